What follows belongs to an exercise in optimizing a design on an open flow for small area; a production flow would make more cautious choices.
Where RTL was checked, it was by simulation tests only, not by an equivalence proof against the original.
Runs are listed by start time; runs that overlapped did not see each other's results, and the first one shown may already differ from the original design.
The series may have gaps, and a smaller design here may also do less where the tests do not look.
No functional check of the RTL was part of runs 6 to 8.
The flow treats the clock pin as an ideal source, which a real chip does not have.
Power is estimated from default activity; no workload was simulated.

[flow/design.v]
module sp_parser (
    input  wire        clk,
    input  wire        rst,         
    input  wire        in_valid,    
    input  wire [7:0]  in_byte,
    input  wire        json_ok,     
    output reg         st_valid,    
    output reg  [7:0]  status,      
    output reg         pay_valid,   
    output reg  [7:0]  pay_byte,
    output reg  [1:0]  msg_state,   
    output reg  [1:0]  msg_tag,     
    output reg  [15:0] msg_props,
    output reg  [15:0] msg_cmd,
    output reg  [15:0] msg_plen,
    output reg         msg_stby,
    output reg  [31:0] hb_epoch,
    output reg  [31:0] hb_serial,
    output reg  [15:0] hb_volt,
    output reg  [7:0]  hb_temp,
    output reg  [7:0]  hb_mode
);
    localparam [7:0]  SIG       = 8'h54;
    localparam [15:0] CMD_SAR   = 16'hFF03;
    localparam [15:0] CMD_STBY  = 16'hFF05;
    localparam [15:0] CMD_HB    = 16'hFF08;
    localparam [15:0] HB_LEN    = 16'd15;
    localparam [15:0] SAR_LIMIT = 16'd1012;
    localparam [7:0] ST_DONE    = 8'h01;
    localparam [7:0] ST_E_SIG   = 8'h02;
    localparam [7:0] ST_E_CMD   = 8'h04;
    localparam [7:0] ST_E_LEN   = 8'h08;
    localparam [7:0] ST_E_HCK   = 8'h10;
    localparam [7:0] ST_E_PCK   = 8'h20;
    localparam [7:0] ST_E_CONT  = 8'h40;
    localparam [1:0] MS_EMPTY   = 2'd0;
    localparam [1:0] MS_VALID   = 2'd2;
    localparam [1:0] MS_CINV    = 2'd3;
    localparam [1:0] TAG_NONE   = 2'd0;
    localparam [1:0] TAG_SAR    = 2'd1;
    localparam [1:0] TAG_STBY   = 2'd2;
    localparam [1:0] TAG_HB     = 2'd3;
    reg  [10:0] idx;            
    reg  [15:0] cap_hck;
    reg  [15:0] cap_pck;
    reg  [15:0] cap_props;
    reg  [15:0] cap_cmd;
    reg  [15:0] cap_len;
    reg  [15:0] hsum;           
    reg  [15:0] psum;           
    reg  [7:0]  hb_buf [0:11];  
    wire [10:0] idx_inc = idx + 11'd1;
    wire [10:0] pidx    = idx - 11'd12;    
    wire [15:0] cmd_full = {in_byte, cap_cmd[7:0]};
    wire [15:0] len_full = {in_byte, cap_len[7:0]};
    wire [15:0] hsum_full = hsum + {8'd0, in_byte};
    wire [15:0] psum_full = psum + {8'd0, in_byte};
    wire cmd_known = (cmd_full == CMD_SAR) || (cmd_full == CMD_STBY) ||
                     (cmd_full == CMD_HB);
    wire len_bad = ((cap_cmd == CMD_STBY) && (len_full != 16'd1)) ||
                   ((cap_cmd == CMD_HB)   && (len_full != HB_LEN)) ||
                   ((cap_cmd == CMD_SAR)  && (len_full > SAR_LIMIT));
    wire hck_bad = (hsum_full != cap_hck);
    wire at_len_hi   = (idx == 11'd11);
    wire in_payload  = (idx >= 11'd12);
    wire complete_hdr = at_len_hi && !len_bad && !hck_bad && (len_full == 16'd0);
    wire complete_pay = in_payload && ({5'd0, idx_inc} == cap_len + 16'd12);
    wire [15:0] pay_sum = complete_hdr ? 16'd0 : psum_full;
    wire [15:0] pay_len = complete_hdr ? 16'd0 : cap_len;
    always @(posedge clk) begin
        if (rst) begin
            idx       <= 11'd0;
            st_valid  <= 1'b0;
            status    <= 8'h00;
            pay_valid <= 1'b0;
            msg_state <= MS_EMPTY;
            msg_tag   <= TAG_NONE;
        end else begin
            st_valid  <= in_valid;
            pay_valid <= 1'b0;
            if (in_valid) begin
                msg_state <= MS_EMPTY;
                msg_tag   <= TAG_NONE;
                pay_byte  <= in_byte;
                if (idx < 11'd2) begin
                    if (in_byte == SIG) begin
                        idx    <= idx_inc;
                        status <= 8'h00;
                    end else begin
                        idx    <= 11'd0;
                        status <= ST_E_SIG;
                    end
                end else begin
                    idx    <= idx_inc;
                    status <= 8'h00;
                    case (idx)
                        11'd2:  cap_hck[7:0]    <= in_byte;
                        11'd3:  cap_hck[15:8]   <= in_byte;
                        11'd4:  cap_pck[7:0]    <= in_byte;
                        11'd5:  cap_pck[15:8]   <= in_byte;
                        11'd6:  cap_props[7:0]  <= in_byte;
                        11'd7:  cap_props[15:8] <= in_byte;
                        11'd8:  cap_cmd[7:0]    <= in_byte;
                        11'd9:  cap_cmd[15:8]   <= in_byte;
                        11'd10: cap_len[7:0]    <= in_byte;
                        11'd11: cap_len[15:8]   <= in_byte;
                        default: ;
                    endcase
                    if (idx == 11'd6)
                        hsum <= {8'd0, in_byte};
                    else if (idx > 11'd6 && idx < 11'd12)
                        hsum <= hsum_full;
                    if (idx == 11'd11)
                        psum <= 16'd0;
                    else if (in_payload) begin
                        psum      <= psum_full;
                        pay_valid <= 1'b1;
                        if (idx < 11'd24)
                            hb_buf[pidx[3:0]] <= in_byte;
                    end
                    if (idx == 11'd9 && !cmd_known) begin
                        idx    <= 11'd0;
                        status <= ST_E_CMD;
                    end
                    if (at_len_hi && (len_bad || hck_bad)) begin
                        idx    <= 11'd0;
                        status <= (len_bad ? ST_E_LEN : 8'h00) |
                                  (hck_bad ? ST_E_HCK : 8'h00);
                    end
                    if (complete_hdr || complete_pay) begin
                        idx <= 11'd0;
                        if (pay_sum != cap_pck) begin
                            status <= ST_E_PCK;
                        end else if (cap_cmd == CMD_SAR && !json_ok) begin
                            status    <= ST_E_CONT;
                            msg_state <= MS_CINV;
                        end else begin
                            status    <= ST_DONE;
                            msg_state <= MS_VALID;
                            msg_props <= cap_props;
                            msg_cmd   <= cap_cmd;
                            msg_plen  <= pay_len;
                            case (cap_cmd)
                                CMD_SAR:  msg_tag <= TAG_SAR;
                                CMD_STBY: begin
                                    msg_tag  <= TAG_STBY;
                                    msg_stby <= (in_byte != 8'd0);
                                end
                                default: begin
                                    msg_tag   <= TAG_HB;
                                    hb_epoch  <= {hb_buf[3], hb_buf[2], hb_buf[1], hb_buf[0]};
                                    hb_serial <= {hb_buf[7], hb_buf[6], hb_buf[5], hb_buf[4]};
                                    hb_volt   <= {hb_buf[9], hb_buf[8]};
                                    hb_temp   <= hb_buf[10];
                                    hb_mode   <= hb_buf[11];
                                end
                            endcase
                        end
                    end
                end
            end
        end
    end
endmodule
[flow/run.sh]
#!/bin/bash
# synth_recipe.tcl (not shown) runs the flow's synth.tcl, then flattens the netlist and writes it again
# the make line also repeats each setting of config.mk as NAME=value (left out here)
make -C /OpenROAD-flow-scripts/flow DESIGN_CONFIG=/design/flow/config.mk WORK_HOME=/design/flow/orfs CLKGATE_MAP_FILE= SYNTH_SCRIPT=/design/flow/synth_recipe.tcl finish
[flow/config.mk]
export PLATFORM = sky130hd
export DESIGN_NAME = sp_parser
export DESIGN_NICKNAME = sp_parser
export VERILOG_FILES = /design/flow/design.v
export SDC_FILE = /design/flow/constraint.sdc
export NUM_CORES = 4
export LEC_CHECK = 0
export CAP_MARGIN = 20
export CORE_MARGIN = 2
export CORE_UTILIZATION = 40
export SLEW_MARGIN = 20
[flow/constraint.sdc]
create_clock -name core_clock -period 6.0 [get_ports {clk}]
set_input_delay 1.2000 -clock core_clock [delete_from_list [all_inputs] [get_ports {clk}]]
set_output_delay 1.2000 -clock core_clock [all_outputs]
set_load 0.01 [all_outputs]
==> load_flow_metrics.sql, run 1 <==
INSERT INTO impl_metrics (metric_group, metric, value, unit) VALUES
('placement', 'place.detailed.hpwl', '25.5', 'mm'),
('sta', 'achievable-frequency', '0.193', 'GHz'),
('power', 'clockPowerShare', '43.4', '%'),
('drt', 'ant_nets', '0', ''),
('logic_synthesis', 'synthDistinctLibCells', '81', ''),
('die', 'floorplan.die.width', '201', 'um'),
('worst_setup_path', 'timing.critical_path.cells', 'clkdlybuf4s50_1 > ha_1 > fa_1 > a211oi_1 > o21ai_0 > a31oi_1 > nor2_1 > xnor2_1 > nor4_1 > and4_1 > mux2i_4 > nor4_4 > buf_12 > buf_12', ''),
('logic_synthesis', 'synthFlopType', 'sky130_fd_sc_hd__edfxtp_1', ''),
('global_routing', 'grt_overflow', '0', ''),
('worst_setup_path', 'req_time_crit_path', '6.24', 'ns'),
('final_layout', 'fill_cells', '3267', ''),
('sta', 'timing_worst_slew_pin_value', '1.07', 'ns'),
('sta', 'max_slew_margin', '28.7', '%'),
('worst_setup_path', 'timing.critical_path.slowest_stage_cell', 'sky130_fd_sc_hd__clkdlybuf4s50_1', ''),
('clock_network', 'cts.clk_slew.worst_paths', '0.06', 'ns'),
('global_routing', 'grt_pass1_wl', '56.9', 'mm'),
('logic_synthesis', 'yosys_warnings', '1', ''),
('die', 'coreArea', '38500', 'um2'),
('final_layout', 'num-nets-final', '1290', ''),
('clock_network', 'clkSinkCount', '384', ''),
('outcome', 'outcome', 'no timing/DRC/antenna violations', ''),
('power', 'power.static_leakage', '6.40', 'nW'),
('worst_setup_path', 'worstSetupPathType', 'input pin to flop', ''),
('die', 'floorplan_row_count', '72', ''),
('final_layout', 'drive_gt1_share', '9.46', '%'),
('clock_network', 'tritoncts', 'built', ''),
('sta', 'finalWorstPathRequiredPeriod', '5.17', 'ns'),
('final_layout', 'max_reg_flops', '96', ''),
('worst_setup_path', 'critPathLaunchType', 'input pin', ''),
('sta', 'hold_violations', '0', ''),
('placement', 'gp_routability_congestion', '0.943', ''),
('global_routing', 'grt_most_used_layer', 'met2', ''),
('die', 'initial_utilization', '40.3', '%'),
('sta', 'final_max_slew_viol_count', '0', ''),
('drt', 'route.detailed.drc', '0', ''),
('logic_synthesis', 'synth_sequential_area_ratio', '72.8', '%'),
('sta', 'setup_viol', '0', ''),
('clock_network', 'clk_root_buf', 'sky130_fd_sc_hd__clkbuf_16', ''),
('power', 'comb_power_share', '3.2', '%'),
('worst_hold_path', 'min_delay_path_class', 'flop to flop', ''),
('worst_setup_path', 'critical_path.max_fanout', '30', ''),
('logic_synthesis', 'postSynthAreaPerCell', '15.0', 'um2'),
('global_routing', 'vias_in_the_first_global_route', '9409', ''),
('worst_setup_path', 'path_common_cell', 'sky130_fd_sc_hd__buf_12', ''),
('logic_synthesis', 'synth_area', '15500', 'um2'),
('global_routing', 'grt_usage', '18.5', '%'),
('die', 'die_area', '40400', 'um2'),
('drt', 'dr.first_iter.drc_count', '669', ''),
('power', 'maximum_resistive_drop_on_vdd', '171', 'uV'),
('clock_network', 'cts_setup_buffers', '0', ''),
('run', 'maxCapViolCount', '0', ''),
('clock_network', 'tritoncts.num_buffers', '40', ''),
('clock_network', 'clkLatencyLatePin', '0.55', 'ns'),
('logic_synthesis', 'synthDominantCellAreaShare', '69.8', '%'),
('power', 'power.switching_fraction', '20.1', '%'),
('logic_synthesis', 'post_synthesis_cell_count', '1036', ''),
('worst_setup_path', 'critPathArrivalTime', '5.41', 'ns'),
('power', 'report.power.total', '5.46', 'mW'),
('global_routing', 'met1_usage', '25.7', '%'),
('clock_network', 'count_of_hold_buffers_inserted_by_post_cts_repair', '0', ''),
('logic_synthesis', 'synth_top_area_cell', 'sky130_fd_sc_hd__edfxtp_1', ''),
('final_layout', 'area_growth', '25.7', '%'),
('power', 'power.density_cell_area', '280', 'nW/um2'),
('clock_network', 'cts_max_level', '2', ''),
('drt', 'via_count', '9389', ''),
('logic_synthesis', 'yosys-top-cells-count', 'sky130_fd_sc_hd__edfxtp_1, sky130_fd_sc_hd__nor2_1, sky130_fd_sc_hd__nand2_1', ''),
('final_layout', 'layout.cells.non_filler', '1797', ''),
('logic_synthesis', 'cell_with_the_most_instances_after_synthesis', 'sky130_fd_sc_hd__edfxtp_1', ''),
('logic_synthesis', 'cell_types_occupying_the_most_area_after_synthesis', 'sky130_fd_sc_hd__edfxtp_1, sky130_fd_sc_hd__dfxtp_1, sky130_fd_sc_hd__xnor2_1, sky130_fd_sc_hd__nor2_1, sky130_fd_sc_hd__ha_1', ''),
('final_layout', 'n_antenna_cell', '0', ''),
('sta', 'rsz0062_at_grt', 'false', '');
-- critical path: cells and delay by family --
family | cells | cell delay, ns
buf+inv | 3 | 1.08
simple gates | 4 | 1.08
compound gates | 3 | 1.00
fa+ha+maj | 2 | 0.76
xor+xnor | 1 | 0.16
mux | 1 | 0.09
-- path summary, 6_finish.rpt --
path | from | end | slack [ns] | depth (start not counted)
setup reg to reg | idx[5] | hb_serial[23] | 1.75 | 10
hold / removal | hb_buf[10][0] | hb_temp[0] | 0.41 | 0
hold reg to reg | hb_buf[10][0] | hb_temp[0] | 0.41 | 0
setup / recovery | in_byte[0] | hb_serial[23] | 0.83 | 14
-- routing by layer --
metal	vias up	share of wire, %
met5	-	0
li1	4384	-
met1	4585	45
met3	61	7.4
met2	359	45
met4	0	2.4
-- per-stage QoR --
step / cell area [um2] / setup TNS [ns] / hold WS, ns / worst slack (ns) / util, %
6_report: 19500 / 0 / 0.415 / 0.826 / 50.7
5_1_grt: 19500 / 0 / 0.421 / 0.480 / 50.7
4_1_cts: 19500 / 0 / 0.417 / 0.857 / 50.7
3_5_place_dp: 18200 / 0 / 0.405 / 0.300 / 47.4
3_3_place_gp: 18200 / 0 / 0.400 / 0.360 / 47.4
2_1_floorplan: 15600 / -106.52 / 0.400 / -1.11 / -
-- layout make-up --
class / count / area, um2 / share of cell area, %
sequential: 384 / 11300 / 57.9
multi-input combinational: 597 / 4140 / 21.2
timing repair buffer: 205 / 2070 / 10.6
clock buffer: 53 / 1100 / 5.64
tap: 518 / 648 / 3.32
clock inverter: 16 / 156 / 0.802
inverter: 24 / 90.1 / 0.462
-- kinds of logic (layout without fill, tap and decap cells) --
group | after synthesis | after routing | share of synthesized area, %
adder cells (fa/ha/maj) | 26 | 26 | 2.19
XOR/XNOR | 82 | 82 | 5.00
AND/OR/NAND/NOR | 334 | 334 | 11.3
AO/OA/AOI/OAI | 145 | 145 | 6.52
buffers and inverters | 55 | 298 | 1.52
flip-flops | 384 | 384 | 72.8
other | 1 | 1 | 0.0242
multiplexers | 9 | 9 | 0.629
-- cell usage in the layout, fill, tap and decap left out, types with 4 or more instances in the layout --
cell type and instances:
sky130_fd_sc_hd__nor4_1 19, sky130_fd_sc_hd__nor2b_1 20, sky130_fd_sc_hd__buf_4 21, sky130_fd_sc_hd__ha_1 19, sky130_fd_sc_hd__and2_1 20, sky130_fd_sc_hd__buf_12 7, sky130_fd_sc_hd__nor3_1 19, sky130_fd_sc_hd__a221oi_1 9
sky130_fd_sc_hd__a211oi_1 6, sky130_fd_sc_hd__o2111ai_1 9, sky130_fd_sc_hd__nand2b_1 11, sky130_fd_sc_hd__mux2i_1 5, sky130_fd_sc_hd__a21o_1 5, sky130_fd_sc_hd__xor2_1 31, sky130_fd_sc_hd__nand3b_1 6, sky130_fd_sc_hd__nand3_1 36
sky130_fd_sc_hd__clkinv_1 6, sky130_fd_sc_hd__nand4_1 19, sky130_fd_sc_hd__edfxtp_1 361, sky130_fd_sc_hd__a21oi_2 4, sky130_fd_sc_hd__nor2_1 79, sky130_fd_sc_hd__inv_1 24, sky130_fd_sc_hd__clkbuf_1 9, sky130_fd_sc_hd__dfxtp_1 23
sky130_fd_sc_hd__clkbuf_16 41, sky130_fd_sc_hd__xnor2_1 47, sky130_fd_sc_hd__o21ai_1 8, sky130_fd_sc_hd__o31ai_1 4, sky130_fd_sc_hd__clkinv_2 4, sky130_fd_sc_hd__and3_1 13, sky130_fd_sc_hd__a21oi_1 18, sky130_fd_sc_hd__clkdlybuf4s50_1 177
sky130_fd_sc_hd__or3_1 6, sky130_fd_sc_hd__or4_1 5, sky130_fd_sc_hd__nand2_1 53, sky130_fd_sc_hd__ha_4 4, sky130_fd_sc_hd__o21ai_0 34
-- power groups by stage --
stage / sequential, mW / combinational (mW) / clock, mW
floorplan: 2.98 / 0.0808 / 0
global placement: 2.97 / 0.175 / 0
detailed placement: 2.97 / 0.175 / 0
CTS: 2.92 / 0.176 / 2.43
global route: 2.91 / 0.191 / 2.53
finish: 2.92 / 0.175 / 2.37
==> run 2, diff against run 1 <==
==> flow/design.v (replaced) <==
module sp_parser (
    input  wire        clk,
    input  wire        rst,         
    input  wire        in_valid,    
    input  wire [7:0]  in_byte,
    input  wire        json_ok,     
    output wire        st_valid,    
    output wire [7:0]  status,      
    output wire        pay_valid,   
    output wire [7:0]  pay_byte,
    output wire [1:0]  msg_state,   
    output wire [1:0]  msg_tag,     
    output wire [15:0] msg_props,
    output wire [15:0] msg_cmd,
    output wire [15:0] msg_plen,
    output wire        msg_stby,
    output wire [31:0] hb_epoch,
    output wire [31:0] hb_serial,
    output wire [15:0] hb_volt,
    output wire [7:0]  hb_temp,
    output wire [7:0]  hb_mode
);
    localparam [1:0] TAG_SAR  = 2'd1;
    localparam [1:0] TAG_STBY = 2'd2;
    localparam [1:0] TAG_HB   = 2'd3;
    reg        r_st_valid;
    reg        r_pay_valid;
    reg  [7:0] r_pay_byte;
    reg        m_valid;         
    reg        m_cinv;          
    reg        e_sig, e_cmd, e_len, e_hck, e_pck;
    reg  [3:0] idx;             
    reg  [1:0] tag;             
    reg        hck_hi;          
    reg [10:0] acc;             
    reg [15:0] pck;             
    reg [15:0] props;
    reg  [7:0] sh [0:11];       
    wire       push    = in_valid;
    wire       scan    = (idx[3:1] == 3'd0);
    wire       is_sig  = (in_byte == 8'h54);
    wire       in_pay  = (idx == 4'd12);
    wire       at_cmd  = (idx == 4'd9);
    wire       at_len  = (idx == 4'd11);
    wire [1:0] code    = (in_byte == 8'h03) ? TAG_SAR  :
                         (in_byte == 8'h05) ? TAG_STBY :
                         (in_byte == 8'h08) ? TAG_HB   : 2'd0;
    wire       cmd_bad = !((in_byte == 8'hFF) && (tag != 2'd0));
    wire [15:0] len    = {in_byte, sh[0]};
    wire       len_bad = (tag == TAG_STBY) ? (len != 16'd1) :
                         (tag == TAG_HB)   ? (len != 16'd15) :
                                             (len > 16'd1012);
    wire       hck_bad = hck_hi || (acc != {3'd0, in_byte});
    wire       hdr_bad = len_bad || hck_bad;
    wire       len_zero = (len == 16'd0);
    wire       done_hdr = at_len && !hdr_bad && len_zero;
    wire       done_pay = in_pay && (acc == 11'd1);
    wire       done     = done_hdr || done_pay;
    wire       pck_ok   = done_hdr ? (pck == 16'd0) : (pck == {8'd0, in_byte});
    wire [10:0] acc_sub = acc - (in_pay ? 11'd1 : {3'd0, in_byte});
    wire       sh_en = (idx == 4'd10) || at_len ||
                       (in_pay && ((tag == TAG_STBY) ||
                                   ((tag == TAG_HB) && (acc[3] || acc[2]))));
    always @(posedge clk) begin
        r_pay_byte <= in_byte;
        if (rst) begin
            r_st_valid  <= 1'b0;
            r_pay_valid <= 1'b0;
            m_valid     <= 1'b0;
            m_cinv      <= 1'b0;
            e_sig       <= 1'b0;
            e_cmd       <= 1'b0;
            e_len       <= 1'b0;
            e_hck       <= 1'b0;
            e_pck       <= 1'b0;
            idx         <= 4'd0;
        end else begin
            r_st_valid  <= push;
            r_pay_valid <= push && in_pay;
            if (push) begin
                m_valid <= 1'b0;
                m_cinv  <= 1'b0;
                e_sig   <= 1'b0;
                e_cmd   <= 1'b0;
                e_len   <= 1'b0;
                e_hck   <= 1'b0;
                e_pck   <= 1'b0;
                if (scan) begin
                    if (is_sig) begin
                        idx <= idx + 4'd1;
                    end else begin
                        idx   <= 4'd0;
                        e_sig <= 1'b1;
                    end
                end else if (at_cmd && cmd_bad) begin
                    idx   <= 4'd0;
                    e_cmd <= 1'b1;
                end else if (at_len && hdr_bad) begin
                    idx   <= 4'd0;
                    e_len <= len_bad;
                    e_hck <= hck_bad;
                end else if (done) begin
                    idx <= 4'd0;
                    if (!pck_ok)
                        e_pck <= 1'b1;
                    else if (tag == TAG_SAR && !json_ok)
                        m_cinv <= 1'b1;
                    else
                        m_valid <= 1'b1;
                end else if (!in_pay) begin
                    idx <= idx + 4'd1;
                end
            end
        end
    end
    integer k;
    always @(posedge clk) begin
        if (push) begin
            case (idx)
                4'd2: acc[7:0]  <= in_byte;
                4'd3: begin
                    acc[10:8] <= in_byte[2:0];
                    hck_hi    <= (in_byte[7:3] != 5'd0);
                end
                4'd4: pck[7:0]  <= in_byte;
                4'd5: pck[15:8] <= in_byte;
                4'd6: props[7:0]  <= in_byte;
                4'd7: props[15:8] <= in_byte;
                4'd8: tag <= code;
                4'd11: acc <= {1'b0, in_byte[1:0], sh[0]};
                default: ;
            endcase
            if ((idx >= 4'd6 && idx <= 4'd10) || in_pay)
                acc <= acc_sub;
            if (in_pay)
                pck <= pck - {8'd0, in_byte};
            if (sh_en) begin
                sh[0] <= in_byte;
                for (k = 1; k < 12; k = k + 1)
                    sh[k] <= sh[k-1];
            end
        end
    end
    wire [1:0] vtag = m_valid ? tag : 2'd0;
    assign st_valid  = r_st_valid;
    assign pay_valid = r_pay_valid;
    assign pay_byte  = r_pay_byte;
    assign status    = {1'b0, m_cinv, e_pck, e_hck, e_len, e_cmd, e_sig, m_valid};
    assign msg_state = {m_valid | m_cinv, m_cinv};
    assign msg_tag   = vtag;
    assign msg_props = props;
    assign msg_cmd   = {8'hFF, 4'h0, tag == TAG_HB, tag == TAG_STBY,
                        tag == TAG_SAR, tag != TAG_HB};
    assign msg_plen  = (tag == TAG_SAR)  ? {6'd0, sh[0][1:0], sh[1]} :
                       (tag == TAG_STBY) ? 16'd1 : 16'd15;
    assign msg_stby  = (sh[0] != 8'd0);
    assign hb_epoch  = {sh[8], sh[9], sh[10], sh[11]};
    assign hb_serial = {sh[4], sh[5], sh[6], sh[7]};
    assign hb_volt   = {sh[2], sh[3]};
    assign hb_temp   = sh[1];
    assign hb_mode   = sh[0];
endmodule
==> load_flow_metrics.sql, run 2 <==
INSERT INTO impl_metrics (metric_group, metric, value, unit) VALUES
('worst_setup_path', 'cpLargestDelayFamily', 'compound AO/OA/AOI/OAI gates', ''),
('outcome', 'outcome', 'no timing/DRC/antenna violations', ''),
('drt', 'route.detailed.drc', '0', ''),
('global_routing', 'grt_max_degree', '52', ''),
('worst_setup_path', 'worstSetupStartpoint', 'in_byte[1]', ''),
('logic_synthesis', 'cell_with_the_most_instances_after_synthesis', 'sky130_fd_sc_hd__edfxtp_1', ''),
('die', 'initial_utilization', '40.4', '%'),
('worst_setup_path', 'crit_end', 'pck[15]', ''),
('logic_synthesis', 'synthDistinctLibCells', '61', ''),
('drt', 'ant_nets', '0', ''),
('sta', 'final_max_slew_viol_count', '0', ''),
('worst_hold_path', 'min_delay_path_class', 'flop to flop', ''),
('final_layout', 'max_reg_flops', '96', ''),
('run', 'maxCapViolCount', '0', ''),
('logic_synthesis', 'synth-edff-count', '142', ''),
('placement', 'io_buffers', '159', ''),
('clock_network', 'clkSinkCount', '163', ''),
('logic_synthesis', 'postSynthAreaPerCell', '13.2', 'um2'),
('logic_synthesis', 'post_synthesis_cell_count', '546', ''),
('power', 'power.density_cell_area', '255', 'nW/um2'),
('logic_synthesis', 'cell_types_occupying_the_most_area_after_synthesis', 'sky130_fd_sc_hd__edfxtp_1, sky130_fd_sc_hd__dfxtp_1, sky130_fd_sc_hd__ha_1, sky130_fd_sc_hd__buf_4, sky130_fd_sc_hd__inv_1', ''),
('drt', 'via_count', '4978', ''),
('clock_network', 'count_of_hold_buffers_inserted_by_post_cts_repair', '0', ''),
('worst_setup_path', 'timing.critical_path.slowest_stage_cell', 'sky130_fd_sc_hd__clkdlybuf4s50_1', ''),
('final_layout', 'drive_gt1_share', '7.81', '%'),
('final_layout', 'area_growth', '32.7', '%'),
('global_routing', 'grt_usage', '19.0', '%'),
('worst_setup_path', 'timing.critical_path.to_type', 'flop', ''),
('die', 'io-pin-count', '179', ''),
('worst_setup_path', 'critPathLaunchType', 'input pin', ''),
('sta', 'rsz0062_at_grt', 'false', ''),
('power', 'switching_power', '0.509', 'mW'),
('worst_setup_path', 'crit-reg2reg-launch', 'idx[1]', ''),
('power', 'clockPowerShare', '45.6', '%'),
('worst_setup_path', 'ff2ff_path_depth', '15', ''),
('sta', 'post-route-period-util', '66.0', '%'),
('die', 'floorplan_row_count', '49', ''),
('logic_synthesis', 'yosys_register_bits', '163', ''),
('power', 'maximum_resistive_drop_on_vdd', '190', 'uV'),
('global_routing', 'grt_pass1_wl', '28.2', 'mm'),
('die', 'die_h', '138', 'um'),
('worst_setup_path', 'timing.critical_path.cells', 'clkdlybuf4s50_1 > inv_1 > ha_1 > nor2b_1 > o21ai_1 > a21oi_1 > o31a_1 > o41a_1 > or4_1 > nand3_1', ''),
('drt', 'routed_wirelength', '18.1', 'mm'),
('clock_network', 'cts_max_level', '4', ''),
('worst_setup_path', 'critical_path.max_fanout', '15', ''),
('worst_setup_path', 'reg2reg_setup_slack', '2.12', 'ns'),
('drt', 'avgViaCountPerCell', '5.26', ''),
('worst_setup_path', 'critPathMaxStageDelay', '0.84', 'ns'),
('logic_synthesis', 'synthArstFlopShare', '0', '%'),
('worst_setup_path', 'critPathArrivalTime', '4.25', 'ns'),
('clock_network', 'clkLatencyLatePin', '0.42', 'ns'),
('clock_network', 'cts_setup_buffers', '0', ''),
('logic_synthesis', 'synth_area', '7180', 'um2'),
('die', 'die_area', '19000', 'um2'),
('global_routing', 'grt_overflow', '0', ''),
('worst_setup_path', 'reg2reg_to', 'acc[8]', ''),
('sta', 'hold_violations', '0', ''),
('sta', 'fin_tns_setup', '0', 'ns'),
('clock_network', 'post_cts_resize_count', '0', ''),
('sta', 'setup_viol', '0', ''),
('placement', 'place.detailed.hpwl', '13.4', 'mm'),
('worst_setup_path', 'worst-path-buf-inv', '2', ''),
('logic_synthesis', 'yosys-top-cells-count', 'sky130_fd_sc_hd__edfxtp_1, sky130_fd_sc_hd__inv_1, sky130_fd_sc_hd__nand2_1', ''),
('logic_synthesis', 'synth_sequential_area_ratio', '65.2', '%'),
('global_routing', 'vias_in_the_first_global_route', '4750', ''),
('drt', 'drt_pre_antenna_iters', '4', ''),
('power', 'comb_power_share', '4.1', '%'),
('sta', 'finalWorstPathRequiredPeriod', '3.96', 'ns'),
('power', 'power.switching_fraction', '20.9', '%'),
('logic_synthesis', 'yosys_warnings', '2', ''),
('sta', 'timing_worst_slew_pin_value', '1.08', 'ns'),
('clock_network', 'clk_path_buf_depth', '2', ''),
('clock_network', 'tritoncts', 'built', ''),
('power', 'intPower', '1.92', 'mW'),
('global_routing', 'antenna_found_initial', '0', ''),
('power', 'seqPwrFrac', '50.3', '%'),
('final_layout', 'final_cell_mix', 'sky130_fd_sc_hd__clkdlybuf4s50_1, sky130_fd_sc_hd__edfxtp_1, sky130_fd_sc_hd__inv_1, sky130_fd_sc_hd__nand2_1, sky130_fd_sc_hd__nor2_1', ''),
('worst_setup_path', 'path_depth', '10', ''),
('logic_synthesis', 'synthDominantCellAreaShare', '59.4', '%'),
('sta', 'max_slew_margin', '28.0', '%'),
('logic_synthesis', 'synthFlopType', 'sky130_fd_sc_hd__edfxtp_1', ''),
('power', 'power.static_leakage', '3.36', 'nW'),
('final_layout', 'final_core_utilization', '53.6', '%'),
('clock_network', 'tritoncts.num_buffers', '17', ''),
('logic_synthesis', 'synth_top_area_cell', 'sky130_fd_sc_hd__edfxtp_1', ''),
('final_layout', 'final_common_cell', 'sky130_fd_sc_hd__clkdlybuf4s50_1', ''),
('clock_network', 'cts.clk_slew.worst_paths', '0.07', 'ns'),
('clock_network', 'clk_root_buf', 'sky130_fd_sc_hd__clkbuf_16', ''),
('drt', 'dr.first_iter.drc_count', '335', ''),
('final_layout', 'num-nets-final', '738', ''),
('worst_setup_path', 'req_time_crit_path', '6.29', 'ns'),
('sta', 'achievable-frequency', '0.253', 'GHz'),
('die', 'floorplan.die.width', '138', 'um'),
('sta', 'timing.clock.skew', '0.00891', 'ns'),
('drt', 'routedWlPerCell', '19.2', 'um'),
('final_layout', 'n_antenna_cell', '0', ''),
('die', 'coreArea', '17800', 'um2'),
('worst_setup_path', 'worstSetupPathType', 'input pin to flop', ''),
('placement', 'gp_routability_congestion', '0.879', '');
run 2: cell types whose count changed after synthesis, sizes merged, moves of 11 or more:
cell	previous run	this run
nor4	22	11
xor2	31	12
nor2	81	31
xnor2	47	8
nand4	19	2
o21ai	43	26
edfxtp	361	142
nor2b	20	4
buf	8	27
and2	21	9
nand2	54	32
nand3	37	15
run 2: metrics by stage:
step	setup WS (ns)	hold WS, ns	power, mW	instance area, um2	instances
2_1_floorplan	1.46	0.417	1.32	7250	563
3_3_place_gp	1.73	0.430	1.34	8930	914
3_5_place_dp	1.64	0.433	1.35	8930	914
4_1_cts	2.08	0.443	2.46	9530	946
5_1_grt	1.66	0.456	2.52	9530	946
6_report	2.04	0.442	2.43	9530	946
run 2: area by class of cell:
class | count | area [um2]
fill | 1502 | 8250
sequential | 163 | 4680
multi-input combinational | 327 | 2200
timing repair buffer | 163 | 1630
clock buffer | 19 | 433
tap | 229 | 287
clock inverter | 13 | 173
inverter | 32 | 120
run 2: worst register-to-register path, cell delays in order, from the launching register on:
cell and delay [ns]:
sky130_fd_sc_hd__dfxtp_1 0.39, sky130_fd_sc_hd__inv_1 0.14, sky130_fd_sc_hd__ha_1 0.24, sky130_fd_sc_hd__nand2_1 0.11
sky130_fd_sc_hd__nor2_1 0.77, sky130_fd_sc_hd__nor2_1 0.17, sky130_fd_sc_hd__inv_1 0.10, sky130_fd_sc_hd__ha_1 0.19
sky130_fd_sc_hd__fa_1 0.21, sky130_fd_sc_hd__nor2b_1 0.06, sky130_fd_sc_hd__o21ai_0 0.17, sky130_fd_sc_hd__a21boi_0 0.16
sky130_fd_sc_hd__o21a_1 0.20, sky130_fd_sc_hd__o311a_1 0.30, sky130_fd_sc_hd__o21a_1 0.17, sky130_fd_sc_hd__o31a_1 0.27
run 2: power by group through the flow:
stage,clock (mW),combinational (mW),sequential [mW]
6_report,1.11,0.0991,1.22
5_1_grt,1.19,0.109,1.22
4_1_cts,1.14,0.0987,1.22
3_5_place_dp,0,0.0978,1.25
3_3_place_gp,0,0.0960,1.25
2_1_floorplan,0,0.0671,1.25
run 2: cell families (layout without fill, tap and decap cells):
| kind of cell | after synthesis | count (layout) | synth area share, % |
|---|---|---|---|
| AND/OR/NAND/NOR | 164 | 164 | 12.5 |
| flip-flops | 163 | 163 | 65.2 |
| AO/OA/AOI/OAI | 91 | 91 | 8.80 |
| buffers and inverters | 73 | 227 | 5.23 |
| adder cells (fa/ha/maj) | 22 | 22 | 4.04 |
| XOR/XNOR | 20 | 20 | 2.44 |
| multiplexers | 11 | 11 | 1.65 |
| other | 2 | 19 | 0.105 |
run 2: worst min path at each step:
stage | end | slack [ns] | from | cells after the start
2_1_floorplan | e_pck | 0.42 | e_pck | 2
3_3_place_gp | sh[6][4] | 0.43 | sh[5][4] | 0
3_5_place_dp | sh[5][1] | 0.43 | sh[4][1] | 0
4_1_cts | e_pck | 0.44 | e_pck | 2
5_1_grt | e_pck | 0.46 | e_pck | 2
6_report | e_pck | 0.44 | e_pck | 2
run 2: metal layers:
layer | part of all wire, % | global-route usage [%] | vias up
li1 | - | - | 2303
met4 | 2.1 | 6.50 | 0
met5 | 0 | 0 | -
met1 | 43 | 25.2 | 2429
met3 | 7.4 | 5.26 | 27
met2 | 48 | 30.3 | 219
==> run 3, diff against run 2 <==
--- a/flow/design.v
+++ b/flow/design.v
@@ -30,3 +30,3 @@
     reg        m_cinv;          
-    reg        e_sig, e_cmd, e_len, e_hck, e_pck;
+    reg        ez, ex, ey;
     reg  [3:0] idx;             
@@ -37,3 +37,3 @@
     reg [15:0] props;
-    reg  [7:0] sh [0:11];       
+    reg  [7:0] sh [0:10];       
     wire       push    = in_valid;
@@ -44,2 +44,3 @@
     wire       at_len  = (idx == 4'd11);
+    wire       is_hb   = (tag == TAG_HB);
     wire [1:0] code    = (in_byte == 8'h03) ? TAG_SAR  :
@@ -48,7 +49,11 @@
     wire       cmd_bad = !((in_byte == 8'hFF) && (tag != 2'd0));
+    wire [10:0] acc_sub = acc - (in_pay ? 11'd1 : {3'd0, in_byte});
+    wire [15:0] pck_sub = pck - {8'd0, in_byte};
     wire [15:0] len    = {in_byte, sh[0]};
     wire       len_bad = (tag == TAG_STBY) ? (len != 16'd1) :
-                         (tag == TAG_HB)   ? (len != 16'd15) :
+                         is_hb             ? (len != 16'd15) :
                                              (len > 16'd1012);
-    wire       hck_bad = hck_hi || (acc != {3'd0, in_byte});
+    wire       acc_lo0 = (acc_sub[3:0] == 4'd0);
+    wire       acc_hi0 = (acc_sub[10:4] == 7'd0);
+    wire       hck_bad = hck_hi || !(acc_lo0 && acc_hi0);
     wire       hdr_bad = len_bad || hck_bad;
@@ -56,9 +61,8 @@
     wire       done_hdr = at_len && !hdr_bad && len_zero;
-    wire       done_pay = in_pay && (acc == 11'd1);
+    wire       done_pay = in_pay && acc_lo0 && (is_hb || acc_hi0);
     wire       done     = done_hdr || done_pay;
-    wire       pck_ok   = done_hdr ? (pck == 16'd0) : (pck == {8'd0, in_byte});
-    wire [10:0] acc_sub = acc - (in_pay ? 11'd1 : {3'd0, in_byte});
-    wire       sh_en = (idx == 4'd10) || at_len ||
-                       (in_pay && ((tag == TAG_STBY) ||
-                                   ((tag == TAG_HB) && (acc[3] || acc[2]))));
+    wire       pck_ok   = (pck_sub == 16'd0);
+    wire       sh_pay   = in_pay && ((tag == TAG_STBY) ||
+                                     (is_hb && (acc[3] || acc[2])));
+    wire       sh_en    = (idx[3:1] == 3'd5) || sh_pay;
     always @(posedge clk) begin
@@ -70,7 +74,5 @@
             m_cinv      <= 1'b0;
-            e_sig       <= 1'b0;
-            e_cmd       <= 1'b0;
-            e_len       <= 1'b0;
-            e_hck       <= 1'b0;
-            e_pck       <= 1'b0;
+            ez          <= 1'b0;
+            ex          <= 1'b0;
+            ey          <= 1'b0;
             idx         <= 4'd0;
@@ -82,7 +84,5 @@
                 m_cinv  <= 1'b0;
-                e_sig   <= 1'b0;
-                e_cmd   <= 1'b0;
-                e_len   <= 1'b0;
-                e_hck   <= 1'b0;
-                e_pck   <= 1'b0;
+                ez      <= 1'b0;
+                ex      <= 1'b0;
+                ey      <= 1'b0;
                 if (scan) begin
@@ -91,17 +91,19 @@
                     end else begin
-                        idx   <= 4'd0;
-                        e_sig <= 1'b1;
+                        idx <= 4'd0;
+                        ez  <= 1'b1;
                     end
                 end else if (at_cmd && cmd_bad) begin
-                    idx   <= 4'd0;
-                    e_cmd <= 1'b1;
+                    idx <= 4'd0;
+                    ez  <= 1'b1;
+                    ey  <= 1'b1;
                 end else if (at_len && hdr_bad) begin
-                    idx   <= 4'd0;
-                    e_len <= len_bad;
-                    e_hck <= hck_bad;
+                    idx <= 4'd0;
+                    ex  <= len_bad;
+                    ey  <= hck_bad;
                 end else if (done) begin
                     idx <= 4'd0;
-                    if (!pck_ok)
-                        e_pck <= 1'b1;
-                    else if (tag == TAG_SAR && !json_ok)
+                    if (!pck_ok) begin
+                        ez <= 1'b1;
+                        ex <= 1'b1;
+                    end else if (tag == TAG_SAR && !json_ok)
                         m_cinv <= 1'b1;
@@ -135,11 +137,13 @@
             if (in_pay)
-                pck <= pck - {8'd0, in_byte};
+                pck <= pck_sub;
             if (sh_en) begin
                 sh[0] <= in_byte;
-                for (k = 1; k < 12; k = k + 1)
+                for (k = 1; k < 11; k = k + 1)
                     sh[k] <= sh[k-1];
             end
+            if (sh_pay)
+                {acc[10:4], hck_hi} <= sh[10];
         end
     end
-    wire [1:0] vtag = m_valid ? tag : 2'd0;
+    wire [7:0] hb_b0 = {acc[10:4], hck_hi};
     assign st_valid  = r_st_valid;
@@ -147,8 +151,9 @@
     assign pay_byte  = r_pay_byte;
-    assign status    = {1'b0, m_cinv, e_pck, e_hck, e_len, e_cmd, e_sig, m_valid};
+    assign status    = {1'b0, m_cinv, ez & ex, !ez & ey, !ez & ex,
+                        ez & ey, ez & !ex & !ey, m_valid};
     assign msg_state = {m_valid | m_cinv, m_cinv};
-    assign msg_tag   = vtag;
+    assign msg_tag   = m_valid ? tag : 2'd0;
     assign msg_props = props;
-    assign msg_cmd   = {8'hFF, 4'h0, tag == TAG_HB, tag == TAG_STBY,
-                        tag == TAG_SAR, tag != TAG_HB};
+    assign msg_cmd   = {8'hFF, 4'h0, is_hb, tag == TAG_STBY,
+                        tag == TAG_SAR, !is_hb};
     assign msg_plen  = (tag == TAG_SAR)  ? {6'd0, sh[0][1:0], sh[1]} :
@@ -156,3 +161,3 @@
     assign msg_stby  = (sh[0] != 8'd0);
-    assign hb_epoch  = {sh[8], sh[9], sh[10], sh[11]};
+    assign hb_epoch  = {sh[8], sh[9], sh[10], hb_b0};
     assign hb_serial = {sh[4], sh[5], sh[6], sh[7]};
--- a/flow/config.mk
+++ b/flow/config.mk
@@ -10,2 +10,5 @@
 export CORE_UTILIZATION = 40
+export CTS_BUF_LIST = sky130_fd_sc_hd__clkbuf_8
+export CTS_CLUSTER_DIAMETER = 100
+export CTS_CLUSTER_SIZE = 30
 export SLEW_MARGIN = 20
==> load_flow_metrics.sql, run 3 <==
INSERT INTO impl_metrics (metric_group, metric, value, unit) VALUES
('outcome', 'outcome', 'no timing/DRC/antenna violations', ''),
('sta', 'setup_slack', '1.42', 'ns'),
('worst_setup_path', 'reg2reg_setup_slack', '1.42', 'ns'),
('sta', 'finalWorstPathRequiredPeriod', '4.58', 'ns'),
('sta', 'achievable-frequency', '0.219', 'GHz'),
('die', 'floorplan_row_count', '48', ''),
('logic_synthesis', 'synth-edff-count', '134', ''),
('logic_synthesis', 'postSynthAreaPerCell', '12.2', 'um2'),
('clock_network', 'clk_root_buf', 'sky130_fd_sc_hd__clkbuf_8', ''),
('die', 'initial_utilization', '41.0', '%'),
('clock_network', 'cts_setup_buffers', '0', ''),
('power', 'power.static_leakage', '3.30', 'nW'),
('global_routing', 'grt_overflow', '0', ''),
('logic_synthesis', 'synth_area', '7100', 'um2'),
('die', 'io-pin-count', '179', ''),
('logic_synthesis', 'cell_types_occupying_the_most_area_after_synthesis', 'sky130_fd_sc_hd__edfxtp_1, sky130_fd_sc_hd__dfxtp_1, sky130_fd_sc_hd__ha_1, sky130_fd_sc_hd__buf_4, sky130_fd_sc_hd__o21ai_0', ''),
('sta', 'rsz0062_at_grt', 'false', ''),
('run', 'maxCapViolCount', '0', ''),
('final_layout', 'n_antenna_cell', '0', ''),
('logic_synthesis', 'yosys_register_bits', '153', ''),
('worst_setup_path', 'critPathLaunchType', 'flop', ''),
('drt', 'ant_nets', '0', ''),
('clock_network', 'clkLatencyLatePin', '0.45', 'ns'),
('placement', 'pre_cts_slack', '1.06', 'ns'),
('global_routing', 'grt_most_used_layer', 'met2', ''),
('sta', 'timing_worst_slew_pin_value', '0.961', 'ns'),
('logic_synthesis', 'synth_compound_area_share', '10.7', '%'),
('worst_setup_path', 'timing.critical_path.to_type', 'flop', ''),
('power', 'maximum_resistive_drop_on_vdd', '147', 'uV'),
('global_routing', 'grt_usage', '21.2', '%'),
('sta', 'hold_violations', '0', ''),
('clock_network', 'count_of_hold_buffers_inserted_by_post_cts_repair', '0', ''),
('drt', 'route.detailed.drc', '0', ''),
('logic_synthesis', 'synthDominantCellAreaShare', '56.7', '%'),
('logic_synthesis', 'muxShareOfSynthArea', '1.08', '%'),
('global_routing', 'global_route.usage.met3', '5.74', '%'),
('global_routing', 'grt_pass1_wl', '29.3', 'mm'),
('worst_setup_path', 'worstSetupPathType', 'flop to flop', ''),
('drt', 'routed_wirelength', '19.2', 'mm'),
('global_routing', 'vias_in_the_first_global_route', '5050', ''),
('drt', 'avgViaCountPerCell', '5.29', ''),
('worst_hold_path', 'min_delay_path_class', 'flop to flop', ''),
('logic_synthesis', 'cell_with_the_most_instances_after_synthesis', 'sky130_fd_sc_hd__edfxtp_1', ''),
('drt', 'drt_pre_antenna_iters', '5', ''),
('global_routing', 'met1_usage', '29.6', '%'),
('placement', 'io_buffers', '159', ''),
('clock_network', 'cts_max_level', '4', ''),
('logic_synthesis', 'synth-adder-area-share', '4.09', '%'),
('drt', 'routedWlPerCell', '19.7', 'um'),
('logic_synthesis', 'synth_sequential_area_ratio', '62.1', '%'),
('final_layout', 'final_core_utilization', '53.2', '%'),
('die', 'die_h', '137', 'um'),
('die', 'floorplan.die.width', '137', 'um'),
('clock_network', 'tritoncts.num_buffers', '17', ''),
('logic_synthesis', 'synthDistinctLibCells', '68', ''),
('final_layout', 'final_cell_mix', 'sky130_fd_sc_hd__clkdlybuf4s50_1, sky130_fd_sc_hd__edfxtp_1, sky130_fd_sc_hd__nand2_1', ''),
('sta', 'setup_viol', '0', ''),
('sta', 'final_max_slew_viol_count', '0', ''),
('logic_synthesis', 'post_synthesis_cell_count', '580', ''),
('global_routing', 'grt_max_degree', '40', ''),
('clock_network', 'tritoncts', 'built', ''),
('drt', 'dr.first_iter.drc_count', '347', ''),
('global_routing', 'antenna_found_initial', '0', ''),
('sta', 'max_slew_margin', '35.9', '%'),
('logic_synthesis', 'yosys-top-cells-count', 'sky130_fd_sc_hd__edfxtp_1, sky130_fd_sc_hd__nand2_1, sky130_fd_sc_hd__nor2_1', ''),
('clock_network', 'cts.clk_slew.worst_paths', '0.09', 'ns'),
('final_layout', 'max_reg_flops', '88', ''),
('worst_setup_path', 'critPathArrivalTime', '4.95', 'ns'),
('die', 'die_area', '18800', 'um2'),
('clock_network', 'clkSinkCount', '153', ''),
('logic_synthesis', 'synthSimpleGateAreaFrac', '13.7', '%'),
('final_layout', 'area_growth', '29.7', '%'),
('final_layout', 'drive_gt1_share', '8.11', '%'),
('placement', 'gp_routability_congestion', '0.903', ''),
('global_routing', 'grtUsageMet2', '31.7', '%'),
('placement', 'place.detailed.hpwl', '14.1', 'mm'),
('final_layout', 'final_common_cell', 'sky130_fd_sc_hd__clkdlybuf4s50_1', ''),
('drt', 'via_count', '5166', ''),
('worst_setup_path', 'req_time_crit_path', '6.38', 'ns'),
('logic_synthesis', 'yosys_warnings', '2', ''),
('sta', 'timing.clock.skew', '0.0115', 'ns'),
('worst_setup_path', 'critical_path.max_fanout', '15', ''),
('logic_synthesis', 'synthArstFlopShare', '0', '%'),
('clock_network', 'post_cts_resize_count', '0', ''),
('logic_synthesis', 'main_combinational_cell_family_by_area_after_synthesis', 'simple AND/OR/NAND/NOR gates', ''),
('sta', 'fin_tns_setup', '0', 'ns'),
('final_layout', 'num-nets-final', '773', ''),
('power', 'power.density_cell_area', '221', 'nW/um2'),
('logic_synthesis', 'synthXorXnorAreaFrac', '2.84', '%'),
('die', 'coreArea', '17300', 'um2'),
('logic_synthesis', 'synthFlopType', 'sky130_fd_sc_hd__edfxtp_1', ''),
('sta', 'post-route-period-util', '76.3', '%'),
('logic_synthesis', 'synth_top_area_cell', 'sky130_fd_sc_hd__edfxtp_1', ''),
('clock_network', 'clk_path_buf_depth', '2', '');
-- run 3: cell count changes after synthesis, sizes merged, moves of 6 or more --
cell,previous run,this run
and2,9,16
o21ai,26,37
nand2,32,49
inv,32,25
buf,27,33
nor2,31,42
o31ai,7,1
a211oi,1,7
edfxtp,142,134
-- run 3: kinds of logic (layout without fill, tap and decap cells) --
family / Yosys count / in the layout
fa+ha+maj: 22 / 22
flops: 153 / 153
simple gates: 188 / 188
other cells: 2 / 19
xor+xnor: 23 / 23
mux: 7 / 7
compound gates: 113 / 113
buf+inv: 72 / 227
-- run 3: area by class of cell --
class	count	area [um2]
Timing Repair Buffer	170	1670
Inverter	25	93.8
Tap cell	225	282
Fill cell	1522	8090
Multi-Input combinational cell	372	2380
Sequential cell	153	4400
Clock buffer	17	234
Clock inverter	15	133
-- run 3: worst max-delay path: stages (launching register included) --
cell and delay [ns]:
sky130_fd_sc_hd__dfxtp_1 0.48, sky130_fd_sc_hd__inv_1 0.13, sky130_fd_sc_hd__ha_1 0.28, sky130_fd_sc_hd__nand3_1 0.39, sky130_fd_sc_hd__buf_4 0.31, sky130_fd_sc_hd__nand2_1 0.18, sky130_fd_sc_hd__ha_1 0.44, sky130_fd_sc_hd__nor2_1 0.07
sky130_fd_sc_hd__a2111oi_0 0.66, sky130_fd_sc_hd__nor2_1 0.14, sky130_fd_sc_hd__xor2_1 0.22, sky130_fd_sc_hd__or4_4 0.57, sky130_fd_sc_hd__a211oi_2 0.31, sky130_fd_sc_hd__nand2b_1 0.11, sky130_fd_sc_hd__a211oi_2 0.21
-- run 3: report_power, final --
group	internal [mW]	leakage, nW	switching, mW
combinational	0.0559	1.75	0.0838
clock	0.301	0.192	0.437
sequential	1.15	1.37	0.00463
total	1.51	3.30	0.525
-- run 3: metrics by stage --
| stage | cells | cell area, um2 | power, mW | hold WS (ns) |
|---|---|---|---|---|
| final | 977 | 9200 | 2.03 | 0.450 |
| after global routing | 977 | 9200 | 2.11 | 0.451 |
| after CTS | 977 | 9200 | 2.05 | 0.456 |
| after detailed placement | 945 | 8840 | 1.32 | 0.434 |
| after global placement | 945 | 8840 | 1.32 | 0.431 |
| after floorplan | 597 | 7160 | 1.27 | 0.455 |
-- run 3: metal layers --
metal  share of wire (%)  up-vias
met5                   0        -
met4                 2.3        0
met3                 7.6       25
met2                  45      246
met1                  45     2490
li1                    -     2405
-- run 3: path summary, 6_finish.rpt --
kind,cells after the start,to,start
setup / recovery,14,idx[2],idx[1]
hold / removal,0,sh[9][1],sh[8][1]
setup reg to reg,14,idx[2],idx[1]
hold reg to reg,0,sh[9][1],sh[8][1]
==> run 4, diff against run 3 <==
==> flow/flow/run.sh (new file) <==
#!/bin/bash
set -euo pipefail
bash standard.sh "BUFFER_PORTS_ARGS=-buffer_cell sky130_fd_sc_hd__buf_1" finish > flow_standard.log 2>&1
==> flow/standard.sh (new file) <==
#!/bin/bash
# synth_recipe.tcl (not shown) runs the flow's synth.tcl, then flattens the netlist and writes it again
# the make line also repeats each setting of config.mk as NAME=value (left out here)
make -C /OpenROAD-flow-scripts/flow DESIGN_CONFIG=/design/flow/config.mk WORK_HOME=/design/flow/orfs CLKGATE_MAP_FILE= SYNTH_SCRIPT=/design/flow/synth_recipe.tcl "${@:-finish}"
--- a/flow/config.mk
+++ b/flow/config.mk
@@ -10,5 +10,2 @@
 export CORE_UTILIZATION = 40
-export CTS_BUF_LIST = sky130_fd_sc_hd__clkbuf_8
-export CTS_CLUSTER_DIAMETER = 100
-export CTS_CLUSTER_SIZE = 30
 export SLEW_MARGIN = 20
removed: flow/run.sh
==> load_flow_metrics.sql, run 4 <==
INSERT INTO impl_metrics (metric_group, metric, value, unit) VALUES
('die', 'floorplan.die.width', '137', 'um'),
('global_routing', 'global_route.usage.met3', '5.45', '%'),
('worst_setup_path', 'cpLargestDelayFamily', 'simple AND/OR/NAND/NOR gates', ''),
('power', 'power.static_leakage', '2.96', 'nW'),
('logic_synthesis', 'synthDominantCellAreaShare', '56.7', '%'),
('clock_network', 'cts_max_level', '4', ''),
('logic_synthesis', 'synthSimpleGateAreaFrac', '13.7', '%'),
('die', 'die_area', '18800', 'um2'),
('sta', 'final_max_slew_viol_count', '0', ''),
('sta', 'max_slew_margin', '50.8', '%'),
('sta', 'post-route-period-util', '78.4', '%'),
('power', 'intPower', '1.86', 'mW'),
('logic_synthesis', 'synth-edff-count', '134', ''),
('logic_synthesis', 'synthDistinctLibCells', '68', ''),
('power', 'report.power.total', '2.40', 'mW'),
('final_layout', 'max_reg_flops', '88', ''),
('worst_setup_path', 'worstSetupPathType', 'flop to flop', ''),
('final_layout', 'final_core_utilization', '48.8', '%'),
('global_routing', 'grtUsageMet2', '30.6', '%'),
('worst_setup_path', 'worst-path-buf-inv', '2', ''),
('global_routing', 'grt_max_degree', '75', ''),
('die', 'die_h', '137', 'um'),
('logic_synthesis', 'synth_sequential_area_ratio', '62.1', '%'),
('final_layout', 'final_common_cell', 'sky130_fd_sc_hd__buf_1', ''),
('power', 'power.density_cell_area', '285', 'nW/um2'),
('run', 'maxCapViolCount', '0', ''),
('worst_setup_path', 'critical_path.max_fanout', '20', ''),
('sta', 'timing.clock.skew', '0.00895', 'ns'),
('final_layout', 'multi_input_comb_area', '2380', 'um2'),
('logic_synthesis', 'cell_types_occupying_the_most_area_after_synthesis', 'sky130_fd_sc_hd__edfxtp_1, sky130_fd_sc_hd__dfxtp_1, sky130_fd_sc_hd__ha_1, sky130_fd_sc_hd__buf_4, sky130_fd_sc_hd__o21ai_0', ''),
('worst_setup_path', 'timing.critical_path.cells', 'inv_1 > ha_1 > nand3_1 > nand2_1 > inv_1 > fa_1 > nand2b_1 > a2111oi_0 > nor2_1 > xor2_1 > or4_4 > a211oi_2 > nand2b_1 > a211oi_2', ''),
('logic_synthesis', 'synth_top_area_cell', 'sky130_fd_sc_hd__edfxtp_1', ''),
('power', 'switching_power', '0.540', 'mW'),
('global_routing', 'grt_most_used_layer', 'met2', ''),
('sta', 'setup_slack', '1.30', 'ns'),
('global_routing', 'met1_usage', '27.6', '%'),
('logic_synthesis', 'yosys_warnings', '2', ''),
('clock_network', 'post_cts_resize_count', '0', ''),
('worst_setup_path', 'timing.critical_path.to_type', 'flop', ''),
('global_routing', 'antenna_found_initial', '0', ''),
('clock_network', 'clk_root_buf', 'sky130_fd_sc_hd__clkbuf_16', ''),
('sta', 'rsz0062_at_grt', 'false', ''),
('clock_network', 'tritoncts.num_buffers', '17', ''),
('logic_synthesis', 'synthArstFlopShare', '0', '%'),
('placement', 'io_buffers', '159', ''),
('final_layout', 'drive_gt1_share', '7.35', '%'),
('logic_synthesis', 'cell_with_the_most_instances_after_synthesis', 'sky130_fd_sc_hd__edfxtp_1', ''),
('drt', 'via_count', '5132', ''),
('logic_synthesis', 'synth_area', '7100', 'um2'),
('logic_synthesis', 'synth_compound_area_share', '10.7', '%'),
('final_layout', 'n_antenna_cell', '0', ''),
('die', 'initial_utilization', '41.0', '%'),
('logic_synthesis', 'muxShareOfSynthArea', '1.08', '%'),
('clock_network', 'clk_path_buf_depth', '2', ''),
('final_layout', 'num-nets-final', '770', ''),
('final_layout', 'final_cell_mix', 'sky130_fd_sc_hd__buf_1, sky130_fd_sc_hd__edfxtp_1, sky130_fd_sc_hd__nand2_1', ''),
('logic_synthesis', 'synthFlopType', 'sky130_fd_sc_hd__edfxtp_1', ''),
('worst_hold_path', 'min_delay_path_class', 'flop to flop', ''),
('clock_network', 'tritoncts', 'built', ''),
('clock_network', 'cts_setup_buffers', '0', ''),
('drt', 'route.detailed.drc', '0', ''),
('clock_network', 'clkLatencyLatePin', '0.42', 'ns'),
('logic_synthesis', 'postSynthAreaPerCell', '12.2', 'um2'),
('placement', 'pre_cts_slack', '1.26', 'ns'),
('die', 'io-pin-count', '179', ''),
('logic_synthesis', 'main_combinational_cell_family_by_area_after_synthesis', 'simple AND/OR/NAND/NOR gates', ''),
('power', 'power.switching_fraction', '22.5', '%'),
('sta', 'achievable-frequency', '0.213', 'GHz'),
('logic_synthesis', 'yosys_register_bits', '153', ''),
('global_routing', 'grt_pass1_wl', '27.7', 'mm'),
('placement', 'placed_cell_area', '7830', 'um2'),
('power', 'clockPowerShare', '46.5', '%'),
('drt', 'drt_pre_antenna_iters', '5', ''),
('die', 'floorplan_row_count', '48', ''),
('final_layout', 'layout.cells.non_filler', '973', ''),
('final_layout', 'regArea', '4400', 'um2'),
('global_routing', 'grt_usage', '19.9', '%'),
('logic_synthesis', 'post_synthesis_cell_count', '580', ''),
('logic_synthesis', 'synthXorXnorAreaFrac', '2.84', '%'),
('final_layout', 'fin_area', '8440', 'um2'),
('outcome', 'outcome', 'no timing/DRC/antenna violations', ''),
('placement', 'place.detailed.hpwl', '13.4', 'mm'),
('sta', 'finalWorstPathRequiredPeriod', '4.70', 'ns'),
('drt', 'routedWlPerCell', '18.8', 'um'),
('sta', 'hold_violations', '0', ''),
('power', 'comb_power_share', '5.3', '%'),
('logic_synthesis', 'yosys-top-cells-count', 'sky130_fd_sc_hd__edfxtp_1, sky130_fd_sc_hd__nand2_1, sky130_fd_sc_hd__nor2_1', ''),
('drt', 'avgViaCountPerCell', '5.27', ''),
('sta', 'fin_tns_setup', '0', 'ns'),
('logic_synthesis', 'synth-adder-area-share', '4.09', '%'),
('worst_setup_path', 'critPathArrivalTime', '5.05', 'ns'),
('sta', 'timing_worst_slew_pin_value', '0.720', 'ns'),
('drt', 'ant_nets', '0', ''),
('sta', 'hold-worst-slack', '0.444', 'ns'),
('power', 'maximum_resistive_drop_on_vdd', '230', 'uV'),
('final_layout', 'fill_cells', '1592', ''),
('worst_setup_path', 'timing.critical_path.slowest_stage_cell', 'sky130_fd_sc_hd__a2111oi_0', ''),
('global_routing', 'grt_overflow', '0', ''),
('clock_network', 'clkSinkCount', '153', ''),
('global_routing', 'vias_in_the_first_global_route', '4932', ''),
('drt', 'routed_wirelength', '18.3', 'mm'),
('final_layout', 'area_growth', '19.0', '%'),
('placement', 'gp_routability_congestion', '0.875', ''),
('clock_network', 'cts.clk_slew.worst_paths', '0.06', 'ns'),
('worst_setup_path', 'critPathLaunchType', 'flop', ''),
('die', 'coreArea', '17300', 'um2'),
('worst_setup_path', 'critPathMaxStageDelay', '0.64', 'ns'),
('clock_network', 'count_of_hold_buffers_inserted_by_post_cts_repair', '0', ''),
('placement', 'placed_cells', '942', ''),
('worst_setup_path', 'req_time_crit_path', '6.34', 'ns'),
('power', 'seqPwrFrac', '48.2', '%'),
('drt', 'dr.first_iter.drc_count', '390', ''),
('sta', 'setup_viol', '0', '');
[run 4: cell counts after synthesis]
No cell type changed its count.
[run 4: path summary, 6_finish.rpt]
check	from	end	slack, ns	cells past startpoint
hold / removal	sh[5][7]	sh[6][7]	0.44	0
hold reg to reg	sh[5][7]	sh[6][7]	0.44	0
setup reg to reg	idx[1]	idx[2]	1.30	14
setup / recovery	idx[1]	idx[2]	1.30	14
[run 4: logic make-up (layout without fill, tap and decap cells)]
kind of cell	count (synthesis)	count (layout)
multiplexers	7	7
buffers and inverters	72	223
AND/OR/NAND/NOR	188	188
adder cells (fa/ha/maj)	22	22
flip-flops	153	153
other	2	19
AO/OA/AOI/OAI	113	113
XOR/XNOR	23	23
[run 4: per-layer routing]
metal	routed length, um	part of all wire (%)
met1	8160	45
met2	8460	46
met3	1450	7.9
met4	255	1.4
met5	0	0
[run 4: layout make-up]
| type | count | area share (%) |
|---|---|---|
| well taps | 225 | 3.33 |
| flip-flops and latches | 153 | 52.2 |
| repair buffers | 167 | 7.93 |
| clock buffers | 17 | 5.04 |
| inverters | 25 | 1.11 |
| clock inverters | 14 | 2.25 |
| multi-input cells | 372 | 28.2 |
[run 4: power groups by stage]
stage	combinational, mW	clock [mW]	sequential (mW)
after floorplan	0.0942	0	1.18
after global placement	0.122	0	1.18
after detailed placement	0.124	0	1.18
after CTS	0.125	1.14	1.16
after global routing	0.140	1.18	1.16
final	0.127	1.12	1.16
==> run 5, diff against run 4 <==
==> flow/flow/run.sh (replaced) <==
#!/bin/bash
set -euo pipefail
bash standard.sh \
  "BUFFER_PORTS_ARGS=-buffer_cell sky130_fd_sc_hd__buf_1" \
  "CTS_ARGS=-sink_clustering_enable -repair_clock_nets -dont_use_dummy_load -buf_list sky130_fd_sc_hd__clkbuf_8 -sink_clustering_size 30 -sink_clustering_max_diameter 80" \
  finish > flow_standard.log 2>&1
--- a/flow/config.mk
+++ b/flow/config.mk
@@ -9,3 +9,3 @@
 export CORE_MARGIN = 2
-export CORE_UTILIZATION = 40
+export CORE_UTILIZATION = 65
 export SLEW_MARGIN = 20
==> load_flow_metrics.sql, run 5 <==
INSERT INTO impl_metrics (metric_group, metric, value, unit) VALUES
('outcome', 'outcome', 'no timing/DRC/antenna violations', ''),
('drt', 'avgViaCountPerCell', '6.03', ''),
('global_routing', 'vias_in_the_first_global_route', '4954', ''),
('global_routing', 'grt_pass1_wl', '26.3', 'mm'),
('final_layout', 'max_reg_flops', '88', ''),
('final_layout', 'n_antenna_cell', '0', ''),
('worst_setup_path', 'critPathArrivalTime', '4.99', 'ns'),
('run', 'maxCapViolCount', '0', ''),
('final_layout', 'final_cell_mix', 'sky130_fd_sc_hd__buf_1, sky130_fd_sc_hd__edfxtp_1, sky130_fd_sc_hd__nand2_1', ''),
('worst_setup_path', 'timing.critical_path.cells', 'inv_1 > ha_1 > nand3_1 > buf_4 > nand2_1 > ha_1 > nor4b_1 > a211oi_1 > nor4bb_1 > o2111ai_1 > or4_4 > a211oi_2 > nand2b_1 > a211oi_2', ''),
('clock_network', 'cts_setup_buffers', '0', ''),
('worst_hold_path', 'min_delay_path_class', 'flop to flop', ''),
('logic_synthesis', 'cell_with_the_most_instances_after_synthesis', 'sky130_fd_sc_hd__edfxtp_1', ''),
('logic_synthesis', 'synthDominantCellAreaShare', '56.7', '%'),
('placement', 'gp_routability_congestion', '0.944', ''),
('logic_synthesis', 'yosys-top-cells-count', 'sky130_fd_sc_hd__edfxtp_1, sky130_fd_sc_hd__nand2_1, sky130_fd_sc_hd__nor2_1', ''),
('global_routing', 'grt_overflow', '0', ''),
('sta', 'setup_viol', '0', ''),
('sta', 'hold_violations', '0', ''),
('placement', 'place.detailed.hpwl', '12.6', 'mm'),
('clock_network', 'clk_path_buf_depth', '2', ''),
('logic_synthesis', 'synth-edff-count', '134', ''),
('power', 'power.static_leakage', '2.81', 'nW'),
('logic_synthesis', 'yosys_warnings', '2', ''),
('final_layout', 'num-nets-final', '772', ''),
('die', 'coreArea', '10700', 'um2'),
('global_routing', 'grt_usage', '30.3', '%'),
('placement', 'io_buffers', '159', ''),
('sta', 'timing_worst_slew_pin_value', '0.837', 'ns'),
('worst_setup_path', 'cpLargestDelayFamily', 'simple AND/OR/NAND/NOR gates', ''),
('logic_synthesis', 'yosys_register_bits', '153', ''),
('clock_network', 'cts.clk_slew.worst_paths', '0.07', 'ns'),
('clock_network', 'count_of_hold_buffers_inserted_by_post_cts_repair', '0', ''),
('global_routing', 'antenna_found_initial', '0', ''),
('drt', 'via_count', '5286', ''),
('final_layout', 'area_growth', '12.6', '%'),
('placement', 'pre_cts_slack', '1.28', 'ns'),
('worst_setup_path', 'worstSetupPathType', 'flop to flop', ''),
('die', 'die_h', '108', 'um'),
('drt', 'routed_wirelength', '17.4', 'mm'),
('die', 'floorplan.die.width', '108', 'um'),
('placement', 'placed_cells', '858', ''),
('final_layout', 'drive_gt1_share', '5.98', '%'),
('final_layout', 'final_common_cell', 'sky130_fd_sc_hd__buf_1', ''),
('power', 'maximum_resistive_drop_on_vdd', '189', 'uV'),
('drt', 'route.detailed.drc', '0', ''),
('final_layout', 'layout.cells.non_filler', '876', ''),
('logic_synthesis', 'synth_area', '7100', 'um2'),
('logic_synthesis', 'postSynthAreaPerCell', '12.2', 'um2'),
('global_routing', 'grt_max_degree', '61', ''),
('worst_setup_path', 'req_time_crit_path', '6.33', 'ns'),
('die', 'die_area', '11800', 'um2'),
('worst_setup_path', 'critPathMaxStageDelay', '0.59', 'ns'),
('die', 'io-pin-count', '179', ''),
('worst_hold_path', 'hold_path_startpoint', 'sh[7][7]', ''),
('worst_setup_path', 'worst-path-buf-inv', '2', ''),
('worst_setup_path', 'worstSetupStartpoint', 'idx[1]', ''),
('clock_network', 'tritoncts', 'built', ''),
('worst_setup_path', 'crit-reg2reg-launch', 'idx[1]', ''),
('sta', 'finalWorstPathRequiredPeriod', '4.67', 'ns'),
('drt', 'drt_pre_antenna_iters', '7', ''),
('logic_synthesis', 'synthDistinctLibCells', '68', ''),
('logic_synthesis', 'synth_sequential_area_ratio', '62.1', '%'),
('logic_synthesis', 'synthArstFlopShare', '0', '%'),
('clock_network', 'cts_max_level', '4', ''),
('sta', 'final_max_slew_viol_count', '0', ''),
('clock_network', 'tritoncts.num_buffers', '17', ''),
('sta', 'max_slew_margin', '44.0', '%'),
('sta', 'setup_slack', '1.33', 'ns'),
('logic_synthesis', 'synth_top_area_cell', 'sky130_fd_sc_hd__edfxtp_1', ''),
('sta', 'post-route-period-util', '77.8', '%'),
('clock_network', 'clkLatencyLatePin', '0.43', 'ns'),
('die', 'initial_utilization', '66.0', '%'),
('drt', 'ant_nets', '0', ''),
('sta', 'fin_tns_setup', '0', 'ns'),
('sta', 'rsz0062_at_grt', 'false', ''),
('clock_network', 'clk_root_buf', 'sky130_fd_sc_hd__clkbuf_8', ''),
('worst_setup_path', 'timing.critical_path.slowest_stage_cell', 'sky130_fd_sc_hd__or4_4', ''),
('drt', 'dr.first_iter.drc_count', '689', ''),
('worst_setup_path', 'critical_path.max_fanout', '15', ''),
('drt', 'routedWlPerCell', '19.8', 'um'),
('die', 'floorplan_row_count', '38', ''),
('worst_setup_path', 'timing.critical_path.to_type', 'flop', ''),
('worst_setup_path', 'reg2reg_setup_slack', '1.33', 'ns'),
('logic_synthesis', 'synthFlopType', 'sky130_fd_sc_hd__edfxtp_1', ''),
('power', 'power.density_cell_area', '231', 'nW/um2'),
('final_layout', 'final_core_utilization', '74.4', '%'),
('clock_network', 'clkSinkCount', '153', ''),
('clock_network', 'post_cts_resize_count', '0', ''),
('sta', 'achievable-frequency', '0.214', 'GHz'),
('sta', 'timing.clock.skew', '0.0256', 'ns'),
('final_layout', 'fill_cells', '750', ''),
('logic_synthesis', 'post_synthesis_cell_count', '580', ''),
('worst_setup_path', 'critPathLaunchType', 'flop', ''),
('logic_synthesis', 'cell_types_occupying_the_most_area_after_synthesis', 'sky130_fd_sc_hd__edfxtp_1, sky130_fd_sc_hd__dfxtp_1, sky130_fd_sc_hd__ha_1, sky130_fd_sc_hd__buf_4, sky130_fd_sc_hd__o21ai_0', '');
run 5: final timing paths:
check,endpoint,cells past startpoint
worst max-delay path,idx[2],14
worst min-delay path,sh[8][7],0
worst max register to register,idx[2],14
worst min register to register,sh[8][7],0
run 5: through the flow:
| step | instance area [um2] | power (mW) | hold slack, ns |
|---|---|---|---|
| 2_1_floorplan | 7160 | 1.27 | 0.455 |
| 6_report | 7990 | 1.85 | 0.438 |
| 5_1_grt | 7990 | 1.91 | 0.455 |
| 3_5_place_dp | 7730 | 1.30 | 0.433 |
| 3_3_place_gp | 7730 | 1.30 | 0.426 |
| 4_1_cts | 7960 | 1.85 | 0.443 |
run 5: routing by layer:
| metal | global-route usage [%] | vias up | share of wire (%) |
|---|---|---|---|
| met5 | 0 | - | 0 |
| met2 | 46.3 | 332 | 47 |
| met1 | 42.8 | 2541 | 40 |
| li1 | - | 2381 | - |
| met3 | 8.02 | 32 | 11 |
| met4 | 9.89 | 0 | 1.8 |
run 5: area by class of cell:
type / instances / area [um2] / share of cell area [%]
flip-flops and latches: 153 / 4400 / 55.1
multi-input cells: 372 / 2380 / 29.8
repair buffers: 169 / 704 / 8.82
clock buffers: 17 / 234 / 2.93
well taps: 140 / 175 / 2.19
inverters: 25 / 93.8 / 1.17
run 5: kinds of logic after synthesis:
| family | Yosys count | synth area share, % |
|---|---|---|
| simple gates | 188 | 13.7 |
| flops | 153 | 62.1 |
| compound gates | 113 | 10.7 |
| buf+inv | 72 | 5.47 |
| xor+xnor | 23 | 2.84 |
| fa+ha+maj | 22 | 4.09 |
| mux | 7 | 1.08 |
| other cells | 2 | 0.106 |
run 5: where the power goes:
group	internal, mW	switching [mW]	total (mW)
registers	1.15	0.00470	1.16
logic	0.0451	0.0836	0.129
clock network	0.250	0.311	0.561
==> run 6, diff against run 5 <==
--- a/flow/design.v
+++ b/flow/design.v
@@ -49,4 +49,29 @@
     wire       cmd_bad = !((in_byte == 8'hFF) && (tag != 2'd0));
-    wire [10:0] acc_sub = acc - (in_pay ? 11'd1 : {3'd0, in_byte});
-    wire [15:0] pck_sub = pck - {8'd0, in_byte};
+    wire [7:0]  acc_op  = in_pay ? 8'd1 : in_byte;
+    reg  [10:0] acc_sub;
+    reg  [15:0] pck_sub;
+    reg         abr, pbr;
+    integer j;
+    always @* begin
+        abr = 1'b0;
+        for (j = 0; j < 11; j = j + 1) begin
+            if (j < 8) begin
+                acc_sub[j] = acc[j] ^ acc_op[j] ^ abr;
+                abr = (~acc[j] & acc_op[j]) | (~acc[j] & abr) | (acc_op[j] & abr);
+            end else begin
+                acc_sub[j] = acc[j] ^ abr;
+                abr = ~acc[j] & abr;
+            end
+        end
+        pbr = 1'b0;
+        for (j = 0; j < 16; j = j + 1) begin
+            if (j < 8) begin
+                pck_sub[j] = pck[j] ^ in_byte[j] ^ pbr;
+                pbr = (~pck[j] & in_byte[j]) | (~pck[j] & pbr) | (in_byte[j] & pbr);
+            end else begin
+                pck_sub[j] = pck[j] ^ pbr;
+                pbr = ~pck[j] & pbr;
+            end
+        end
+    end
     wire [15:0] len    = {in_byte, sh[0]};
==> load_flow_metrics.sql, run 6 <==
INSERT INTO impl_metrics (metric_group, metric, value, unit) VALUES
('outcome', 'outcome', 'no timing/DRC/antenna violations', ''),
('clock_network', 'tritoncts', 'built', ''),
('final_layout', 'n_antenna_cell', '0', ''),
('worst_setup_path', 'critPathLaunchType', 'input pin', ''),
('final_layout', 'final_common_cell', 'sky130_fd_sc_hd__buf_1', ''),
('drt', 'route.detailed.drc', '0', ''),
('placement', 'io_buffers', '159', ''),
('power', 'maximum_resistive_drop_on_vdd', '207', 'uV'),
('final_layout', 'final_cell_mix', 'sky130_fd_sc_hd__buf_1, sky130_fd_sc_hd__edfxtp_1, sky130_fd_sc_hd__inv_1', ''),
('final_layout', 'num-nets-final', '710', ''),
('clock_network', 'count_of_hold_buffers_inserted_by_post_cts_repair', '0', ''),
('logic_synthesis', 'synthArstFlopShare', '0', '%'),
('logic_synthesis', 'post_synthesis_cell_count', '493', ''),
('sta', 'finalWorstPathRequiredPeriod', '5.86', 'ns'),
('logic_synthesis', 'synthSimpleGateAreaFrac', '10.8', '%'),
('sta', 'setup_viol', '0', ''),
('logic_synthesis', 'muxShareOfSynthArea', '2.20', '%'),
('clock_network', 'clk_path_buf_depth', '2', ''),
('final_layout', 'final_core_utilization', '79.7', '%'),
('clock_network', 'clkSinkCount', '153', ''),
('clock_network', 'cts.clk_slew.worst_paths', '0.09', 'ns'),
('drt', 'avgViaCountPerCell', '5.61', ''),
('logic_synthesis', 'postSynthAreaPerCell', '13.4', 'um2'),
('drt', 'ant_nets', '0', ''),
('die', 'die_area', '11000', 'um2'),
('worst_setup_path', 'timing.critical_path.cells', 'buf_4 > ha_4 > fa_2 > fa_2 > fa_2 > fa_2 > fa_2 > fa_2 > fa_2 > ha_4 > ha_4 > ha_4 > ha_4 > ha_4 > ha_4 > ha_4 > nand3_2 > nor2_2 > nand3_2 > nor4_4 > nand3_1 > a21oi_1', ''),
('logic_synthesis', 'synthFlopType', 'sky130_fd_sc_hd__edfxtp_1', ''),
('placement', 'place.detailed.hpwl', '11.2', 'mm'),
('logic_synthesis', 'synth_area', '6600', 'um2'),
('logic_synthesis', 'cell_with_the_most_instances_after_synthesis', 'sky130_fd_sc_hd__edfxtp_1', ''),
('placement', 'gp_routability_congestion', '0.890', ''),
('worst_setup_path', 'req_time_crit_path', '6.36', 'ns'),
('logic_synthesis', 'main_combinational_cell_family_by_area_after_synthesis', 'simple AND/OR/NAND/NOR gates', ''),
('die', 'initial_utilization', '67.2', '%'),
('logic_synthesis', 'yosys-top-cells-count', 'sky130_fd_sc_hd__edfxtp_1, sky130_fd_sc_hd__inv_1, sky130_fd_sc_hd__nor2_1', ''),
('die', 'die_h', '105', 'um'),
('logic_synthesis', 'synth_compound_area_share', '6.03', '%'),
('worst_setup_path', 'worstSetupPathType', 'input pin to flop', ''),
('logic_synthesis', 'yosys_register_bits', '153', ''),
('clock_network', 'clk_root_buf', 'sky130_fd_sc_hd__clkbuf_8', ''),
('sta', 'post-route-period-util', '97.6', '%'),
('worst_setup_path', 'critPathArrivalTime', '6.21', 'ns'),
('logic_synthesis', 'synth_top_area_cell', 'sky130_fd_sc_hd__edfxtp_1', ''),
('worst_setup_path', 'path_common_cell', 'sky130_fd_sc_hd__ha_4', ''),
('logic_synthesis', 'synthDominantCellAreaShare', '61.0', '%'),
('sta', 'rsz0062_at_grt', 'false', ''),
('die', 'io-pin-count', '179', ''),
('drt', 'via_count', '4485', ''),
('drt', 'dr.first_iter.drc_count', '479', ''),
('logic_synthesis', 'synthDistinctLibCells', '48', ''),
('run', 'maxCapViolCount', '0', ''),
('logic_synthesis', 'cell_types_occupying_the_most_area_after_synthesis', 'sky130_fd_sc_hd__edfxtp_1, sky130_fd_sc_hd__dfxtp_1, sky130_fd_sc_hd__fa_1, sky130_fd_sc_hd__buf_4, sky130_fd_sc_hd__ha_1', ''),
('power', 'switching_power', '0.364', 'mW'),
('logic_synthesis', 'synthXorXnorAreaFrac', '0.265', '%'),
('power', 'seqPwrFrac', '64.1', '%'),
('global_routing', 'grt_usage', '29.1', '%'),
('worst_setup_path', 'timing.critical_path.to_type', 'flop', ''),
('sta', 'timing_worst_slew_pin_value', '0.922', 'ns'),
('worst_setup_path', 'critPathMaxStageDelay', '0.40', 'ns'),
('logic_synthesis', 'synth-adder-area-share', '7.09', '%'),
('power', 'power.density_cell_area', '230', 'nW/um2'),
('sta', 'hold-worst-slack', '0.435', 'ns'),
('worst_setup_path', 'timing.critical_path.slowest_stage_cell', 'sky130_fd_sc_hd__fa_2', ''),
('power', 'power.switching_fraction', '20.3', '%'),
('power', 'power.static_leakage', '2.71', 'nW'),
('global_routing', 'antenna_found_initial', '0', ''),
('global_routing', 'grt_pass1_wl', '23.8', 'mm'),
('final_layout', 'max_reg_flops', '88', ''),
('drt', 'routed_wirelength', '15.5', 'mm'),
('power', 'comb_power_share', '4.9', '%'),
('die', 'floorplan_row_count', '36', ''),
('sta', 'hold_violations', '0', ''),
('final_layout', 'drive_gt1_share', '14.8', '%'),
('die', 'coreArea', '9820', 'um2'),
('global_routing', 'vias_in_the_first_global_route', '4455', ''),
('logic_synthesis', 'synth_sequential_area_ratio', '66.7', '%'),
('sta', 'achievable-frequency', '0.171', 'GHz'),
('drt', 'drt_pre_antenna_iters', '5', ''),
('worst_setup_path', 'critical_path.max_fanout', '3', ''),
('worst_hold_path', 'min_delay_path_class', 'flop to flop', ''),
('logic_synthesis', 'yosys_warnings', '2', ''),
('power', 'intPower', '1.43', 'mW'),
('global_routing', 'grt_max_degree', '36', ''),
('clock_network', 'clkLatencyLatePin', '0.45', 'ns'),
('sta', 'max_slew_margin', '38.4', '%'),
('sta', 'timing.clock.skew', '0.0297', 'ns'),
('logic_synthesis', 'synth-edff-count', '134', ''),
('die', 'floorplan.die.width', '105', 'um'),
('power', 'clockPowerShare', '31.0', '%'),
('clock_network', 'tritoncts.num_buffers', '17', ''),
('global_routing', 'grt_overflow', '0', ''),
('sta', 'final_max_slew_viol_count', '0', ''),
('clock_network', 'cts_max_level', '4', ''),
('final_layout', 'area_growth', '18.5', '%'),
('drt', 'routedWlPerCell', '19.4', 'um');
-- run 6: cell count changes after synthesis, sizes merged, moves of 6 or more --
cell | previous run | this run
o21ai | 37 | 16
fa | 2 | 14
inv | 25 | 40
nor3 | 14 | 4
nand2 | 49 | 35
a21oi | 21 | 31
xor2 | 12 | 1
xnor2 | 11 | 1
mux2 | 5 | 12
nor2b | 9 | 3
-- run 6: routing by layer --
metal  up-vias  share of wire [%]  track usage [%]  wire length, um
met5         -                  0                0                0
met4         0                2.0             10.3              311
met3        31                 12             11.5             1820
met2       283                 48             44.1             7380
met1      2121                 39             38.6             6020
li1       2050                  -                -                -
-- run 6: worst max-delay path, delay by kind of cell --
family	cells	cell delay (ns)
simple gates	5	0.71
buf+inv	1	0.13
fa+ha+maj	15	4.01
compound gates	1	0.14
-- run 6: through the flow --
step	worst slack (ns)	TNS (ns)	instances	cell area [um2]	power (mW)
after floorplan	0.00949	0	510	6710	1.23
after global placement	-0.292	-1.85	781	7380	1.25
after detailed placement	-0.484	-3.15	781	7380	1.25
after CTS	0.00566	0	798	7620	1.80
after global routing	0.00669	0	800	7830	1.86
final	0.141	0	800	7830	1.80
-- run 6: cells by family (layout without fill, tap and decap cells) --
logic type                 after synthesis  count (layout)
AOI/OAI and AO/OA                       65              65
muxes                                   13              13
adders and majority gates               29              29
DFF                                    153             153
xor gates and xnor gates                 2               2
other                                    2              19
and+or+nand+nor                        141             141
buffers and inverters                   88             245
-- run 6: power groups by stage --
stage | clock network [mW] | logic [mW] | registers [mW]
2_1_floorplan | 0 | 0.0527 | 1.18
3_3_place_gp | 0 | 0.0780 | 1.17
3_5_place_dp | 0 | 0.0804 | 1.17
4_1_cts | 0.564 | 0.0809 | 1.15
5_1_grt | 0.607 | 0.0979 | 1.15
6_report | 0.556 | 0.0887 | 1.15
-- run 6: layout make-up --
cell class | instances | area, um2
sequential | 153 | 4400
multi-input combinational | 269 | 2050
fill | 613 | 1990
timing repair buffer | 188 | 818
clock buffer | 17 | 234
tap | 133 | 166
inverter | 40 | 150
-- run 6: repair_timing --
action,4_1_cts,5_1_grt
setup buffers,0,2
endpoints found under the hold margin,0,0
endpoints found under the setup margin,2,9
gates resized for setup,0,36
pin swaps,1,21
-- run 6: path summary, 6_finish.rpt --
kind,startpoint,endpoint,slack (ns),depth (start not counted)
max,in_byte[0],m_cinv,0.14,22
min,sh[6][0],sh[7][0],0.43,0
max reg2reg,idx[0],idx[3],0.31,24
min reg2reg,sh[6][0],sh[7][0],0.43,0
==> run 7, diff against run 6 <==
--- a/flow/design.v
+++ b/flow/design.v
@@ -39,2 +39,3 @@
     wire       push    = in_valid;
+    wire [3:0] idx_inc = {idx[3] ^ (&idx[2:0]), idx[2] ^ (&idx[1:0]), idx[1] ^ idx[0], ~idx[0]};
     wire       scan    = (idx[3:1] == 3'd0);
@@ -77,5 +78,7 @@
     wire [15:0] len    = {in_byte, sh[0]};
+    wire       len_gt  = (len[15:10] != 6'd0) ||
+                         ((len[9:4] == 6'h3F) && (len[3] || (len[2] && (len[1] || len[0]))));
     wire       len_bad = (tag == TAG_STBY) ? (len != 16'd1) :
                          is_hb             ? (len != 16'd15) :
-                                             (len > 16'd1012);
+                                             len_gt;
     wire       acc_lo0 = (acc_sub[3:0] == 4'd0);
@@ -114,3 +117,3 @@
                     if (is_sig) begin
-                        idx <= idx + 4'd1;
+                        idx <= idx_inc;
                     end else begin
@@ -137,3 +140,3 @@
                 end else if (!in_pay) begin
-                    idx <= idx + 4'd1;
+                    idx <= idx_inc;
                 end
==> load_flow_metrics.sql, run 7 <==
INSERT INTO impl_metrics (metric_group, metric, value, unit) VALUES
('placement', 'place.detailed.hpwl', '10.6', 'mm'),
('drt', 'avgViaCountPerCell', '5.69', ''),
('worst_hold_path', 'hold_path_startpoint', 'sh[8][1]', ''),
('clock_network', 'clk_path_buf_depth', '2', ''),
('clock_network', 'tritoncts.num_buffers', '17', ''),
('logic_synthesis', 'synthFlopType', 'sky130_fd_sc_hd__edfxtp_1', ''),
('outcome', 'outcome', 'no timing/DRC/antenna violations', ''),
('final_layout', 'final_core_utilization', '79.0', '%'),
('die', 'coreArea', '9820', 'um2'),
('drt', 'routedWlPerCell', '19.3', 'um'),
('logic_synthesis', 'yosys_register_bits', '153', ''),
('power', 'power.density_cell_area', '232', 'nW/um2'),
('placement', 'io_buffers', '159', ''),
('run', 'maxCapViolCount', '0', ''),
('logic_synthesis', 'postSynthAreaPerCell', '13.7', 'um2'),
('worst_setup_path', 'worstSetupStartpoint', 'in_byte[0]', ''),
('clock_network', 'tritoncts', 'built', ''),
('global_routing', 'grt_pass1_wl', '23.1', 'mm'),
('sta', 'setup_slack', '0.112', 'ns'),
('worst_setup_path', 'req_time_crit_path', '6.36', 'ns'),
('placement', 'placed_cell_area', '7360', 'um2'),
('sta', 'achievable-frequency', '0.170', 'GHz'),
('logic_synthesis', 'synth_area', '6610', 'um2'),
('clock_network', 'cts_setup_buffers', '0', ''),
('clock_network', 'cts_max_level', '4', ''),
('drt', 'route.detailed.drc', '0', ''),
('placement', 'gp_routability_congestion', '0.905', ''),
('logic_synthesis', 'synthDominantCellAreaShare', '60.9', '%'),
('sta', 'finalWorstPathRequiredPeriod', '5.89', 'ns'),
('clock_network', 'cts.clk_slew.worst_paths', '0.08', 'ns'),
('clock_network', 'clkLatencyLatePin', '0.45', 'ns'),
('final_layout', 'area_growth', '17.4', '%'),
('worst_hold_path', 'min_delay_path_class', 'flop to flop', ''),
('logic_synthesis', 'yosys_warnings', '2', ''),
('die', 'die_area', '11000', 'um2'),
('global_routing', 'grt_usage', '28.0', '%'),
('global_routing', 'grt_overflow', '0', ''),
('drt', 'via_count', '4470', ''),
('logic_synthesis', 'synth_top_area_cell', 'sky130_fd_sc_hd__edfxtp_1', ''),
('logic_synthesis', 'synth_sequential_area_ratio', '66.7', '%'),
('drt', 'ant_nets', '0', ''),
('final_layout', 'final_cell_mix', 'sky130_fd_sc_hd__buf_1, sky130_fd_sc_hd__edfxtp_1, sky130_fd_sc_hd__nor2_1', ''),
('logic_synthesis', 'synthArstFlopShare', '0', '%'),
('sta', 'timing.clock.skew', '0.0370', 'ns'),
('final_layout', 'n_antenna_cell', '0', ''),
('worst_setup_path', 'critical_path.max_fanout', '2', ''),
('drt', 'routed_wirelength', '15.2', 'mm'),
('final_layout', 'num-nets-final', '697', ''),
('global_routing', 'grt_max_degree', '34', ''),
('sta', 'max_slew_margin', '30.4', '%'),
('logic_synthesis', 'post_synthesis_cell_count', '483', ''),
('power', 'power.static_leakage', '2.68', 'nW'),
('sta', 'rsz0062_at_grt', 'true', ''),
('drt', 'drt_pre_antenna_iters', '5', ''),
('worst_setup_path', 'crit-reg2reg-launch', 'idx[0]', ''),
('worst_setup_path', 'worstSetupPathType', 'input pin to flop', ''),
('worst_setup_path', 'critPathLaunchType', 'input pin', ''),
('worst_setup_path', 'critPathArrivalTime', '6.25', 'ns'),
('logic_synthesis', 'synth-edff-count', '134', ''),
('final_layout', 'drive_gt1_share', '12.4', '%'),
('placement', 'placed_cells', '769', ''),
('logic_synthesis', 'synthDistinctLibCells', '54', ''),
('placement', 'pre_cts_slack', '-0.623', 'ns'),
('final_layout', 'final_common_cell', 'sky130_fd_sc_hd__buf_1', ''),
('final_layout', 'fin_area', '7750', 'um2'),
('sta', 'final_max_slew_viol_count', '0', ''),
('clock_network', 'clkSinkCount', '153', ''),
('logic_synthesis', 'cell_types_occupying_the_most_area_after_synthesis', 'sky130_fd_sc_hd__edfxtp_1, sky130_fd_sc_hd__dfxtp_1, sky130_fd_sc_hd__fa_1, sky130_fd_sc_hd__buf_4, sky130_fd_sc_hd__ha_1', ''),
('sta', 'setup_viol', '0', ''),
('worst_setup_path', 'timing.critical_path.to_type', 'flop', ''),
('sta', 'post-route-period-util', '98.1', '%'),
('global_routing', 'antenna_found_initial', '0', ''),
('clock_network', 'clk_root_buf', 'sky130_fd_sc_hd__clkbuf_8', ''),
('power', 'maximum_resistive_drop_on_vdd', '185', 'uV'),
('drt', 'dr.first_iter.drc_count', '351', ''),
('global_routing', 'vias_in_the_first_global_route', '4301', ''),
('logic_synthesis', 'yosys-top-cells-count', 'sky130_fd_sc_hd__edfxtp_1, sky130_fd_sc_hd__nor2_1, sky130_fd_sc_hd__a21oi_1', ''),
('sta', 'hold-worst-slack', '0.441', 'ns'),
('die', 'die_h', '105', 'um'),
('die', 'initial_utilization', '67.3', '%'),
('sta', 'hold_violations', '0', ''),
('die', 'floorplan.die.width', '105', 'um'),
('logic_synthesis', 'cell_with_the_most_instances_after_synthesis', 'sky130_fd_sc_hd__edfxtp_1', ''),
('final_layout', 'max_reg_flops', '88', ''),
('final_layout', 'layout.cells.non_filler', '786', ''),
('clock_network', 'count_of_hold_buffers_inserted_by_post_cts_repair', '0', ''),
('sta', 'timing_worst_slew_pin_value', '1.04', 'ns'),
('die', 'floorplan_row_count', '36', ''),
('die', 'io-pin-count', '179', '');
run 7: critical path, stage by stage:
cell	delay (ns)
sky130_fd_sc_hd__buf_8	0.10
sky130_fd_sc_hd__ha_4	0.15
sky130_fd_sc_hd__fa_2	0.33
sky130_fd_sc_hd__fa_2	0.34
sky130_fd_sc_hd__fa_2	0.35
sky130_fd_sc_hd__fa_2	0.35
sky130_fd_sc_hd__fa_2	0.36
sky130_fd_sc_hd__fa_2	0.36
sky130_fd_sc_hd__fa_2	0.38
sky130_fd_sc_hd__ha_4	0.18
sky130_fd_sc_hd__ha_4	0.15
sky130_fd_sc_hd__ha_4	0.16
sky130_fd_sc_hd__ha_4	0.16
sky130_fd_sc_hd__ha_4	0.15
sky130_fd_sc_hd__ha_4	0.15
sky130_fd_sc_hd__ha_4	0.26
sky130_fd_sc_hd__and4_1	0.19
sky130_fd_sc_hd__nand2_1	0.05
sky130_fd_sc_hd__or4_4	0.46
sky130_fd_sc_hd__nor3_4	0.16
sky130_fd_sc_hd__o211ai_1	0.12
sky130_fd_sc_hd__a21oi_1	0.14
run 7: metal layers:
metal  GRT usage (%)  vias up  routed length, um
li1                -     2023                  -
met1            38.6     2152               6210
met2            43.3      276               7220
met3            8.42       19               1550
met4            8.95        0                204
met5               0        -                  0
run 7: power breakdown:
group / leakage, nW / internal (mW) / switching [mW]
Sequential: 1.36 / 1.15 / 0.00175
Combinational: 1.20 / 0.0316 / 0.0532
Clock: 0.122 / 0.249 / 0.314
Total: 2.68 / 1.43 / 0.368
run 7: final timing paths:
kind                            endpoint  slack [ns]  cells past startpoint
worst max-delay path             m_valid        0.11                     22
worst max register to register    idx[0]        0.45                     22
worst min register to register  sh[9][1]        0.44                      0
worst min-delay path            sh[9][1]        0.44                      0
run 7: cells by family after synthesis:
| group | after synthesis | share of synthesized area, % |
|---|---|---|
| buffers and inverters | 80 | 6.32 |
| flip-flops | 153 | 66.7 |
| AO/OA/AOI/OAI | 71 | 6.87 |
| XOR/XNOR | 2 | 0.265 |
| adder cells (fa/ha/maj) | 30 | 7.27 |
| other | 2 | 0.114 |
| AND/OR/NAND/NOR | 136 | 11.0 |
| multiplexers | 9 | 1.50 |
run 7: through the flow:
step,total power [mW],TNS [ns]
finish,1.80,0
global route,1.85,0
CTS,1.80,-0.0167
detailed placement,1.25,-3.14
global placement,1.25,-2.18
floorplan,1.23,-0.367
run 7: final cells by class:
cell class              count  area (um2)
flip-flops and latches    153        4400
fillers                   618        2060
multi-input cells         267        2040
repair buffers            181         777
clock buffers              17         234
well taps                 133         166
inverters                  35         131
run 7: repair_timing:
action                                 CTS  global route
setup endpoints to repair                2             8
endpoints found under the hold margin    0             0
pin swaps                                3             4
gates resized for setup                  6            22
==> run 8, diff against run 7 <==
--- a/flow/design.v
+++ b/flow/design.v
@@ -83,5 +83,4 @@
                                              len_gt;
-    wire       acc_lo0 = (acc_sub[3:0] == 4'd0);
-    wire       acc_hi0 = (acc_sub[10:4] == 7'd0);
-    wire       hck_bad = hck_hi || !(acc_lo0 && acc_hi0);
+    wire       acc_hi0 = (acc[10:4] == 7'd0);
+    wire       hck_bad = hck_hi || (acc != {3'd0, in_byte});
     wire       hdr_bad = len_bad || hck_bad;
@@ -89,5 +88,5 @@
     wire       done_hdr = at_len && !hdr_bad && len_zero;
-    wire       done_pay = in_pay && acc_lo0 && (is_hb || acc_hi0);
+    wire       done_pay = in_pay && (acc[3:0] == 4'd1) && (is_hb || acc_hi0);
     wire       done     = done_hdr || done_pay;
-    wire       pck_ok   = (pck_sub == 16'd0);
+    wire       pck_ok   = (pck == {8'd0, in_byte});
     wire       sh_pay   = in_pay && ((tag == TAG_STBY) ||
==> load_flow_metrics.sql, run 8 <==
INSERT INTO impl_metrics (metric_group, metric, value, unit) VALUES
('logic_synthesis', 'synth_compound_area_share', '6.87', '%'),
('outcome', 'outcome', 'no timing/DRC/antenna violations', ''),
('run', 'maxCapViolCount', '0', ''),
('placement', 'placed_cells', '796', ''),
('power', 'power.static_leakage', '2.71', 'nW'),
('placement', 'gp_routability_congestion', '0.853', ''),
('global_routing', 'grt_overflow', '0', ''),
('final_layout', 'drive_gt1_share', '7.53', '%'),
('die', 'io-pin-count', '179', ''),
('sta', 'setup_slack', '0.315', 'ns'),
('global_routing', 'grt_usage', '27.4', '%'),
('power', 'maximum_resistive_drop_on_vdd', '194', 'uV'),
('global_routing', 'vias_in_the_first_global_route', '4369', ''),
('drt', 'routedWlPerCell', '18.3', 'um'),
('logic_synthesis', 'synth_top_area_cell', 'sky130_fd_sc_hd__edfxtp_1', ''),
('global_routing', 'grt_max_degree', '89', ''),
('global_routing', 'grt_pass1_wl', '23.0', 'mm'),
('final_layout', 'fill_cells', '703', ''),
('sta', 'final_max_slew_viol_count', '0', ''),
('sta', 'post-route-period-util', '94.8', '%'),
('final_layout', 'final_common_cell', 'sky130_fd_sc_hd__buf_1', ''),
('logic_synthesis', 'synth_area', '6840', 'um2'),
('clock_network', 'count_of_hold_buffers_inserted_by_post_cts_repair', '0', ''),
('clock_network', 'clk_path_buf_depth', '2', ''),
('clock_network', 'cts_max_level', '4', ''),
('clock_network', 'cts.clk_slew.worst_paths', '0.07', 'ns'),
('logic_synthesis', 'synthXorXnorAreaFrac', '1.28', '%'),
('placement', 'io_buffers', '159', ''),
('logic_synthesis', 'post_synthesis_cell_count', '520', ''),
('die', 'floorplan_row_count', '37', ''),
('placement', 'place.detailed.hpwl', '10.5', 'mm'),
('logic_synthesis', 'postSynthAreaPerCell', '13.2', 'um2'),
('drt', 'dr.first_iter.drc_count', '396', ''),
('sta', 'timing_worst_slew_pin_value', '1.08', 'ns'),
('logic_synthesis', 'synthSimpleGateAreaFrac', '11.2', '%'),
('worst_setup_path', 'critical_path.max_fanout', '9', ''),
('sta', 'fin_tns_setup', '0', 'ns'),
('final_layout', 'max_reg_flops', '88', ''),
('drt', 'avgViaCountPerCell', '5.67', ''),
('logic_synthesis', 'yosys_register_bits', '153', ''),
('die', 'coreArea', '10300', 'um2'),
('worst_setup_path', 'worstSetupPathType', 'flop to flop', ''),
('die', 'initial_utilization', '66.6', '%'),
('logic_synthesis', 'yosys_warnings', '2', ''),
('logic_synthesis', 'synthFlopType', 'sky130_fd_sc_hd__edfxtp_1', ''),
('drt', 'route.detailed.drc', '0', ''),
('worst_setup_path', 'timing.critical_path.to_type', 'flop', ''),
('drt', 'via_count', '4612', ''),
('final_layout', 'final_core_utilization', '75.2', '%'),
('worst_setup_path', 'critPathLaunchType', 'flop', ''),
('final_layout', 'layout.cells.non_filler', '813', ''),
('die', 'floorplan.die.width', '107', 'um'),
('sta', 'max_slew_margin', '28.0', '%'),
('sta', 'rsz0062_at_grt', 'false', ''),
('sta', 'achievable-frequency', '0.176', 'GHz'),
('die', 'die_area', '11400', 'um2'),
('clock_network', 'post_cts_resize_count', '0', ''),
('worst_hold_path', 'min_delay_path_class', 'flop to flop', ''),
('placement', 'pre_cts_slack', '-0.0466', 'ns'),
('logic_synthesis', 'synthDistinctLibCells', '54', ''),
('worst_setup_path', 'req_time_crit_path', '6.16', 'ns'),
('drt', 'routed_wirelength', '14.9', 'mm'),
('die', 'die_h', '107', 'um'),
('worst_setup_path', 'critPathArrivalTime', '5.85', 'ns'),
('logic_synthesis', 'synthArstFlopShare', '0', '%'),
('logic_synthesis', 'synth_sequential_area_ratio', '64.4', '%'),
('placement', 'placed_cell_area', '7490', 'um2'),
('final_layout', 'fin_area', '7730', 'um2'),
('global_routing', 'antenna_found_initial', '0', ''),
('logic_synthesis', 'cell_types_occupying_the_most_area_after_synthesis', 'sky130_fd_sc_hd__edfxtp_1, sky130_fd_sc_hd__dfxtp_1, sky130_fd_sc_hd__ha_1, sky130_fd_sc_hd__fa_1, sky130_fd_sc_hd__buf_4', ''),
('power', 'report.power.total', '1.80', 'mW'),
('drt', 'ant_nets', '0', ''),
('clock_network', 'clkSinkCount', '153', ''),
('final_layout', 'area_growth', '12.9', '%'),
('logic_synthesis', 'muxShareOfSynthArea', '1.32', '%'),
('logic_synthesis', 'synth-adder-area-share', '8.30', '%'),
('drt', 'drt_pre_antenna_iters', '4', ''),
('clock_network', 'clkLatencyLatePin', '0.44', 'ns'),
('clock_network', 'clk_root_buf', 'sky130_fd_sc_hd__clkbuf_8', ''),
('clock_network', 'tritoncts.num_buffers', '17', ''),
('final_layout', 'num-nets-final', '728', ''),
('logic_synthesis', 'main_combinational_cell_family_by_area_after_synthesis', 'simple AND/OR/NAND/NOR gates', ''),
('sta', 'hold_violations', '0', ''),
('sta', 'timing.clock.skew', '0.0193', 'ns'),
('final_layout', 'n_antenna_cell', '0', ''),
('power', 'power.density_cell_area', '232', 'nW/um2'),
('logic_synthesis', 'yosys-top-cells-count', 'sky130_fd_sc_hd__edfxtp_1, sky130_fd_sc_hd__nor2_1, sky130_fd_sc_hd__inv_1, sky130_fd_sc_hd__nand2_1, sky130_fd_sc_hd__buf_4', ''),
('logic_synthesis', 'synthDominantCellAreaShare', '58.8', '%'),
('sta', 'setup_viol', '0', ''),
('clock_network', 'tritoncts', 'built', ''),
('sta', 'finalWorstPathRequiredPeriod', '5.69', 'ns'),
('clock_network', 'cts_setup_buffers', '0', ''),
('final_layout', 'final_cell_mix', 'sky130_fd_sc_hd__buf_1, sky130_fd_sc_hd__edfxtp_1, sky130_fd_sc_hd__nor2_1', ''),
('logic_synthesis', 'synth-edff-count', '134', ''),
('sta', 'hold-worst-slack', '0.446', 'ns'),
('logic_synthesis', 'cell_with_the_most_instances_after_synthesis', 'sky130_fd_sc_hd__edfxtp_1', '');
==> run 8: per-layer routing <==
metal | track usage [%] | routed length [um]
met5 | 0 | 0
met4 | 10.8 | 319
met3 | 8.88 | 1560
met2 | 40.7 | 6860
met1 | 38.0 | 6160
==> run 8: cell families (layout without fill, tap and decap cells) <==
kind of cell | count (synthesis) | in the layout
AO/OA/AOI/OAI | 73 | 73
XOR/XNOR | 10 | 10
adder cells (fa/ha/maj) | 37 | 37
buffers and inverters | 88 | 228
flip-flops | 153 | 153
multiplexers | 8 | 8
other | 2 | 19
AND/OR/NAND/NOR | 149 | 149
==> run 8: area by class of cell <==
class | count | area [um2] | area share, %
inverters | 37 | 139 | 1.80
flip-flops and latches | 153 | 4400 | 57.0
multi-input cells | 296 | 2070 | 26.8
well taps | 136 | 170 | 2.20
repair buffers | 174 | 709 | 9.18
clock buffers | 17 | 234 | 3.03
==> run 8: worst max-delay path, cell delays in order (launching register included) <==
cell and delay (ns):
sky130_fd_sc_hd__dfxtp_1 0.50, sky130_fd_sc_hd__inv_1 0.15, sky130_fd_sc_hd__ha_1 0.26, sky130_fd_sc_hd__and3_1 0.22, sky130_fd_sc_hd__nor2_1 0.14, sky130_fd_sc_hd__inv_1 0.06, sky130_fd_sc_hd__ha_1 0.20, sky130_fd_sc_hd__fa_1 0.42
sky130_fd_sc_hd__fa_1 0.42, sky130_fd_sc_hd__fa_1 0.44, sky130_fd_sc_hd__fa_1 0.46, sky130_fd_sc_hd__fa_1 0.44, sky130_fd_sc_hd__fa_1 0.44, sky130_fd_sc_hd__fa_1 0.44, sky130_fd_sc_hd__ha_1 0.21, sky130_fd_sc_hd__ha_1 0.19
sky130_fd_sc_hd__xnor2_1 0.15, sky130_fd_sc_hd__nor2_1 0.05, sky130_fd_sc_hd__a31oi_1 0.15, sky130_fd_sc_hd__o21ai_1 0.08
==> run 8: report_power, final <==
part | leakage, nW | total, mW | internal (mW) | switching [mW]
sequential | 1.36 | 1.15 | 1.15 | 0.00249
clock | 0.122 | 0.561 | 0.249 | 0.312
combinational | 1.22 | 0.0821 | 0.0286 | 0.0535
==> run 8: final timing paths <==
kind | start | endpoint | slack (ns) | cells after the start
setup / recovery | idx[1] | acc[10] | 0.31 | 19
hold / removal | sh[9][0] | sh[10][0] | 0.45 | 0
setup reg to reg | idx[1] | acc[10] | 0.31 | 19
hold reg to reg | sh[9][0] | sh[10][0] | 0.45 | 0
==> run 9, diff against run 8 <==
--- a/flow/design.v
+++ b/flow/design.v
@@ -53,3 +53,3 @@
     reg  [15:0] pck_sub;
-    reg         abr, pbr;
+    reg         abr, pbr, azc, pzc;
     integer j;
@@ -57,20 +57,20 @@
         abr = 1'b0;
-        for (j = 0; j < 11; j = j + 1) begin
-            if (j < 8) begin
-                acc_sub[j] = acc[j] ^ acc_op[j] ^ abr;
-                abr = (~acc[j] & acc_op[j]) | (~acc[j] & abr) | (acc_op[j] & abr);
-            end else begin
-                acc_sub[j] = acc[j] ^ abr;
-                abr = ~acc[j] & abr;
-            end
+        for (j = 0; j < 8; j = j + 1) begin
+            acc_sub[j] = acc[j] ^ acc_op[j] ^ abr;
+            abr = (~acc[j] & acc_op[j]) | (~acc[j] & abr) | (acc_op[j] & abr);
+        end
+        azc = 1'b1;
+        for (j = 8; j < 11; j = j + 1) begin
+            acc_sub[j] = acc[j] ^ (abr & azc);
+            azc = azc & ~acc[j];
         end
         pbr = 1'b0;
-        for (j = 0; j < 16; j = j + 1) begin
-            if (j < 8) begin
-                pck_sub[j] = pck[j] ^ in_byte[j] ^ pbr;
-                pbr = (~pck[j] & in_byte[j]) | (~pck[j] & pbr) | (in_byte[j] & pbr);
-            end else begin
-                pck_sub[j] = pck[j] ^ pbr;
-                pbr = ~pck[j] & pbr;
-            end
+        for (j = 0; j < 8; j = j + 1) begin
+            pck_sub[j] = pck[j] ^ in_byte[j] ^ pbr;
+            pbr = (~pck[j] & in_byte[j]) | (~pck[j] & pbr) | (in_byte[j] & pbr);
+        end
+        pzc = 1'b1;
+        for (j = 8; j < 16; j = j + 1) begin
+            pck_sub[j] = pck[j] ^ (pbr & pzc);
+            pzc = pzc & ~pck[j];
         end
--- a/flow/config.mk
+++ b/flow/config.mk
@@ -10,2 +10,3 @@
 export CORE_UTILIZATION = 65
+export GPL_TIMING_DRIVEN = 0
 export SLEW_MARGIN = 20
==> load_flow_metrics.sql, run 9 <==
INSERT INTO impl_metrics (metric_group, metric, value, unit) VALUES
('sta', 'timing_worst_slew_pin_value', '0.856', 'ns'),
('logic_synthesis', 'synthDominantCellAreaShare', '59.8', '%'),
('global_routing', 'grt_usage', '28.6', '%'),
('power', 'switching_power', '0.376', 'mW'),
('worst_setup_path', 'timing.critical_path.to_type', 'flop', ''),
('power', 'report.power.total', '1.81', 'mW'),
('power', 'seqPwrFrac', '63.7', '%'),
('worst_setup_path', 'reg2reg_setup_slack', '0.37', 'ns'),
('global_routing', 'grt_overflow', '0', ''),
('clock_network', 'clkSinkCount', '153', ''),
('global_routing', 'grtUsageMet2', '44.3', '%'),
('final_layout', 'final_common_cell', 'sky130_fd_sc_hd__buf_1', ''),
('sta', 'max_slew_margin', '43.0', '%'),
('worst_setup_path', 'crit-reg2reg-launch', 'idx[0]', ''),
('worst_setup_path', 'critPathArrivalTime', '5.84', 'ns'),
('worst_setup_path', 'worstSetupStartpoint', 'in_byte[0]', ''),
('logic_synthesis', 'cell_with_the_most_instances_after_synthesis', 'sky130_fd_sc_hd__edfxtp_1', ''),
('final_layout', 'final_cell_mix', 'sky130_fd_sc_hd__buf_1, sky130_fd_sc_hd__edfxtp_1, sky130_fd_sc_hd__nand2_1, sky130_fd_sc_hd__inv_1, sky130_fd_sc_hd__nor2_1', ''),
('global_routing', 'global_route.usage.met3', '8.16', '%'),
('drt', 'route.detailed.drc', '0', ''),
('sta', 'final_max_slew_viol_count', '0', ''),
('die', 'coreArea', '10200', 'um2'),
('sta', 'rsz0062_at_grt', 'false', ''),
('die', 'die_area', '11200', 'um2'),
('drt', 'drt_pre_antenna_iters', '5', ''),
('sta', 'achievable-frequency', '0.177', 'GHz'),
('final_layout', 'max_reg_flops', '88', ''),
('power', 'power.switching_fraction', '20.8', '%'),
('worst_setup_path', 'timing.critical_path.slowest_stage_cell', 'sky130_fd_sc_hd__fa_1', ''),
('worst_setup_path', 'critPathMaxStageDelay', '0.47', 'ns'),
('clock_network', 'clk_root_buf', 'sky130_fd_sc_hd__clkbuf_8', ''),
('global_routing', 'antenna_found_initial', '0', ''),
('sta', 'timing.clock.skew', '0.0235', 'ns'),
('logic_synthesis', 'synth_top_area_cell', 'sky130_fd_sc_hd__edfxtp_1', ''),
('power', 'intPower', '1.43', 'mW'),
('logic_synthesis', 'synthFlopType', 'sky130_fd_sc_hd__edfxtp_1', ''),
('worst_setup_path', 'critPathLaunchType', 'input pin', ''),
('final_layout', 'fin_area', '7940', 'um2'),
('die', 'floorplan_row_count', '37', ''),
('clock_network', 'tritoncts.num_buffers', '17', ''),
('power', 'power.density_cell_area', '228', 'nW/um2'),
('worst_setup_path', 'ff2ff_path_depth', '19', ''),
('logic_synthesis', 'synth_compound_area_share', '6.88', '%'),
('sta', 'hold_violations', '0', ''),
('global_routing', 'grt_most_used_layer', 'met2', ''),
('placement', 'pre_cts_slack', '-0.200', 'ns'),
('placement', 'placed_cell_area', '7690', 'um2'),
('clock_network', 'cts_setup_buffers', '0', ''),
('logic_synthesis', 'yosys-top-cells-count', 'sky130_fd_sc_hd__edfxtp_1, sky130_fd_sc_hd__inv_1, sky130_fd_sc_hd__nand2_1, sky130_fd_sc_hd__nor2_1, sky130_fd_sc_hd__buf_4', ''),
('drt', 'ant_nets', '0', ''),
('logic_synthesis', 'muxShareOfSynthArea', '1.28', '%'),
('outcome', 'outcome', 'no timing/DRC/antenna violations', ''),
('final_layout', 'fill_cells', '669', ''),
('logic_synthesis', 'post_synthesis_cell_count', '507', ''),
('die', 'floorplan.die.width', '106', 'um'),
('sta', 'setup_viol', '0', ''),
('logic_synthesis', 'synth-adder-area-share', '7.14', '%'),
('final_layout', 'final_core_utilization', '77.9', '%'),
('logic_synthesis', 'cell_types_occupying_the_most_area_after_synthesis', 'sky130_fd_sc_hd__edfxtp_1, sky130_fd_sc_hd__dfxtp_1, sky130_fd_sc_hd__fa_1, sky130_fd_sc_hd__buf_4, sky130_fd_sc_hd__ha_1', ''),
('global_routing', 'grt_max_degree', '27', ''),
('sta', 'finalWorstPathRequiredPeriod', '5.64', 'ns'),
('logic_synthesis', 'postSynthAreaPerCell', '13.3', 'um2'),
('clock_network', 'clkLatencyLatePin', '0.46', 'ns'),
('final_layout', 'n_antenna_cell', '0', ''),
('logic_synthesis', 'synthDistinctLibCells', '53', ''),
('power', 'maximum_resistive_drop_on_vdd', '206', 'uV'),
('logic_synthesis', 'yosys_register_bits', '153', ''),
('worst_setup_path', 'timing.critical_path.cells', 'buf_1 > clkbuf_1 > nor2_4 > inv_1 > ha_1 > fa_1 > inv_1 > fa_1 > inv_1 > fa_1 > fa_1 > fa_1 > fa_1 > fa_1 > ha_1 > xnor2_1 > a21oi_1 > mux2_2', ''),
('logic_synthesis', 'synth-edff-count', '134', ''),
('worst_hold_path', 'min_delay_path_class', 'flop to flop', ''),
('drt', 'avgViaCountPerCell', '5.53', ''),
('final_layout', 'drive_gt1_share', '9.96', '%'),
('die', 'initial_utilization', '66.1', '%'),
('run', 'maxCapViolCount', '0', ''),
('final_layout', 'area_growth', '17.9', '%'),
('worst_setup_path', 'path_depth', '18', ''),
('power', 'comb_power_share', '4.7', '%'),
('worst_setup_path', 'path_common_cell', 'sky130_fd_sc_hd__fa_1', ''),
('logic_synthesis', 'synth_area', '6730', 'um2'),
('logic_synthesis', 'synth_sequential_area_ratio', '65.4', '%'),
('final_layout', 'num-nets-final', '747', ''),
('global_routing', 'grt_pass1_wl', '23.5', 'mm'),
('worst_setup_path', 'critical_path.max_fanout', '10', ''),
('logic_synthesis', 'yosys_warnings', '2', ''),
('clock_network', 'clk_path_buf_depth', '2', ''),
('logic_synthesis', 'synthSimpleGateAreaFrac', '11.0', '%'),
('drt', 'via_count', '4643', ''),
('drt', 'routed_wirelength', '15.2', 'mm'),
('sta', 'post-route-period-util', '93.9', '%'),
('final_layout', 'regArea', '4410', 'um2'),
('drt', 'routedWlPerCell', '18.1', 'um'),
('worst_setup_path', 'cpLargestDelayFamily', 'adder cells', ''),
('worst_setup_path', 'reg2reg_to', 'acc[9]', ''),
('die', 'io-pin-count', '179', ''),
('worst_setup_path', 'worstSetupPathType', 'input pin to flop', ''),
('global_routing', 'vias_in_the_first_global_route', '4390', ''),
('clock_network', 'cts.clk_slew.worst_paths', '0.08', 'ns'),
('power', 'clockPowerShare', '31.7', '%'),
('global_routing', 'met1_usage', '39.8', '%'),
('sta', 'setup_slack', '0.364', 'ns'),
('drt', 'dr.first_iter.drc_count', '325', ''),
('die', 'die_h', '106', 'um'),
('sta', 'hold-worst-slack', '0.433', 'ns'),
('worst_setup_path', 'worst-path-buf-inv', '5', ''),
('worst_setup_path', 'req_time_crit_path', '6.20', 'ns'),
('clock_network', 'cts_max_level', '4', ''),
('final_layout', 'multi_input_comb_area', '1990', 'um2'),
('power', 'power.static_leakage', '2.82', 'nW'),
('logic_synthesis', 'main_combinational_cell_family_by_area_after_synthesis', 'simple AND/OR/NAND/NOR gates', ''),
('placement', 'io_buffers', '158', ''),
('logic_synthesis', 'synthXorXnorAreaFrac', '1.82', '%'),
('placement', 'gp_routability_congestion', '0.935', ''),
('worst_setup_path', 'crit_end', 'acc[9]', ''),
('clock_network', 'tritoncts', 'built', ''),
('logic_synthesis', 'synthArstFlopShare', '0', '%'),
('placement', 'place.detailed.hpwl', '11.1', 'mm');
==> run 9: changes by cell type in the layout (fill, tap and decap cells not counted), moves of 7 or more <==
cell,delta
sky130_fd_sc_hd__clkbuf_1,+13
sky130_fd_sc_hd__o21ai_1,-13
sky130_fd_sc_hd__o21ai_0,+9
sky130_fd_sc_hd__ha_1,-7
sky130_fd_sc_hd__buf_4,+16
==> run 9: final cells by class <==
cell class / count / share of cell area [%]
plain buffers: 45 / 3.60
clock buffers: 17 / 2.95
well taps: 136 / 2.14
flip-flops and latches: 153 / 55.5
multi-input cells: 288 / 25.1
repair buffers: 163 / 8.92
inverters: 37 / 1.75
==> run 9: cell families after synthesis <==
logic type	after synthesis
AO/OA/AOI/OAI	70
buffers and inverters	83
XOR/XNOR	14
adder cells (fa/ha/maj)	30
other	2
flip-flops	153
AND/OR/NAND/NOR	147
multiplexers	8
==> run 9: worst min-delay path by stage <==
stage / start / end / depth (start not counted)
final: sh[2][0] / sh[3][0] / 0
after floorplan: m_valid / m_valid / 2
after global routing: sh[7][7] / sh[8][7] / 0
after detailed placement: sh[7][3] / sh[8][3] / 0
after CTS: sh[2][0] / sh[3][0] / 0
after global placement: sh[6][5] / sh[7][5] / 0
==> run 9: what timing repair did <==
item	4_1_cts	5_1_grt
hold buffers	0	0
endpoints found under the setup margin	0	3
endpoints found under the hold margin	0	0
resized for setup	0	3
==> run 9: power groups by stage <==
| stage | Combinational, mW | Sequential [mW] | Clock, mW |
|---|---|---|---|
| after floorplan | 0.0519 | 1.18 | 0 |
| after global placement | 0.0801 | 1.17 | 0 |
| after detailed placement | 0.0819 | 1.17 | 0 |
| after CTS | 0.0827 | 1.15 | 0.575 |
| after global routing | 0.0938 | 1.15 | 0.616 |
| final | 0.0842 | 1.15 | 0.572 |
==> run 9: layer usage <==
metal / up-vias / routed length, um
met3: 19 / 1460
met1: 2233 / 6160
li1: 2142 / -
met4: 0 / 195
met2: 249 / 7330
met5: - / 0
==> run 9: metrics by stage <==
| stage | setup TNS [ns] | instances |
|---|---|---|
| floorplan | 0 | 524 |
| global placement | -0.181 | 818 |
| detailed placement | -0.360 | 823 |
| CTS | 0 | 840 |
| global route | 0 | 839 |
| finish | 0 | 839 |
==> run 10, diff against run 9 <==
--- a/flow/config.mk
+++ b/flow/config.mk
@@ -10,3 +10,2 @@
 export CORE_UTILIZATION = 65
-export GPL_TIMING_DRIVEN = 0
 export SLEW_MARGIN = 20
==> load_flow_metrics.sql, run 10 <==
INSERT INTO impl_metrics (metric_group, metric, value, unit) VALUES
('sta', 'timing_worst_slew_pin_value', '1.00', 'ns'),
('global_routing', 'grt_pass1_wl', '22.9', 'mm'),
('global_routing', 'antenna_found_initial', '0', ''),
('final_layout', 'final_common_cell', 'sky130_fd_sc_hd__buf_1', ''),
('drt', 'routed_wirelength', '15.0', 'mm'),
('logic_synthesis', 'synth_area', '6730', 'um2'),
('worst_setup_path', 'critPathArrivalTime', '5.82', 'ns'),
('sta', 'max_slew_margin', '32.8', '%'),
('clock_network', 'clkLatencyLatePin', '0.45', 'ns'),
('clock_network', 'post_cts_resize_count', '0', ''),
('logic_synthesis', 'synthDominantCellAreaShare', '59.8', '%'),
('global_routing', 'grt_max_degree', '89', ''),
('worst_setup_path', 'critPathLaunchType', 'flop', ''),
('drt', 'dr.first_iter.drc_count', '449', ''),
('drt', 'route.detailed.drc', '0', ''),
('worst_setup_path', 'worstSetupPathType', 'flop to flop', ''),
('sta', 'achievable-frequency', '0.178', 'GHz'),
('placement', 'io_buffers', '159', ''),
('die', 'io-pin-count', '179', ''),
('placement', 'gp_routability_congestion', '0.844', ''),
('placement', 'pre_cts_slack', '0.252', 'ns'),
('final_layout', 'n_antenna_cell', '0', ''),
('clock_network', 'clkSinkCount', '153', ''),
('worst_hold_path', 'min_delay_path_class', 'flop to flop', ''),
('die', 'die_h', '106', 'um'),
('die', 'coreArea', '10200', 'um2'),
('power', 'report.power.total', '1.79', 'mW'),
('logic_synthesis', 'yosys_warnings', '2', ''),
('placement', 'placed_cell_area', '7370', 'um2'),
('logic_synthesis', 'synthDistinctLibCells', '53', ''),
('logic_synthesis', 'cell_with_the_most_instances_after_synthesis', 'sky130_fd_sc_hd__edfxtp_1', ''),
('clock_network', 'count_of_hold_buffers_inserted_by_post_cts_repair', '0', ''),
('sta', 'setup_slack', '0.374', 'ns'),
('clock_network', 'clk_root_buf', 'sky130_fd_sc_hd__clkbuf_8', ''),
('sta', 'rsz0062_at_grt', 'false', ''),
('placement', 'place.detailed.hpwl', '10.6', 'mm'),
('sta', 'hold_violations', '0', ''),
('final_layout', 'max_reg_flops', '88', ''),
('die', 'floorplan.die.width', '106', 'um'),
('clock_network', 'clk_path_buf_depth', '2', ''),
('drt', 'via_count', '4532', ''),
('worst_setup_path', 'reg2reg_setup_slack', '0.37', 'ns'),
('global_routing', 'grt_usage', '27.9', '%'),
('drt', 'avgViaCountPerCell', '5.66', ''),
('final_layout', 'fin_area', '7620', 'um2'),
('clock_network', 'cts_setup_buffers', '0', ''),
('drt', 'routedWlPerCell', '18.8', 'um'),
('clock_network', 'tritoncts.num_buffers', '17', ''),
('worst_setup_path', 'timing.critical_path.to_type', 'flop', ''),
('drt', 'ant_nets', '0', ''),
('final_layout', 'drive_gt1_share', '6.47', '%'),
('power', 'power.static_leakage', '2.65', 'nW'),
('final_layout', 'fill_cells', '694', ''),
('logic_synthesis', 'synth-edff-count', '134', ''),
('sta', 'timing.clock.skew', '0.0249', 'ns'),
('clock_network', 'cts.clk_slew.worst_paths', '0.08', 'ns'),
('logic_synthesis', 'synth_sequential_area_ratio', '65.4', '%'),
('global_routing', 'grt_overflow', '0', ''),
('sta', 'post-route-period-util', '93.8', '%'),
('logic_synthesis', 'synthFlopType', 'sky130_fd_sc_hd__edfxtp_1', ''),
('sta', 'finalWorstPathRequiredPeriod', '5.63', 'ns'),
('clock_network', 'tritoncts', 'built', ''),
('power', 'power.density_cell_area', '235', 'nW/um2'),
('worst_setup_path', 'timing.critical_path.slowest_stage_cell', 'sky130_fd_sc_hd__dfxtp_1', ''),
('die', 'initial_utilization', '66.1', '%'),
('logic_synthesis', 'cell_types_occupying_the_most_area_after_synthesis', 'sky130_fd_sc_hd__edfxtp_1, sky130_fd_sc_hd__dfxtp_1, sky130_fd_sc_hd__fa_1, sky130_fd_sc_hd__buf_4, sky130_fd_sc_hd__ha_1', ''),
('drt', 'drt_pre_antenna_iters', '6', ''),
('logic_synthesis', 'synthArstFlopShare', '0', '%'),
('worst_setup_path', 'path_common_cell', 'sky130_fd_sc_hd__fa_1', ''),
('outcome', 'outcome', 'no timing/DRC/antenna violations', ''),
('final_layout', 'multi_input_comb_area', '1990', 'um2'),
('worst_setup_path', 'req_time_crit_path', '6.19', 'ns'),
('global_routing', 'vias_in_the_first_global_route', '4284', ''),
('logic_synthesis', 'yosys-top-cells-count', 'sky130_fd_sc_hd__edfxtp_1, sky130_fd_sc_hd__inv_1, sky130_fd_sc_hd__nand2_1, sky130_fd_sc_hd__nor2_1, sky130_fd_sc_hd__buf_4', ''),
('final_layout', 'regArea', '4400', 'um2'),
('final_layout', 'num-nets-final', '709', ''),
('final_layout', 'final_cell_mix', 'sky130_fd_sc_hd__buf_1, sky130_fd_sc_hd__edfxtp_1, sky130_fd_sc_hd__nand2_1, sky130_fd_sc_hd__nor2_1, sky130_fd_sc_hd__inv_1', ''),
('clock_network', 'cts_max_level', '4', ''),
('logic_synthesis', 'postSynthAreaPerCell', '13.3', 'um2'),
('worst_setup_path', 'timing.critical_path.cells', 'inv_1 > ha_1 > and3_1 > nor2_1 > inv_1 > ha_1 > fa_1 > inv_1 > fa_1 > inv_1 > fa_1 > fa_1 > fa_1 > fa_1 > fa_1 > ha_1 > xnor2_1 > a21oi_1 > mux2_2', ''),
('power', 'maximum_resistive_drop_on_vdd', '188', 'uV'),
('logic_synthesis', 'post_synthesis_cell_count', '507', ''),
('worst_setup_path', 'critical_path.max_fanout', '9', ''),
('sta', 'fin_tns_setup', '0', 'ns'),
('die', 'die_area', '11200', 'um2'),
('die', 'floorplan_row_count', '37', ''),
('run', 'maxCapViolCount', '0', ''),
('final_layout', 'area_growth', '13.1', '%'),
('worst_setup_path', 'critPathMaxStageDelay', '0.49', 'ns'),
('sta', 'setup_viol', '0', ''),
('sta', 'final_max_slew_viol_count', '0', ''),
('logic_synthesis', 'synth_top_area_cell', 'sky130_fd_sc_hd__edfxtp_1', ''),
('logic_synthesis', 'yosys_register_bits', '153', '');
-- run 10: final timing paths --
check,from,end,cells past startpoint
setup reg to reg,idx[1],acc[9],19
hold / removal,sh[8][4],sh[9][4],0
hold reg to reg,sh[8][4],sh[9][4],0
setup / recovery,idx[1],acc[9],19
-- run 10: final cells by class --
type	instances	share of cell area [%]
timing repair buffer	170	8.97
clock buffer	17	3.07
sequential	153	57.8
inverter	37	1.82
multi-input combinational	288	26.1
tap	136	2.23
-- run 10: cells by family after synthesis --
family / count (synthesis) / synth area share, %
XOR/XNOR: 14 / 1.82
AO/OA/AOI/OAI: 70 / 6.88
adder cells (fa/ha/maj): 30 / 7.14
multiplexers: 8 / 1.28
buffers and inverters: 83 / 6.36
flip-flops: 153 / 65.4
AND/OR/NAND/NOR: 147 / 11.0
other: 2 / 0.112
-- run 10: where the power goes --
part           internal [mW]  leakage (nW)  switching [mW]
clock network          0.249         0.122           0.313
registers               1.15          1.36         0.00151
logic                 0.0266          1.17          0.0522
total                   1.43          2.65           0.367
-- run 10: through the flow --
| step | hold slack, ns | std cells | util [%] |
|---|---|---|---|
| floorplan | 0.451 | 524 | - |
| global placement | 0.427 | 784 | 72.4 |
| detailed placement | 0.432 | 784 | 72.4 |
| CTS | 0.440 | 801 | 74.7 |
| global route | 0.441 | 801 | 74.8 |
| finish | 0.439 | 801 | 74.8 |
-- run 10: critical path, delay by kind of cell (launching register included) --
| family | cells | cell delay (ns) |
|---|---|---|
| flops | 1 | 0.49 |
| mux | 1 | 0.27 |
| xor+xnor | 1 | 0.16 |
| buf+inv | 4 | 0.42 |
| simple gates | 2 | 0.45 |
| compound gates | 1 | 0.08 |
| fa+ha+maj | 10 | 3.53 |
-- run 10: metal layers --
layer  routed length (um)  global-route usage (%)  vias to the layer above  part of all wire (%)
li1                     -                       -                     2057                     -
met1                 5820                    38.3                     2175                    39
met2                 7420                    43.8                      272                    49
met3                 1550                    7.85                       28                    10
met4                  248                    8.65                        0                   1.6
met5                    0                       0                        -                     0
==> run 11, diff against run 10 <==
==> flow/flow/run.sh (replaced) <==
#!/bin/bash
set -euo pipefail
here=$(pwd)
POST_CTS_TCL=$here/flow/post_cts.tcl bash standard.sh \
  "BUFFER_PORTS_ARGS=-buffer_cell sky130_fd_sc_hd__buf_1" \
  "CTS_ARGS=-sink_clustering_enable -repair_clock_nets -dont_use_dummy_load -buf_list sky130_fd_sc_hd__clkbuf_4 -root_buf sky130_fd_sc_hd__clkbuf_8 -sink_clustering_size 20 -sink_clustering_max_diameter 40" \
  finish > flow_standard.log 2>&1
==> flow/flow/post_cts.tcl (new file) <==
set limit 0.110
set bigger sky130_fd_sc_hd__clkbuf_8
estimate_parasitics -placement
set n 0
foreach inst [get_cells *] {
  set m [get_property $inst ref_name]
  if {![string match sky130_fd_sc_hd__clkbuf_4 $m] && ![string match sky130_fd_sc_hd__clkbuf_2 $m]} continue
  set worst 0
  foreach opin [get_pins -of_objects $inst -filter "direction == output"] {
    set net [get_nets -of_objects $opin]
    foreach p [get_pins -of_objects $net -filter "direction == input"] {
      foreach rf {rise fall} {
        set s [get_property $p slew_max_$rf]
        if {$s > $worst} {set worst $s}
      }
    }
  }
  if {$worst > $limit} {
    replace_cell $inst $bigger
    incr n
  }
}
puts "post_cts: upsized $n clock buffers to $bigger"
estimate_parasitics -placement
--- a/flow/config.mk
+++ b/flow/config.mk
@@ -9,3 +9,3 @@
 export CORE_MARGIN = 2
-export CORE_UTILIZATION = 65
+export CORE_UTILIZATION = 78
 export SLEW_MARGIN = 20
==> load_flow_metrics.sql, run 11 <==
INSERT INTO impl_metrics (metric_group, metric, value, unit) VALUES
('outcome', 'outcome', 'no timing/DRC/antenna violations', ''),
('worst_setup_path', 'critPathMaxStageDelay', '0.51', 'ns'),
('drt', 'drt_pre_antenna_iters', '6', ''),
('logic_synthesis', 'synthDistinctLibCells', '53', ''),
('worst_setup_path', 'worstSetupPathType', 'flop to flop', ''),
('power', 'report.power.total', '1.69', 'mW'),
('worst_hold_path', 'min_delay_path_class', 'flop to flop', ''),
('worst_setup_path', 'timing.critical_path.slowest_stage_cell', 'sky130_fd_sc_hd__dfxtp_1', ''),
('logic_synthesis', 'post_synthesis_cell_count', '507', ''),
('logic_synthesis', 'synth_area', '6730', 'um2'),
('logic_synthesis', 'synthArstFlopShare', '0', '%'),
('final_layout', 'area_growth', '11.1', '%'),
('logic_synthesis', 'yosys_register_bits', '153', ''),
('global_routing', 'grt_max_degree', '89', ''),
('logic_synthesis', 'yosys_warnings', '2', ''),
('clock_network', 'clkLatencyLatePin', '0.43', 'ns'),
('global_routing', 'grt_pass1_wl', '26.4', 'mm'),
('run', 'maxCapViolCount', '0', ''),
('final_layout', 'fill_cells', '337', ''),
('final_layout', 'n_antenna_cell', '0', ''),
('final_layout', 'final_common_cell', 'sky130_fd_sc_hd__buf_1', ''),
('logic_synthesis', 'postSynthAreaPerCell', '13.3', 'um2'),
('logic_synthesis', 'synth-edff-count', '134', ''),
('die', 'die_area', '9390', 'um2'),
('logic_synthesis', 'synth_top_area_cell', 'sky130_fd_sc_hd__edfxtp_1', ''),
('worst_setup_path', 'critPathLaunchType', 'flop', ''),
('clock_network', 'clkSinkCount', '153', ''),
('drt', 'routed_wirelength', '17.8', 'mm'),
('drt', 'routedWlPerCell', '23.2', 'um'),
('drt', 'via_count', '4933', ''),
('clock_network', 'tritoncts', 'built', ''),
('sta', 'max_slew_margin', '27.0', '%'),
('worst_setup_path', 'reg2reg_setup_slack', '0.31', 'ns'),
('global_routing', 'antenna_found_initial', '0', ''),
('sta', 'finalWorstPathRequiredPeriod', '5.69', 'ns'),
('die', 'floorplan_row_count', '33', ''),
('sta', 'timing_worst_slew_pin_value', '1.09', 'ns'),
('worst_setup_path', 'crit-reg2reg-launch', 'idx[1]', ''),
('worst_setup_path', 'path_depth', '19', ''),
('worst_setup_path', 'worst-path-buf-inv', '4', ''),
('sta', 'post-route-period-util', '94.9', '%'),
('worst_setup_path', 'ff2ff_path_depth', '19', ''),
('logic_synthesis', 'synthFlopType', 'sky130_fd_sc_hd__edfxtp_1', ''),
('worst_setup_path', 'critical_path.max_fanout', '9', ''),
('final_layout', 'drive_gt1_share', '6.04', '%'),
('sta', 'setup_viol', '0', ''),
('worst_hold_path', 'holdPathEnd', 'sh[4][1]', ''),
('worst_setup_path', 'timing.critical_path.cells', 'inv_1 > ha_1 > and3_1 > nor2_1 > inv_1 > ha_1 > fa_1 > inv_1 > fa_1 > inv_1 > fa_1 > fa_1 > fa_1 > fa_1 > fa_1 > ha_1 > xnor2_1 > a21oi_1 > mux2_2', ''),
('drt', 'avgViaCountPerCell', '6.43', ''),
('die', 'initial_utilization', '81.1', '%'),
('final_layout', 'num-nets-final', '706', ''),
('clock_network', 'cts.clk_slew.worst_paths', '0.11', 'ns'),
('power', 'power.static_leakage', '2.60', 'nW'),
('global_routing', 'grt_overflow', '0', ''),
('worst_setup_path', 'req_time_crit_path', '6.19', 'ns'),
('final_layout', 'max_reg_flops', '88', ''),
('worst_setup_path', 'critPathArrivalTime', '5.88', 'ns'),
('logic_synthesis', 'cell_with_the_most_instances_after_synthesis', 'sky130_fd_sc_hd__edfxtp_1', ''),
('worst_hold_path', 'hold_path_startpoint', 'sh[3][1]', ''),
('global_routing', 'grt_usage', '37.6', '%'),
('worst_setup_path', 'timing.critical_path.to_type', 'flop', ''),
('sta', 'hold_violations', '0', ''),
('sta', 'timing.clock.skew', '0.0304', 'ns'),
('sta', 'fin_tns_setup', '0', 'ns'),
('global_routing', 'vias_in_the_first_global_route', '4724', ''),
('placement', 'pre_cts_slack', '0.235', 'ns'),
('power', 'power.density_cell_area', '226', 'nW/um2'),
('die', 'die_h', '96.9', 'um'),
('sta', 'final_max_slew_viol_count', '0', ''),
('sta', 'achievable-frequency', '0.176', 'GHz'),
('worst_setup_path', 'cpLargestDelayFamily', 'adder cells', ''),
('sta', 'rsz0062_at_grt', 'false', ''),
('sta', 'setup_slack', '0.309', 'ns'),
('logic_synthesis', 'cell_types_occupying_the_most_area_after_synthesis', 'sky130_fd_sc_hd__edfxtp_1, sky130_fd_sc_hd__dfxtp_1, sky130_fd_sc_hd__fa_1, sky130_fd_sc_hd__buf_4, sky130_fd_sc_hd__ha_1', ''),
('worst_setup_path', 'reg2reg_to', 'acc[9]', ''),
('final_layout', 'final_cell_mix', 'sky130_fd_sc_hd__buf_1, sky130_fd_sc_hd__edfxtp_1, sky130_fd_sc_hd__nand2_1, sky130_fd_sc_hd__nor2_1, sky130_fd_sc_hd__inv_1', ''),
('logic_synthesis', 'synth_sequential_area_ratio', '65.4', '%'),
('placement', 'gp_routability_congestion', '0.882', ''),
('die', 'io-pin-count', '179', ''),
('die', 'floorplan.die.width', '96.9', 'um'),
('die', 'coreArea', '8300', 'um2'),
('drt', 'dr.first_iter.drc_count', '667', ''),
('logic_synthesis', 'yosys-top-cells-count', 'sky130_fd_sc_hd__edfxtp_1, sky130_fd_sc_hd__inv_1, sky130_fd_sc_hd__nand2_1, sky130_fd_sc_hd__nor2_1, sky130_fd_sc_hd__buf_4', ''),
('power', 'maximum_resistive_drop_on_vdd', '208', 'uV'),
('placement', 'place.detailed.hpwl', '12.3', 'mm'),
('placement', 'io_buffers', '159', ''),
('drt', 'ant_nets', '0', ''),
('worst_hold_path', 'worstHoldPathCells', '0', ''),
('sta', 'hold-worst-slack', '0.425', 'ns'),
('drt', 'route.detailed.drc', '0', ''),
('logic_synthesis', 'synthDominantCellAreaShare', '59.8', '%'),
('worst_setup_path', 'path_common_cell', 'sky130_fd_sc_hd__fa_1', '');
## run 11: cell count changes in the layout (fill, tap and decap cells not counted)
cell	previous run	this run
sky130_fd_sc_hd__buf_6	1	0
sky130_fd_sc_hd__nor4_2	1	0
sky130_fd_sc_hd__nor4_4	0	1
sky130_fd_sc_hd__buf_4	10	8
sky130_fd_sc_hd__clkbuf_8	17	4
sky130_fd_sc_hd__clkbuf_4	0	13
## run 11: metrics by stage
stage,std cells,cell area [um2],utilization (%)
2_1_floorplan,524,6800,-
3_3_place_gp,750,7310,88.1
3_5_place_dp,750,7310,88.1
5_1_grt,767,7480,90.1
6_report,767,7480,90.1
## run 11: cell type report
| cell class | count | area (um2) | share of cell area (%) |
|---|---|---|---|
| flip-flops and latches | 153 | 4400 | 58.9 |
| clock buffers | 17 | 153 | 2.04 |
| inverters | 37 | 139 | 1.86 |
| well taps | 105 | 131 | 1.76 |
| repair buffers | 167 | 657 | 8.78 |
| multi-input cells | 288 | 1990 | 26.7 |
## run 11: worst max path at each step
stage          startpoint      to
2_1_floorplan  in_byte[0]  acc[9]
3_3_place_gp   in_byte[0]  acc[9]
3_5_place_dp   in_byte[0]  acc[9]
5_1_grt            idx[1]  acc[9]
6_report           idx[1]  acc[9]
## run 11: cells by family after synthesis
logic type               count (synthesis)  share of synthesized area, %
other                                    2                         0.112
flip-flops                             153                          65.4
AND/OR/NAND/NOR                        147                          11.0
AO/OA/AOI/OAI                           70                          6.88
adder cells (fa/ha/maj)                 30                          7.14
multiplexers                             8                          1.28
buffers and inverters                   83                          6.36
XOR/XNOR                                14                          1.82
## run 11: power breakdown
group	leakage [nW]	switching, mW	internal (mW)
combinational	1.15	0.0568	0.0260
sequential	1.36	0.00156	1.15
clock	0.0886	0.300	0.160
total	2.60	0.358	1.33
## run 11: metal layers
metal	share of wire [%]	vias up	track usage (%)	routed length, um
met5	0	-	0	0
met4	4.8	0	19.1	856
met3	14	98	8.67	2440
met2	51	483	62.6	9050
met1	31	2291	46.7	5430
li1	-	2061	-	-
==> run 12, diff against run 11 <==
--- a/flow/design.v
+++ b/flow/design.v
@@ -84,3 +84,3 @@
     wire       acc_hi0 = (acc[10:4] == 7'd0);
-    wire       hck_bad = hck_hi || (acc != {3'd0, in_byte});
+    wire       hck_bad = (acc != {3'd0, in_byte});
     wire       hdr_bad = len_bad || hck_bad;
@@ -93,3 +93,3 @@
                                      (is_hb && (acc[3] || acc[2])));
-    wire       sh_en    = (idx[3:1] == 3'd5) || sh_pay;
+    wire       sh_en    = (!scan && !in_pay) || sh_pay;
     always @(posedge clk) begin
@@ -148,15 +148,9 @@
             case (idx)
-                4'd2: acc[7:0]  <= in_byte;
-                4'd3: begin
-                    acc[10:8] <= in_byte[2:0];
-                    hck_hi    <= (in_byte[7:3] != 5'd0);
-                end
-                4'd4: pck[7:0]  <= in_byte;
-                4'd5: pck[15:8] <= in_byte;
-                4'd6: props[7:0]  <= in_byte;
-                4'd7: props[15:8] <= in_byte;
+                4'd5: pck   <= {in_byte, sh[0]};
+                4'd7: props <= {in_byte, sh[0]};
                 4'd8: tag <= code;
-                4'd11: acc <= {1'b0, in_byte[1:0], sh[0]};
                 default: ;
             endcase
+            if (idx == 4'd3 || at_len)
+                acc <= {in_byte[2:0] | {3{in_byte[7:3] != 5'd0}}, sh[0]};
             if ((idx >= 4'd6 && idx <= 4'd10) || in_pay)
--- a/flow/config.mk
+++ b/flow/config.mk
@@ -9,3 +9,3 @@
 export CORE_MARGIN = 2
-export CORE_UTILIZATION = 78
+export CORE_UTILIZATION = 70
 export SLEW_MARGIN = 20
==> load_flow_metrics.sql, run 12 <==
INSERT INTO impl_metrics (metric_group, metric, value, unit) VALUES
('final_layout', 'num-nets-final', '698', ''),
('logic_synthesis', 'synth_top_area_cell', 'sky130_fd_sc_hd__edfxtp_1', ''),
('drt', 'route.detailed.drc', '0', ''),
('sta', 'hold-worst-slack', '0.433', 'ns'),
('power', 'switching_power', '0.344', 'mW'),
('final_layout', 'max_reg_flops', '88', ''),
('logic_synthesis', 'synthDistinctLibCells', '52', ''),
('worst_setup_path', 'critical_path.max_fanout', '28', ''),
('logic_synthesis', 'synth_sequential_area_ratio', '66.4', '%'),
('sta', 'achievable-frequency', '0.201', 'GHz'),
('drt', 'via_count', '4552', ''),
('final_layout', 'final_cell_mix', 'sky130_fd_sc_hd__buf_1, sky130_fd_sc_hd__edfxtp_1, sky130_fd_sc_hd__nand2_1', ''),
('logic_synthesis', 'synthArstFlopShare', '0', '%'),
('die', 'die_area', '10300', 'um2'),
('global_routing', 'grt_usage', '30.7', '%'),
('logic_synthesis', 'yosys-top-cells-count', 'sky130_fd_sc_hd__edfxtp_1, sky130_fd_sc_hd__nand2_1, sky130_fd_sc_hd__inv_1', ''),
('drt', 'routedWlPerCell', '19.9', 'um'),
('logic_synthesis', 'synth_area', '6630', 'um2'),
('logic_synthesis', 'synthFlopType', 'sky130_fd_sc_hd__edfxtp_1', ''),
('final_layout', 'drive_gt1_share', '5.19', '%'),
('clock_network', 'clkLatencyLatePin', '0.42', 'ns'),
('clock_network', 'clkSinkCount', '153', ''),
('power', 'intPower', '1.32', 'mW'),
('worst_hold_path', 'min_delay_path_class', 'flop to flop', ''),
('power', 'report.power.total', '1.67', 'mW'),
('final_layout', 'area_growth', '11.2', '%'),
('logic_synthesis', 'yosys_warnings', '2', ''),
('global_routing', 'vias_in_the_first_global_route', '4400', ''),
('worst_setup_path', 'critPathLaunchType', 'flop', ''),
('power', 'power.static_leakage', '2.60', 'nW'),
('sta', 'fin_tns_setup', '0', 'ns'),
('sta', 'hold_violations', '0', ''),
('power', 'power.switching_fraction', '20.6', '%'),
('worst_setup_path', 'req_time_crit_path', '6.12', 'ns'),
('drt', 'drt_pre_antenna_iters', '4', ''),
('final_layout', 'fill_cells', '564', ''),
('power', 'power.density_cell_area', '226', 'nW/um2'),
('final_layout', 'final_common_cell', 'sky130_fd_sc_hd__buf_1', ''),
('sta', 'timing.clock.skew', '0.0319', 'ns'),
('final_layout', 'n_antenna_cell', '0', ''),
('drt', 'routed_wirelength', '15.3', 'mm'),
('drt', 'ant_nets', '0', ''),
('die', 'floorplan_row_count', '35', ''),
('sta', 'finalWorstPathRequiredPeriod', '4.97', 'ns'),
('placement', 'placed_cells', '749', ''),
('worst_setup_path', 'ff2ff_path_depth', '18', ''),
('power', 'clockPowerShare', '27.6', '%'),
('sta', 'timing_worst_slew_pin_value', '0.902', 'ns'),
('outcome', 'outcome', 'no timing/DRC/antenna violations', ''),
('logic_synthesis', 'post_synthesis_cell_count', '500', ''),
('final_layout', 'layout.cells.non_filler', '766', ''),
('sta', 'setup_viol', '0', ''),
('worst_setup_path', 'critPathArrivalTime', '5.09', 'ns'),
('global_routing', 'antenna_found_initial', '0', ''),
('global_routing', 'grt_max_degree', '51', ''),
('power', 'seqPwrFrac', '68.8', '%'),
('logic_synthesis', 'synth-edff-count', '134', ''),
('logic_synthesis', 'yosys_register_bits', '153', ''),
('logic_synthesis', 'cell_types_occupying_the_most_area_after_synthesis', 'sky130_fd_sc_hd__edfxtp_1, sky130_fd_sc_hd__dfxtp_1, sky130_fd_sc_hd__fa_1, sky130_fd_sc_hd__buf_4, sky130_fd_sc_hd__ha_1', ''),
('die', 'io-pin-count', '179', ''),
('run', 'maxCapViolCount', '0', ''),
('worst_hold_path', 'worstHoldPathCells', '0', ''),
('sta', 'post-route-period-util', '82.8', '%'),
('placement', 'gp_routability_congestion', '0.942', ''),
('power', 'maximum_resistive_drop_on_vdd', '153', 'uV'),
('clock_network', 'cts.clk_slew.worst_paths', '0.11', 'ns'),
('logic_synthesis', 'cell_with_the_most_instances_after_synthesis', 'sky130_fd_sc_hd__edfxtp_1', ''),
('sta', 'rsz0062_at_grt', 'false', ''),
('worst_setup_path', 'worstSetupPathType', 'flop to flop', ''),
('drt', 'dr.first_iter.drc_count', '290', ''),
('drt', 'avgViaCountPerCell', '5.94', ''),
('sta', 'max_slew_margin', '39.3', '%'),
('logic_synthesis', 'postSynthAreaPerCell', '13.3', 'um2'),
('global_routing', 'grt_pass1_wl', '23.1', 'mm'),
('clock_network', 'tritoncts', 'built', ''),
('global_routing', 'grt_overflow', '0', ''),
('die', 'die_h', '101', 'um'),
('power', 'comb_power_share', '3.6', '%'),
('placement', 'io_buffers', '159', ''),
('logic_synthesis', 'synthDominantCellAreaShare', '60.7', '%'),
('die', 'floorplan.die.width', '101', 'um'),
('worst_setup_path', 'timing.critical_path.to_type', 'flop', ''),
('die', 'initial_utilization', '72.1', '%'),
('die', 'coreArea', '9200', 'um2'),
('placement', 'place.detailed.hpwl', '10.9', 'mm'),
('sta', 'final_max_slew_viol_count', '0', '');
==> run 12: critical path, cell delays in order, from the launching register on <==
cell,delay (ns)
sky130_fd_sc_hd__dfxtp_1,0.40
sky130_fd_sc_hd__inv_1,0.11
sky130_fd_sc_hd__ha_1,0.28
sky130_fd_sc_hd__nand3_1,0.14
sky130_fd_sc_hd__buf_4,0.27
sky130_fd_sc_hd__and2_1,0.22
sky130_fd_sc_hd__fa_1,0.39
sky130_fd_sc_hd__inv_1,0.09
sky130_fd_sc_hd__fa_1,0.17
sky130_fd_sc_hd__inv_1,0.05
sky130_fd_sc_hd__fa_1,0.41
sky130_fd_sc_hd__fa_1,0.41
sky130_fd_sc_hd__fa_1,0.39
sky130_fd_sc_hd__fa_1,0.39
sky130_fd_sc_hd__fa_1,0.40
sky130_fd_sc_hd__ha_1,0.20
sky130_fd_sc_hd__xor2_1,0.14
sky130_fd_sc_hd__o21ai_0,0.14
sky130_fd_sc_hd__o21ai_0,0.09
==> run 12: cell type report <==
cell class              instances  area [um2]  share of cell area (%)
flip-flops and latches        153        4400                    59.7
multi-input cells             282        1880                    25.5
repair buffers                168         664                    9.01
clock buffers                  17         153                    2.07
well taps                     111         139                    1.88
inverters                      35         131                    1.78
==> run 12: stage by stage <==
step           worst slack [ns]  area [um2]  utilization [%]
6_report                   1.03        7370             80.2
5_1_grt                   0.792        7370             80.2
3_3_place_gp              0.828        7220             78.5
2_1_floorplan             0.994        6700                -
3_5_place_dp              0.685        7220             78.5
==> run 12: power groups by stage <==
stage | clock network, mW | logic (mW) | registers [mW]
floorplan | 0 | 0.0429 | 1.17
global placement | 0 | 0.0561 | 1.17
detailed placement | 0 | 0.0581 | 1.17
global route | 0.503 | 0.0668 | 1.15
finish | 0.461 | 0.0600 | 1.15
==> run 12: cell families after synthesis <==
family | after synthesis | synth area share [%]
adder cells (fa/ha/maj) | 29 | 7.06
other | 2 | 0.113
AO/OA/AOI/OAI | 70 | 6.56
buffers and inverters | 82 | 6.41
multiplexers | 3 | 0.490
XOR/XNOR | 15 | 1.98
AND/OR/NAND/NOR | 146 | 11.0
flip-flops | 153 | 66.4
==> run 12: worst paths after layout <==
kind | startpoint | end | slack [ns]
setup / recovery | idx[1] | acc[9] | 1.03
hold / removal | sh[6][6] | sh[7][6] | 0.43
setup reg to reg | idx[1] | acc[9] | 1.03
hold reg to reg | sh[6][6] | sh[7][6] | 0.43
==> run 12: routing by layer <==
metal	part of all wire [%]	up-vias	GRT usage, %
met1	38	2216	40.5
li1	-	2029	-
met3	10	31	9.80
met2	50	276	49.6
met4	1.7	0	9.46
met5	0	-	0
==> run 13, diff against run 12 <==
--- a/flow/design.v
+++ b/flow/design.v
@@ -84,3 +84,3 @@
     wire       acc_hi0 = (acc[10:4] == 7'd0);
-    wire       hck_bad = (acc != {3'd0, in_byte});
+    wire       hck_bad = (acc_sub != 11'd0);
     wire       hdr_bad = len_bad || hck_bad;
@@ -90,3 +90,3 @@
     wire       done     = done_hdr || done_pay;
-    wire       pck_ok   = (pck == {8'd0, in_byte});
+    wire       pck_ok   = (pck_sub == 16'd0);
     wire       sh_pay   = in_pay && ((tag == TAG_STBY) ||
==> load_flow_metrics.sql, run 13 <==
INSERT INTO impl_metrics (metric_group, metric, value, unit) VALUES
('final_layout', 'num-nets-final', '672', ''),
('power', 'maximum_resistive_drop_on_vdd', '300', 'uV'),
('worst_hold_path', 'min_delay_path_class', 'flop to flop', ''),
('global_routing', 'grt_usage', '29.2', '%'),
('drt', 'met2WireLength', '6.84', 'mm'),
('sta', 'finalWorstPathRequiredPeriod', '5.45', 'ns'),
('die', 'die_area', '10100', 'um2'),
('worst_setup_path', 'timing.critical_path.slowest_stage_cell', 'sky130_fd_sc_hd__dfxtp_1', ''),
('logic_synthesis', 'synth-edff-count', '134', ''),
('drt', 'met3_length', '1.72', 'mm'),
('worst_setup_path', 'reg2reg_setup_slack', '0.55', 'ns'),
('drt', 'topRoutingLayerUsed', 'met4', ''),
('worst_setup_path', 'critPathMaxStageDelay', '0.48', 'ns'),
('clock_network', 'cts.clk_slew.worst_paths', '0.10', 'ns'),
('logic_synthesis', 'synth_area', '6500', 'um2'),
('logic_synthesis', 'yosys_register_bits', '153', ''),
('global_routing', 'grt_max_degree', '89', ''),
('sta', 'hold_violations', '0', ''),
('logic_synthesis', 'post_synthesis_cell_count', '475', ''),
('die', 'die_h', '100', 'um'),
('sta', 'setup_viol', '0', ''),
('final_layout', 'layout.cells.non_filler', '747', ''),
('logic_synthesis', 'synthFlopType', 'sky130_fd_sc_hd__edfxtp_1', ''),
('logic_synthesis', 'postSynthAreaPerCell', '13.7', 'um2'),
('worst_setup_path', 'path_common_cell', 'sky130_fd_sc_hd__fa_1', ''),
('placement', 'io_buffers', '159', ''),
('final_layout', 'drive_gt1_share', '7.86', '%'),
('worst_setup_path', 'worstSetupPathType', 'flop to flop', ''),
('logic_synthesis', 'cell_types_occupying_the_most_area_after_synthesis', 'sky130_fd_sc_hd__edfxtp_1, sky130_fd_sc_hd__dfxtp_1, sky130_fd_sc_hd__fa_1, sky130_fd_sc_hd__buf_4, sky130_fd_sc_hd__nand2_1', ''),
('sta', 'timing.clock.skew', '0.0334', 'ns'),
('global_routing', 'vias_in_the_first_global_route', '4151', ''),
('sta', 'timing_worst_slew_pin_value', '1.08', 'ns'),
('worst_setup_path', 'worstSetupStartpoint', 'idx[1]', ''),
('logic_synthesis', 'yosys_warnings', '2', ''),
('logic_synthesis', 'synth_top_area_cell', 'sky130_fd_sc_hd__edfxtp_1', ''),
('drt', 'routedWlPerCell', '19.0', 'um'),
('logic_synthesis', 'synthDistinctLibCells', '54', ''),
('final_layout', 'n_antenna_cell', '0', ''),
('sta', 'fin_tns_setup', '0', 'ns'),
('final_layout', 'final_common_cell', 'sky130_fd_sc_hd__buf_1', ''),
('clock_network', 'tritoncts', 'built', ''),
('die', 'io-pin-count', '179', ''),
('drt', 'route.detailed.drc', '0', ''),
('placement', 'place.detailed.hpwl', '10.2', 'mm'),
('drt', 'via_count', '4360', ''),
('final_layout', 'area_growth', '11.8', '%'),
('worst_setup_path', 'crit-reg2reg-launch', 'idx[1]', ''),
('worst_setup_path', 'timing.critical_path.cells', 'inv_1 > ha_1 > nand3_1 > nand2b_1 > ha_1 > fa_1 > inv_1 > fa_1 > inv_1 > fa_1 > fa_1 > fa_1 > fa_1 > fa_1 > ha_1 > nor3b_1 > and3_2 > nand2_1 > o311ai_1 > a32o_1', ''),
('logic_synthesis', 'synthArstFlopShare', '0', '%'),
('worst_setup_path', 'req_time_crit_path', '6.36', 'ns'),
('final_layout', 'max_reg_flops', '88', ''),
('worst_setup_path', 'reg2reg_to', 'idx[3]', ''),
('worst_setup_path', 'critical_path.max_fanout', '7', ''),
('drt', 'dr.first_iter.drc_count', '301', ''),
('global_routing', 'grt_pass1_wl', '21.6', 'mm'),
('die', 'coreArea', '9110', 'um2'),
('die', 'floorplan_row_count', '35', ''),
('clock_network', 'clkSinkCount', '153', ''),
('drt', 'avgViaCountPerCell', '5.84', ''),
('power', 'report.power.total', '1.66', 'mW'),
('drt', 'drt_pre_antenna_iters', '5', ''),
('sta', 'post-route-period-util', '90.8', '%'),
('clock_network', 'clkLatencyLatePin', '0.41', 'ns'),
('sta', 'rsz0062_at_grt', 'false', ''),
('worst_setup_path', 'ff2ff_path_depth', '20', ''),
('drt', 'routedLengthMet1', '5.36', 'mm'),
('outcome', 'outcome', 'no timing/DRC/antenna violations', ''),
('global_routing', 'antenna_found_initial', '0', ''),
('worst_setup_path', 'crit_end', 'idx[3]', ''),
('worst_setup_path', 'critPathArrivalTime', '5.81', 'ns'),
('sta', 'achievable-frequency', '0.184', 'GHz'),
('power', 'power.static_leakage', '2.53', 'nW'),
('logic_synthesis', 'synth_sequential_area_ratio', '67.8', '%'),
('logic_synthesis', 'cell_with_the_most_instances_after_synthesis', 'sky130_fd_sc_hd__edfxtp_1', ''),
('placement', 'placed_cells', '730', ''),
('die', 'floorplan.die.width', '100', 'um'),
('sta', 'final_max_slew_viol_count', '0', ''),
('die', 'initial_utilization', '71.3', '%'),
('sta', 'max_slew_margin', '27.8', '%'),
('drt', 'ant_nets', '0', ''),
('run', 'maxCapViolCount', '0', ''),
('logic_synthesis', 'yosys-top-cells-count', 'sky130_fd_sc_hd__edfxtp_1, sky130_fd_sc_hd__nand2_1, sky130_fd_sc_hd__buf_4, sky130_fd_sc_hd__nor2_1, sky130_fd_sc_hd__inv_1', ''),
('worst_setup_path', 'timing.critical_path.to_type', 'flop', ''),
('global_routing', 'grt_overflow', '0', ''),
('drt', 'routed_wirelength', '14.2', 'mm'),
('worst_setup_path', 'critPathLaunchType', 'flop', ''),
('logic_synthesis', 'synthDominantCellAreaShare', '61.9', '%'),
('placement', 'gp_routability_congestion', '0.900', ''),
('power', 'power.density_cell_area', '228', 'nW/um2'),
('final_layout', 'final_cell_mix', 'sky130_fd_sc_hd__buf_1, sky130_fd_sc_hd__edfxtp_1, sky130_fd_sc_hd__nand2_1', '');
## run 13: changes by cell type after synthesis, sizes merged, moves of 3 or more
cell | previous run | this run
nor3 | 13 | 9
inv | 35 | 29
or3 | 5 | 2
and4 | 0 | 3
xor2 | 11 | 3
clkbuf | 15 | 9
o31ai | 3 | 0
ha | 15 | 8
or4 | 1 | 4
nand2 | 39 | 43
## run 13: area by class of cell
cell class              count  area (um2)
clock buffers              17         153
multi-input cells         267        1780
repair buffers            170         679
inverters                  29         109
fillers                   553        1840
well taps                 111         139
flip-flops and latches    153        4400
## run 13: worst min-delay path by stage
| stage | start | to | cells after the start |
|---|---|---|---|
| 2_1_floorplan | m_valid | m_valid | 2 |
| 3_3_place_gp | sh[4][7] | sh[5][7] | 0 |
| 3_5_place_dp | sh[5][5] | sh[6][5] | 0 |
| 5_1_grt | sh[8][4] | sh[9][4] | 0 |
| 6_report | sh[8][4] | sh[9][4] | 0 |
## run 13: power by group
group	switching [mW]	internal (mW)	total, mW	leakage (nW)
sequential	0.00132	1.14	1.15	1.36
combinational	0.0402	0.0199	0.0601	1.09
clock	0.289	0.161	0.450	0.0886
total	0.331	1.33	1.66	2.53
## run 13: per-stage QoR
| stage | hold WS [ns] | worst slack [ns] | instance area [um2] | utilization [%] |
|---|---|---|---|---|
| after floorplan | 0.451 | 0.637 | 6570 | - |
| after global placement | 0.428 | 0.309 | 7120 | 78.1 |
| after detailed placement | 0.432 | 0.204 | 7120 | 78.1 |
| after global routing | 0.440 | 0.207 | 7270 | 79.8 |
| final | 0.433 | 0.553 | 7270 | 79.8 |
## run 13: cells by family (layout without fill, tap and decap cells)
family	Yosys count	count (layout)	share of synthesized area, %
AOI/OAI and AO/OA	66	66	6.85
buffers and inverters	72	216	6.01
other	2	19	0.116
DFF	153	153	67.8
muxes	5	5	0.847
and+or+nand+nor	149	149	11.7
xor gates and xnor gates	6	6	0.809
adders and majority gates	22	22	5.85
## run 13: layer usage
layer  GRT usage (%)  vias to the layer above
li1                -                     1973
met5               0                        -
met1            38.1                     2085
met2            45.9                      275
met4            10.4                        0
met3            10.4                       27
## run 13: critical path, delay by kind of cell, from the launching register on
| family | cells | cell delay, ns |
|---|---|---|
| AOI/OAI and AO/OA | 2 | 0.50 |
| buffers and inverters | 3 | 0.24 |
| and+or+nand+nor | 5 | 0.79 |
| adders and majority gates | 10 | 3.36 |
| DFF | 1 | 0.48 |
==> run 14, diff against run 13 <==
--- a/flow/config.mk
+++ b/flow/config.mk
@@ -9,3 +9,3 @@
 export CORE_MARGIN = 2
-export CORE_UTILIZATION = 70
+export CORE_UTILIZATION = 60
 export SLEW_MARGIN = 20
==> load_flow_metrics.sql, run 14 <==
INSERT INTO impl_metrics (metric_group, metric, value, unit) VALUES
('outcome', 'outcome', 'no timing/DRC/antenna violations', ''),
('die', 'coreArea', '10400', 'um2'),
('global_routing', 'grt_overflow', '0', ''),
('clock_network', 'tritoncts', 'built', ''),
('logic_synthesis', 'synth-edff-count', '134', ''),
('power', 'power.static_leakage', '2.54', 'nW'),
('placement', 'io_buffers', '159', ''),
('worst_hold_path', 'min_delay_path_class', 'flop to flop', ''),
('global_routing', 'grtUsageMet2', '39.2', '%'),
('power', 'intPower', '1.33', 'mW'),
('worst_setup_path', 'reg2reg_setup_slack', '0.52', 'ns'),
('global_routing', 'grt_usage', '25.6', '%'),
('logic_synthesis', 'cell_with_the_most_instances_after_synthesis', 'sky130_fd_sc_hd__edfxtp_1', ''),
('global_routing', 'grt_pass1_wl', '21.8', 'mm'),
('die', 'die_h', '108', 'um'),
('final_layout', 'drive_gt1_share', '7.86', '%'),
('global_routing', 'met1_usage', '35.1', '%'),
('worst_setup_path', 'timing.critical_path.to_type', 'flop', ''),
('global_routing', 'grt_most_used_layer', 'met2', ''),
('drt', 'ant_nets', '0', ''),
('global_routing', 'vias_in_the_first_global_route', '4084', ''),
('logic_synthesis', 'synth_top_area_cell', 'sky130_fd_sc_hd__edfxtp_1', ''),
('sta', 'setup_viol', '0', ''),
('die', 'initial_utilization', '62.4', '%'),
('drt', 'routed_wirelength', '14.4', 'mm'),
('final_layout', 'n_antenna_cell', '0', ''),
('sta', 'timing_worst_slew_pin_value', '0.878', 'ns'),
('logic_synthesis', 'synthArstFlopShare', '0', '%'),
('sta', 'fin_tns_setup', '0', 'ns'),
('worst_setup_path', 'path_depth', '21', ''),
('placement', 'gp_routability_congestion', '0.940', ''),
('sta', 'hold_violations', '0', ''),
('worst_setup_path', 'path_common_cell', 'sky130_fd_sc_hd__fa_1', ''),
('final_layout', 'final_common_cell', 'sky130_fd_sc_hd__buf_1', ''),
('logic_synthesis', 'synthDistinctLibCells', '54', ''),
('worst_setup_path', 'worst-path-buf-inv', '3', ''),
('clock_network', 'cts.clk_slew.worst_paths', '0.10', 'ns'),
('logic_synthesis', 'yosys_register_bits', '153', ''),
('logic_synthesis', 'cell_types_occupying_the_most_area_after_synthesis', 'sky130_fd_sc_hd__edfxtp_1, sky130_fd_sc_hd__dfxtp_1, sky130_fd_sc_hd__fa_1, sky130_fd_sc_hd__buf_4, sky130_fd_sc_hd__nand2_1', ''),
('drt', 'via_count', '4290', ''),
('sta', 'finalWorstPathRequiredPeriod', '5.48', 'ns'),
('clock_network', 'clkLatencyLatePin', '0.42', 'ns'),
('power', 'seqPwrFrac', '68.5', '%'),
('drt', 'dr.first_iter.drc_count', '340', ''),
('final_layout', 'num-nets-final', '672', ''),
('logic_synthesis', 'yosys-top-cells-count', 'sky130_fd_sc_hd__edfxtp_1, sky130_fd_sc_hd__nand2_1, sky130_fd_sc_hd__buf_4, sky130_fd_sc_hd__nor2_1, sky130_fd_sc_hd__inv_1', ''),
('clock_network', 'clkSinkCount', '153', ''),
('logic_synthesis', 'synth_area', '6500', 'um2'),
('sta', 'post-route-period-util', '91.3', '%'),
('placement', 'place.detailed.hpwl', '10.4', 'mm'),
('sta', 'rsz0062_at_grt', 'false', ''),
('drt', 'drt_pre_antenna_iters', '5', ''),
('sta', 'achievable-frequency', '0.183', 'GHz'),
('drt', 'route.detailed.drc', '0', ''),
('worst_setup_path', 'critPathLaunchType', 'flop', ''),
('worst_setup_path', 'cpLargestDelayFamily', 'adder cells', ''),
('power', 'power.density_cell_area', '229', 'nW/um2'),
('power', 'comb_power_share', '3.6', '%'),
('worst_setup_path', 'timing.critical_path.slowest_stage_cell', 'sky130_fd_sc_hd__dfxtp_1', ''),
('global_routing', 'grt_max_degree', '89', ''),
('sta', 'final_max_slew_viol_count', '0', ''),
('die', 'die_area', '11700', 'um2'),
('final_layout', 'max_reg_flops', '88', ''),
('power', 'maximum_resistive_drop_on_vdd', '222', 'uV'),
('logic_synthesis', 'post_synthesis_cell_count', '475', ''),
('worst_setup_path', 'critPathMaxStageDelay', '0.45', 'ns'),
('worst_setup_path', 'worstSetupPathType', 'flop to flop', ''),
('worst_setup_path', 'ff2ff_path_depth', '21', ''),
('die', 'io-pin-count', '179', ''),
('final_layout', 'area_growth', '12.5', '%'),
('run', 'maxCapViolCount', '0', ''),
('worst_setup_path', 'timing.critical_path.cells', 'inv_1 > ha_1 > nand3_1 > nand2b_1 > ha_1 > fa_1 > inv_1 > fa_1 > inv_1 > fa_1 > fa_1 > fa_1 > fa_1 > fa_1 > ha_1 > xor2_1 > nor2_1 > and3_2 > a21oi_1 > a211oi_2 > mux2_2', ''),
('logic_synthesis', 'synth_sequential_area_ratio', '67.8', '%'),
('power', 'switching_power', '0.342', 'mW'),
('worst_setup_path', 'critPathArrivalTime', '5.79', 'ns'),
('global_routing', 'antenna_found_initial', '0', ''),
('logic_synthesis', 'yosys_warnings', '2', ''),
('drt', 'avgViaCountPerCell', '5.56', ''),
('logic_synthesis', 'postSynthAreaPerCell', '13.7', 'um2'),
('worst_setup_path', 'critical_path.max_fanout', '7', ''),
('sta', 'timing.clock.skew', '0.0245', 'ns'),
('global_routing', 'global_route.usage.met3', '8.26', '%'),
('sta', 'max_slew_margin', '40.9', '%'),
('worst_hold_path', 'worstHoldPathCells', '0', ''),
('drt', 'routedWlPerCell', '18.7', 'um'),
('final_layout', 'final_cell_mix', 'sky130_fd_sc_hd__buf_1, sky130_fd_sc_hd__edfxtp_1, sky130_fd_sc_hd__nand2_1', ''),
('power', 'clockPowerShare', '27.9', '%'),
('final_layout', 'layout.cells.non_filler', '772', ''),
('power', 'power.switching_fraction', '20.4', '%'),
('placement', 'placed_cells', '755', ''),
('die', 'floorplan.die.width', '108', 'um'),
('logic_synthesis', 'synthFlopType', 'sky130_fd_sc_hd__edfxtp_1', ''),
('die', 'floorplan_row_count', '37', ''),
('logic_synthesis', 'synthDominantCellAreaShare', '61.9', '%'),
('worst_setup_path', 'req_time_crit_path', '6.31', 'ns');
[run 14: cell counts after synthesis]
No cell type changed its count.
[run 14: metal layers]
metal,vias to the layer above,wire length [um]
met1,2055,5850
met3,20,1440
met2,234,6920
li1,1981,-
met4,0,235
met5,-,0
[run 14: final cells by class]
type,count,area (um2)
timing repair buffer,170,683
multi-input combinational,267,1780
fill,764,3110
tap,136,170
inverter,29,109
clock buffer,17,159
sequential,153,4400
[run 14: final timing paths]
path | startpoint | endpoint
hold reg to reg | sh[3][3] | sh[4][3]
hold / removal | sh[3][3] | sh[4][3]
setup reg to reg | idx[1] | idx[0]
setup / recovery | idx[1] | idx[0]
[run 14: per-stage QoR]
stage                     instance area (um2)  hold WS, ns  total power, mW  setup slack [ns]  utilization (%)
after global routing                     7310        0.444             1.73             0.156             70.2
after global placement                   7150        0.428             1.23             0.325             68.6
after floorplan                          6570        0.451             1.21             0.637                -
final                                    7310        0.435             1.67             0.525             70.2
after detailed placement                 7150        0.432             1.23             0.218             68.6
[run 14: logic make-up (layout without fill, tap and decap cells)]
family	Yosys count	count (layout)	share of synthesized area, %
xor gates and xnor gates	6	6	0.809
adders and majority gates	22	22	5.85
other	2	19	0.116
buffers and inverters	72	216	6.01
muxes	5	5	0.847
AOI/OAI and AO/OA	66	66	6.85
and+or+nand+nor	149	149	11.7
DFF	153	153	67.8
[run 14: power by group through the flow]
stage	sequential [mW]	clock [mW]	combinational, mW
2_1_floorplan	1.17	0	0.0411
5_1_grt	1.15	0.513	0.0666
3_3_place_gp	1.17	0	0.0578
3_5_place_dp	1.17	0	0.0592
6_report	1.15	0.467	0.0605
==> run 15, diff against run 14 <==
--- a/flow/flow/run.sh
+++ b/flow/flow/run.sh
@@ -4,2 +4,3 @@
 POST_CTS_TCL=$here/flow/post_cts.tcl bash standard.sh \
+  "REMOVE_ABC_BUFFERS=1" \
   "BUFFER_PORTS_ARGS=-buffer_cell sky130_fd_sc_hd__buf_1" \
--- a/flow/config.mk
+++ b/flow/config.mk
@@ -9,3 +9,4 @@
 export CORE_MARGIN = 2
-export CORE_UTILIZATION = 60
+export CORE_UTILIZATION = 70
+export GPL_TIMING_DRIVEN = 0
 export SLEW_MARGIN = 20
==> load_flow_metrics.sql, run 15 <==
INSERT INTO impl_metrics (metric_group, metric, value, unit) VALUES
('logic_synthesis', 'postSynthAreaPerCell', '13.7', 'um2'),
('drt', 'via_count', '4429', ''),
('drt', 'routedWlPerCell', '19.5', 'um'),
('worst_hold_path', 'min_delay_path_class', 'flop to flop', ''),
('final_layout', 'final_cell_mix', 'sky130_fd_sc_hd__buf_1, sky130_fd_sc_hd__edfxtp_1, sky130_fd_sc_hd__nand2_1', ''),
('logic_synthesis', 'yosys_register_bits', '153', ''),
('drt', 'dr.first_iter.drc_count', '425', ''),
('logic_synthesis', 'yosys-top-cells-count', 'sky130_fd_sc_hd__edfxtp_1, sky130_fd_sc_hd__nand2_1, sky130_fd_sc_hd__buf_4, sky130_fd_sc_hd__nor2_1, sky130_fd_sc_hd__inv_1', ''),
('clock_network', 'clkSinkCount', '153', ''),
('final_layout', 'drive_gt1_share', '7.61', '%'),
('worst_setup_path', 'worst-path-buf-inv', '3', ''),
('logic_synthesis', 'cell_types_occupying_the_most_area_after_synthesis', 'sky130_fd_sc_hd__edfxtp_1, sky130_fd_sc_hd__dfxtp_1, sky130_fd_sc_hd__fa_1, sky130_fd_sc_hd__buf_4, sky130_fd_sc_hd__nand2_1', ''),
('placement', 'pre_cts_slack', '-0.119', 'ns'),
('outcome', 'outcome', 'no timing/DRC/antenna violations', ''),
('global_routing', 'grt_overflow', '0', ''),
('worst_setup_path', 'critPathLaunchType', 'input pin', ''),
('global_routing', 'grt_usage', '29.3', '%'),
('clock_network', 'tritoncts', 'built', ''),
('die', 'die_area', '10100', 'um2'),
('sta', 'timing.clock.skew', '0.0364', 'ns'),
('drt', 'avgViaCountPerCell', '5.97', ''),
('logic_synthesis', 'post_synthesis_cell_count', '475', ''),
('power', 'maximum_resistive_drop_on_vdd', '167', 'uV'),
('placement', 'place.detailed.hpwl', '10.1', 'mm'),
('worst_setup_path', 'req_time_crit_path', '6.33', 'ns'),
('worst_setup_path', 'critPathArrivalTime', '6.08', 'ns'),
('die', 'io-pin-count', '179', ''),
('power', 'power.density_cell_area', '229', 'nW/um2'),
('die', 'floorplan.die.width', '100', 'um'),
('global_routing', 'vias_in_the_first_global_route', '4042', ''),
('logic_synthesis', 'synthArstFlopShare', '0', '%'),
('logic_synthesis', 'synthDistinctLibCells', '54', ''),
('drt', 'route.detailed.drc', '0', ''),
('worst_setup_path', 'path_common_cell', 'sky130_fd_sc_hd__fa_1', ''),
('worst_setup_path', 'critical_path.max_fanout', '12', ''),
('drt', 'ant_nets', '0', ''),
('sta', 'post-route-period-util', '95.8', '%'),
('sta', 'hold_violations', '0', ''),
('logic_synthesis', 'synth_top_area_cell', 'sky130_fd_sc_hd__edfxtp_1', ''),
('worst_setup_path', 'critPathMaxStageDelay', '0.53', 'ns'),
('clock_network', 'cts.clk_slew.worst_paths', '0.09', 'ns'),
('sta', 'setup_viol', '0', ''),
('sta', 'hold-worst-slack', '0.428', 'ns'),
('die', 'die_h', '100', 'um'),
('worst_setup_path', 'timing.critical_path.to_type', 'flop', ''),
('worst_setup_path', 'timing.critical_path.slowest_stage_cell', 'sky130_fd_sc_hd__fa_1', ''),
('die', 'initial_utilization', '71.3', '%'),
('worst_setup_path', 'cpLargestDelayFamily', 'adder cells', ''),
('drt', 'drt_pre_antenna_iters', '6', ''),
('logic_synthesis', 'synth_area', '6500', 'um2'),
('final_layout', 'final_common_cell', 'sky130_fd_sc_hd__buf_1', ''),
('global_routing', 'grt_pass1_wl', '21.6', 'mm'),
('sta', 'final_max_slew_viol_count', '0', ''),
('sta', 'finalWorstPathRequiredPeriod', '5.75', 'ns'),
('die', 'floorplan_row_count', '35', ''),
('sta', 'rsz0062_at_grt', 'false', ''),
('logic_synthesis', 'cell_with_the_most_instances_after_synthesis', 'sky130_fd_sc_hd__edfxtp_1', ''),
('sta', 'timing_worst_slew_pin_value', '0.910', 'ns'),
('placement', 'gp_routability_congestion', '0.887', ''),
('sta', 'achievable-frequency', '0.174', 'GHz'),
('run', 'maxCapViolCount', '0', ''),
('final_layout', 'n_antenna_cell', '0', ''),
('global_routing', 'grt_max_degree', '29', ''),
('global_routing', 'antenna_found_initial', '0', ''),
('clock_network', 'clkLatencyLatePin', '0.42', 'ns'),
('worst_setup_path', 'timing.critical_path.cells', 'buf_1 > nand2b_1 > ha_1 > fa_1 > inv_1 > fa_1 > inv_1 > fa_1 > fa_1 > fa_1 > fa_1 > fa_1 > nand4_1 > nor3b_1 > and3_2 > a21oi_1 > a211oi_2 > mux2_2', ''),
('drt', 'routed_wirelength', '14.5', 'mm'),
('final_layout', 'area_growth', '12.7', '%'),
('sta', 'setup_slack', '0.251', 'ns'),
('logic_synthesis', 'synthFlopType', 'sky130_fd_sc_hd__edfxtp_1', ''),
('logic_synthesis', 'synthDominantCellAreaShare', '61.9', '%'),
('logic_synthesis', 'synth_sequential_area_ratio', '67.8', '%'),
('die', 'coreArea', '9110', 'um2'),
('final_layout', 'num-nets-final', '667', ''),
('placement', 'io_buffers', '159', ''),
('logic_synthesis', 'yosys_warnings', '2', ''),
('sta', 'max_slew_margin', '38.5', '%'),
('worst_setup_path', 'worstSetupPathType', 'input pin to flop', ''),
('logic_synthesis', 'synth-edff-count', '134', ''),
('power', 'power.static_leakage', '2.54', 'nW'),
('final_layout', 'max_reg_flops', '88', '');
## run 15: cell counts after synthesis
Identical to the previous run, type by type.
## run 15: kinds of logic (layout without fill, tap and decap cells)
family	Yosys count	count (layout)	synth area share, %
compound gates	66	66	6.85
xor+xnor	6	6	0.809
fa+ha+maj	22	22	5.85
buf+inv	72	211	6.01
flops	153	153	67.8
mux	5	5	0.847
other cells	2	19	0.116
simple gates	149	149	11.7
## run 15: through the flow
step                utilization [%]  TNS [ns]  power, mW  area, um2  std cells
floorplan                         -     -8.21       1.20       6280        449
global placement               77.0   -178.75       1.23       7020        719
detailed placement             78.5    -0.700       1.23       7150        725
global route                   80.4         0       1.72       7330        742
finish                         80.4         0       1.68       7330        742
## run 15: metal layers
layer | global-route usage (%) | wire length, um | vias to the layer above
met2 | 45.6 | 6960 | 319
li1 | - | - | 1972
met1 | 40.3 | 5480 | 2099
met5 | 0 | 0 | -
met3 | 8.01 | 1750 | 39
met4 | 10.6 | 277 | 0
## run 15: final cells by class
type	count	area, um2
repair buffers	165	704
well taps	111	139
clock buffers	17	165
multi-input cells	267	1810
flip-flops and latches	153	4400
fillers	529	1780
inverters	29	109
## run 15: path summary, 6_finish.rpt
path | start | slack [ns] | cells after the start | to
max | in_byte[0] | 0.25 | 18 | idx[0]
min reg2reg | sh[5][7] | 0.43 | 0 | sh[6][7]
max reg2reg | idx[1] | 0.35 | 20 | idx[0]
min | sh[5][7] | 0.43 | 0 | sh[6][7]
## run 15: report_power, final
group          leakage (nW)  internal (mW)  switching [mW]  total (mW)
combinational          1.09         0.0182          0.0402      0.0585
sequential             1.36           1.14         0.00123        1.15
clock                0.0937          0.175           0.299       0.474
total                  2.54           1.34           0.341        1.68
## run 15: worst register-to-register path, delay by kind of cell, from the launching register on
family	cells	cell delay, ns
buf+inv	3	0.24
simple gates	5	1.06
compound gates	2	0.36
flops	1	0.48
fa+ha+maj	9	3.23
mux	1	0.21
==> run 16, diff against run 15 <==
--- a/flow/config.mk
+++ b/flow/config.mk
@@ -7,6 +7,5 @@
 export LEC_CHECK = 0
-export CAP_MARGIN = 20
+export CAP_MARGIN = 0
 export CORE_MARGIN = 2
 export CORE_UTILIZATION = 70
-export GPL_TIMING_DRIVEN = 0
-export SLEW_MARGIN = 20
+export SLEW_MARGIN = 0
==> load_flow_metrics.sql, run 16 <==
INSERT INTO impl_metrics (metric_group, metric, value, unit) VALUES
('sta', 'setup_viol', '0', ''),
('logic_synthesis', 'yosys_warnings', '2', ''),
('logic_synthesis', 'main_combinational_cell_family_by_area_after_synthesis', 'simple AND/OR/NAND/NOR gates', ''),
('sta', 'fin_tns_setup', '0', 'ns'),
('die', 'initial_utilization', '71.3', '%'),
('logic_synthesis', 'synthDistinctLibCells', '54', ''),
('drt', 'dr.first_iter.drc_count', '424', ''),
('placement', 'place.detailed.hpwl', '10.6', 'mm'),
('final_layout', 'n_antenna_cell', '0', ''),
('final_layout', 'drive_gt1_share', '7.42', '%'),
('die', 'floorplan.die.width', '100', 'um'),
('final_layout', 'max_reg_flops', '88', ''),
('clock_network', 'tritoncts', 'built', ''),
('drt', 'routedWlPerCell', '19.8', 'um'),
('worst_setup_path', 'worstSetupPathType', 'input pin to flop', ''),
('final_layout', 'area_growth', '11.6', '%'),
('logic_synthesis', 'synth_sequential_area_ratio', '67.8', '%'),
('worst_setup_path', 'reg2reg_setup_slack', '0.57', 'ns'),
('logic_synthesis', 'synth-adder-area-share', '5.85', '%'),
('worst_setup_path', 'critPathLaunchType', 'input pin', ''),
('clock_network', 'cts.clk_slew.worst_paths', '0.10', 'ns'),
('worst_setup_path', 'req_time_crit_path', '6.32', 'ns'),
('logic_synthesis', 'synthDominantCellAreaShare', '61.9', '%'),
('logic_synthesis', 'synth_compound_area_share', '6.85', '%'),
('logic_synthesis', 'post_synthesis_cell_count', '475', ''),
('global_routing', 'grt_max_degree', '89', ''),
('worst_setup_path', 'critical_path.max_fanout', '4', ''),
('die', 'coreArea', '9110', 'um2'),
('clock_network', 'clkSinkCount', '153', ''),
('drt', 'drt_pre_antenna_iters', '5', ''),
('die', 'floorplan_row_count', '35', ''),
('power', 'power.static_leakage', '2.52', 'nW'),
('sta', 'achievable-frequency', '0.184', 'GHz'),
('sta', 'max_slew_margin', '29.1', '%'),
('drt', 'avgViaCountPerCell', '5.92', ''),
('placement', 'gp_routability_congestion', '0.892', ''),
('logic_synthesis', 'synthFlopType', 'sky130_fd_sc_hd__edfxtp_1', ''),
('final_layout', 'final_common_cell', 'sky130_fd_sc_hd__buf_1', ''),
('sta', 'hold_violations', '0', ''),
('sta', 'rsz0062_at_grt', 'false', ''),
('global_routing', 'grt_overflow', '0', ''),
('final_layout', 'final_core_utilization', '79.6', '%'),
('die', 'die_h', '100', 'um'),
('run', 'maxCapViolCount', '0', ''),
('logic_synthesis', 'postSynthAreaPerCell', '13.7', 'um2'),
('drt', 'ant_nets', '0', ''),
('worst_setup_path', 'timing.critical_path.to_type', 'flop', ''),
('logic_synthesis', 'synthArstFlopShare', '0', '%'),
('global_routing', 'grt_usage', '29.7', '%'),
('worst_setup_path', 'crit-reg2reg-launch', 'idx[1]', ''),
('logic_synthesis', 'cell_types_occupying_the_most_area_after_synthesis', 'sky130_fd_sc_hd__edfxtp_1, sky130_fd_sc_hd__dfxtp_1, sky130_fd_sc_hd__fa_1, sky130_fd_sc_hd__buf_4, sky130_fd_sc_hd__nand2_1', ''),
('final_layout', 'num-nets-final', '669', ''),
('worst_setup_path', 'worstSetupStartpoint', 'in_byte[0]', ''),
('power', 'maximum_resistive_drop_on_vdd', '224', 'uV'),
('outcome', 'outcome', 'no timing/DRC/antenna violations', ''),
('global_routing', 'vias_in_the_first_global_route', '4112', ''),
('sta', 'finalWorstPathRequiredPeriod', '5.43', 'ns'),
('worst_hold_path', 'hold_path_startpoint', 'sh[5][7]', ''),
('worst_hold_path', 'min_delay_path_class', 'flop to flop', ''),
('placement', 'io_buffers', '159', ''),
('global_routing', 'grt_pass1_wl', '21.8', 'mm'),
('sta', 'timing.clock.skew', '0.0351', 'ns'),
('sta', 'timing_worst_slew_pin_value', '1.06', 'ns'),
('die', 'io-pin-count', '179', ''),
('die', 'die_area', '10100', 'um2'),
('logic_synthesis', 'yosys_register_bits', '153', ''),
('logic_synthesis', 'synth_area', '6500', 'um2'),
('logic_synthesis', 'synthSimpleGateAreaFrac', '11.7', '%'),
('sta', 'final_max_slew_viol_count', '0', ''),
('logic_synthesis', 'synthXorXnorAreaFrac', '0.809', '%'),
('drt', 'via_count', '4403', ''),
('sta', 'post-route-period-util', '90.5', '%'),
('power', 'power.density_cell_area', '230', 'nW/um2'),
('final_layout', 'final_cell_mix', 'sky130_fd_sc_hd__buf_1, sky130_fd_sc_hd__edfxtp_1, sky130_fd_sc_hd__nand2_1', ''),
('drt', 'route.detailed.drc', '0', ''),
('global_routing', 'antenna_found_initial', '0', ''),
('drt', 'routed_wirelength', '14.7', 'mm'),
('worst_setup_path', 'critPathArrivalTime', '5.76', 'ns'),
('logic_synthesis', 'cell_with_the_most_instances_after_synthesis', 'sky130_fd_sc_hd__edfxtp_1', ''),
('logic_synthesis', 'synth-edff-count', '134', ''),
('logic_synthesis', 'synth_top_area_cell', 'sky130_fd_sc_hd__edfxtp_1', ''),
('logic_synthesis', 'muxShareOfSynthArea', '0.847', '%'),
('logic_synthesis', 'yosys-top-cells-count', 'sky130_fd_sc_hd__edfxtp_1, sky130_fd_sc_hd__nand2_1, sky130_fd_sc_hd__buf_4, sky130_fd_sc_hd__nor2_1, sky130_fd_sc_hd__inv_1', ''),
('clock_network', 'clkLatencyLatePin', '0.41', 'ns');
[run 16: changes by cell type in the layout (fill, tap and decap cells not counted), sizes merged]
cell / previous run / this run
buf: 165 / 167
[run 16: per-layer routing]
| metal | GRT usage, % | wire length (um) | up-vias |
|---|---|---|---|
| met2 | 47.3 | 7180 | 310 |
| met5 | 0 | 0 | - |
| met4 | 10.6 | 354 | 0 |
| met1 | 38.8 | 5380 | 2084 |
| met3 | 9.82 | 1800 | 37 |
| li1 | - | - | 1972 |
[run 16: worst max-delay path, cell delays in order]
cell                       delay (ns)
sky130_fd_sc_hd__buf_1           0.09
sky130_fd_sc_hd__nand2b_1        0.16
sky130_fd_sc_hd__ha_1            0.20
sky130_fd_sc_hd__fa_1            0.37
sky130_fd_sc_hd__inv_1           0.08
sky130_fd_sc_hd__fa_1            0.17
sky130_fd_sc_hd__inv_1           0.06
sky130_fd_sc_hd__fa_1            0.43
sky130_fd_sc_hd__fa_1            0.43
sky130_fd_sc_hd__fa_1            0.42
sky130_fd_sc_hd__fa_1            0.38
sky130_fd_sc_hd__fa_1            0.41
sky130_fd_sc_hd__ha_1            0.31
sky130_fd_sc_hd__nor3b_1         0.21
sky130_fd_sc_hd__and3_2          0.29
sky130_fd_sc_hd__nand2_1         0.07
sky130_fd_sc_hd__o311ai_1        0.26
sky130_fd_sc_hd__a32o_1          0.21
[run 16: logic make-up (layout without fill, tap and decap cells)]
family,count (synthesis),count (layout)
XOR/XNOR,6,6
AO/OA/AOI/OAI,66,66
flip-flops,153,153
adder cells (fa/ha/maj),22,22
AND/OR/NAND/NOR,149,149
buffers and inverters,72,213
multiplexers,5,5
other,2,19
[run 16: through the flow]
step	cell area, um2	hold WS (ns)	power (mW)	instances	setup slack [ns]
after floorplan	6280	0.452	1.20	449	-0.0933
after global placement	7090	0.427	1.23	727	0.329
after detailed placement	7090	0.432	1.23	727	0.186
after global routing	7250	0.443	1.72	744	0.175
final	7250	0.429	1.67	744	0.567
[run 16: area by class of cell]
cell class | count | area [um2]
clock buffer | 17 | 159
fill | 555 | 1860
inverter | 29 | 109
multi-input combinational | 267 | 1780
sequential | 153 | 4400
tap | 111 | 139
timing repair buffer | 167 | 657
[run 16: path summary, 6_finish.rpt]
path | to | cells past startpoint
worst max-delay path | idx[3] | 18
worst min-delay path | sh[6][7] | 0
worst max register to register | idx[3] | 20
worst min register to register | sh[6][7] | 0
[run 16: report_power, final]
| part | internal (mW) | switching [mW] | total (mW) | leakage, nW |
|---|---|---|---|---|
| sequential | 1.14 | 0.00142 | 1.15 | 1.36 |
| combinational | 0.0191 | 0.0406 | 0.0597 | 1.08 |
| clock | 0.168 | 0.293 | 0.461 | 0.0912 |
| total | 1.33 | 0.335 | 1.67 | 2.52 |
==> run 17, diff against run 16 <==
--- a/flow/config.mk
+++ b/flow/config.mk
@@ -7,5 +7,5 @@
 export LEC_CHECK = 0
-export CAP_MARGIN = 0
+export CAP_MARGIN = 20
 export CORE_MARGIN = 2
 export CORE_UTILIZATION = 70
-export SLEW_MARGIN = 0
+export SLEW_MARGIN = 20
==> load_flow_metrics.sql, run 17 <==
INSERT INTO impl_metrics (metric_group, metric, value, unit) VALUES
('outcome', 'outcome', 'no timing/DRC/antenna violations', ''),
('die', 'die_h', '100', 'um'),
('logic_synthesis', 'synthFlopType', 'sky130_fd_sc_hd__edfxtp_1', ''),
('worst_setup_path', 'timing.critical_path.cells', 'buf_1 > nand2b_1 > ha_1 > fa_1 > inv_1 > fa_1 > inv_1 > fa_1 > fa_1 > fa_1 > fa_1 > fa_1 > ha_1 > nor3b_1 > and3_2 > nand2_1 > o311ai_1 > a32o_1', ''),
('final_layout', 'n_antenna_cell', '0', ''),
('clock_network', 'tritoncts', 'built', ''),
('placement', 'io_buffers', '159', ''),
('die', 'io-pin-count', '179', ''),
('worst_hold_path', 'min_delay_path_class', 'flop to flop', ''),
('sta', 'post-route-period-util', '90.5', '%'),
('logic_synthesis', 'postSynthAreaPerCell', '13.7', 'um2'),
('sta', 'timing_worst_slew_pin_value', '1.06', 'ns'),
('placement', 'gp_routability_congestion', '0.892', ''),
('drt', 'via_count', '4403', ''),
('logic_synthesis', 'cell_types_occupying_the_most_area_after_synthesis', 'sky130_fd_sc_hd__edfxtp_1, sky130_fd_sc_hd__dfxtp_1, sky130_fd_sc_hd__fa_1, sky130_fd_sc_hd__buf_4, sky130_fd_sc_hd__nand2_1', ''),
('placement', 'pre_cts_slack', '0.186', 'ns'),
('logic_synthesis', 'synth_top_area_cell', 'sky130_fd_sc_hd__edfxtp_1', ''),
('worst_setup_path', 'ff2ff_path_depth', '20', ''),
('sta', 'hold-worst-slack', '0.429', 'ns'),
('global_routing', 'vias_in_the_first_global_route', '4112', ''),
('final_layout', 'area_growth', '11.6', '%'),
('global_routing', 'grt_usage', '29.7', '%'),
('logic_synthesis', 'synth-edff-count', '134', ''),
('power', 'maximum_resistive_drop_on_vdd', '224', 'uV'),
('logic_synthesis', 'cell_with_the_most_instances_after_synthesis', 'sky130_fd_sc_hd__edfxtp_1', ''),
('clock_network', 'clkLatencyLatePin', '0.41', 'ns'),
('worst_setup_path', 'critPathArrivalTime', '5.76', 'ns'),
('final_layout', 'num-nets-final', '669', ''),
('logic_synthesis', 'synthArstFlopShare', '0', '%'),
('drt', 'routedWlPerCell', '19.8', 'um'),
('logic_synthesis', 'synth_area', '6500', 'um2'),
('die', 'coreArea', '9110', 'um2'),
('die', 'floorplan_row_count', '35', ''),
('sta', 'achievable-frequency', '0.184', 'GHz'),
('drt', 'drt_pre_antenna_iters', '5', ''),
('final_layout', 'drive_gt1_share', '7.42', '%'),
('worst_setup_path', 'timing.critical_path.to_type', 'flop', ''),
('logic_synthesis', 'yosys-top-cells-count', 'sky130_fd_sc_hd__edfxtp_1, sky130_fd_sc_hd__nand2_1, sky130_fd_sc_hd__buf_4, sky130_fd_sc_hd__nor2_1, sky130_fd_sc_hd__inv_1', ''),
('power', 'power.static_leakage', '2.52', 'nW'),
('global_routing', 'grt_overflow', '0', ''),
('logic_synthesis', 'yosys_register_bits', '153', ''),
('power', 'power.density_cell_area', '230', 'nW/um2'),
('worst_setup_path', 'critPathMaxStageDelay', '0.43', 'ns'),
('drt', 'avgViaCountPerCell', '5.92', ''),
('global_routing', 'global_route.usage.met3', '9.82', '%'),
('worst_setup_path', 'path_common_cell', 'sky130_fd_sc_hd__fa_1', ''),
('sta', 'hold_violations', '0', ''),
('global_routing', 'grtUsageMet2', '47.3', '%'),
('sta', 'setup_viol', '0', ''),
('sta', 'timing.clock.skew', '0.0351', 'ns'),
('drt', 'routed_wirelength', '14.7', 'mm'),
('worst_setup_path', 'timing.critical_path.slowest_stage_cell', 'sky130_fd_sc_hd__fa_1', ''),
('sta', 'finalWorstPathRequiredPeriod', '5.43', 'ns'),
('sta', 'rsz0062_at_grt', 'false', ''),
('logic_synthesis', 'synthDistinctLibCells', '54', ''),
('sta', 'fin_tns_setup', '0', 'ns'),
('drt', 'ant_nets', '0', ''),
('run', 'maxCapViolCount', '0', ''),
('global_routing', 'grt_pass1_wl', '21.8', 'mm'),
('drt', 'route.detailed.drc', '0', ''),
('logic_synthesis', 'yosys_warnings', '2', ''),
('global_routing', 'met1_usage', '38.8', '%'),
('global_routing', 'grt_most_used_layer', 'met2', ''),
('worst_setup_path', 'req_time_crit_path', '6.32', 'ns'),
('power', 'report.power.total', '1.67', 'mW'),
('drt', 'dr.first_iter.drc_count', '424', ''),
('clock_network', 'clkSinkCount', '153', ''),
('logic_synthesis', 'synth_sequential_area_ratio', '67.8', '%'),
('clock_network', 'cts.clk_slew.worst_paths', '0.10', 'ns'),
('logic_synthesis', 'synthDominantCellAreaShare', '61.9', '%'),
('global_routing', 'grt_max_degree', '89', ''),
('worst_setup_path', 'critical_path.max_fanout', '4', ''),
('sta', 'max_slew_margin', '29.1', '%'),
('logic_synthesis', 'post_synthesis_cell_count', '475', ''),
('die', 'floorplan.die.width', '100', 'um'),
('sta', 'setup_slack', '0.567', 'ns'),
('global_routing', 'antenna_found_initial', '0', ''),
('final_layout', 'final_common_cell', 'sky130_fd_sc_hd__buf_1', ''),
('worst_setup_path', 'worstSetupPathType', 'input pin to flop', ''),
('sta', 'final_max_slew_viol_count', '0', ''),
('die', 'initial_utilization', '71.3', '%'),
('worst_setup_path', 'critPathLaunchType', 'input pin', ''),
('placement', 'place.detailed.hpwl', '10.6', 'mm'),
('final_layout', 'final_cell_mix', 'sky130_fd_sc_hd__buf_1, sky130_fd_sc_hd__edfxtp_1, sky130_fd_sc_hd__nand2_1', ''),
('final_layout', 'max_reg_flops', '88', ''),
('worst_hold_path', 'worstHoldPathCells', '0', ''),
('die', 'die_area', '10100', 'um2');
## run 17: critical path: cells and delay by family
family / cells / cell delay, ns
adder cells (fa/ha/maj): 9 / 3.12
buffers and inverters: 3 / 0.23
AND/OR/NAND/NOR: 4 / 0.73
AO/OA/AOI/OAI: 2 / 0.47
## run 17: worst paths after layout
kind | start | endpoint | slack (ns)
setup / recovery | in_byte[0] | idx[3] | 0.57
hold / removal | sh[5][7] | sh[6][7] | 0.43
setup reg to reg | idx[1] | idx[3] | 0.57
hold reg to reg | sh[5][7] | sh[6][7] | 0.43
## run 17: power breakdown
| group | internal (mW) | switching (mW) | leakage [nW] |
|---|---|---|---|
| Clock | 0.168 | 0.293 | 0.0912 |
| Sequential | 1.14 | 0.00142 | 1.36 |
| Combinational | 0.0191 | 0.0406 | 1.08 |
## run 17: cells by family after synthesis
group | count (synthesis) | synth area share, %
buffers and inverters | 72 | 6.01
XOR/XNOR | 6 | 0.809
AO/OA/AOI/OAI | 66 | 6.85
flip-flops | 153 | 67.8
adder cells (fa/ha/maj) | 22 | 5.85
multiplexers | 5 | 0.847
other | 2 | 0.116
AND/OR/NAND/NOR | 149 | 11.7
## run 17: layout make-up
cell class / instances / area (um2)
fillers: 555 / 1860
repair buffers: 167 / 657
inverters: 29 / 109
multi-input cells: 267 / 1780
well taps: 111 / 139
clock buffers: 17 / 159
flip-flops and latches: 153 / 4400
## run 17: stage by stage
| step | cells | area, um2 | util, % |
|---|---|---|---|
| final | 744 | 7250 | 79.6 |
| after global routing | 744 | 7250 | 79.6 |
| after detailed placement | 727 | 7090 | 77.9 |
| after global placement | 727 | 7090 | 77.9 |
| after floorplan | 449 | 6280 | - |
## run 17: per-layer routing
| layer | up-vias | part of all wire, % |
|---|---|---|
| met5 | - | 0 |
| met4 | 0 | 2.4 |
| met3 | 37 | 12 |
| met2 | 310 | 49 |
| met1 | 2084 | 37 |
| li1 | 1972 | - |
==> run 18, diff against run 17 <==
--- a/flow/flow/run.sh
+++ b/flow/flow/run.sh
@@ -4,3 +4,3 @@
 POST_CTS_TCL=$here/flow/post_cts.tcl bash standard.sh \
-  "REMOVE_ABC_BUFFERS=1" \
+  "REMOVE_ABC_BUFFERS=1" "SKIP_REPAIR_TIE_FANOUT=1" \
   "BUFFER_PORTS_ARGS=-buffer_cell sky130_fd_sc_hd__buf_1" \
==> load_flow_metrics.sql, run 18 <==
INSERT INTO impl_metrics (metric_group, metric, value, unit) VALUES
('drt', 'route.detailed.drc', '0', ''),
('global_routing', 'vias_in_the_first_global_route', '4105', ''),
('clock_network', 'tritoncts', 'built', ''),
('worst_setup_path', 'crit-reg2reg-launch', 'idx[1]', ''),
('drt', 'avgViaCountPerCell', '6.02', ''),
('outcome', 'outcome', 'no timing/DRC/antenna violations', ''),
('logic_synthesis', 'cell_types_occupying_the_most_area_after_synthesis', 'sky130_fd_sc_hd__edfxtp_1, sky130_fd_sc_hd__dfxtp_1, sky130_fd_sc_hd__fa_1, sky130_fd_sc_hd__buf_4, sky130_fd_sc_hd__nand2_1', ''),
('logic_synthesis', 'yosys_warnings', '2', ''),
('logic_synthesis', 'synth_area', '6500', 'um2'),
('worst_setup_path', 'timing.critical_path.to_type', 'flop', ''),
('worst_setup_path', 'critical_path.max_fanout', '7', ''),
('die', 'coreArea', '9110', 'um2'),
('worst_setup_path', 'worstSetupStartpoint', 'idx[1]', ''),
('sta', 'timing_worst_slew_pin_value', '1.06', 'ns'),
('drt', 'dr.first_iter.drc_count', '412', ''),
('sta', 'setup_slack', '0.496', 'ns'),
('worst_hold_path', 'min_delay_path_class', 'flop to flop', ''),
('global_routing', 'grt_pass1_wl', '21.5', 'mm'),
('logic_synthesis', 'postSynthAreaPerCell', '13.7', 'um2'),
('drt', 'via_count', '4373', ''),
('worst_setup_path', 'worstSetupPathType', 'flop to flop', ''),
('drt', 'routed_wirelength', '14.4', 'mm'),
('logic_synthesis', 'yosys-top-cells-count', 'sky130_fd_sc_hd__edfxtp_1, sky130_fd_sc_hd__nand2_1, sky130_fd_sc_hd__buf_4, sky130_fd_sc_hd__nor2_1, sky130_fd_sc_hd__inv_1', ''),
('sta', 'finalWorstPathRequiredPeriod', '5.50', 'ns'),
('die', 'initial_utilization', '71.3', '%'),
('final_layout', 'final_common_cell', 'sky130_fd_sc_hd__buf_1', ''),
('drt', 'drt_pre_antenna_iters', '5', ''),
('worst_hold_path', 'hold_path_startpoint', 'sh[3][3]', ''),
('sta', 'rsz0062_at_grt', 'false', ''),
('sta', 'max_slew_margin', '28.1', '%'),
('placement', 'io_buffers', '159', ''),
('logic_synthesis', 'synthFlopType', 'sky130_fd_sc_hd__edfxtp_1', ''),
('final_layout', 'area_growth', '10.6', '%'),
('die', 'floorplan.die.width', '100', 'um'),
('sta', 'post-route-period-util', '91.7', '%'),
('placement', 'place.detailed.hpwl', '10.3', 'mm'),
('logic_synthesis', 'synthDistinctLibCells', '54', ''),
('final_layout', 'final_cell_mix', 'sky130_fd_sc_hd__buf_1, sky130_fd_sc_hd__edfxtp_1, sky130_fd_sc_hd__nand2_1', ''),
('logic_synthesis', 'synthDominantCellAreaShare', '61.9', '%'),
('placement', 'pre_cts_slack', '0.237', 'ns'),
('worst_setup_path', 'critPathArrivalTime', '5.83', 'ns'),
('final_layout', 'n_antenna_cell', '0', ''),
('power', 'report.power.total', '1.66', 'mW'),
('logic_synthesis', 'yosys_register_bits', '153', ''),
('global_routing', 'antenna_found_initial', '0', ''),
('clock_network', 'cts.clk_slew.worst_paths', '0.10', 'ns'),
('placement', 'gp_routability_congestion', '0.885', ''),
('clock_network', 'clkSinkCount', '153', ''),
('die', 'floorplan_row_count', '35', ''),
('global_routing', 'grt_max_degree', '89', ''),
('logic_synthesis', 'synth_top_area_cell', 'sky130_fd_sc_hd__edfxtp_1', ''),
('logic_synthesis', 'synthArstFlopShare', '0', '%'),
('die', 'die_area', '10100', 'um2'),
('final_layout', 'max_reg_flops', '88', ''),
('logic_synthesis', 'cell_with_the_most_instances_after_synthesis', 'sky130_fd_sc_hd__edfxtp_1', ''),
('clock_network', 'clkLatencyLatePin', '0.41', 'ns'),
('sta', 'final_max_slew_viol_count', '0', ''),
('logic_synthesis', 'post_synthesis_cell_count', '475', ''),
('global_routing', 'grt_overflow', '0', ''),
('logic_synthesis', 'synth_sequential_area_ratio', '67.8', '%'),
('sta', 'hold_violations', '0', ''),
('drt', 'routedWlPerCell', '19.8', 'um'),
('die', 'die_h', '100', 'um'),
('run', 'maxCapViolCount', '0', ''),
('power', 'power.density_cell_area', '232', 'nW/um2'),
('worst_setup_path', 'req_time_crit_path', '6.33', 'ns'),
('final_layout', 'drive_gt1_share', '7.63', '%'),
('sta', 'setup_viol', '0', ''),
('power', 'maximum_resistive_drop_on_vdd', '192', 'uV'),
('global_routing', 'grt_usage', '29.4', '%'),
('worst_setup_path', 'critPathLaunchType', 'flop', ''),
('final_layout', 'num-nets-final', '652', ''),
('sta', 'achievable-frequency', '0.182', 'GHz'),
('sta', 'timing.clock.skew', '0.0344', 'ns'),
('power', 'power.static_leakage', '2.47', 'nW'),
('die', 'io-pin-count', '179', ''),
('sta', 'hold-worst-slack', '0.422', 'ns'),
('drt', 'ant_nets', '0', ''),
('logic_synthesis', 'synth-edff-count', '134', '');
run 18: cell counts after synthesis:
Identical to the previous run, type by type.
run 18: final timing paths:
check / slack (ns) / depth (start not counted) / endpoint
setup / recovery: 0.50 / 20 / idx[3]
hold reg to reg: 0.42 / 0 / sh[4][3]
setup reg to reg: 0.50 / 20 / idx[3]
hold / removal: 0.42 / 0 / sh[4][3]
run 18: report_power, final:
group / internal [mW] / leakage (nW) / switching [mW] / total, mW
clock network: 0.168 / 0.0912 / 0.290 / 0.458
logic: 0.0194 / 1.02 / 0.0407 / 0.0602
registers: 1.14 / 1.36 / 0.00135 / 1.15
run 18: cell families (layout without fill, tap and decap cells):
group	after synthesis	count (layout)	synth area share, %
xor+xnor	6	6	0.809
mux	5	5	0.847
simple gates	149	149	11.7
compound gates	66	66	6.85
fa+ha+maj	22	22	5.85
buf+inv	72	213	6.01
flops	153	153	67.8
other cells	2	2	0.116
run 18: critical path, cell delays in order (launching register included):
cell,delay (ns)
sky130_fd_sc_hd__dfxtp_1,0.47
sky130_fd_sc_hd__inv_1,0.10
sky130_fd_sc_hd__ha_1,0.25
sky130_fd_sc_hd__nand3_1,0.22
sky130_fd_sc_hd__nand2b_1,0.12
sky130_fd_sc_hd__ha_1,0.20
sky130_fd_sc_hd__fa_1,0.38
sky130_fd_sc_hd__inv_1,0.09
sky130_fd_sc_hd__fa_1,0.16
sky130_fd_sc_hd__inv_1,0.05
sky130_fd_sc_hd__fa_1,0.42
sky130_fd_sc_hd__fa_1,0.44
sky130_fd_sc_hd__fa_1,0.43
sky130_fd_sc_hd__fa_1,0.39
sky130_fd_sc_hd__fa_1,0.39
sky130_fd_sc_hd__ha_1,0.30
sky130_fd_sc_hd__nor3b_1,0.18
sky130_fd_sc_hd__and3_2,0.28
sky130_fd_sc_hd__nand2_1,0.07
sky130_fd_sc_hd__o311ai_1,0.28
sky130_fd_sc_hd__a32o_1,0.21
run 18: layout make-up:
| type | instances | area, um2 |
|---|---|---|
| Sequential cell | 153 | 4400 |
| Fill cell | 584 | 1920 |
| Multi-Input combinational cell | 250 | 1720 |
| Timing Repair Buffer | 167 | 657 |
| Clock buffer | 17 | 159 |
| Tap cell | 111 | 139 |
| Inverter | 29 | 109 |
run 18: layer usage:
layer | wire [um] | part of all wire, % | track usage, % | vias to the layer above
met2 | 6940 | 48 | 46.1 | 306
met1 | 5480 | 38 | 39.3 | 2086
li1 | - | - | - | 1952
met3 | 1670 | 12 | 9.40 | 29
met5 | 0 | 0 | 0 | -
met4 | 297 | 2.1 | 10.4 | 0
run 18: stage by stage:
stage,utilization [%],cell area [um2],instances,setup TNS (ns)
global route,78.9,7190,727,0
detailed placement,77.2,7030,710,0
finish,78.9,7190,727,0
floorplan,-,6220,432,-8.21
global placement,77.2,7030,710,0
==> run 19, diff against run 18 <==
--- a/flow/config.mk
+++ b/flow/config.mk
@@ -7,5 +7,6 @@
 export LEC_CHECK = 0
-export CAP_MARGIN = 20
+export CAP_MARGIN = 0
 export CORE_MARGIN = 2
 export CORE_UTILIZATION = 70
-export SLEW_MARGIN = 20
+export GPL_TIMING_DRIVEN = 0
+export SLEW_MARGIN = 0
==> load_flow_metrics.sql, run 19 <==
INSERT INTO impl_metrics (metric_group, metric, value, unit) VALUES
('power', 'power.static_leakage', '2.47', 'nW'),
('outcome', 'outcome', 'no timing/DRC/antenna violations', ''),
('worst_hold_path', 'holdPathEnd', 'sh[6][2]', ''),
('worst_setup_path', 'critPathArrivalTime', '6.06', 'ns'),
('final_layout', 'fill_cells', '545', ''),
('die', 'io-pin-count', '179', ''),
('power', 'maximum_resistive_drop_on_vdd', '186', 'uV'),
('final_layout', 'n_antenna_cell', '0', ''),
('die', 'floorplan_row_count', '35', ''),
('global_routing', 'grt_max_degree', '32', ''),
('global_routing', 'grt_usage', '29.5', '%'),
('worst_setup_path', 'timing.critical_path.slowest_stage_cell', 'sky130_fd_sc_hd__fa_1', ''),
('worst_setup_path', 'crit-reg2reg-launch', 'idx[1]', ''),
('clock_network', 'clkLatencyLatePin', '0.42', 'ns'),
('final_layout', 'regArea', '4400', 'um2'),
('clock_network', 'clkSinkCount', '153', ''),
('worst_setup_path', 'critical_path.max_fanout', '12', ''),
('final_layout', 'layout.cells.non_filler', '723', ''),
('drt', 'routedWlPerCell', '19.7', 'um'),
('logic_synthesis', 'synthDominantCellAreaShare', '61.9', '%'),
('sta', 'hold_violations', '0', ''),
('placement', 'placed_cells', '706', ''),
('worst_setup_path', 'reg2reg_setup_slack', '0.29', 'ns'),
('drt', 'avgViaCountPerCell', '6.01', ''),
('worst_setup_path', 'req_time_crit_path', '6.28', 'ns'),
('logic_synthesis', 'synth_sequential_area_ratio', '67.8', '%'),
('final_layout', 'multi_input_comb_area', '1740', 'um2'),
('final_layout', 'final_core_utilization', '79.4', '%'),
('drt', 'route.detailed.drc', '0', ''),
('clock_network', 'tritoncts', 'built', ''),
('worst_setup_path', 'timing.critical_path.to_type', 'flop', ''),
('worst_hold_path', 'min_delay_path_class', 'flop to flop', ''),
('logic_synthesis', 'synth-edff-count', '134', ''),
('sta', 'fin_tns_setup', '0', 'ns'),
('drt', 'routed_wirelength', '14.3', 'mm'),
('worst_setup_path', 'critPathLaunchType', 'input pin', ''),
('die', 'coreArea', '9110', 'um2'),
('power', 'report.power.total', '1.68', 'mW'),
('logic_synthesis', 'cell_with_the_most_instances_after_synthesis', 'sky130_fd_sc_hd__edfxtp_1', ''),
('worst_setup_path', 'path_common_cell', 'sky130_fd_sc_hd__fa_1', ''),
('power', 'power.density_cell_area', '232', 'nW/um2'),
('run', 'maxCapViolCount', '0', ''),
('logic_synthesis', 'yosys_warnings', '2', ''),
('worst_setup_path', 'critPathMaxStageDelay', '0.45', 'ns'),
('sta', 'hold-worst-slack', '0.425', 'ns'),
('logic_synthesis', 'synthDistinctLibCells', '54', ''),
('logic_synthesis', 'cell_types_occupying_the_most_area_after_synthesis', 'sky130_fd_sc_hd__edfxtp_1, sky130_fd_sc_hd__dfxtp_1, sky130_fd_sc_hd__fa_1, sky130_fd_sc_hd__buf_4, sky130_fd_sc_hd__nand2_1', ''),
('logic_synthesis', 'synthArstFlopShare', '0', '%'),
('worst_setup_path', 'timing.critical_path.cells', 'buf_1 > nand2b_1 > ha_1 > fa_1 > inv_1 > fa_1 > inv_1 > fa_1 > fa_1 > fa_1 > fa_1 > fa_1 > ha_1 > xor2_1 > nor2_1 > and3_2 > a32o_2 > a21oi_2 > a211oi_2', ''),
('final_layout', 'drive_gt1_share', '7.35', '%'),
('die', 'die_area', '10100', 'um2'),
('logic_synthesis', 'synthFlopType', 'sky130_fd_sc_hd__edfxtp_1', ''),
('sta', 'rsz0062_at_grt', 'false', ''),
('worst_setup_path', 'worstSetupPathType', 'input pin to flop', ''),
('final_layout', 'final_common_cell', 'sky130_fd_sc_hd__buf_1', ''),
('worst_setup_path', 'cpLargestDelayFamily', 'adder cells', ''),
('die', 'initial_utilization', '71.3', '%'),
('global_routing', 'grt_pass1_wl', '21.6', 'mm'),
('logic_synthesis', 'postSynthAreaPerCell', '13.7', 'um2'),
('global_routing', 'antenna_found_initial', '0', ''),
('sta', 'timing_worst_slew_pin_value', '1.31', 'ns'),
('die', 'floorplan.die.width', '100', 'um'),
('logic_synthesis', 'synth_top_area_cell', 'sky130_fd_sc_hd__edfxtp_1', ''),
('sta', 'achievable-frequency', '0.173', 'GHz'),
('worst_hold_path', 'hold_path_startpoint', 'sh[5][2]', ''),
('sta', 'max_slew_margin', '12.2', '%'),
('worst_setup_path', 'reg2reg_to', 'ex', ''),
('worst_setup_path', 'path_depth', '19', ''),
('drt', 'ant_nets', '0', ''),
('clock_network', 'cts.clk_slew.worst_paths', '0.09', 'ns'),
('drt', 'via_count', '4347', ''),
('final_layout', 'num-nets-final', '648', ''),
('logic_synthesis', 'yosys_register_bits', '153', ''),
('placement', 'io_buffers', '159', ''),
('logic_synthesis', 'yosys-top-cells-count', 'sky130_fd_sc_hd__edfxtp_1, sky130_fd_sc_hd__nand2_1, sky130_fd_sc_hd__buf_4, sky130_fd_sc_hd__nor2_1, sky130_fd_sc_hd__inv_1', ''),
('global_routing', 'grt_overflow', '0', ''),
('final_layout', 'final_cell_mix', 'sky130_fd_sc_hd__buf_1, sky130_fd_sc_hd__edfxtp_1, sky130_fd_sc_hd__nand2_1', ''),
('final_layout', 'max_reg_flops', '88', ''),
('sta', 'post-route-period-util', '96.4', '%'),
('worst_setup_path', 'worst-path-buf-inv', '3', ''),
('sta', 'finalWorstPathRequiredPeriod', '5.79', 'ns'),
('sta', 'timing.clock.skew', '0.0261', 'ns'),
('drt', 'dr.first_iter.drc_count', '449', ''),
('global_routing', 'vias_in_the_first_global_route', '4103', ''),
('drt', 'drt_pre_antenna_iters', '5', ''),
('logic_synthesis', 'post_synthesis_cell_count', '475', ''),
('placement', 'gp_routability_congestion', '0.913', ''),
('sta', 'setup_viol', '0', ''),
('worst_setup_path', 'ff2ff_path_depth', '21', ''),
('final_layout', 'area_growth', '11.3', '%'),
('worst_hold_path', 'worstHoldPathCells', '0', ''),
('die', 'die_h', '100', 'um'),
('sta', 'final_max_slew_viol_count', '0', ''),
('placement', 'place.detailed.hpwl', '10.2', 'mm'),
('logic_synthesis', 'synth_area', '6500', 'um2');
-- run 19: area by class of cell --
class                      instances  area share (%)
clock buffer                      17            2.28
inverter                          29            1.50
tap                              111            1.92
timing repair buffer             163            9.39
sequential                       153            60.9
multi-input combinational        250            24.0
-- run 19: stage by stage --
| step | setup slack (ns) | area [um2] |
|---|---|---|
| 2_1_floorplan | -0.0933 | 6220 |
| 3_3_place_gp | -2.07 | 6950 |
| 6_report | 0.213 | 7240 |
| 5_1_grt | 0.0203 | 7240 |
| 3_5_place_dp | -0.172 | 7050 |
-- run 19: worst max-delay path by stage --
| stage | start | to | slack [ns] |
|---|---|---|---|
| after floorplan | in_valid | sh[0][0] | -0.09 |
| after global placement | in_valid | sh[9][4] | -2.07 |
| after detailed placement | in_byte[0] | idx[0] | -0.17 |
| after global routing | idx[1] | ex | 0.02 |
| final | in_byte[0] | ex | 0.21 |
-- run 19: routing by layer --
layer	vias to the layer above	part of all wire (%)	track usage [%]
met5	-	0	0
li1	1946	-	-
met2	285	48	45.8
met3	39	11	8.50
met4	0	2.5	11.8
met1	2077	38	39.9
-- run 19: power breakdown --
part	total, mW	internal, mW	switching [mW]
Combinational	0.0582	0.0182	0.0400
Clock	0.475	0.174	0.300
Sequential	1.15	1.14	0.00124
-- run 19: logic make-up after synthesis --
kind of cell,Yosys count,share of synthesized area [%]
AOI/OAI and AO/OA,66,6.85
other,2,0.116
xor gates and xnor gates,6,0.809
DFF,153,67.8
and+or+nand+nor,149,11.7
muxes,5,0.847
adders and majority gates,22,5.85
buffers and inverters,72,6.01
==> run 20, diff against run 19 <==
--- a/flow/config.mk
+++ b/flow/config.mk
@@ -7,3 +7,3 @@
 export LEC_CHECK = 0
-export CAP_MARGIN = 0
+export CAP_MARGIN = 20
 export CORE_MARGIN = 2
@@ -11,2 +11,2 @@
 export GPL_TIMING_DRIVEN = 0
-export SLEW_MARGIN = 0
+export SLEW_MARGIN = 20
==> load_flow_metrics.sql, run 20 <==
INSERT INTO impl_metrics (metric_group, metric, value, unit) VALUES
('global_routing', 'grt_overflow', '0', ''),
('die', 'die_area', '10100', 'um2'),
('sta', 'final_max_slew_viol_count', '0', ''),
('power', 'maximum_resistive_drop_on_vdd', '177', 'uV'),
('sta', 'achievable-frequency', '0.173', 'GHz'),
('worst_setup_path', 'cpLargestDelayFamily', 'adder cells', ''),
('sta', 'hold_violations', '0', ''),
('placement', 'io_buffers', '159', ''),
('sta', 'post-route-period-util', '96.6', '%'),
('placement', 'place.detailed.hpwl', '10.5', 'mm'),
('die', 'coreArea', '9110', 'um2'),
('worst_setup_path', 'critPathLaunchType', 'input pin', ''),
('die', 'floorplan.die.width', '100', 'um'),
('sta', 'timing_worst_slew_pin_value', '0.982', 'ns'),
('logic_synthesis', 'postSynthAreaPerCell', '13.7', 'um2'),
('clock_network', 'tritoncts', 'built', ''),
('final_layout', 'final_common_cell', 'sky130_fd_sc_hd__buf_1', ''),
('drt', 'routed_wirelength', '14.9', 'mm'),
('sta', 'setup_slack', '0.204', 'ns'),
('clock_network', 'cts.clk_slew.worst_paths', '0.09', 'ns'),
('final_layout', 'n_antenna_cell', '0', ''),
('clock_network', 'clkLatencyLatePin', '0.42', 'ns'),
('worst_hold_path', 'min_delay_path_class', 'flop to flop', ''),
('worst_setup_path', 'worst-path-buf-inv', '3', ''),
('sta', 'fin_tns_setup', '0', 'ns'),
('placement', 'gp_routability_congestion', '0.913', ''),
('logic_synthesis', 'synth_top_area_cell', 'sky130_fd_sc_hd__edfxtp_1', ''),
('logic_synthesis', 'synthFlopType', 'sky130_fd_sc_hd__edfxtp_1', ''),
('power', 'report.power.total', '1.69', 'mW'),
('clock_network', 'clkSinkCount', '153', ''),
('final_layout', 'num-nets-final', '652', ''),
('sta', 'setup_viol', '0', ''),
('power', 'power.density_cell_area', '232', 'nW/um2'),
('logic_synthesis', 'yosys-top-cells-count', 'sky130_fd_sc_hd__edfxtp_1, sky130_fd_sc_hd__nand2_1, sky130_fd_sc_hd__buf_4, sky130_fd_sc_hd__nor2_1, sky130_fd_sc_hd__inv_1', ''),
('logic_synthesis', 'post_synthesis_cell_count', '475', ''),
('power', 'power.static_leakage', '2.49', 'nW'),
('global_routing', 'grt_usage', '30.1', '%'),
('global_routing', 'grt_pass1_wl', '22.3', 'mm'),
('sta', 'hold-worst-slack', '0.431', 'ns'),
('logic_synthesis', 'synth_sequential_area_ratio', '67.8', '%'),
('logic_synthesis', 'yosys_register_bits', '153', ''),
('sta', 'max_slew_margin', '33.7', '%'),
('drt', 'avgViaCountPerCell', '6.08', ''),
('worst_setup_path', 'timing.critical_path.to_type', 'flop', ''),
('placement', 'pre_cts_slack', '-0.207', 'ns'),
('final_layout', 'layout.cells.non_filler', '727', ''),
('sta', 'finalWorstPathRequiredPeriod', '5.80', 'ns'),
('final_layout', 'final_cell_mix', 'sky130_fd_sc_hd__buf_1, sky130_fd_sc_hd__edfxtp_1, sky130_fd_sc_hd__nand2_1', ''),
('global_routing', 'antenna_found_initial', '0', ''),
('drt', 'drt_pre_antenna_iters', '6', ''),
('worst_setup_path', 'timing.critical_path.slowest_stage_cell', 'sky130_fd_sc_hd__fa_1', ''),
('sta', 'rsz0062_at_grt', 'false', ''),
('drt', 'via_count', '4420', ''),
('worst_setup_path', 'critical_path.max_fanout', '12', ''),
('final_layout', 'max_reg_flops', '88', ''),
('global_routing', 'vias_in_the_first_global_route', '4164', ''),
('die', 'die_h', '100', 'um'),
('drt', 'ant_nets', '0', ''),
('logic_synthesis', 'synth-edff-count', '134', ''),
('outcome', 'outcome', 'no timing/DRC/antenna violations', ''),
('logic_synthesis', 'synthArstFlopShare', '0', '%'),
('logic_synthesis', 'yosys_warnings', '2', ''),
('drt', 'routedWlPerCell', '20.5', 'um'),
('logic_synthesis', 'synth_area', '6500', 'um2'),
('worst_setup_path', 'req_time_crit_path', '6.28', 'ns'),
('logic_synthesis', 'synthDominantCellAreaShare', '61.9', '%'),
('run', 'maxCapViolCount', '0', ''),
('sta', 'timing.clock.skew', '0.0298', 'ns'),
('worst_setup_path', 'critPathMaxStageDelay', '0.46', 'ns'),
('logic_synthesis', 'cell_types_occupying_the_most_area_after_synthesis', 'sky130_fd_sc_hd__edfxtp_1, sky130_fd_sc_hd__dfxtp_1, sky130_fd_sc_hd__fa_1, sky130_fd_sc_hd__buf_4, sky130_fd_sc_hd__nand2_1', ''),
('logic_synthesis', 'cell_with_the_most_instances_after_synthesis', 'sky130_fd_sc_hd__edfxtp_1', ''),
('worst_setup_path', 'critPathArrivalTime', '6.07', 'ns'),
('drt', 'dr.first_iter.drc_count', '560', ''),
('worst_setup_path', 'timing.critical_path.cells', 'buf_1 > nand2b_1 > ha_1 > fa_1 > inv_1 > fa_1 > inv_1 > fa_1 > fa_1 > fa_1 > fa_1 > fa_1 > ha_1 > xor2_1 > nor2_1 > and3_2 > a32o_2 > a21oi_2 > a211oi_2', ''),
('final_layout', 'drive_gt1_share', '8.12', '%'),
('die', 'floorplan_row_count', '35', ''),
('final_layout', 'area_growth', '12.3', '%'),
('global_routing', 'grt_max_degree', '29', ''),
('worst_setup_path', 'path_common_cell', 'sky130_fd_sc_hd__fa_1', ''),
('worst_setup_path', 'worstSetupPathType', 'input pin to flop', ''),
('placement', 'placed_cells', '709', ''),
('drt', 'route.detailed.drc', '0', ''),
('die', 'io-pin-count', '179', ''),
('logic_synthesis', 'synthDistinctLibCells', '54', ''),
('die', 'initial_utilization', '71.3', '%');
==> run 20: cell type report <==
cell class	count	area, um2
inverters	29	109
multi-input cells	251	1750
repair buffers	166	724
flip-flops and latches	153	4400
well taps	111	139
fillers	531	1810
clock buffers	17	171
==> run 20: cell families (layout without fill, tap and decap cells) <==
family / after synthesis / after routing / synth area share, %
AO/OA/AOI/OAI: 66 / 66 / 6.85
AND/OR/NAND/NOR: 149 / 150 / 11.7
multiplexers: 5 / 5 / 0.847
flip-flops: 153 / 153 / 67.8
adder cells (fa/ha/maj): 22 / 22 / 5.85
other: 2 / 2 / 0.116
XOR/XNOR: 6 / 6 / 0.809
buffers and inverters: 72 / 212 / 6.01
==> run 20: worst register-to-register path: cells and delay by family, from the launching register on <==
kind,cells,cell delay [ns]
flip-flops,1,0.47
AO/OA/AOI/OAI,3,0.53
AND/OR/NAND/NOR,4,0.67
adder cells (fa/ha/maj),10,3.44
XOR/XNOR,1,0.21
buffers and inverters,3,0.24
==> run 20: final timing paths <==
path	from	end	slack, ns	cells past startpoint
worst max-delay path	in_byte[0]	ex	0.20	19
worst min-delay path	sh[6][2]	sh[7][2]	0.43	0
worst max register to register	idx[1]	ex	0.30	21
worst min register to register	sh[6][2]	sh[7][2]	0.43	0
==> run 20: per-stage QoR <==
stage / cell area, um2 / util, %
floorplan: 6220 / -
global placement: 6950 / 76.3
detailed placement: 7110 / 78.0
global route: 7300 / 80.1
finish: 7300 / 80.1
==> run 20: power by group <==
| group | total [mW] | switching (mW) | internal, mW |
|---|---|---|---|
| Sequential | 1.15 | 0.00119 | 1.14 |
| Combinational | 0.0590 | 0.0407 | 0.0183 |
| Clock | 0.487 | 0.305 | 0.182 |
| Total | 1.69 | 0.347 | 1.34 |
==> run 20: metal layers <==
| layer | track usage, % | up-vias | wire, um |
|---|---|---|---|
| met5 | 0 | - | 0 |
| met4 | 9.91 | 0 | 280 |
| met3 | 7.59 | 38 | 1670 |
| met2 | 49.0 | 298 | 7360 |
| met1 | 40.5 | 2131 | 5600 |
| li1 | - | 1953 | - |
==> run 21, diff against run 20 <==
==> flow/flow/run.sh (replaced) <==
#!/bin/bash
set -euo pipefail
here=$(pwd)
PRE_GLOBAL_PLACE_TCL=$here/flow/pre_gpl.tcl POST_CTS_TCL=$here/flow/post_cts.tcl bash standard.sh \
  "REMOVE_ABC_BUFFERS=1" "SKIP_REPAIR_TIE_FANOUT=1" \
  "BUFFER_PORTS_ARGS=-outputs -buffer_cell sky130_fd_sc_hd__buf_1" \
  "CTS_ARGS=-sink_clustering_enable -repair_clock_nets -dont_use_dummy_load -buf_list sky130_fd_sc_hd__clkbuf_4 -root_buf sky130_fd_sc_hd__clkbuf_8 -sink_clustering_size 20 -sink_clustering_max_diameter 40" \
  finish > flow_standard.log 2>&1
==> flow/flow/pre_gpl.tcl (new file) <==
# Before global placement: buffer the input ports with a mid-size buffer
# (they drive many loads), kept through the buffer removal that follows;
# the output ports are buffered by the flow itself.
buffer_ports -inputs -buffer_cell sky130_fd_sc_hd__buf_4
foreach inst [get_cells input*] { set_dont_touch $inst }
--- a/flow/config.mk
+++ b/flow/config.mk
@@ -10,3 +10,2 @@
 export CORE_UTILIZATION = 70
-export GPL_TIMING_DRIVEN = 0
 export SLEW_MARGIN = 20
==> load_flow_metrics.sql, run 21 <==
INSERT INTO impl_metrics (metric_group, metric, value, unit) VALUES
('worst_setup_path', 'timing.critical_path.cells', 'inv_1 > ha_1 > nand3_1 > buf_4 > and2_1 > fa_1 > inv_1 > fa_1 > inv_1 > fa_1 > fa_1 > fa_1 > fa_1 > fa_1 > ha_1 > nor3b_1 > and3_2 > a32o_2 > a21oi_2 > a211oi_2', ''),
('placement', 'place.detailed.hpwl', '10.1', 'mm'),
('worst_hold_path', 'holdPathEnd', 'sh[5][3]', ''),
('logic_synthesis', 'synth_top_area_cell', 'sky130_fd_sc_hd__edfxtp_1', ''),
('clock_network', 'cts.clk_slew.worst_paths', '0.09', 'ns'),
('logic_synthesis', 'synth-edff-count', '134', ''),
('worst_setup_path', 'cpLargestDelayFamily', 'adder cells', ''),
('die', 'die_area', '10100', 'um2'),
('worst_setup_path', 'reg2reg_setup_slack', '0.49', 'ns'),
('worst_setup_path', 'critPathLaunchType', 'flop', ''),
('final_layout', 'max_reg_flops', '88', ''),
('worst_setup_path', 'worstSetupStartpoint', 'idx[1]', ''),
('global_routing', 'grt_usage', '28.8', '%'),
('run', 'maxCapViolCount', '0', ''),
('drt', 'drt_pre_antenna_iters', '5', ''),
('power', 'power.static_leakage', '2.50', 'nW'),
('sta', 'max_slew_margin', '27.7', '%'),
('logic_synthesis', 'synthDistinctLibCells', '54', ''),
('logic_synthesis', 'synth_sequential_area_ratio', '67.8', '%'),
('drt', 'avgViaCountPerCell', '5.88', ''),
('clock_network', 'tritoncts', 'built', ''),
('sta', 'final_max_slew_viol_count', '0', ''),
('worst_setup_path', 'timing.critical_path.slowest_stage_cell', 'sky130_fd_sc_hd__fa_1', ''),
('drt', 'route.detailed.drc', '0', ''),
('placement', 'io_buffers', '159', ''),
('logic_synthesis', 'cell_with_the_most_instances_after_synthesis', 'sky130_fd_sc_hd__edfxtp_1', ''),
('sta', 'finalWorstPathRequiredPeriod', '5.51', 'ns'),
('power', 'power.density_cell_area', '231', 'nW/um2'),
('logic_synthesis', 'synthArstFlopShare', '0', '%'),
('global_routing', 'antenna_found_initial', '0', ''),
('final_layout', 'num-nets-final', '650', ''),
('sta', 'setup_viol', '0', ''),
('logic_synthesis', 'synth_area', '6500', 'um2'),
('logic_synthesis', 'yosys-top-cells-count', 'sky130_fd_sc_hd__edfxtp_1, sky130_fd_sc_hd__nand2_1, sky130_fd_sc_hd__buf_4, sky130_fd_sc_hd__nor2_1, sky130_fd_sc_hd__inv_1', ''),
('final_layout', 'final_cell_mix', 'sky130_fd_sc_hd__buf_1, sky130_fd_sc_hd__edfxtp_1, sky130_fd_sc_hd__nand2_1', ''),
('die', 'die_h', '100', 'um'),
('final_layout', 'final_common_cell', 'sky130_fd_sc_hd__buf_1', ''),
('worst_setup_path', 'req_time_crit_path', '6.31', 'ns'),
('logic_synthesis', 'yosys_register_bits', '153', ''),
('logic_synthesis', 'yosys_warnings', '2', ''),
('worst_setup_path', 'crit-reg2reg-launch', 'idx[1]', ''),
('worst_setup_path', 'worst-path-buf-inv', '4', ''),
('worst_setup_path', 'ff2ff_path_depth', '20', ''),
('die', 'floorplan.die.width', '100', 'um'),
('sta', 'fin_tns_setup', '0', 'ns'),
('die', 'floorplan_row_count', '35', ''),
('logic_synthesis', 'synthFlopType', 'sky130_fd_sc_hd__edfxtp_1', ''),
('global_routing', 'grt_max_degree', '89', ''),
('drt', 'ant_nets', '0', ''),
('global_routing', 'grt_overflow', '0', ''),
('outcome', 'outcome', 'no timing/DRC/antenna violations', ''),
('logic_synthesis', 'synthDominantCellAreaShare', '61.9', '%'),
('sta', 'post-route-period-util', '91.9', '%'),
('final_layout', 'fill_cells', '549', ''),
('logic_synthesis', 'cell_types_occupying_the_most_area_after_synthesis', 'sky130_fd_sc_hd__edfxtp_1, sky130_fd_sc_hd__dfxtp_1, sky130_fd_sc_hd__fa_1, sky130_fd_sc_hd__buf_4, sky130_fd_sc_hd__nand2_1', ''),
('clock_network', 'clkSinkCount', '153', ''),
('sta', 'achievable-frequency', '0.181', 'GHz'),
('clock_network', 'clkLatencyLatePin', '0.41', 'ns'),
('worst_hold_path', 'worstHoldPathCells', '0', ''),
('worst_setup_path', 'timing.critical_path.to_type', 'flop', ''),
('power', 'maximum_resistive_drop_on_vdd', '189', 'uV'),
('drt', 'routedWlPerCell', '19.4', 'um'),
('die', 'io-pin-count', '179', ''),
('drt', 'dr.first_iter.drc_count', '405', ''),
('global_routing', 'grt_pass1_wl', '21.3', 'mm'),
('die', 'coreArea', '9110', 'um2'),
('final_layout', 'area_growth', '11.0', '%'),
('final_layout', 'n_antenna_cell', '0', ''),
('die', 'initial_utilization', '71.3', '%'),
('worst_setup_path', 'critPathArrivalTime', '5.83', 'ns'),
('worst_hold_path', 'min_delay_path_class', 'flop to flop', ''),
('sta', 'timing_worst_slew_pin_value', '1.07', 'ns'),
('worst_setup_path', 'reg2reg_to', 'ex', ''),
('worst_setup_path', 'path_common_cell', 'sky130_fd_sc_hd__fa_1', ''),
('global_routing', 'vias_in_the_first_global_route', '4067', ''),
('worst_setup_path', 'critPathMaxStageDelay', '0.44', 'ns'),
('final_layout', 'drive_gt1_share', '9.12', '%'),
('sta', 'hold_violations', '0', ''),
('drt', 'via_count', '4260', ''),
('placement', 'gp_routability_congestion', '0.897', ''),
('drt', 'routed_wirelength', '14.1', 'mm'),
('final_layout', 'final_core_utilization', '79.2', '%'),
('sta', 'hold-worst-slack', '0.431', 'ns'),
('logic_synthesis', 'postSynthAreaPerCell', '13.7', 'um2'),
('sta', 'rsz0062_at_grt', 'false', ''),
('worst_setup_path', 'worstSetupPathType', 'flop to flop', ''),
('worst_setup_path', 'critical_path.max_fanout', '14', ''),
('sta', 'timing.clock.skew', '0.0300', 'ns'),
('logic_synthesis', 'post_synthesis_cell_count', '475', ''),
('worst_hold_path', 'hold_path_startpoint', 'sh[4][3]', '');
## run 21: cell counts after synthesis
No cell type changed its count.
## run 21: final cells by class
cell class                 count  area, um2  share of cell area [%]
clock buffer                  17        159                    2.20
inverter                      29        109                    1.51
multi-input combinational    250       1720                    23.8
sequential                   153       4400                    61.0
tap                          111        139                    1.93
timing repair buffer         165        683                    9.47
## run 21: metal layers
layer | track usage (%) | vias to the layer above | routed length [um]
met5 | 0 | - | 0
met4 | 9.27 | 0 | 199
met3 | 9.54 | 22 | 1580
met2 | 46.5 | 249 | 6880
met1 | 37.4 | 2033 | 5400
li1 | - | 1956 | -
## run 21: where the power goes
part / switching, mW / total, mW / internal [mW]
logic: 0.0390 / 0.0604 / 0.0214
registers: 0.00151 / 1.15 / 1.14
clock network: 0.289 / 0.456 / 0.168
## run 21: how the worst max path moves through the flow
stage	depth (start not counted)	slack (ns)	end
3_5_place_dp	18	0.15	ex
3_3_place_gp	18	0.29	idx[0]
5_1_grt	20	0.20	idx[3]
6_report	20	0.49	ex
2_1_floorplan	2	-0.09	sh[0][0]
## run 21: cells by family after synthesis
kind of cell,Yosys count,synth area share (%)
adders and majority gates,22,5.85
muxes,5,0.847
buffers and inverters,72,6.01
and+or+nand+nor,149,11.7
xor gates and xnor gates,6,0.809
AOI/OAI and AO/OA,66,6.85
other,2,0.116
DFF,153,67.8
## run 21: through the flow
stage / power, mW / setup slack, ns / cell area, um2 / cells
floorplan: 1.20 / -0.0933 / 6220 / 432
detailed placement: 1.23 / 0.154 / 7060 / 708
finish: 1.66 / 0.487 / 7210 / 725
global placement: 1.23 / 0.291 / 7060 / 708
global route: 1.72 / 0.199 / 7210 / 725

==> re-timing with driven ports <==
The flow's constraints put no driver on any port. The routed layouts listed below were extracted and timed again, unchanged, in two steps.
Step 1 (the two cells are an assumption about what drives the block):
set clk [get_ports {clk}]
set_driving_cell -lib_cell sky130_fd_sc_hd__clkbuf_16 $clk
set_driving_cell -lib_cell sky130_fd_sc_hd__buf_2 [delete_from_list [all_inputs] $clk]
Step 2, shift: input delay + t, output delay - t, t = (earliest + latest rising clock arrival at the registers) / 2. This alone moves slack from input paths to output paths.
Slacks: no drivers / after step 1 / after step 2; pairs: no drivers / after step 1.
run	t, ns	slack for setup (ns)	worst data-port slew with drivers (ns)
run 1	0.597	0.826 / 0.824 / 0.226	0.07
run 2	0.463	2.042 / 2.061 / 1.598	0.05
run 3	0.485	1.425 / 1.425 / 1.001	0.06
run 4	0.462	1.297 / 1.297 / 1.210	0.05
run 5	0.458	1.334 / 1.334 / 1.180	0.04
run 6	0.471	0.141 / 0.147 / -0.324	0.04
run 7	0.473	0.112 / 0.107 / -0.365	0.06
run 8	0.469	0.315 / 0.315 / -0.084	0.04
run 9	0.480	0.364 / 0.370 / -0.100	0.04
run 10	0.471	0.374 / 0.374 / 0.206	0.04
run 11	0.450	0.309 / 0.309 / 0.204	0.04
run 12	0.437	1.031 / 1.031 / 0.652	0.04
run 13	0.429	0.553 / 0.553 / 0.180	0.03
run 14	0.444	0.525 / 0.525 / 0.173	0.03
run 15	0.432	0.251 / 0.263 / -0.169	0.03
run 16	0.426	0.567 / 0.571 / 0.154	0.03
run 17	0.426	0.567 / 0.571 / 0.154	0.03
run 18	0.428	0.496 / 0.496 / 0.172	0.03
run 19	0.440	0.213 / 0.228 / -0.212	0.03
run 20	0.440	0.204 / 0.220 / -0.220	0.03
run 21	0.423	0.487 / 0.487 / 0.089	0.03
With both steps, setup timing fails in 7 of these runs, where it was met with ideal ports. For run 1, which loses most, drivers alone change the setup slack by -0.002 ns; drivers and shift together by -0.600 ns.
